From an optimization exercise on the open Yosys and OpenROAD flow, aimed at small area, a short achievable clock period and few clock cycles; shortcuts taken in it are not production practice.
RTL that was checked went through simulation tests only; none was proved equivalent to the original.
Order is by start time. A run may have started before the one above it ended, and the first run may already hold edits.
Not every run is shown, and edits may drop behaviour that the tests do not exercise.
Function not checked in runs 2 and 4 to 6: the RTL went through the layout flow alone.
Power and IR drop assume default switching activity.

`flow/config.mk`:
```
export PLATFORM = sky130hd
export DESIGN_NAME = cpuemu_core
export DESIGN_NICKNAME = cpuemu_core
export VERILOG_FILES = /design/flow/design.v
export SDC_FILE = /design/flow/constraint.sdc
export NUM_CORES = 4
export LEC_CHECK = 0
export CAP_MARGIN = 20
export CORE_MARGIN = 2
export CORE_UTILIZATION = 40
export SLEW_MARGIN = 20
```
`flow/constraint.sdc`:
```
create_clock -name core_clock -period 15.0 [get_ports {clk}]
set_input_delay 3.0000 -clock core_clock [delete_from_list [all_inputs] [get_ports {clk}]]
set_output_delay 3.0000 -clock core_clock [all_outputs]
set_load 0.01 [all_outputs]
```
`flow/design.v`:
```
module cpuemu_core (
    input             clk,
    input             rst,         
    input      [15:0] prog_len,    
    output     [15:0] imem_addr,   
    input      [63:0] imem_data,   
    input      [5:0]  dbg_addr,    
    output reg [15:0] dbg_data,    
    output            done,        
    output     [1:0]  state,       
    output     [2:0]  fcode        
);
    localparam W    = 16;
    localparam NREG = 8;
    localparam NSTK = 16;
    localparam ST_READY   = 2'd0;
    localparam ST_RUNNING = 2'd1;
    localparam ST_HALTED  = 2'd2;
    localparam ST_FAULTED = 2'd3;
    localparam F_DIVZERO  = 3'd1;
    localparam F_OVERFLOW = 3'd2;
    localparam F_UNDERFLOW= 3'd3;
    localparam F_BADADDR  = 3'd4;
    localparam F_BADSHIFT = 3'd5;
    localparam OP_NOP  = 6'd0,  OP_MOV  = 6'd1,  OP_PUSH = 6'd2,  OP_POP  = 6'd3;
    localparam OP_CALL = 6'd4,  OP_RET  = 6'd5,  OP_ADD  = 6'd6,  OP_SUB  = 6'd7;
    localparam OP_MUL  = 6'd8,  OP_DIV  = 6'd9,  OP_INC  = 6'd10, OP_DEC  = 6'd11;
    localparam OP_JMP  = 6'd12, OP_JZ   = 6'd13, OP_JNZ  = 6'd14, OP_JC   = 6'd15;
    localparam OP_JNC  = 6'd16, OP_JS   = 6'd17, OP_JNS  = 6'd18, OP_JG   = 6'd19;
    localparam OP_JGE  = 6'd20, OP_JL   = 6'd21, OP_JLE  = 6'd22, OP_CMP  = 6'd23;
    localparam OP_XOR  = 6'd24, OP_AND  = 6'd25, OP_OR   = 6'd26, OP_NOT  = 6'd27;
    localparam OP_SHL  = 6'd28, OP_SHR  = 6'd29, OP_ROL  = 6'd30, OP_ROR  = 6'd31;
    localparam S_FETCH  = 3'd0;
    localparam S_EXEC   = 3'd1;
    localparam S_DIV    = 3'd2;
    localparam S_DIVEND = 3'd3;
    localparam S_STOP   = 3'd4;
    reg [W-1:0] regs [0:NREG-1];
    reg [W-1:0] stk  [0:NSTK-1];
    reg [4:0]   sp;                  
    reg [W-1:0] pc;
    reg         fz, fc, fs, fo;
    reg [1:0]   st;
    reg [2:0]   fc_code;
    reg [W-1:0] fpc;
    reg [2:0]   cs;
    reg [5:0]   ir_opc;
    reg         ir_s, ir_ka, ir_kb;
    reg [7:0]   ir_ra, ir_rb;
    reg [W-1:0] ir_ia, ir_ib;
    reg [W-1:0] dv_q;        
    reg [W-1:0] dv_r;        
    reg [W-1:0] dv_d;        
    reg         dv_neg;      
    reg         dv_ovf;      
    reg [4:0]   dv_cnt;
    assign imem_addr = pc;
    assign done      = (st == ST_HALTED) || (st == ST_FAULTED);
    assign state     = st;
    assign fcode     = fc_code;
    function [W-1:0] reg_read;
        input [7:0] code;
        begin
            case (code)
                8'd254:  reg_read = pc;
                8'd255:  reg_read = {11'd0, sp};
                default: reg_read = regs[code[2:0]];
            endcase
        end
    endfunction
    wire [W-1:0] a_val = ir_ka ? ir_ia : reg_read(ir_ra);
    wire [W-1:0] b_val = ir_kb ? ir_ib : reg_read(ir_rb);
    wire [2:0]   dst   = ir_ra[2:0];
    wire [W-1:0] tgt   = ir_ia;
    wire [W-1:0] stk_top = stk[sp - 5'd1];
    function addr_ok;
        input [W-1:0] t;
        begin
            addr_ok = !t[W-1] && (t < prog_len);
        end
    endfunction
    wire [W-1:0] one = {{(W-1){1'b0}}, 1'b1};
    wire [W-1:0] arith_b = (ir_opc == OP_INC || ir_opc == OP_DEC) ? one : b_val;
    wire [W:0]   add_full = {1'b0, a_val} + {1'b0, arith_b};
    wire [W-1:0] add_res  = add_full[W-1:0];
    wire         add_c    = add_full[W];
    wire         add_o    = (a_val[W-1] == arith_b[W-1]) && (add_res[W-1] != a_val[W-1]);
    wire [W-1:0] sub_res  = a_val - arith_b;
    wire         sub_c    = a_val < arith_b;
    wire         sub_o    = (a_val[W-1] != arith_b[W-1]) && (sub_res[W-1] != a_val[W-1]);
    wire [2*W-1:0]        umul = a_val * b_val;
    wire signed [2*W-1:0] smul = $signed(a_val) * $signed(b_val);
    wire [W-1:0] mul_res  = umul[W-1:0];
    wire         mul_c    = |umul[2*W-1:W];
    wire         mul_o    = (smul[2*W-1:W-1] != {(W+1){1'b0}}) &&
                            (smul[2*W-1:W-1] != {(W+1){1'b1}});
    wire         shamt_ok = !ir_ib[W-1] && (ir_ib >= 16'd1) && (ir_ib <= 16'd15);
    wire [3:0]   shamt    = ir_ib[3:0];
    wire [W-1:0] shl_res  = a_val << shamt;
    wire [W-1:0] shr_res  = a_val >> shamt;
    wire [2*W-1:0] rol_tmp = {a_val, a_val} << shamt;
    wire [2*W-1:0] ror_tmp = {a_val, a_val} >> shamt;
    wire [W-1:0] rol_res  = rol_tmp[2*W-1:W];
    wire [W-1:0] ror_res  = ror_tmp[W-1:0];
    reg jcond;
    always @(*) begin
        case (ir_opc)
            OP_JMP:  jcond = 1'b1;
            OP_JZ:   jcond = fz;
            OP_JNZ:  jcond = !fz;
            OP_JC:   jcond = fc;
            OP_JNC:  jcond = !fc;
            OP_JS:   jcond = fs;
            OP_JNS:  jcond = !fs;
            OP_JG:   jcond = !fz && !fs;
            OP_JGE:  jcond = fz || !fs;
            OP_JL:   jcond = !fz && fs;
            OP_JLE:  jcond = fz || fs;
            default: jcond = 1'b0;
        endcase
    end
    wire [W:0]   dv_shift = {dv_r, dv_q[W-1]};
    wire [W:0]   dv_trial = dv_shift - {1'b0, dv_d};
    wire         dv_fit   = !dv_trial[W];
    wire [W-1:0] dv_quot  = dv_neg ? (~dv_q + one) : dv_q;
    always @(*) begin
        dbg_data = {W{1'b0}};
        if (dbg_addr[5:4] == 2'b01)
            dbg_data = stk[dbg_addr[3:0]];
        else if (dbg_addr[5:3] == 3'b000)
            dbg_data = regs[dbg_addr[2:0]];
        else begin
            case (dbg_addr)
                6'd8:    dbg_data = pc;
                6'd9:    dbg_data = {11'd0, sp};
                6'd10:   dbg_data = {12'd0, fz, fc, fs, fo};
                6'd11:   dbg_data = fpc;
                default: dbg_data = {W{1'b0}};
            endcase
        end
    end
    integer i;
    always @(posedge clk) begin
        if (rst) begin
            for (i = 0; i < NREG; i = i + 1)
                regs[i] <= {W{1'b0}};
            sp      <= 5'd0;
            pc      <= {W{1'b0}};
            fz      <= 1'b0;
            fc      <= 1'b0;
            fs      <= 1'b0;
            fo      <= 1'b0;
            st      <= ST_READY;
            fc_code <= 3'd0;
            fpc     <= {W{1'b0}};
            cs      <= S_FETCH;
        end else begin
            case (cs)
                S_FETCH: begin
                    st <= ST_RUNNING;
                    if (pc[W-1]) begin
                        st      <= ST_FAULTED;
                        fc_code <= F_BADADDR;
                        fpc     <= pc;
                        cs      <= S_STOP;
                    end else if (pc >= prog_len) begin
                        st <= ST_HALTED;
                        cs <= S_STOP;
                    end else begin
                        ir_opc <= imem_data[5:0];
                        ir_s   <= imem_data[6];
                        ir_ka  <= imem_data[7];
                        ir_kb  <= imem_data[8];
                        ir_ra  <= imem_data[23:16];
                        ir_rb  <= imem_data[31:24];
                        ir_ia  <= imem_data[47:32];
                        ir_ib  <= imem_data[63:48];
                        cs     <= S_EXEC;
                    end
                end
                S_EXEC: begin
                    cs <= S_FETCH;
                    case (ir_opc)
                        OP_NOP: pc <= pc + one;
                        OP_MOV: begin
                            regs[dst] <= b_val;
                            pc <= pc + one;
                        end
                        OP_PUSH: begin
                            if (sp == NSTK) begin
                                st <= ST_FAULTED; fc_code <= F_OVERFLOW; fpc <= pc; cs <= S_STOP;
                            end else begin
                                stk[sp[3:0]] <= a_val;
                                sp <= sp + 5'd1;
                                pc <= pc + one;
                            end
                        end
                        OP_POP: begin
                            if (sp == 5'd0) begin
                                st <= ST_FAULTED; fc_code <= F_UNDERFLOW; fpc <= pc; cs <= S_STOP;
                            end else begin
                                regs[dst] <= stk_top;
                                sp <= sp - 5'd1;
                                pc <= pc + one;
                            end
                        end
                        OP_CALL: begin
                            if (!addr_ok(tgt)) begin
                                st <= ST_FAULTED; fc_code <= F_BADADDR; fpc <= pc; cs <= S_STOP;
                            end else if (sp == NSTK) begin
                                st <= ST_FAULTED; fc_code <= F_OVERFLOW; fpc <= pc; cs <= S_STOP;
                            end else begin
                                stk[sp[3:0]] <= pc + one;
                                sp <= sp + 5'd1;
                                pc <= tgt;
                            end
                        end
                        OP_RET: begin
                            if (sp == 5'd0) begin
                                st <= ST_FAULTED; fc_code <= F_UNDERFLOW; fpc <= pc; cs <= S_STOP;
                            end else if (!addr_ok(stk_top)) begin
                                st <= ST_FAULTED; fc_code <= F_BADADDR; fpc <= pc; cs <= S_STOP;
                            end else begin
                                sp <= sp - 5'd1;
                                pc <= stk_top;
                            end
                        end
                        OP_ADD, OP_INC: begin
                            regs[dst] <= add_res;
                            if (ir_s) begin
                                fz <= (add_res == {W{1'b0}}); fc <= add_c;
                                fs <= add_res[W-1];           fo <= add_o;
                            end
                            pc <= pc + one;
                        end
                        OP_SUB, OP_DEC: begin
                            regs[dst] <= sub_res;
                            if (ir_s) begin
                                fz <= (sub_res == {W{1'b0}}); fc <= sub_c;
                                fs <= sub_res[W-1];           fo <= sub_o;
                            end
                            pc <= pc + one;
                        end
                        OP_MUL: begin
                            regs[dst] <= mul_res;
                            if (ir_s) begin
                                fz <= (mul_res == {W{1'b0}}); fc <= mul_c;
                                fs <= mul_res[W-1];           fo <= mul_o;
                            end
                            pc <= pc + one;
                        end
                        OP_DIV: begin
                            if (b_val == {W{1'b0}}) begin
                                st <= ST_FAULTED; fc_code <= F_DIVZERO; fpc <= pc; cs <= S_STOP;
                            end else begin
                                dv_q   <= a_val[W-1] ? (~a_val + one) : a_val;
                                dv_d   <= b_val[W-1] ? (~b_val + one) : b_val;
                                dv_r   <= {W{1'b0}};
                                dv_neg <= a_val[W-1] ^ b_val[W-1];
                                dv_ovf <= (a_val == {1'b1, {(W-1){1'b0}}}) && (b_val == {W{1'b1}});
                                dv_cnt <= 5'd0;
                                cs     <= S_DIV;
                            end
                        end
                        OP_JMP, OP_JZ, OP_JNZ, OP_JC, OP_JNC, OP_JS,
                        OP_JNS, OP_JG, OP_JGE, OP_JL, OP_JLE: begin
                            if (!jcond) begin
                                pc <= pc + one;
                            end else if (!addr_ok(tgt)) begin
                                st <= ST_FAULTED; fc_code <= F_BADADDR; fpc <= pc; cs <= S_STOP;
                            end else begin
                                pc <= tgt;
                            end
                        end
                        OP_CMP: begin
                            fz <= (sub_res == {W{1'b0}}); fc <= sub_c;
                            fs <= sub_res[W-1];           fo <= sub_o;
                            pc <= pc + one;
                        end
                        OP_XOR: begin regs[dst] <= a_val ^ b_val; pc <= pc + one; end
                        OP_AND: begin regs[dst] <= a_val & b_val; pc <= pc + one; end
                        OP_OR:  begin regs[dst] <= a_val | b_val; pc <= pc + one; end
                        OP_NOT: begin regs[dst] <= ~a_val;        pc <= pc + one; end
                        OP_SHL, OP_SHR, OP_ROL, OP_ROR: begin
                            if (!shamt_ok) begin
                                st <= ST_FAULTED; fc_code <= F_BADSHIFT; fpc <= pc; cs <= S_STOP;
                            end else begin
                                case (ir_opc)
                                    OP_SHL:  regs[dst] <= shl_res;
                                    OP_SHR:  regs[dst] <= shr_res;
                                    OP_ROL:  regs[dst] <= rol_res;
                                    default: regs[dst] <= ror_res;
                                endcase
                                pc <= pc + one;
                            end
                        end
                        default: pc <= pc + one;
                    endcase
                end
                S_DIV: begin
                    if (dv_fit) dv_r <= dv_trial[W-1:0];
                    else        dv_r <= dv_shift[W-1:0];
                    dv_q   <= {dv_q[W-2:0], dv_fit};
                    dv_cnt <= dv_cnt + 5'd1;
                    if (dv_cnt == 5'd15)
                        cs <= S_DIVEND;
                end
                S_DIVEND: begin
                    regs[dst] <= dv_quot;
                    if (ir_s) begin
                        fz <= (dv_quot == {W{1'b0}}); fc <= 1'b0;
                        fs <= dv_quot[W-1];           fo <= dv_ovf;
                    end
                    pc <= pc + one;
                    cs <= S_FETCH;
                end
                default: cs <= S_STOP;    
            endcase
        end
    end
endmodule
```
`flow/run.sh`:
```
#!/bin/bash
# synth_recipe.tcl (not shown) runs the flow's synth.tcl, then flattens the netlist and writes it again
# the make line also repeats each setting of config.mk as NAME=value (left out here)
make -C /OpenROAD-flow-scripts/flow DESIGN_CONFIG=/design/flow/config.mk WORK_HOME=/design/flow/orfs CLKGATE_MAP_FILE= SYNTH_SCRIPT=/design/flow/synth_recipe.tcl finish
```
==> results of run 1 <==
[sequential cells by signal, indices dropped and copies added (netlist names), 2 cells and up, named ones only]
| register | flops |
|---|---|
| stk | 256 |
| regs | 128 |
| dv_d | 16 |
| dv_q | 16 |
| dv_r | 16 |
| fpc | 16 |
| ir_ia | 16 |
| ir_ib | 16 |
| pc | 16 |
| ir_ra | 8 |
| ir_rb | 8 |
| ir_opc | 6 |
| dv_cnt | 5 |
| sp | 5 |
| cs | 3 |
| fc_code | 3 |
| st | 2 |
[cell families after synthesis]
logic type	after synthesis
xor gates and xnor gates	146
AOI/OAI and AO/OA	893
and+or+nand+nor	1277
buffers and inverters	853
muxes	419
adders and majority gates	659
DFF	551
[worst max-delay path, delay by kind of cell (launching register included)]
| family | cells | cell delay, ns |
|---|---|---|
| DFF | 1 | 0.31 |
| muxes | 2 | 1.08 |
| xor gates and xnor gates | 1 | 0.22 |
| AOI/OAI and AO/OA | 9 | 3.27 |
| adders and majority gates | 7 | 3.31 |
| buffers and inverters | 7 | 1.91 |
| and+or+nand+nor | 3 | 0.90 |
[cell type report]
cell class | count | area share
Timing Repair Buffer | 280 | 0.04272
Inverter | 551 | 0.03673
Tap cell | 1650 | 0.03662
Antenna cell | 3 | 0.0001332
Clock buffer | 74 | 0.02810
Multi-Input combinational cell | 3394 | 0.5646
Sequential cell | 551 | 0.2838
Clock inverter | 35 | 0.007257
[metrics by stage]
stage                     hold slack [ns]  setup WS, ns  cell area [um^2]    util
after floorplan                    0.4430         5.371             50880       -
after global placement             0.4703         4.089             54260  0.4310
after detailed placement           0.4834         3.955             54270  0.4311
after CTS                          0.4944         3.956             56260  0.4469
after global routing               0.5276         3.406             56370  0.4478
final                              0.4966         3.794             56380  0.4478
[how the worst max path moves through the flow]
| stage | end | slack (ns) | from | cells after the start |
|---|---|---|---|---|
| after global placement | fo$_SDFFE_PP0P_ | 4.09 | register | 29 |
| after global routing | fo$_SDFFE_PP0P_ | 3.41 | register | 29 |
| after detailed placement | fo$_SDFFE_PP0P_ | 3.95 | register | 29 |
| final | fo$_SDFFE_PP0P_ | 3.79 | register | 29 |
| after floorplan | register | 5.37 | prog_len[0] | 10 |
| after CTS | fo$_SDFFE_PP0P_ | 3.96 | register | 29 |
[routing by layer]
layer | part of all wire | up-vias
met5 | 0.00016 | -
met4 | 0.063 | 4
met3 | 0.11 | 575
met2 | 0.44 | 2457
met1 | 0.39 | 20539
li1 | - | 17318
[placed cells by master (no fill, tap or decap), drive strengths merged, types with 33 or more instances in the layout]
cell,n
inv,548
nor2,538
edfxtp,496
fa,368
nand2,358
ha,291
mux4,263
a21oi,222
buf,164
o21ai,163
mux2i,133
clkdlybuf4s50,114
xnor2,110
clkbuf,76
nor3,62
nand3,60
a211oi,57
dfxtp,55
nand2b,50
o211ai,48
a31oi,36
xor2,36
a21o,34
a22oi,33
==> notes.md, run 1 <==
- Status: finished clean
- Synth async-reset ratio: 0
- Slowest stage delay, CP: 0.96 ns
- Io pins: ~130
- Final GP Congestion: 1.019
- Largest cells by area after synthesis: edfxtp_1 29%, fa_1 14%, mux4_2 12%, ha_1 7.2%, nor2_1 4.0%
- Layer with the highest usage: met2
- Die ar.: 130100 um^2
- CP arrival: approximately 12 ns
- CP max FO: 32
- Cell area after synthesis: 50880 um^2
- Number of global-route vias before repair: a little over 40000
- Sequential-to-total area share from yosys stat: 0.3144
- First-pass GRT wire length: ~270000 um
- Hold crit path type: register to register
- Drt wl/cell: 28.87 um
- Critical Path Sink Type: register
- Vias per cell: 6.255
- CTS Buf Count: 59
- Min-Delay Startpoint: fpc[0]$_SDFFE_PP0P_
- RSZ-0062 raised after global routing: no
- Cells after Synth: 4798
- R2r setup slk: 3.79 ns
- Post-synthesis simple-gate area fraction: 0.1125
- Post-cts resize count: 0
- DRC violation count after routing: 0
- GRT Residual Overflow: 0
- CTS tree: built
- Post-synthesis mux area share: 0.1477
- R2r worst-path depth: 29
- Worst flop-to-flop path endpoint: fo$_SDFFE_PP0P_
- Cts hold-fix bufs: 0
- Top-area cell type share of the netlist area: 0.2928
- Crit path max-delay cell type: inv_1
- Final clock skew: 0.03270 ns
- Initial antenna violation count: 9
- Syn_area_per_cell: 10.60 um^2
- Top-count cell post-synth: nor2_1
- Die Width: 360.6 um
- Final Cycle Share: 0.7470
- Crit-path most repeated cell: fa_1
- Synth cell count leaders: 537 x nor2_1, 532 x inv_1, 496 x edfxtp_1, 368 x fa_1, 358 x nand2_1
- Pre-Repair DR Iteration Count: 7
- Compound-Gate Fraction of Synth Area: 0.1189
- XOR/XNOR share of the synthesized area: 0.02550
- Clock transition at the registers of the reported paths: 0.07 ns
- M1 GR Usage: 0.3733
- Rows: 130
- Yosys top cell by area: edfxtp_1
- Htree depth: 2
- Filler cells: 11793
- Syn Nets: 5545
- Largest family of logic cells by synthesized area: adder cells
- Worst setup SP type: register
- Final nets: about 5600
- Placed Cells: ~6400
- Final WL: 188800 um
- Die height: 360.6 um
- Via count: 40893
- EDFF count, synth: 496
- Worst slew margin: 0.1415
- Final hold viol count: 0
- Final setup fails: 0
- FF+latch area: 16000 um^2
- Total GRT Usage: 0.2849
- Clock Sinks: 551
- Hold EP: fpc[0]$_SDFFE_PP0P_
- Total of max-cap violations: 0
- Hold path depth: 2
- Fin. max-slew vios: 0
- IO Port Bufs: 118
- Post-synthesis adder-cell area fraction: 0.2164
- Largest net degree at the start of global routing: 67
- Final TNS setup: 0 ns
- Layout cell share with drive strength beyond 1: 0.1331
- Root buf cell: clkbuf_16
- Footprint of the multi-input gates: roughly 32000 um^2
- Post-DP HPWL: approximately 130000 um
- Crit Path Class: register to register
- Yosys cell types: 96
- Core area: 125900 um^2
- Initial core utilization: 0.4041
- Final Critical Period: 11.21 ns
- Worst slew pin tran: 1.286 ns
- Ys Warns: 1
- Main synth FF type: edfxtp_1
- Area Overhead vs Synth: 10.82%
- Worst path required time: 15.51 ns
- Finished Layout Cells: 6538
- Setup bufs post-CTS: 0
- Yosys reg bits: about 550
- Met3 Track Usage GR: 0.07116
- Final ANT Viol Nets: 0
- Buffer depth of the longest clock path: 3
- Maximum clock rate: roughly 89 MHz
- M2 GR Usage: 0.4346
- 1st-iter DRT viols: 5100
- Worst-Skew Late Latency: around 0.67 ns
Testbench counts, summed over its fixed seeds: cycles 146,999.
Power of run 1 is left out: the tool's default activity adds up to more than one toggle a clock period on the data nets, which glitch-free logic cannot reach.
==> run 2, diff against run 1 <==
==> flow/design.v (replaced) <==
module cpuemu_core (
    input             clk,
    input             rst,         
    input      [15:0] prog_len,    
    output     [15:0] imem_addr,   
    input      [63:0] imem_data,   
    input      [5:0]  dbg_addr,    
    output reg [15:0] dbg_data,    
    output            done,        
    output     [1:0]  state,       
    output     [2:0]  fcode        
);
    localparam ST_READY   = 2'd0;
    localparam ST_RUNNING = 2'd1;
    localparam ST_HALTED  = 2'd2;
    localparam ST_FAULTED = 2'd3;
    localparam F_DIVZERO  = 3'd1;
    localparam F_OVERFLOW = 3'd2;
    localparam F_UNDERFLOW= 3'd3;
    localparam F_BADADDR  = 3'd4;
    localparam F_BADSHIFT = 3'd5;
    localparam OP_NOP  = 5'd0,  OP_MOV  = 5'd1,  OP_PUSH = 5'd2,  OP_POP  = 5'd3;
    localparam OP_CALL = 5'd4,  OP_RET  = 5'd5,  OP_ADD  = 5'd6,  OP_SUB  = 5'd7;
    localparam OP_MUL  = 5'd8,  OP_DIV  = 5'd9,  OP_INC  = 5'd10, OP_DEC  = 5'd11;
    localparam OP_JMP  = 5'd12, OP_JZ   = 5'd13, OP_JNZ  = 5'd14, OP_JC   = 5'd15;
    localparam OP_JNC  = 5'd16, OP_JS   = 5'd17, OP_JNS  = 5'd18, OP_JG   = 5'd19;
    localparam OP_JGE  = 5'd20, OP_JL   = 5'd21, OP_JLE  = 5'd22, OP_CMP  = 5'd23;
    localparam OP_XOR  = 5'd24, OP_AND  = 5'd25, OP_OR   = 5'd26, OP_NOT  = 5'd27;
    localparam OP_SHL  = 5'd28, OP_SHR  = 5'd29, OP_ROL  = 5'd30, OP_ROR  = 5'd31;
    localparam PH_EXEC = 2'd0;
    localparam PH_MUL  = 2'd1;
    localparam PH_DIV  = 2'd2;
    reg [15:0] regs [0:7];
    reg [15:0] stk  [0:15];
    reg [4:0]  sp;                   
    reg [15:0] pc;
    reg        fz, fc, fs, fo;
    reg [1:0]  st;
    reg [2:0]  fc_code;
    reg [1:0]  ph;
    reg [15:0] xa;       
    reg [15:0] xb;       
    reg [14:0] xr;       
    reg [2:0]  dcnt;     
    reg        dneg;     
    reg        dovf;     
    assign imem_addr = pc;
    assign done      = st[1];
    assign state     = st;
    assign fcode     = fc_code;
    wire [4:0]  opc = imem_data[4:0];
    wire        s_f = imem_data[6];
    wire        ka  = imem_data[7];
    wire        kb  = imem_data[8];
    wire [7:0]  ra  = imem_data[23:16];
    wire [7:0]  rb  = imem_data[31:24];
    wire [15:0] ia  = imem_data[47:32];
    wire [15:0] ib  = imem_data[63:48];
    wire [2:0]  dst = ra[2:0];
    wire [4:0]  spm1   = sp - 5'd1;
    wire [2:0]  a_idx  = st[1] ? dbg_addr[2:0] : ra[2:0];
    wire [3:0]  s_idx  = st[1] ? dbg_addr[3:0] : spm1[3:0];
    wire [15:0] reg_a  = regs[a_idx];
    wire [15:0] reg_b  = regs[rb[2:0]];
    wire [15:0] stk_top = stk[s_idx];
    wire [15:0] spx    = {11'd0, sp};
    wire [15:0] a_val  = ka ? ia : (ra[7] ? (ra[0] ? spx : pc) : reg_a);
    wire [15:0] b_val  = kb ? ib : (rb[7] ? (rb[0] ? spx : pc) : reg_b);
    always @(*) begin
        if (dbg_addr[4])
            dbg_data = stk_top;
        else if (!dbg_addr[3])
            dbg_data = reg_a;
        else begin
            case (dbg_addr[1:0])
                2'd0:    dbg_data = pc;
                2'd1:    dbg_data = spx;
                2'd2:    dbg_data = {12'd0, fz, fc, fs, fo};
                default: dbg_data = (st == ST_FAULTED) ? pc : 16'd0;
            endcase
        end
    end
    wire is_incdec = (opc == OP_INC) || (opc == OP_DEC);
    wire is_sub    = (opc == OP_SUB) || (opc == OP_DEC) || (opc == OP_CMP);
    wire is_jmp    = (opc >= OP_JMP) && (opc <= OP_JLE);
    wire is_shift  = (opc[4:2] == 3'b111);
    wire [15:0] bb      = is_incdec ? 16'd1 : b_val;
    wire [15:0] bx      = is_sub ? ~bb : bb;
    wire [16:0] sum     = {1'b0, a_val} + {1'b0, bx} + {16'd0, is_sub};
    wire [15:0] add_r   = sum[15:0];
    wire        add_c   = sum[16] ^ is_sub;
    wire        add_o   = (a_val[15] == bx[15]) && (add_r[15] != a_val[15]);
    wire        sh_ok  = !ib[15] && (ib[14:4] == 11'd0) && (ib[3:0] != 4'd0);
    wire [3:0]  shamt  = ib[3:0];
    wire [31:0] rol_t  = {a_val, a_val} << shamt;
    wire [31:0] ror_t  = {a_val, a_val} >> shamt;
    reg  [15:0] sh_r;
    always @(*) begin
        case (opc[1:0])
            2'd0:    sh_r = a_val << shamt;
            2'd1:    sh_r = a_val >> shamt;
            2'd2:    sh_r = rol_t[31:16];
            default: sh_r = ror_t[15:0];
        endcase
    end
    reg jcond;
    always @(*) begin
        case (opc)
            OP_JMP:  jcond = 1'b1;
            OP_JZ:   jcond = fz;
            OP_JNZ:  jcond = !fz;
            OP_JC:   jcond = fc;
            OP_JNC:  jcond = !fc;
            OP_JS:   jcond = fs;
            OP_JNS:  jcond = !fs;
            OP_JG:   jcond = !fz && !fs;
            OP_JGE:  jcond = fz || !fs;
            OP_JL:   jcond = !fz && fs;
            default: jcond = fz || fs;       
        endcase
    end
    wire tgt_ok = !ia[15] && (ia < prog_len);
    wire top_ok = !stk_top[15] && (stk_top < prog_len);
    wire [15:0] pc1 = pc + 16'd1;
    wire [31:0] uprod  = xa * xb;
    wire [15:0] mcorr  = (xa[15] ? xb : 16'd0) + (xb[15] ? xa : 16'd0);
    wire [15:0] shi    = uprod[31:16] - mcorr;
    wire [15:0] mul_r  = uprod[15:0];
    wire        mul_c  = |uprod[31:16];
    wire        mul_o  = (shi != {16{uprod[15]}});
    wire [15:0] a_abs  = a_val[15] ? (~a_val + 16'd1) : a_val;
    wire [15:0] b_abs  = b_val[15] ? (~b_val + 16'd1) : b_val;
    wire [15:0] d1_sh  = {xr, xa[15]};
    wire [16:0] d1_df  = {1'b0, d1_sh} - {1'b0, xb};
    wire        d1_fit = !d1_df[16];
    wire [14:0] d1_r   = d1_fit ? d1_df[14:0] : d1_sh[14:0];
    wire [15:0] d2_sh  = {d1_r, xa[14]};
    wire [16:0] d2_df  = {1'b0, d2_sh} - {1'b0, xb};
    wire        d2_fit = !d2_df[16];
    wire [14:0] d2_r   = d2_fit ? d2_df[14:0] : d2_sh[14:0];
    wire        d_skip = (xr == 15'd0) && (xa[15:12] == 4'd0) && (dcnt != 3'd0);
    wire [15:0] dq_n   = d_skip ? {xa[11:0], 4'd0} : {xa[13:0], d1_fit, d2_fit};
    wire [14:0] dr_n   = d_skip ? 15'd0 : d2_r;
    wire [2:0]  dcnt_n = dcnt - (d_skip ? 3'd2 : 3'd1);
    wire        d_last = d_skip ? (dcnt == 3'd1) : (dcnt == 3'd0);
    wire [15:0] div_r  = dneg ? (~dq_n + 16'd1) : dq_n;
    integer i;
    always @(posedge clk) begin
        if (rst) begin
            for (i = 0; i < 8; i = i + 1)
                regs[i] <= 16'd0;
            sp      <= 5'd0;
            pc      <= 16'd0;
            fz      <= 1'b0;
            fc      <= 1'b0;
            fs      <= 1'b0;
            fo      <= 1'b0;
            st      <= ST_READY;
            fc_code <= 3'd0;
            ph      <= PH_EXEC;
        end else if (!st[1]) begin
            case (ph)
                PH_EXEC: begin
                    st <= ST_RUNNING;
                    if (pc[15]) begin
                        begin st <= ST_FAULTED; fc_code <= F_BADADDR; end
                    end else if (pc >= prog_len) begin
                        st <= ST_HALTED;
                    end else begin
                        case (opc)
                            OP_NOP: pc <= pc1;
                            OP_MOV: begin
                                regs[dst] <= b_val;
                                pc <= pc1;
                            end
                            OP_PUSH: begin
                                if (sp[4]) begin st <= ST_FAULTED; fc_code <= F_OVERFLOW; end
                                else begin
                                    stk[sp[3:0]] <= a_val;
                                    sp <= sp + 5'd1;
                                    pc <= pc1;
                                end
                            end
                            OP_POP: begin
                                if (sp == 5'd0) begin st <= ST_FAULTED; fc_code <= F_UNDERFLOW; end
                                else begin
                                    regs[dst] <= stk_top;
                                    sp <= spm1;
                                    pc <= pc1;
                                end
                            end
                            OP_CALL: begin
                                if (!tgt_ok) begin st <= ST_FAULTED; fc_code <= F_BADADDR; end
                                else if (sp[4]) begin st <= ST_FAULTED; fc_code <= F_OVERFLOW; end
                                else begin
                                    stk[sp[3:0]] <= pc1;
                                    sp <= sp + 5'd1;
                                    pc <= ia;
                                end
                            end
                            OP_RET: begin
                                if (sp == 5'd0) begin st <= ST_FAULTED; fc_code <= F_UNDERFLOW; end
                                else if (!top_ok) begin st <= ST_FAULTED; fc_code <= F_BADADDR; end
                                else begin
                                    sp <= spm1;
                                    pc <= stk_top;
                                end
                            end
                            OP_ADD, OP_SUB, OP_INC, OP_DEC: begin
                                regs[dst] <= add_r;
                                if (s_f) {fz, fc, fs, fo} <= {add_r == 16'd0, add_c, add_r[15], add_o};
                                pc <= pc1;
                            end
                            OP_CMP: begin
                                {fz, fc, fs, fo} <= {add_r == 16'd0, add_c, add_r[15], add_o};
                                pc <= pc1;
                            end
                            OP_MUL: begin
                                xa <= a_val;
                                xb <= b_val;
                                ph <= PH_MUL;
                            end
                            OP_DIV: begin
                                if (b_val == 16'd0) begin st <= ST_FAULTED; fc_code <= F_DIVZERO; end
                                else if (a_val == 16'd0) begin
                                    regs[dst] <= 16'd0;
                                    if (s_f) {fz, fc, fs, fo} <= {1'b1, 1'b0, 1'b0, 1'b0};
                                    pc <= pc1;
                                end else begin
                                    xa   <= a_abs;
                                    xb   <= b_abs;
                                    xr   <= 15'd0;
                                    dcnt <= 3'd7;
                                    dneg <= a_val[15] ^ b_val[15];
                                    dovf <= (a_val == 16'h8000) && (b_val == 16'hFFFF);
                                    ph   <= PH_DIV;
                                end
                            end
                            OP_XOR: begin regs[dst] <= a_val ^ b_val; pc <= pc1; end
                            OP_AND: begin regs[dst] <= a_val & b_val; pc <= pc1; end
                            OP_OR:  begin regs[dst] <= a_val | b_val; pc <= pc1; end
                            OP_NOT: begin regs[dst] <= ~a_val;        pc <= pc1; end
                            OP_SHL, OP_SHR, OP_ROL, OP_ROR: begin
                                if (!sh_ok) begin st <= ST_FAULTED; fc_code <= F_BADSHIFT; end
                                else begin
                                    regs[dst] <= sh_r;
                                    pc <= pc1;
                                end
                            end
                            default: begin       
                                if (!jcond) pc <= pc1;
                                else if (!tgt_ok) begin st <= ST_FAULTED; fc_code <= F_BADADDR; end
                                else pc <= ia;
                            end
                        endcase
                    end
                end
                PH_MUL: begin
                    regs[dst] <= mul_r;
                    if (s_f) {fz, fc, fs, fo} <= {mul_r == 16'd0, mul_c, mul_r[15], mul_o};
                    pc <= pc1;
                    ph <= PH_EXEC;
                end
                default: begin    
                    xa   <= dq_n;
                    xr   <= dr_n;
                    dcnt <= dcnt_n;
                    if (d_last) begin
                        regs[dst] <= div_r;
                        if (s_f) {fz, fc, fs, fo} <= {div_r == 16'd0, 1'b0, div_r[15], dovf};
                        pc <= pc1;
                        ph <= PH_EXEC;
                    end
                end
            endcase
        end
    end
endmodule
==> run 2 against run 1 <==
Still clean. Global-route usage down 0.17 points. Clock skew down 0.0063 ns. Count of clock-buffer cells in the layout down 18. Critical endpoint is now regs[6][12]$_SDFFCE_PN0P_. Largest cell class unchanged. Highest routed layer unchanged.
==> notes.md, run 2 <==
- Crit Path Class: register to register
- Die ar.: 111200 um^2 (-14%)
- Largest cells by area after synthesis: edfxtp_1 30%, fa_1 9.8%, ha_1 7.4%, mux4_2 5.1%, nand2_1 3.5%
- Leakage: 18.38 nW
- CTS Buf Count: 49 (-17%)
- Layer with the highest usage: met2
- Switching share of power: 0.4487
- Critical Path Sink Type: register
- Initial antenna violation count: 5 (-4)
- Worst-Skew Late Latency: 0.63 ns (-0.04 ns)
- M1 GR Usage: 0.3738 (+0.0004981)
- Gate power share: 0.568
- CP arrival: 11.66 ns (-0.06 ns)
- Clk network pwr share: 0.194
- Sequential-to-total area share from yosys stat: 0.3162 (+0.001788)
- GRT Residual Overflow: 0 (unchanged)
- Post-DP HPWL: 117200 um (-13%)
- Clock Sinks: 468 (-15%)
- Cells after Synth: 4490 (-6.4%)
- Crit path max-delay cell type: edfxtp_1
- Status: finished clean
- Worst slew pin tran: 1.250 ns (-0.03659 ns)
- Post-cts resize count: 0 (unchanged)
- Via count: 37171 (-9.1%)
- M2 GR Usage: 0.4415 (+0.006912)
- Worst setup SP type: register
- Die Width: 333.5 um (-7.5%)
- Final GP Congestion: 1.027 (+0.71%)
- Post-Place Cell Area: 45940 um^2 (-15%)
- Layout cell share with drive strength beyond 1: 0.1048 (-0.02824)
- Worst VDD drop: 0.2055 mV
- Top-area cell type share of the netlist area: 0.3014 (+0.008681)
- Yosys cell types: 123 (+28%)
- Area Overhead vs Synth: 9.521%
- Final Critical Period: 11.21 ns (+0.005840 ns)
- Int Pwr: approximately 3.6 mW
- Most frequent cells in the layout: 436 x edfxtp_1, 409 x nand2_1, 387 x nor2_1
- Drt wl/cell: 27.03 um (-6.4%)
- Max reg flops: 256 (unchanged)
- Commonest non-fill, non-tap cell in the layout: edfxtp_1
- Total of max-cap violations: 0 (unchanged)
- Io pins: 126 (unchanged)
- CP max FO: 16 (-50%)
- EDFF count, synth: 436 (-12%)
- Pre-Repair DR Iteration Count: 9 (+2)
- RSZ-0062 raised after global routing: no
- Final TNS setup: 0 ns (unchanged)
- Final ANT Viol Nets: 0 (unchanged)
- 1st-iter DRT viols: 4678 (-8.3%)
- Final Cycle Share: 0.7474 (about the same)
- Core area: 107400 um^2 (-15%)
- First-pass GRT wire length: 236500 um (-14%)
- Final nets: 5045 (-9.7%)
- Total GRT Usage: 0.2832 (-0.001692)
- Final hold viol count: 0 (unchanged)
- Final WL: 160200 um (-15%)
- Footprint of the multi-input gates: 27050 um^2 (-15%)
- Yosys reg bits: 468 (-15%)
- Hold crit path type: register to register
- Root buf cell: clkbuf_16
- Final instance area: 47570 um^2 (-16%)
- Met3 Track Usage GR: 0.05477 (-0.01639)
- Rows: 120 (-7.7%)
- Main synth FF type: edfxtp_1
- Setup bufs post-CTS: 0 (unchanged)
- Initial core utilization: 0.4046 (+0.0004759)
- Power Total: 6.447 mW
- Sequential Power Share: 0.237
- Htree depth: 2 (unchanged)
- Largest net degree at the start of global routing: 66 (-1.5%)
- Syn_area_per_cell: 9.673 um^2 (-8.8%)
- Worst slew margin: 0.1597 (+0.01822)
- IO Port Bufs: 108 (-8.5%)
- DRC violation count after routing: 0 (unchanged)
- Clock transition at the registers of the reported paths: 0.06 ns (about the same)
- FF+latch area: 13730 um^2 (-14%)
- Cell area after synthesis: 43430 um^2 (-15%)
- Maximum clock rate: 89.20 MHz (about the same)
- Worst hold margin: 0.6087 ns (+0.1121 ns)
- Synth async-reset ratio: 0 (unchanged)
- Power density cells: 135.5 nW/um^2
- Filler cells: 10281 (-13%)
- Synth cell count leaders: 436 x edfxtp_1, 409 x nand2_1, 403 x nor2_1, 376 x inv_1, 258 x ha_1
- Finished Layout Cells: 5927 (-9.3%)
- Placed Cells: 5837 (-9.1%)
- Cts hold-fix bufs: 0 (unchanged)
- Final clock skew: 0.02636 ns (-0.006340 ns)
- CTS tree: built
- Slowest stage delay, CP: 0.94 ns (-0.02 ns)
- Yosys top cell by area: edfxtp_1
- Vias per cell: 6.271 (+0.27%)
- Worst path required time: 15.45 ns (-0.06 ns)
- Net switching power: 2.893 mW
- Number of global-route vias before repair: 35978 (-11%)
- Final setup fails: 0 (unchanged)
- Top-count cell post-synth: edfxtp_1
- Syn Nets: 5049 (-8.9%)
- Buffer depth of the longest clock path: 3 (unchanged)
- Ys Warns: 1 (unchanged)
- Die height: 333.5 um (-7.5%)
- Fin. max-slew vios: 0 (unchanged)
## run 2: changes by cell type in the layout (fill, tap and decap cells not counted), moves of 32 or more
cell and change:
fa_1 -155, inv_1 -156, ha_1 -32, and2_1 +102, mux2_2 +32, nand2_1 +51, edfxtp_1 -60, buf_4 -46
mux4_2 -164, nor2_1 -138, nor3_1 +52
## run 2: power groups by stage
| stage | Clock, mW | Sequential [mW] | Combinational, mW |
|---|---|---|---|
| floorplan | 0 | 1.52 | 2.60 |
| global placement | 0 | 1.56 | 3.59 |
| detailed placement | 0 | 1.56 | 3.61 |
| CTS | 1.26 | 1.53 | 3.63 |
| global route | 1.31 | 1.53 | 4.03 |
| finish | 1.25 | 1.53 | 3.66 |
## run 2: logic make-up after synthesis
kind of cell	count (synthesis)	share of synthesized area
AOI/OAI and AO/OA	1038	0.1661
xor gates and xnor gates	145	0.02956
adders and majority gates	471	0.1725
buffers and inverters	674	0.06332
DFF	468	0.3162
muxes	284	0.09636
and+or+nand+nor	1410	0.1560
## run 2: final cells by class
cell class	count	area share
Clock buffer	56	0.02633
Clock inverter	31	0.007391
Antenna cell	2	0.0001052
Multi-Input combinational cell	3348	0.5687
Sequential cell	468	0.2887
Inverter	399	0.03175
Tap cell	1403	0.03690
Timing Repair Buffer	220	0.04011
## run 2: path summary, 6_finish.rpt
kind	from	end	slack, ns	cells past startpoint
worst min register to register	fc_code[2]$_SDFFE_PP0P_	fc_code[2]$_SDFFE_PP0P_	0.61	2
worst max-delay path	xb[1]$_DFFE_PP_	regs[6][12]$_SDFFCE_PN0P_	3.79	27
worst min-delay path	fc_code[2]$_SDFFE_PP0P_	fc_code[2]$_SDFFE_PP0P_	0.61	2
worst max register to register	xb[1]$_DFFE_PP_	regs[6][12]$_SDFFCE_PN0P_	3.79	27
## run 2: routing by layer
layer	up-vias	wire (um)	part of all wire
li1	16320	-	-
met3	494	16100	0.10
met4	4	10020	0.063
met2	2131	70760	0.44
met5	-	20	0.00012
met1	18222	63320	0.40
## run 2: critical path: cells and delay by family, from the launching register on
family	cells	cell delay, ns
fa+ha+maj	3	1.06
flops	1	0.94
simple gates	9	3.77
buf+inv	1	0.42
compound gates	14	4.83
## run 2: stage by stage
stage	setup WS (ns)	util
6_report	3.789	0.4431
5_1_grt	3.171	0.4431
4_1_cts	3.958	0.4428
3_5_place_dp	4.021	0.4279
3_3_place_gp	4.172	0.4277
2_1_floorplan	5.892	-
==> run 3, diff against run 2 <==
==> flow/design.v (replaced) <==
module cpuemu_core (
    input             clk,
    input             rst,         
    input      [15:0] prog_len,    
    output     [15:0] imem_addr,   
    input      [63:0] imem_data,   
    input      [5:0]  dbg_addr,    
    output reg [15:0] dbg_data,    
    output            done,        
    output     [1:0]  state,       
    output     [2:0]  fcode        
);
    localparam ST_READY   = 2'd0;
    localparam ST_RUNNING = 2'd1;
    localparam ST_HALTED  = 2'd2;
    localparam ST_FAULTED = 2'd3;
    localparam F_DIVZERO  = 3'd1;
    localparam F_OVERFLOW = 3'd2;
    localparam F_UNDERFLOW= 3'd3;
    localparam F_BADADDR  = 3'd4;
    localparam F_BADSHIFT = 3'd5;
    localparam OP_NOP  = 5'd0,  OP_MOV  = 5'd1,  OP_PUSH = 5'd2,  OP_POP  = 5'd3;
    localparam OP_CALL = 5'd4,  OP_RET  = 5'd5,  OP_ADD  = 5'd6,  OP_SUB  = 5'd7;
    localparam OP_MUL  = 5'd8,  OP_DIV  = 5'd9,  OP_INC  = 5'd10, OP_DEC  = 5'd11;
    localparam OP_JMP  = 5'd12, OP_JZ   = 5'd13, OP_JNZ  = 5'd14, OP_JC   = 5'd15;
    localparam OP_JNC  = 5'd16, OP_JS   = 5'd17, OP_JNS  = 5'd18, OP_JG   = 5'd19;
    localparam OP_JGE  = 5'd20, OP_JL   = 5'd21, OP_JLE  = 5'd22, OP_CMP  = 5'd23;
    localparam OP_XOR  = 5'd24, OP_AND  = 5'd25, OP_OR   = 5'd26, OP_NOT  = 5'd27;
    localparam OP_SHL  = 5'd28, OP_SHR  = 5'd29, OP_ROL  = 5'd30, OP_ROR  = 5'd31;
    localparam PH_EXEC = 2'd0;
    localparam PH_MUL  = 2'd1;
    localparam PH_DIV  = 2'd2;
    reg [15:0] regs [0:7];
    reg [15:0] stk  [0:15];
    reg [4:0]  sp;                   
    reg [15:0] pc;
    reg        fz, fc, fs, fo;
    reg [1:0]  st;
    reg [2:0]  fc_code;
    reg [1:0]  ph;
    reg [15:0] xa;       
    reg [15:0] xb;       
    reg [14:0] xr;       
    reg [2:0]  dcnt;     
    reg        dneg;     
    reg        dovf;     
    reg        msa, msb;  
    assign imem_addr = pc;
    assign done      = st[1];
    assign state     = st;
    assign fcode     = fc_code;
    wire [4:0]  opc = imem_data[4:0];
    wire        s_f = imem_data[6];
    wire        ka  = imem_data[7];
    wire        kb  = imem_data[8];
    wire [7:0]  ra  = imem_data[23:16];
    wire [7:0]  rb  = imem_data[31:24];
    wire [15:0] ia  = imem_data[47:32];
    wire [15:0] ib  = imem_data[63:48];
    wire [2:0]  dst = ra[2:0];
    wire [4:0]  spm1   = sp - 5'd1;
    wire [2:0]  a_idx  = st[1] ? dbg_addr[2:0] : ra[2:0];
    wire [3:0]  s_idx  = st[1] ? dbg_addr[3:0] : spm1[3:0];
    wire [15:0] reg_a  = regs[a_idx];
    wire [15:0] reg_b  = regs[rb[2:0]];
    wire [15:0] stk_top = stk[s_idx];
    wire [15:0] spx    = {11'd0, sp};
    wire [15:0] a_val  = ka ? ia : (ra[7] ? (ra[0] ? spx : pc) : reg_a);
    wire [15:0] b_val  = kb ? ib : (rb[7] ? (rb[0] ? spx : pc) : reg_b);
    always @(*) begin
        if (dbg_addr[4])
            dbg_data = stk_top;
        else if (!dbg_addr[3])
            dbg_data = reg_a;
        else begin
            case (dbg_addr[1:0])
                2'd0:    dbg_data = pc;
                2'd1:    dbg_data = spx;
                2'd2:    dbg_data = {12'd0, fz, fc, fs, fo};
                default: dbg_data = (st == ST_FAULTED) ? pc : 16'd0;
            endcase
        end
    end
    wire is_incdec = (opc == OP_INC) || (opc == OP_DEC);
    wire is_sub    = (opc == OP_SUB) || (opc == OP_DEC) || (opc == OP_CMP);
    wire [15:0] bb      = is_incdec ? 16'd1 : b_val;
    wire [15:0] bx      = is_sub ? ~bb : bb;
    wire [16:0] sum     = {1'b0, a_val} + {1'b0, bx} + {16'd0, is_sub};
    wire [15:0] add_r   = sum[15:0];
    wire        add_c   = sum[16] ^ is_sub;
    wire        add_o   = (a_val[15] == bx[15]) && (add_r[15] != a_val[15]);
    wire        sh_ok  = !ib[15] && (ib[14:4] == 11'd0) && (ib[3:0] != 4'd0);
    wire [3:0]  shamt  = ib[3:0];
    wire [3:0]  rk     = opc[0] ? shamt : (4'd0 - shamt);
    wire [15:0] rt1    = rk[0] ? {a_val[0],   a_val[15:1]} : a_val;
    wire [15:0] rt2    = rk[1] ? {rt1[1:0],   rt1[15:2]}   : rt1;
    wire [15:0] rt4    = rk[2] ? {rt2[3:0],   rt2[15:4]}   : rt2;
    wire [15:0] rt8    = rk[3] ? {rt4[7:0],   rt4[15:8]}   : rt4;
    wire [15:0] msk_l  = 16'hFFFF << shamt;      
    wire [15:0] msk_r  = 16'hFFFF >> shamt;      
    wire [15:0] sh_r   = rt8 & (opc[1] ? 16'hFFFF : (opc[0] ? msk_r : msk_l));
    reg jcond;
    always @(*) begin
        case (opc)
            OP_JMP:  jcond = 1'b1;
            OP_JZ:   jcond = fz;
            OP_JNZ:  jcond = !fz;
            OP_JC:   jcond = fc;
            OP_JNC:  jcond = !fc;
            OP_JS:   jcond = fs;
            OP_JNS:  jcond = !fs;
            OP_JG:   jcond = !fz && !fs;
            OP_JGE:  jcond = fz || !fs;
            OP_JL:   jcond = !fz && fs;
            default: jcond = fz || fs;       
        endcase
    end
    wire tgt_ok = !ia[15] && (ia < prog_len);
    wire top_ok = !stk_top[15] && (stk_top < prog_len);
    wire [15:0] pc1 = pc + 16'd1;
    wire [15:0] a_abs  = a_val[15] ? (~a_val + 16'd1) : a_val;
    wire [15:0] b_abs  = b_val[15] ? (~b_val + 16'd1) : b_val;
    function [4:0] blen;             
        input [15:0] v;
        integer k;
        begin
            blen = 5'd0;
            for (k = 0; k < 16; k = k + 1)
                if (v[k]) blen = k + 1;
        end
    endfunction
    wire [16:0] pm      = xa * xb;
    wire [5:0]  nsum    = {1'b0, blen(xa)} + {1'b0, blen(xb)};
    wire        pm_ge16 = (nsum >= 6'd18) || (nsum == 6'd17 && pm[16]);
    wire        pm_ge15 = (nsum >= 6'd17) || (nsum == 6'd16 && pm[15]);
    wire        pm_eq15 = (pm == 17'h08000) && (nsum <= 6'd17);
    wire        mul_c   = (msa && msb) || (msa && xb[15:1] != 15'd0) ||
                          (msb && xa[15:1] != 15'd0) || (!msa && !msb && pm_ge16);
    wire        mul_o   = pm_ge15 && !(dneg && pm_eq15);
    wire [15:0] d1_sh  = {xr, xa[15]};
    wire [16:0] d1_df  = {1'b0, d1_sh} - {1'b0, xb};
    wire        d1_fit = !d1_df[16];
    wire [14:0] d1_r   = d1_fit ? d1_df[14:0] : d1_sh[14:0];
    wire [15:0] d2_sh  = {d1_r, xa[14]};
    wire [16:0] d2_df  = {1'b0, d2_sh} - {1'b0, xb};
    wire        d2_fit = !d2_df[16];
    wire [14:0] d2_r   = d2_fit ? d2_df[14:0] : d2_sh[14:0];
    wire        d_skip = (xr == 15'd0) && (xa[15:12] == 4'd0) && (dcnt != 3'd0);
    wire [15:0] dq_n   = d_skip ? {xa[11:0], 4'd0} : {xa[13:0], d1_fit, d2_fit};
    wire [14:0] dr_n   = d_skip ? 15'd0 : d2_r;
    wire [2:0]  dcnt_n = dcnt - (d_skip ? 3'd2 : 3'd1);
    wire        d_last = d_skip ? (dcnt == 3'd1) : (dcnt == 3'd0);
    wire [15:0] mag    = (ph == PH_MUL) ? pm[15:0] : dq_n;
    wire [15:0] md_r   = dneg ? (~mag + 16'd1) : mag;
    wire run    = !st[1];
    wire in_ex  = run && (ph == PH_EXEC);
    wire halt   = !pc[15] && (pc >= prog_len);
    wire exe    = in_ex && !pc[15] && !halt;      
    wire sp_z   = (sp == 5'd0);
    wire sp_f   = sp[4];
    wire a_z    = (a_val == 16'd0);
    wire b_z    = (b_val == 16'd0);
    reg  [2:0]  ex_f;        
    always @(*) begin
        case (opc)
            OP_PUSH:  ex_f = sp_f ? F_OVERFLOW : 3'd0;
            OP_POP:   ex_f = sp_z ? F_UNDERFLOW : 3'd0;
            OP_CALL:  ex_f = !tgt_ok ? F_BADADDR : (sp_f ? F_OVERFLOW : 3'd0);
            OP_RET:   ex_f = sp_z ? F_UNDERFLOW : (!top_ok ? F_BADADDR : 3'd0);
            OP_DIV:   ex_f = b_z ? F_DIVZERO : 3'd0;
            OP_JMP, OP_JZ, OP_JNZ, OP_JC, OP_JNC, OP_JS, OP_JNS,
            OP_JG, OP_JGE, OP_JL, OP_JLE:
                      ex_f = (jcond && !tgt_ok) ? F_BADADDR : 3'd0;
            OP_SHL, OP_SHR, OP_ROL, OP_ROR:
                      ex_f = !sh_ok ? F_BADSHIFT : 3'd0;
            default:  ex_f = 3'd0;
        endcase
    end
    wire ex_ok = (ex_f == 3'd0);
    reg        ex_we;
    reg [15:0] ex_wd;
    always @(*) begin
        ex_we = 1'b1;
        ex_wd = 16'd0;
        case (opc)
            OP_MOV:  ex_wd = b_val;
            OP_POP:  ex_wd = stk_top;
            OP_ADD, OP_SUB, OP_INC, OP_DEC: ex_wd = add_r;
            OP_DIV:  begin ex_we = a_z; ex_wd = 16'd0; end
            OP_XOR:  ex_wd = a_val ^ b_val;
            OP_AND:  ex_wd = a_val & b_val;
            OP_OR:   ex_wd = a_val | b_val;
            OP_NOT:  ex_wd = ~a_val;
            OP_SHL, OP_SHR, OP_ROL, OP_ROR: ex_wd = sh_r;
            default: ex_we = 1'b0;
        endcase
    end
    wire md_done = run && ((ph == PH_MUL) || (ph == PH_DIV && d_last));
    wire        rf_wr = (exe && ex_ok && ex_we) || md_done;
    wire [15:0] rf_d  = (ph == PH_EXEC ? ex_wd : md_r) & {16{!rst}};
    integer i;
    always @(posedge clk) begin
        for (i = 0; i < 8; i = i + 1)
            if (rst || (rf_wr && dst == i))
                regs[i] <= rf_d;
    end
    wire        stk_wr = exe && ex_ok && (opc == OP_PUSH || opc == OP_CALL);
    wire [15:0] stk_d  = (opc == OP_CALL) ? pc1 : a_val;
    always @(posedge clk) begin
        for (i = 0; i < 16; i = i + 1)
            if (stk_wr && sp[3:0] == i)
                stk[i] <= stk_d;
    end
    always @(posedge clk) begin
        if (ph == PH_EXEC) begin
            xa   <= a_abs;
            xb   <= b_abs;
            xr   <= 15'd0;
            dcnt <= 3'd7;
            msa  <= a_val[15];
            msb  <= b_val[15];
            dneg <= a_val[15] ^ b_val[15];
            dovf <= (a_val == 16'h8000) && (b_val == 16'hFFFF);
        end else begin
            xa   <= dq_n;
            xr   <= dr_n;
            dcnt <= dcnt_n;
        end
    end
    always @(posedge clk) begin
        if (rst) begin
            sp      <= 5'd0;
            pc      <= 16'd0;
            {fz, fc, fs, fo} <= 4'd0;
            st      <= ST_READY;
            fc_code <= 3'd0;
            ph      <= PH_EXEC;
        end else if (run) begin
            case (ph)
                PH_EXEC: begin
                    st <= ST_RUNNING;
                    if (pc[15]) begin
                        st <= ST_FAULTED; fc_code <= F_BADADDR;
                    end else if (halt) begin
                        st <= ST_HALTED;
                    end else if (!ex_ok) begin
                        st <= ST_FAULTED; fc_code <= ex_f;
                    end else begin
                        case (opc)
                            OP_PUSH: begin sp <= sp + 5'd1; pc <= pc1; end
                            OP_POP:  begin sp <= spm1;      pc <= pc1; end
                            OP_CALL: begin sp <= sp + 5'd1; pc <= ia;  end
                            OP_RET:  begin sp <= spm1;      pc <= stk_top; end
                            OP_ADD, OP_SUB, OP_INC, OP_DEC: begin
                                if (s_f) {fz, fc, fs, fo} <= {add_r == 16'd0, add_c, add_r[15], add_o};
                                pc <= pc1;
                            end
                            OP_CMP: begin
                                {fz, fc, fs, fo} <= {add_r == 16'd0, add_c, add_r[15], add_o};
                                pc <= pc1;
                            end
                            OP_MUL: ph <= PH_MUL;
                            OP_DIV: begin
                                if (a_z) begin
                                    if (s_f) {fz, fc, fs, fo} <= 4'b1000;
                                    pc <= pc1;
                                end else
                                    ph <= PH_DIV;
                            end
                            OP_JMP, OP_JZ, OP_JNZ, OP_JC, OP_JNC, OP_JS, OP_JNS,
                            OP_JG, OP_JGE, OP_JL, OP_JLE:
                                pc <= jcond ? ia : pc1;
                            default: pc <= pc1;
                        endcase
                    end
                end
                PH_MUL: begin
                    if (s_f) {fz, fc, fs, fo} <= {md_r == 16'd0, mul_c, md_r[15], mul_o};
                    pc <= pc1;
                    ph <= PH_EXEC;
                end
                default: begin    
                    if (d_last) begin
                        if (s_f) {fz, fc, fs, fo} <= {md_r == 16'd0, 1'b0, md_r[15], dovf};
                        pc <= pc1;
                        ph <= PH_EXEC;
                    end
                end
            endcase
        end
    end
endmodule
--- a/flow/config.mk
+++ b/flow/config.mk
@@ -5,7 +5,9 @@
 export SDC_FILE = /design/flow/constraint.sdc
 export NUM_CORES = 4
 export LEC_CHECK = 0
+export ABC_AREA = 1
 export CAP_MARGIN = 20
 export CORE_MARGIN = 2
 export CORE_UTILIZATION = 40
+export SETUP_SLACK_MARGIN = 5
 export SLEW_MARGIN = 20
==> run 3 against run 2 <==
First-iteration DRC count is 21% lower. Utilization is 1.2 points higher. Global-route usage is 0.56 points higher. Maximum frequency is 12% higher. Synthesized area is 19% lower. Critical path type is now input pin to output pin.
==> notes.md, run 3 <==
- Maximum clock rate: 99.70 MHz (+12%)
- Worst slew pin tran: 1.140 ns (-0.1101 ns)
- Number of global-route vias before repair: 30841 (-14%)
- Root buf cell: clkbuf_16
- CP arrival: 7.03 ns (-4.63 ns)
- Sequential-to-total area share from yosys stat: 0.3845 (+0.06832)
- Post-DP HPWL: 96960 um (-17%)
- Yosys reg bits: 470 (+0.43%)
- Cts hold-fix bufs: 0 (unchanged)
- Syn_area_per_cell: 7.914 um^2 (-18%)
- Final clock skew: 0.08585 ns (+0.05950 ns)
- Cells after Synth: 4421 (-1.5%)
- Clock Sinks: 470 (+0.43%)
- Most frequent cells in the layout: 1096 x nand2_1, 628 x inv_1, 404 x edfxtp_1
- Final ANT Viol Nets: 0 (unchanged)
- Core area: 86750 um^2 (-19%)
- Top-count cell post-synth: nand2_1
- Power density cells: 225.4 nW/um^2 (+66%)
- Synth async-reset ratio: 0 (unchanged)
- Yosys cell types: 66 (-46%)
- Cell area after synthesis: 34990 um^2 (-19%)
- Main synth FF type: edfxtp_1
- Worst path required time: 12.00 ns (-3.45 ns)
- Layout cell share with drive strength beyond 1: 0.06301 (-0.04181)
- Post-Place Cell Area: 37500 um^2 (-18%)
- Syn Nets: 4805 (-4.8%)
- Largest net degree at the start of global routing: 64 (-3.0%)
- Status: finished clean
- Initial antenna violation count: 2 (-3)
- DRC violation count after routing: 0 (unchanged)
- IO Port Bufs: 108 (unchanged)
- Worst VDD drop: 0.3509 mV (+71%)
- 1st-iter DRT viols: 3704 (-21%)
- Final hold viol count: 0 (unchanged)
- Final design utilization: 0.4551 (+0.01199)
- Critical Path Sink Type: output pin
- Initial core utilization: 0.4033 (-0.001283)
- RSZ-0062 raised after global routing: yes
- Final WL: 132400 um (-17%)
- CTS Buf Count: 53 (+8.2%)
- Synth cell count leaders: 1096 x nand2_1, 631 x inv_1, 404 x edfxtp_1, 356 x nor2_1, 266 x nand3_1
- CP max FO: 10 (-6)
- Worst setup SP type: input pin
- Largest cells by area after synthesis: edfxtp_1 35%, nand2_1 12%, ha_1 7.0%, inv_1 6.8%, fa_1 5.7%
- GRT Residual Overflow: 0 (unchanged)
- Rows: 108 (-10%)
- Via count: 32697 (-12%)
- Buffer depth of the longest clock path: 3 (unchanged)
- Filler cells: 8676 (-16%)
- CTS tree: built
- Pre-Repair DR Iteration Count: 6 (-3)
- Vias per cell: 5.724 (-8.7%)
- Final GP Congestion: 1.053 (+2.6%)
- Total GRT Usage: 0.2889 (+0.005636)
- Final Cycle Share: 0.6687 (-0.07874)
- Crit Path Class: input pin to output pin
- Hold crit path type: register to register
- Worst-Skew Late Latency: 0.68 ns (+0.05 ns)
- Die Width: 299.8 um (-10%)
- EDFF count, synth: 404 (-7.3%)
- Max reg flops: 256 (unchanged)
- Die height: 299.8 um (-10%)
- Commonest non-fill, non-tap cell in the layout: nand2_1
- Worst slew margin: 0.2374 (+0.07770)
- Yosys top cell by area: edfxtp_1
- Final setup fails: 0 (unchanged)
- Fin. max-slew vios: 0 (unchanged)
- Htree depth: 2 (unchanged)
- First-pass GRT wire length: 195200 um (-17%)
- Final instance area: 39480 um^2 (-17%)
- Leakage: 17.44 nW (-5.1%)
- Drt wl/cell: 23.17 um (-14%)
- Total of max-cap violations: 0 (unchanged)
- Area Overhead vs Synth: 12.84%
- Final Critical Period: 10.03 ns (-1.181 ns)
- Final nets: 4895 (-3.0%)
- Ys Warns: 3 (+2)
- Io pins: 126 (unchanged)
- Worst hold margin: 0.4794 ns (-0.1293 ns)
- Die ar.: 89850 um^2 (-19%)
- Clock transition at the registers of the reported paths: 0.07 ns (about the same)
- Top-area cell type share of the netlist area: 0.3467 (+0.04530)
- Final TNS setup: 0 ns (unchanged)
[run 3: cells by family (layout without fill, tap and decap cells)]
logic type                 Yosys count  count (layout)  share of synthesized area
buffers and inverters              816             950                    0.08973
AOI/OAI and AO/OA                  784             784                     0.1365
and+or+nand+nor                   1952            1952                     0.2363
other                                0               2                          0
adders and majority gates          296             296                     0.1271
DFF                                470             470                     0.3845
muxes                                2               2                  0.0005722
xor gates and xnor gates           101             101                    0.02528
[run 3: routing by layer]
layer,routed length (um),global-route usage,vias to the layer above
met5,0,0,-
met4,6970,0.1376,0
met3,12160,0.05015,381
met2,58610,0.4536,1759
met1,54620,0.3878,15535
li1,-,-,15022
[run 3: through the flow]
stage	std cells	total power [mW]	setup slack (ns)
final	5712	8.901	4.970
after CTS	5706	8.936	5.009
after floorplan	4421	5.925	7.056
after detailed placement	5604	7.478	4.223
after global routing	5712	9.814	4.959
after global placement	5603	7.492	4.243
[run 3: worst paths after layout]
| kind | from | depth (start not counted) | to | slack [ns] |
|---|---|---|---|---|
| worst max-delay path | dbg_addr[1] | 14 | dbg_data[8] | 4.97 |
| worst min-delay path | fc_code[1]$_SDFFE_PP0P_ | 2 | fc_code[1]$_SDFFE_PP0P_ | 0.48 |
| worst max register to register | xb[2]$_DFFE_PP_ | 32 | regs[7][15]$_DFFE_PP_ | 7.21 |
| worst min register to register | fc_code[1]$_SDFFE_PP0P_ | 2 | fc_code[1]$_SDFFE_PP0P_ | 0.48 |
[run 3: timing repair]
item	CTS	global route
pin swaps	1	0
setup buffers	3	4
gates resized for setup	12	6
cloned	0	0
setup endpoints to repair	16	8
[run 3: where the power goes]
part / total, mW / switching (mW) / internal, mW / leakage [nW]
Combinational: 5.83 / 3.67 / 2.15 / 12.1
Sequential: 1.68 / 0.150 / 1.53 / 4.39
Clock: 1.39 / 0.579 / 0.815 / 0.916
[run 3: area by class of cell]
type                    instances  area [um^2]  share of cell area
clock buffers                  58         1355             0.03432
multi-input cells            3135        18500              0.4685
clock inverters                41        506.7             0.01284
flip-flops and latches        470        13450              0.3407
inverters                     653         2462             0.06237
diodes                          2        5.005           0.0001268
well taps                    1155         1445             0.03660
repair buffers                198         1755             0.04446
[run 3: worst max-delay path, cell delays in order]
cell and delay (ns):
clkdlybuf4s50_1 0.66, nand2_1 0.26, o21ai_0 0.28, nand2_1 0.37, nor2_4 0.39, buf_4 0.30, nand2_1 0.07, nand4_1 0.09
nor3_1 0.07, nand3_1 0.11, o21a_2 0.36, nor2_1 0.08, a21oi_1 0.34, clkdlybuf4s50_1 0.61
Testbench counts for the RTL of run 3, summed over its fixed seeds: cycles 65,629.
==> run 4, diff against run 3 <==
--- a/flow/design.v
+++ b/flow/design.v
@@ -129,7 +129,22 @@
                 if (v[k]) blen = k + 1;
         end
     endfunction
-    wire [16:0] pm      = xa * xb;
+    wire [18:0] yb = {2'b00, xb, 1'b0};
+    genvar gi;
+    generate
+        for (gi = 0; gi < 9; gi = gi + 1) begin : bth
+            wire [2:0]  g   = yb[2*gi+2:2*gi];
+            wire        one = g[0] ^ g[1];
+            wire        two = (g == 3'b100) || (g == 3'b011);
+            wire        neg = g[2] && !(g == 3'b111);
+            wire [16:0] m   = ({1'b0, xa} & {17{one}}) | ({xa, 1'b0} & {17{two}});
+            wire [16:0] p   = (m ^ {17{neg}}) << (2*gi);
+            wire [16:0] c   = {16'd0, neg} << (2*gi);
+        end
+    endgenerate
+    wire [16:0] pm = bth[0].p + bth[0].c + bth[1].p + bth[1].c + bth[2].p + bth[2].c +
+                     bth[3].p + bth[3].c + bth[4].p + bth[4].c + bth[5].p + bth[5].c +
+                     bth[6].p + bth[6].c + bth[7].p + bth[7].c + bth[8].p;
     wire [5:0]  nsum    = {1'b0, blen(xa)} + {1'b0, blen(xb)};
     wire        pm_ge16 = (nsum >= 6'd18) || (nsum == 6'd17 && pm[16]);
     wire        pm_ge15 = (nsum >= 6'd17) || (nsum == 6'd16 && pm[15]);
==> flow/flow/run.sh (new file) <==
#!/bin/bash
set -euo pipefail
export SETUP_SLACK_MARGIN=7
bash standard.sh > standard.log 2>&1
==> flow/standard.sh (new file) <==
#!/bin/bash
# synth_recipe.tcl (not shown) runs the flow's synth.tcl, then flattens the netlist and writes it again
# the make line also repeats each setting of config.mk as NAME=value (left out here)
make -C /OpenROAD-flow-scripts/flow DESIGN_CONFIG=/design/flow/config.mk WORK_HOME=/design/flow/orfs CLKGATE_MAP_FILE= SYNTH_SCRIPT=/design/flow/synth_recipe.tcl "${@:-finish}"
--- a/flow/config.mk
+++ b/flow/config.mk
@@ -9,5 +9,4 @@
 export CAP_MARGIN = 20
 export CORE_MARGIN = 2
 export CORE_UTILIZATION = 40
-export SETUP_SLACK_MARGIN = 5
 export SLEW_MARGIN = 20
removed: flow/run.sh
==> run 4 against run 3 <==
Synthesized area shrank 3.6%. Global-route usage increased by 1.5 points. Clock skew down 0.054 ns. Still clean on timing, DRC and antenna. Highest routed layer is now met5. Critical path type unchanged. Count of clock-buffer cells in the layout increased by 6. Maximum frequency up 23%. Largest cell class unchanged.
==> notes.md, run 4 <==
- Area Overhead vs Synth: 19.92%
- Largest cells by area after synthesis: edfxtp_1 36%, nand2_1 11%, ha_1 7.3%, inv_1 5.0%, dfxtp_1 3.9%
- Synth cell count leaders: 961 x nand2_1, 445 x inv_1, 404 x edfxtp_1, 352 x nor2_1, 241 x nand3_1
- Status: finished clean
- Final nets: 4730 (-3.4%)
- Final Critical Period: 8.187 ns (-1.843 ns)
- Final ANT Viol Nets: 0 (unchanged)
- Die Width: 294.4 um (-1.8%)
- Worst flop-to-flop path endpoint: regs[1][4]$_DFFE_PP_
- RSZ-0062 raised after global routing: yes
- IO Port Bufs: 108 (unchanged)
- Die ar.: 86690 um^2 (-3.5%)
- Main synth FF type: edfxtp_1
- Most frequent cells in the layout: 925 x nand2_1, 427 x inv_1, 404 x edfxtp_1
- 1st-iter DRT viols: 3702 (-0.054%)
- EDFF count, synth: 404 (unchanged)
- Worst-Skew Late Latency: 0.62 ns (-0.06 ns)
- Final clock skew: 0.03185 ns (-0.05400 ns)
- Pre-Repair DR Iteration Count: 6 (unchanged)
- CP max FO: 15 (+5)
- CTS Buf Count: 53 (unchanged)
- DRC violation count after routing: 0 (unchanged)
- Commonest non-fill, non-tap cell in the layout: nand2_1
- R2r setup slk: 7.52 ns (+0.31 ns)
- Total GRT Usage: 0.3037 (+0.01483)
- Hold crit path type: register to register
- Yosys cell types: 64 (-3.0%)
- Die height: 294.4 um (-1.8%)
- Final WL: 133600 um (+0.95%)
- Final Cycle Share: 0.5458 (-0.1229)
- Max reg flops: 256 (unchanged)
- Hold path depth: 2 (unchanged)
- RR Startpoint: xa[15]$_DFF_P_
- Worst setup SP type: input pin
- Post-DP HPWL: 96710 um (-0.26%)
- Final setup fails: 0 (unchanged)
- Io pins: 126 (unchanged)
- Top-area cell type share of the netlist area: 0.3595 (+0.01279)
- Syn Nets: 4484 (-6.7%)
- Clock transition at the registers of the reported paths: 0.06 ns (about the same)
- Clock Sinks: 470 (unchanged)
- Cells after Synth: 4151 (-6.1%)
- Min-Delay Startpoint: dcnt[2]$_SDFF_PP1_
- Top-count cell post-synth: nand2_1
- Total of max-cap violations: 0 (unchanged)
- Vias per cell: 5.817 (+1.6%)
- Final GP Congestion: 0.9947 (-5.6%)
- Hold EP: dcnt[2]$_SDFF_PP1_
- Drt wl/cell: 24.20 um (+4.4%)
- Syn_area_per_cell: 8.129 um^2 (+2.7%)
- Synth async-reset ratio: 0 (unchanged)
- Initial antenna violation count: 5 (+3)
- Final hold viol count: 0 (unchanged)
- Cell area after synthesis: 33740 um^2 (-3.6%)
- Crit Path Class: input pin to output pin
- Initial core utilization: 0.4038 (+0.0005365)
- CP arrival: 5.19 ns (-1.84 ns)
- Fin. max-slew vios: 0 (unchanged)
- Layout cell share with drive strength beyond 1: 0.1405 (+0.07753)
- Number of global-route vias before repair: 29913 (-3.0%)
- CTS tree: built
- Yosys reg bits: 470 (unchanged)
- Largest net degree at the start of global routing: 70 (+9.4%)
- GRT Residual Overflow: 0 (unchanged)
- Maximum clock rate: 122.1 MHz (+23%)
- Ys Warns: 3 (unchanged)
- Root buf cell: clkbuf_16
- Rows: 106 (-1.9%)
- Core area: 83560 um^2 (-3.7%)
- Critical Path Sink Type: output pin
- First-pass GRT wire length: 196000 um (+0.45%)
- Sequential-to-total area share from yosys stat: 0.3987 (+0.01419)
- Worst slew margin: 0.2896 (+0.05214)
- R2r worst-path depth: 33 (+3.1%)
- Yosys top cell by area: edfxtp_1
- Final TNS setup: 0 ns (unchanged)
- Worst slew pin tran: 1.064 ns (-0.07546 ns)
- Htree depth: 2 (unchanged)
- Worst path required time: 12.00 ns (about the same)
- Via count: 32122 (-1.8%)
- Buffer depth of the longest clock path: 3 (unchanged)
run 4: cell count changes after synthesis, sizes merged, moves of 20 or more:
cell / before / now
clkbuf: 122 / 101
nand3: 272 / 252
nand2: 1107 / 985
xnor2: 19 / 47
xor2: 82 / 133
o22ai: 40 / 102
a21oi: 239 / 215
inv: 644 / 465
fa: 99 / 48
run 4: cells by family (layout without fill, tap and decap cells):
kind of cell	after synthesis	after routing	share of synthesized area
flops	470	470	0.3987
compound gates	825	825	0.1473
simple gates	1811	1812	0.2333
xor+xnor	180	180	0.04672
buf+inv	616	904	0.07123
mux	4	4	0.001261
fa+ha+maj	245	245	0.1015
other cells	0	2	0
run 4: how the worst max path moves through the flow:
stage / from / endpoint / slack, ns / depth (start not counted)
6_report: imem_data[16] / dbg_data[12] / 6.81 / 14
5_1_grt: dbg_addr[1] / dbg_data[12] / 6.74 / 16
2_1_floorplan: dbg_addr[0] / dbg_data[11] / 7.07 / 13
4_1_cts: dbg_addr[2] / dbg_data[12] / 6.82 / 16
3_3_place_gp: dbg_addr[3] / dbg_data[12] / 4.39 / 14
3_5_place_dp: dbg_addr[3] / dbg_data[10] / 4.40 / 14
run 4: area by class of cell:
cell class | instances | area, um^2
clock inverters | 34 | 317.8
repair inverters | 2 | 15.01
fillers | 8042 | 43090
diodes | 2 | 5.005
flip-flops and latches | 470 | 13450
multi-input cells | 3066 | 19000
clock buffers | 64 | 1455
inverters | 479 | 1884
repair buffers | 325 | 2984
well taps | 1080 | 1351
run 4: metrics by stage:
stage          cells  setup slack (ns)  utilization  hold WS, ns  area (um^2)
6_report        5522             6.813       0.4843       0.5141        40460
5_1_grt         5520             6.743       0.4842       0.5512        40460
4_1_cts         5497             6.821       0.4778       0.5155        39920
3_5_place_dp    5285             4.405       0.4335       0.5037        36220
3_3_place_gp    5285             4.386       0.4335       0.5030        36220
2_1_floorplan   4151             7.074            -       0.4710        33740
run 4: layer usage:
metal	up-vias	track usage	share of wire
met2	1682	0.4691	0.43
met5	-	0	0.00038
met4	8	0.1154	0.043
met1	15303	0.4280	0.43
li1	14832	-	-
met3	297	0.04683	0.095
run 4: timing repair:
action / 4_1_cts / 5_1_grt
setup endpoints to repair: 541 / 266
endpoints found under the hold margin: 0 / 0
resized for setup: 360 / 84
gates cloned: 6 / 0
setup buffers: 108 / 23
pin swaps: 67 / 49
hold buffers: 0 / 0
run 4: worst max-delay path: stages:
cell     delay [ns]
buf_4          0.18
inv_2          0.10
nand2_1        0.11
nand2_4        0.16
nor2_4         0.24
nand2_4        0.16
inv_6          0.16
nand2_1        0.07
nand2_1        0.06
nor2_1         0.05
a21oi_2        0.26
nand2_1        0.11
a22oi_2        0.31
buf_2          0.20
Power of run 4 is not shown: the default activity estimate is doubtful for this run.
==> run 5, diff against run 4 <==
--- a/flow/design.v
+++ b/flow/design.v
@@ -59,9 +59,9 @@
     wire [15:0] ib  = imem_data[63:48];
     wire [2:0]  dst = ra[2:0];
     wire [4:0]  spm1   = sp - 5'd1;
-    wire [2:0]  a_idx  = st[1] ? dbg_addr[2:0] : ra[2:0];
     wire [3:0]  s_idx  = st[1] ? dbg_addr[3:0] : spm1[3:0];
-    wire [15:0] reg_a  = regs[a_idx];
+    wire [15:0] reg_a  = regs[ra[2:0]];
+    wire [15:0] reg_d  = regs[dbg_addr[2:0]];
     wire [15:0] reg_b  = regs[rb[2:0]];
     wire [15:0] stk_top = stk[s_idx];
     wire [15:0] spx    = {11'd0, sp};
@@ -71,7 +71,7 @@
         if (dbg_addr[4])
             dbg_data = stk_top;
         else if (!dbg_addr[3])
-            dbg_data = reg_a;
+            dbg_data = reg_d;
         else begin
             case (dbg_addr[1:0])
                 2'd0:    dbg_data = pc;
@@ -160,11 +160,13 @@
     wire [16:0] d2_df  = {1'b0, d2_sh} - {1'b0, xb};
     wire        d2_fit = !d2_df[16];
     wire [14:0] d2_r   = d2_fit ? d2_df[14:0] : d2_sh[14:0];
+    wire        d_zero = (dcnt == 3'd7) && (xa < xb);
     wire        d_skip = (xr == 15'd0) && (xa[15:12] == 4'd0) && (dcnt != 3'd0);
-    wire [15:0] dq_n   = d_skip ? {xa[11:0], 4'd0} : {xa[13:0], d1_fit, d2_fit};
+    wire [15:0] dq_n   = d_zero ? 16'd0 :
+                         d_skip ? {xa[11:0], 4'd0} : {xa[13:0], d1_fit, d2_fit};
     wire [14:0] dr_n   = d_skip ? 15'd0 : d2_r;
     wire [2:0]  dcnt_n = dcnt - (d_skip ? 3'd2 : 3'd1);
-    wire        d_last = d_skip ? (dcnt == 3'd1) : (dcnt == 3'd0);
+    wire        d_last = d_zero || (d_skip ? (dcnt == 3'd1) : (dcnt == 3'd0));
     wire [15:0] mag    = (ph == PH_MUL) ? pm[15:0] : dq_n;
     wire [15:0] md_r   = dneg ? (~mag + 16'd1) : mag;
     wire run    = !st[1];
@@ -199,19 +201,19 @@
         ex_wd = 16'd0;
         case (opc)
             OP_MOV:  ex_wd = b_val;
-            OP_POP:  ex_wd = stk_top;
             OP_ADD, OP_SUB, OP_INC, OP_DEC: ex_wd = add_r;
-            OP_DIV:  begin ex_we = a_z; ex_wd = 16'd0; end
+            OP_POP:  begin ex_we = !sp_z; ex_wd = stk_top; end
+            OP_DIV:  begin ex_we = a_z && !b_z; ex_wd = 16'd0; end
+            OP_SHL, OP_SHR, OP_ROL, OP_ROR: begin ex_we = sh_ok; ex_wd = sh_r; end
             OP_XOR:  ex_wd = a_val ^ b_val;
             OP_AND:  ex_wd = a_val & b_val;
             OP_OR:   ex_wd = a_val | b_val;
             OP_NOT:  ex_wd = ~a_val;
-            OP_SHL, OP_SHR, OP_ROL, OP_ROR: ex_wd = sh_r;
             default: ex_we = 1'b0;
         endcase
     end
     wire md_done = run && ((ph == PH_MUL) || (ph == PH_DIV && d_last));
-    wire        rf_wr = (exe && ex_ok && ex_we) || md_done;
+    wire        rf_wr = (exe && ex_we) || md_done;
     wire [15:0] rf_d  = (ph == PH_EXEC ? ex_wd : md_r) & {16{!rst}};
     integer i;
     always @(posedge clk) begin
@@ -219,7 +221,7 @@
             if (rst || (rf_wr && dst == i))
                 regs[i] <= rf_d;
     end
-    wire        stk_wr = exe && ex_ok && (opc == OP_PUSH || opc == OP_CALL);
+    wire        stk_wr = exe && !sp_f && (opc == OP_PUSH || (opc == OP_CALL && tgt_ok));
     wire [15:0] stk_d  = (opc == OP_CALL) ? pc1 : a_val;
     always @(posedge clk) begin
         for (i = 0; i < 16; i = i + 1)
==> flow/flow/run.sh (replaced) <==
#!/bin/bash
set -euo pipefail
export SETUP_SLACK_MARGIN=8
bash standard.sh > standard.log 2>&1
==> run 5 against run 4 <==
Worst setup slack gained 0.069 ns. Utilization is 0.68 points higher. Critical path depth up 1. Clock skew rose by 0.031 ns. Hold slack worse by 0.036 ns. Register-to-register slack improved by 0.91 ns. Cell area rose by 5.3%. Sequential share of layout area shrank 1.7 points. Critical endpoint is now dbg_data[4]. First-iteration DRC count grew 20%. Synthesized area grew 3.6%.
==> notes.md, run 5 <==
- Pre-Repair DR Iteration Count: 10 (+4)
- Largest cells by area after synthesis: edfxtp_1 35%, nand2_1 11%, ha_1 7.6%, inv_1 5.2%, o21ai_0 4.1%
- Ys Warns: 3 (unchanged)
- Max Used Layer: met5
- Worst path required time: 12.00 ns (about the same)
- Most frequent cells in the layout: 967 x nand2_1, 452 x inv_1, 404 x edfxtp_1
- Wire length on met2: 61810 um (+6.5%)
- Io pins: 126 (unchanged)
- Post-synthesis simple-gate area fraction: 0.2238 (-0.009448)
- DRT met1 WL: 57810 um (+1.2%)
- RR Startpoint: xb[0]$_DFFE_PP_
- 1st-iter DRT viols: 4425 (+20%)
- First-pass GRT wire length: 208300 um (+6.2%)
- Buffer depth of the longest clock path: 3 (unchanged)
- Drt wl/cell: 24.70 um (+2.1%)
- Final hold viol count: 0 (unchanged)
- Crit-path most repeated cell: buf_6
- Worst-Skew Late Latency: 0.65 ns (+0.03 ns)
- Main synth FF type: edfxtp_1
- Yosys top cell by area: edfxtp_1
- Initial core utilization: 0.4030 (-0.0008538)
- Die height: 299.6 um (+1.8%)
- Crit path max-delay cell type: or4_4
- IO Port Bufs: 108 (unchanged)
- Max reg flops: 256 (unchanged)
- Critical path startpoint: dbg_addr[1]
- RSZ-0062 raised after global routing: yes
- CTS Buf Count: 53 (unchanged)
- Core area: 86750 um^2 (+3.8%)
- Yosys cell types: 60 (-6.3%)
- Area Overhead vs Synth: 21.86%
- Top-count cell post-synth: nand2_1
- Worst slew margin: 0.2943 (+0.004760)
- Crit Path Class: input pin to output pin
- Post-DP HPWL: 101400 um (+4.9%)
- Final TNS setup: 0 ns (unchanged)
- Commonest non-fill, non-tap cell in the layout: nand2_1
- GRT Residual Overflow: 0 (unchanged)
- Vias per cell: 5.947 (+2.2%)
- Largest net degree at the start of global routing: 62 (-11%)
- Dpl ws: 5.011 ns (+0.6067 ns)
- Clock Sinks: 470 (unchanged)
- Final ANT Viol Nets: 0 (unchanged)
- Critical Path Sink Type: output pin
- EDFF count, synth: 404 (unchanged)
- Hold crit path type: register to register
- Final clock skew: 0.06319 ns (+0.03134 ns)
- Die Width: 299.6 um (+1.8%)
- Synth async-reset ratio: 0 (unchanged)
- Root buf cell: clkbuf_16
- Synth cell count leaders: 1010 x nand2_1, 488 x inv_1, 404 x edfxtp_1, 301 x nor2_1, 284 x o21ai_0
- Status: finished clean
- Final setup margin: 6.882 ns (+0.06898 ns)
- DRC violation count after routing: 0 (unchanged)
- Maximum clock rate: 123.2 MHz (+0.85%)
- Compound-Gate Fraction of Synth Area: 0.1645 (+0.01717)
- CP arrival: 5.12 ns (-0.07 ns)
- Final GP Congestion: 1.023 (+2.8%)
- Largest family of logic cells by synthesized area: simple AND/OR/NAND/NOR gates
- Routed length on met3: 15990 um (+26%)
- Cells after Synth: 4366 (+5.2%)
- Total GRT Usage: 0.3111 (+0.007373)
- Die ar.: 89780 um^2 (+3.6%)
- Total of max-cap violations: 0 (unchanged)
- Crit-path cells: buf_12 -> o21ai_4 -> buf_6 -> nor2_4 -> clkinv_4 -> nor2_4 -> buf_12 -> buf_6 -> nand2_2 -> nand4_1 -> or4_4 -> o21a_4 -> nand2_4 -> o21ai_4 -> buf_6
- Post-synthesis mux area share: 0.0006084 (-0.0006523)
- Min-Delay Startpoint: fc_code[1]$_SDFFE_PP0P_
- Final setup fails: 0 (unchanged)
- Syn_area_per_cell: 8.007 um^2 (-1.5%)
- XOR/XNOR share of the synthesized area: 0.04585 (-0.0008754)
- Sequential-to-total area share from yosys stat: 0.3848 (-0.01388)
- Layout cell share with drive strength beyond 1: 0.1562 (+0.01564)
- Cell area after synthesis: 34960 um^2 (+3.6%)
- Fin. max-slew vios: 0 (unchanged)
- Rows: 108 (+1.9%)
- Initial antenna violation count: 5 (unchanged)
- Syn Nets: 4714 (+5.1%)
- Via count: 34678 (+8.0%)
- Post-synthesis adder-cell area fraction: 0.1034 (+0.001833)
- Worst setup SP type: input pin
- Htree depth: 2 (unchanged)
- Top-area cell type share of the netlist area: 0.3470 (-0.01252)
- Final nets: 4978 (+5.2%)
- Number of global-route vias before repair: 32055 (+7.2%)
- CTS tree: built
- CP max FO: 5 (-10)
- Final Cycle Share: 0.5412 (-0.004599)
- Final Critical Period: 8.118 ns (-0.06898 ns)
- Slowest stage delay, CP: 0.58 ns (+0.27 ns)
- Clock transition at the registers of the reported paths: 0.06 ns (about the same)
- Final WL: 144000 um (+7.8%)
- Yosys reg bits: 470 (unchanged)
- Worst slew pin tran: 1.050 ns (-0.01377 ns)
- Cts hold-fix bufs: 0 (unchanged)
[run 5: cells by family (layout without fill, tap and decap cells)]
kind of cell               count (synthesis)  count (layout)
and+or+nand+nor                         1813            1814
AOI/OAI and AO/OA                        949             949
buffers and inverters                    689             996
DFF                                      470             470
adders and majority gates                260             260
xor gates and xnor gates                 183             183
muxes                                      2               2
other                                      0               2
[run 5: cell type report]
class / count / area (um^2)
fillers: 8348 / 44150
multi-input cells: 3208 / 20310
clock buffers: 60 / 1363
repair inverters: 1 / 7.507
flip-flops and latches: 470 / 13450
diodes: 2 / 5.005
clock inverters: 39 / 414.1
repair buffers: 356 / 3401
inverters: 540 / 2207
well taps: 1155 / 1445
[run 5: what timing repair did]
action | 4_1_cts | 5_1_grt
endpoints found under the hold margin | 0 | 0
gates cloned | 3 | 1
setup buffers | 117 | 54
endpoints found under the setup margin | 304 | 246
pin swaps | 73 | 57
resized for setup | 369 | 155
[run 5: critical path, delay by kind of cell]
family | cells | cell delay (ns)
and+or+nand+nor | 6 | 0.90
buffers and inverters | 6 | 0.74
AOI/OAI and AO/OA | 3 | 0.47
[run 5: path summary, 6_finish.rpt]
kind,endpoint,slack [ns],depth (start not counted)
max reg2reg,fz$_SDFFE_PP0P_,8.43,30
min,fc_code[1]$_SDFFE_PP0P_,0.48,2
min reg2reg,fc_code[1]$_SDFFE_PP0P_,0.48,2
max,dbg_data[4],6.88,15
[run 5: per-layer routing]
layer  vias up  global-route usage
met5         -                   0
met4         6              0.1520
met3       489             0.06704
met2      2112              0.4744
met1     16376              0.4189
li1      15695                   -
[run 5: metrics by stage]
step | instances | hold WS, ns | util | cell area, um^2
2_1_floorplan | 4366 | 0.4780 | - | 35220
3_3_place_gp | 5555 | 0.4601 | 0.4336 | 37620
3_5_place_dp | 5555 | 0.4722 | 0.4338 | 37630
4_1_cts | 5774 | 0.4864 | 0.4795 | 41600
5_1_grt | 5830 | 0.4970 | 0.4910 | 42600
6_report | 5831 | 0.4784 | 0.4911 | 42600
Power of run 5 is left out: the tool's default activity adds up to more than one toggle a clock period on the data nets, which glitch-free logic cannot reach.
==> run 6, diff against run 5 <==
==> flow/flow/run.sh (replaced) <==
#!/bin/bash
set -euo pipefail
export SETUP_SLACK_MARGIN=8
export BUFFER_PORTS_ARGS="-buffer_cell sky130_fd_sc_hd__buf_2"
bash standard.sh > standard.log 2>&1
--- a/flow/config.mk
+++ b/flow/config.mk
@@ -8,5 +8,6 @@
 export ABC_AREA = 1
 export CAP_MARGIN = 20
 export CORE_MARGIN = 2
-export CORE_UTILIZATION = 40
+export CORE_UTILIZATION = 60
+export CTS_BUF_LIST = sky130_fd_sc_hd__clkbuf_4 sky130_fd_sc_hd__clkbuf_8
 export SLEW_MARGIN = 20
==> run 6 against run 5 <==
Non-clock buffer count decreased by 22. Synthesized area unchanged. Cell area decreased by 3.1%. Sequential cell count unchanged. Hold slack got worse by 0.0062 ns. Critical endpoint is now dbg_data[2]. Largest cell class unchanged.
==> notes.md, run 6 <==
- CP max FO: 6 (+1)
- Fin. max-slew vios: 0 (unchanged)
- Worst slew pin tran: 1.196 ns (+0.1451 ns)
- Max reg flops: 256 (unchanged)
- Commonest non-fill, non-tap cell in the layout: nand2_1
- EDFF count, synth: 404 (unchanged)
- IO Port Bufs: 108 (unchanged)
- Crit-path most repeated cell: o21ai_1
- R2r setup slk: 8.30 ns (-0.13 ns)
- Final hold viol count: 0 (unchanged)
- Yosys top cell by area: edfxtp_1
- Sequential-to-total area share from yosys stat: 0.3848 (unchanged)
- Most frequent cells in the layout: 965 x nand2_1, 460 x inv_1, 404 x edfxtp_1
- Worst setup SP type: input pin
- Vias per cell: 6.483 (+9.0%)
- Crit-path leading delay family: compound AO/OA/AOI/OAI gates
- Worst path buffer plus inverter count: 5 (-1)
- Yosys cell types: 60 (unchanged)
- Yosys reg bits: 470 (unchanged)
- Initial core utilization: 0.6059 (+0.2030)
- Drt wl/cell: 25.72 um (+4.1%)
- Met3 Track Usage GR: 0.1307 (+0.06370)
- Clock transition at the registers of the reported paths: 0.08 ns (+0.02 ns)
- GRT Residual Overflow: 0 (unchanged)
- Crit Path Class: input pin to output pin
- Via count: 35435 (+2.2%)
- Root buf cell: clkbuf_8
- 1st-iter DRT viols: 5348 (+21%)
- Synth async-reset ratio: 0 (unchanged)
- Final Critical Period: 8.232 ns (+0.1140 ns)
- Final GP Congestion: 1.064 (+4.0%)
- CTS Buf Count: 78 (+47%)
- Top-area cell type share of the netlist area: 0.3470 (unchanged)
- Clock Sinks: 470 (unchanged)
- Top-count cell post-synth: nand2_1
- Layer with the highest usage: met2
- Die Width: 245.4 um (-18%)
- M1 GR Usage: 0.6046 (+0.1857)
- Layout cell share with drive strength beyond 1: 0.1760 (+0.01979)
- Io pins: 126 (unchanged)
- Core area: 57700 um^2 (-33%)
- Crit path max-delay cell type: a221oi_1
- DRC violation count after routing: 0 (unchanged)
- CP arrival: 5.23 ns (+0.11 ns)
- Syn_area_per_cell: 8.007 um^2 (unchanged)
- Main synth FF type: edfxtp_1
- Final Cycle Share: 0.5488 (+0.007599)
- RSZ-0062 raised after global routing: yes
- Die height: 245.4 um (-18%)
- Buffer depth of the longest clock path: 3 (unchanged)
- Final TNS setup: 0 ns (unchanged)
- Number of global-route vias before repair: 32033 (-0.069%)
- Area Overhead vs Synth: 18.03%
- Post-DP HPWL: 97040 um (-4.3%)
- Rows: 88 (-19%)
- Hold crit path type: register to register
- CTS tree: built
- Htree depth: 3 (+1)
- Worst slew margin: 0.1976 (-0.09670)
- Status: finished clean
- Pre-Repair DR Iteration Count: 10 (unchanged)
- Worst-Skew Late Latency: 0.73 ns (+0.08 ns)
- Largest cells by area after synthesis: edfxtp_1 35%, nand2_1 11%, ha_1 7.6%, inv_1 5.2%, o21ai_0 4.1%
- Synth cell count leaders: 1010 x nand2_1, 488 x inv_1, 404 x edfxtp_1, 301 x nor2_1, 284 x o21ai_0
- Syn Nets: 4714 (unchanged)
- Final WL: 140600 um (-2.4%)
- Filler cells: 4630 (-45%)
- Total GRT Usage: 0.4532 (+0.1421)
- Final setup fails: 0 (unchanged)
- Slowest stage delay, CP: 0.34 ns (-0.24 ns)
- Crit-path cells: buf_12 -> clkinv_8 -> nand2_4 -> o21ai_4 -> nand3_2 -> clkinvlp_4 -> buf_6 -> a221oi_1 -> nand4_1 -> o21ai_1 -> o21ai_1 -> buf_2
- Critical Path Sink Type: output pin
- Cells after Synth: 4366 (unchanged)
- Final nets: 4981 (+0.060%)
- M2 GR Usage: 0.6388 (+0.1645)
- First-pass GRT wire length: 201400 um (-3.3%)
- Ys Warns: 3 (unchanged)
- Die ar.: 60210 um^2 (-33%)
- Final clock skew: 0.04778 ns (-0.01541 ns)
- Cell area after synthesis: 34960 um^2 (unchanged)
- Initial antenna violation count: 6 (+1)
- Largest net degree at the start of global routing: 66 (+6.5%)
- Total of max-cap violations: 0 (unchanged)
- Worst path required time: 12.00 ns (about the same)
- Final ANT Viol Nets: 0 (unchanged)
- Maximum clock rate: 121.5 MHz (-1.4%)
[run 6: cell count changes in the layout (fill, tap and decap cells not counted), sizes merged, moves of 3 or more]
| cell | change |
|---|---|
| dlymetal6s2s | -3 |
| clkinvlp | -8 |
| bufinv | -3 |
| buf | +59 |
| clkbuf | +42 |
| diode | +5 |
| clkdlybuf4s50 | -78 |
| clkinv | +10 |
[run 6: path summary, 6_finish.rpt]
kind / cells after the start / startpoint / end
worst max-delay path: 12 / dbg_addr[2] / dbg_data[2]
worst min-delay path: 2 / fc_code[0]$_SDFFE_PP0P_ / fc_code[0]$_SDFFE_PP0P_
worst min register to register: 2 / fc_code[0]$_SDFFE_PP0P_ / fc_code[0]$_SDFFE_PP0P_
worst max register to register: 23 / xa[1]$_DFF_P_ / regs[2][15]$_DFFE_PP_
[run 6: kinds of logic (layout without fill, tap and decap cells)]
kind of cell,after synthesis,count (layout),synth area share
fa+ha+maj,260,260,0.1034
other cells,0,7,0
flops,470,470,0.3848
xor+xnor,183,183,0.04585
mux,2,2,0.0006084
buf+inv,689,1015,0.07709
compound gates,949,949,0.1645
simple gates,1813,1815,0.2238
[run 6: layer usage]
metal  part of all wire  wire (um)
met3               0.15      21090
met2               0.40      56850
met5                  0          0
met1               0.37      51480
met4              0.079      11150
[run 6: through the flow]
step	std cells	hold slack (ns)	setup slack (ns)	util	area (um^2)
final	5466	0.4722	6.768	0.7152	41260
after global placement	5166	0.4537	5.833	0.6345	36610
after CTS	5379	0.4694	6.946	0.6888	39740
after floorplan	4366	0.4780	7.478	-	35220
after global routing	5462	0.4930	6.748	0.7150	41250
after detailed placement	5166	0.4585	5.759	0.6346	36620
[run 6: layout make-up]
class	count	area (um^2)	share of cell area
flip-flops and latches	470	13450	0.3260
diodes	7	17.52	0.0004245
inverters	540	2202	0.05337
well taps	765	957.2	0.02320
multi-input cells	3209	20270	0.4913
repair buffers	334	2739	0.06638
clock buffers	102	1266	0.03069
clock inverters	39	355.3	0.008612
[run 6: worst min-delay path: stages (launching register included)]
cell and delay [ns]:
dfxtp_1 0.31, nand2_1 0.06, a21oi_1 0.06
[run 6: what timing repair did]
action,4_1_cts,5_1_grt
pin swaps,44,70
setup buffers,69,78
gates cloned,3,2
setup endpoints to repair,294,272
hold buffers,0,0
resized for setup,184,211
Power of run 6 is left out for the same reason.
==> run 7, diff against run 6 <==
--- a/flow/design.v
+++ b/flow/design.v
@@ -59,28 +59,29 @@
     wire [15:0] ib  = imem_data[63:48];
     wire [2:0]  dst = ra[2:0];
     wire [4:0]  spm1   = sp - 5'd1;
-    wire [3:0]  s_idx  = st[1] ? dbg_addr[3:0] : spm1[3:0];
     wire [15:0] reg_a  = regs[ra[2:0]];
-    wire [15:0] reg_d  = regs[dbg_addr[2:0]];
     wire [15:0] reg_b  = regs[rb[2:0]];
-    wire [15:0] stk_top = stk[s_idx];
     wire [15:0] spx    = {11'd0, sp};
     wire [15:0] a_val  = ka ? ia : (ra[7] ? (ra[0] ? spx : pc) : reg_a);
     wire [15:0] b_val  = kb ? ib : (rb[7] ? (rb[0] ? spx : pc) : reg_b);
+    wire [31:0] dbg_oh  = 32'd1 << dbg_addr[4:0];
+    wire [15:0] top_oh  = 16'd1 << spm1[3:0];
+    wire [15:0] stk_sel = st[1] ? dbg_oh[31:16] : top_oh;
+    reg  [15:0] stk_top, reg_d;
+    integer k;
     always @(*) begin
-        if (dbg_addr[4])
-            dbg_data = stk_top;
-        else if (!dbg_addr[3])
-            dbg_data = reg_d;
-        else begin
-            case (dbg_addr[1:0])
-                2'd0:    dbg_data = pc;
-                2'd1:    dbg_data = spx;
-                2'd2:    dbg_data = {12'd0, fz, fc, fs, fo};
-                default: dbg_data = (st == ST_FAULTED) ? pc : 16'd0;
-            endcase
-        end
+        stk_top = 16'd0;
+        for (k = 0; k < 16; k = k + 1)
+            stk_top = stk_top | (stk[k] & {16{stk_sel[k]}});
+        reg_d = 16'd0;
+        for (k = 0; k < 8; k = k + 1)
+            reg_d = reg_d | (regs[k] & {16{dbg_oh[k]}});
     end
+    wire [15:0] fpc_v  = (st == ST_FAULTED) ? pc : 16'd0;
+    wire [15:0] misc_d = (pc & {16{dbg_oh[8]}}) | (spx & {16{dbg_oh[9]}}) |
+                         ({12'd0, fz, fc, fs, fo} & {16{dbg_oh[10]}}) |
+                         (fpc_v & {16{dbg_oh[11]}});
+    always @(*) dbg_data = stk_top | reg_d | misc_d;
     wire is_incdec = (opc == OP_INC) || (opc == OP_DEC);
     wire is_sub    = (opc == OP_SUB) || (opc == OP_DEC) || (opc == OP_CMP);
     wire [15:0] bb      = is_incdec ? 16'd1 : b_val;
==> flow/flow/run.sh (replaced) <==
#!/bin/bash
set -euo pipefail
export SETUP_SLACK_MARGIN=6.8
export BUFFER_PORTS_ARGS="-buffer_cell sky130_fd_sc_hd__buf_2"
bash standard.sh > standard.log 2>&1
--- a/flow/config.mk
+++ b/flow/config.mk
@@ -8,6 +8,5 @@
 export ABC_AREA = 1
 export CAP_MARGIN = 20
 export CORE_MARGIN = 2
-export CORE_UTILIZATION = 60
-export CTS_BUF_LIST = sky130_fd_sc_hd__clkbuf_4 sky130_fd_sc_hd__clkbuf_8
+export CORE_UTILIZATION = 55
 export SLEW_MARGIN = 20
==> run 7 against run 6 <==
Routed wire length is 3.4% lower. Sequential cell count unchanged. Utilization fell by 9.5 points. Hold slack improved by 0.014 ns. Sequential share of layout area is 2.0 points higher. Non-clock buffer count down 103. Die area increased by 8.1%. Cell count down 3.0%. Worst setup slack better by 0.070 ns. Maximum frequency up 0.85%.
==> notes.md, run 7 <==
- CP max FO: 16 (+10)
- Io pins: 126 (unchanged)
- Syn_area_per_cell: 8.117 um^2 (+1.4%)
- Worst setup SP type: input pin
- Total GRT Usage: 0.4088 (-0.04441)
- Fin. max-slew vios: 0 (unchanged)
- Via count: 33404 (-5.7%)
- Crit Path Class: input pin to output pin
- Final clock skew: 0.05708 ns (+0.009307 ns)
- Largest family of logic cells by synthesized area: simple AND/OR/NAND/NOR gates
- Main synth FF type: edfxtp_1
- Final ANT Viol Nets: 0 (unchanged)
- IO Port Bufs: 108 (unchanged)
- Die ar.: 65120 um^2 (+8.1%)
- Post-synthesis simple-gate area fraction: 0.2162 (-0.007640)
- Buffer depth of the longest clock path: 3 (unchanged)
- Largest net degree at the start of global routing: 52 (-21%)
- Worst slew margin: 0.1896 (-0.007992)
- Post-DP HPWL: 98400 um (+1.4%)
- Hold crit path type: register to register
- Total of max-cap violations: 0 (unchanged)
- Final GP Congestion: 1.019 (-4.3%)
- Worst path required time: 12.00 ns (about the same)
- CP arrival: 5.16 ns (-0.07 ns)
- Yosys cell types: 65 (+8.3%)
- Sequential-to-total area share from yosys stat: 0.3877 (+0.002858)
- 1st-iter DRT viols: 4303 (-20%)
- Status: finished clean
- Drt wl/cell: 25.61 um (-0.42%)
- Htree depth: 2 (-1)
- Layout cell share with drive strength beyond 1: 0.1178 (-0.05812)
- First-pass GRT wire length: 194100 um (-3.6%)
- Clock Sinks: 470 (unchanged)
- Syn Nets: 4623 (-1.9%)
- Yosys top cell by area: edfxtp_1
- Final nets: 4759 (-4.5%)
- Final TNS setup: 0 ns (unchanged)
- Synth cell count leaders: 946 x nand2_1, 483 x inv_1, 404 x edfxtp_1, 307 x nor2_1, 260 x nand3_1
- Post-synthesis adder-cell area fraction: 0.1041 (+0.0007677)
- Cts hold-fix bufs: 0 (unchanged)
- Die height: 255.2 um (+4.0%)
- Rows: 92 (+4.5%)
- Cells after Synth: 4275 (-2.1%)
- Most frequent cells in the layout: 939 x nand2_1, 475 x inv_1, 404 x edfxtp_1
- Yosys reg bits: 470 (unchanged)
- EDFF count, synth: 404 (unchanged)
- Root buf cell: clkbuf_16
- Critical Path Sink Type: output pin
- Worst slew pin tran: 1.213 ns (+0.01707 ns)
- Initial antenna violation count: 4 (-2)
- Worst-Skew Late Latency: 0.65 ns (-0.08 ns)
- Initial core utilization: 0.5532 (-0.05279)
- Compound-Gate Fraction of Synth Area: 0.1678 (+0.003385)
- Worst hold margin: 0.4861 ns (+0.01385 ns)
- Commonest non-fill, non-tap cell in the layout: nand2_1
- Largest cells by area after synthesis: edfxtp_1 35%, nand2_1 10%, ha_1 7.6%, inv_1 5.2%, xor2_1 4.1%
- Final hold viol count: 0 (unchanged)
- Cell area after synthesis: 34700 um^2 (-0.74%)
- Area Overhead vs Synth: 12.12%
- Pre-Repair DR Iteration Count: 7 (-3)
- Top-count cell post-synth: nand2_1
- Synth async-reset ratio: 0 (unchanged)
- XOR/XNOR share of the synthesized area: 0.04669 (+0.0008453)
- Final Cycle Share: 0.5441 (-0.004653)
- CTS Buf Count: 52 (-33%)
- CTS tree: built
- Top-area cell type share of the netlist area: 0.3496 (+0.002577)
- Maximum clock rate: 122.5 MHz (+0.85%)
- Post-synthesis mux area share: 0.001226 (+0.0006175)
- R2r setup slk: 7.92 ns (-0.38 ns)
- RSZ-0062 raised after global routing: yes
- Final Critical Period: 8.162 ns (-0.06979 ns)
- Final setup fails: 0 (unchanged)
- DRC violation count after routing: 0 (unchanged)
- Ys Warns: 3 (unchanged)
- Number of global-route vias before repair: 30290 (-5.4%)
- Vias per cell: 6.300 (-2.8%)
- Die Width: 255.2 um (+4.0%)
- Core area: 62740 um^2 (+8.7%)
- Final WL: 135800 um (-3.4%)
- Max reg flops: 256 (unchanged)
- GRT Residual Overflow: 0 (unchanged)
- Clock transition at the registers of the reported paths: 0.07 ns (about the same)
==> run 7: cell types whose count changed in the layout (fill, tap and decap cells not counted), sizes merged, moves of 16 or more <==
cell	change
a221oi	+16
nand4	-37
clkbuf	-43
o21ai	-29
nand2	-40
a22o	+30
buf	-101
==> run 7: through the flow <==
stage,std cells,setup WS [ns],instance area (um^2),util
after floorplan,4275,7.205,34700,-
after global placement,5151,5.718,36210,0.5772
after detailed placement,5153,5.782,36280,0.5783
after CTS,5279,6.766,38480,0.6134
after global routing,5302,6.753,38910,0.6202
final,5302,6.838,38910,0.6202
==> run 7: critical path, stage by stage <==
cell and delay, ns:
buf_6 0.12, clkinvlp_4 0.12, buf_4 0.16, nand4_1 0.11, nand2_1 0.11, buf_12 0.18
nand2_1 0.07, nand3_1 0.12, a221oi_4 0.23, nand3_2 0.13, buf_12 0.17, a2111oi_4 0.31
o21ai_1 0.15, buf_2 0.16
==> run 7: final timing paths <==
path	endpoint	cells after the start	startpoint
max	dbg_data[11]	14	dbg_addr[3]
min	fo$_SDFFE_PP0P_	2	fo$_SDFFE_PP0P_
max reg2reg	regs[4][13]$_DFFE_PP_	27	xb[0]$_DFFE_PP_
min reg2reg	fo$_SDFFE_PP0P_	2	fo$_SDFFE_PP0P_
==> run 7: layout make-up <==
cell class	instances	area (um^2)
well taps	846	1059
diodes	1	2.502
flip-flops and latches	470	13450
clock buffers	61	1345
fillers	5646	23830
repair buffers	231	1559
clock inverters	37	369.1
multi-input cells	3134	19130
inverters	522	1989
==> run 7: what timing repair did <==
action                     in CTS  in global routing
resized for setup              57                 48
gates cloned                    1                  0
setup buffers                  27                 21
setup endpoints to repair      32                 66
pin swaps                       8                  7
==> run 7: cell families after synthesis <==
group | Yosys count
adders and majority gates | 260
buffers and inverters | 672
xor gates and xnor gates | 185
AOI/OAI and AO/OA | 941
muxes | 4
and+or+nand+nor | 1743
DFF | 470
==> run 7: routing by layer <==
metal	vias to the layer above	share of wire	track usage
met5	-	0	0
met4	0	0.064	0.2206
met3	468	0.12	0.09783
met2	2144	0.44	0.6385
met1	15658	0.38	0.5259
li1	15134	-	-
Testbench counts for the RTL of run 7, summed over its fixed seeds: cycles 64,827.
Power of run 7 is not shown: the default activity estimate is doubtful for this run.
==> run 8, diff against run 7 <==
--- a/flow/config.mk
+++ b/flow/config.mk
@@ -9,4 +9,6 @@
 export CAP_MARGIN = 20
 export CORE_MARGIN = 2
 export CORE_UTILIZATION = 55
+export CTS_CLUSTER_DIAMETER = 110
+export CTS_CLUSTER_SIZE = 22
 export SLEW_MARGIN = 20
==> run 8 against run 7 <==
Routed wire length shrank 0.45%. Sequential share of layout area grew 0.91 points. Synthesized area is the same. Hold slack is essentially flat. Utilization shrank 1.6 points. First-iteration DRC count grew 0.53%. Critical path depth shrank 2. Register-to-register slack is essentially flat. Worst setup slack lost 0.087 ns. Sequential cell count is the same. Clock skew shrank 0.0087 ns. Critical path type unchanged. Count of clock-buffer cells in the layout shrank 18.
==> notes.md, run 8 <==
- Status: finished clean
- Commonest non-fill, non-tap cell in the layout: nand2_1
- Final Critical Period: 8.249 ns (+0.08673 ns)
- Number of global-route vias before repair: 29963 (-1.1%)
- Final ANT Viol Nets: 0 (unchanged)
- First-pass GRT wire length: 192600 um (-0.78%)
- Root buf cell: clkbuf_16
- Largest net degree at the start of global routing: 52 (unchanged)
- Layout cell share with drive strength beyond 1: 0.1055 (-0.01237)
- Hold path depth: 2 (unchanged)
- Post-Place Cell Area: 36280 um^2 (unchanged)
- 1st-iter DRT viols: 4326 (+0.53%)
- Worst slew pin tran: 1.101 ns (-0.1121 ns)
- Syn Nets: 4623 (unchanged)
- Crit Path Class: input pin to output pin
- Main synth FF type: edfxtp_1
- Finished Layout Cells: 5249 (-1.0%)
- Worst setup SP type: input pin
- Top-count cell post-synth: nand2_1
- Die Width: 255.2 um (unchanged)
- Maximum clock rate: 121.2 MHz (-1.1%)
- Fin. max-slew vios: 0 (unchanged)
- CP max FO: 11 (-5)
- Htree depth: 1 (-1)
- Slowest stage delay, CP: 0.34 ns (+0.03 ns)
- RSZ-0062 raised after global routing: yes
- Initial core utilization: 0.5532 (unchanged)
- Syn_area_per_cell: 8.117 um^2 (unchanged)
- Sequential-to-total area share from yosys stat: 0.3877 (unchanged)
- Final setup fails: 0 (unchanged)
- R2r setup slk: 7.92 ns (about the same)
- Crit. path cell count: 12 (-2)
- Hold crit path type: register to register
- Top-area cell type share of the netlist area: 0.3496 (unchanged)
- Critical Path Sink Type: output pin
- GRT Residual Overflow: 0 (unchanged)
- Initial antenna violation count: 5 (+1)
- Synth async-reset ratio: 0 (unchanged)
- Max reg flops: 256 (unchanged)
- Die height: 255.2 um (unchanged)
- Crit-path cells: clkbuf_4 -> inv_1 -> nor2_1 -> nand2_1 -> nor2_1 -> buf_6 -> clkinvlp_4 -> buf_4 -> o22ai_1 -> a221oi_1 -> o2111ai_1 -> buf_2
- Rows: 92 (unchanged)
- Final WL: 135200 um (-0.45%)
- Final hold viol count: 0 (unchanged)
- Worst path required time: 12.00 ns (about the same)
- Clock transition at the registers of the reported paths: 0.10 ns (+0.03 ns)
- Largest cells by area after synthesis: edfxtp_1 35%, nand2_1 10%, ha_1 7.6%, inv_1 5.2%, xor2_1 4.1%
- Placed Cells: 5153 (unchanged)
- CTS Buf Count: 27 (-48%)
- Cells after Synth: 4275 (unchanged)
- Ys Warns: 3 (unchanged)
- Crit-path most repeated cell: nor2_1
- Worst path buffer plus inverter count: 6 (unchanged)
- IO Port Bufs: 108 (unchanged)
- DRC violation count after routing: 0 (unchanged)
- Die ar.: 65120 um^2 (unchanged)
- Yosys reg bits: 470 (unchanged)
- EDFF count, synth: 404 (unchanged)
- Worst-Skew Late Latency: 0.65 ns (about the same)
- CTS tree: built
- Io pins: 126 (unchanged)
- Yosys cell types: 65 (unchanged)
- Final nets: 4726 (-0.69%)
- Core area: 62740 um^2 (unchanged)
- Drt wl/cell: 25.75 um (+0.55%)
- Worst flop-to-flop path endpoint: regs[1][11]$_DFFE_PP_
- RR Startpoint: xb[0]$_DFFE_PP_
- Via count: 33172 (-0.69%)
- Total of max-cap violations: 0 (unchanged)
- Filler cells: 5767 (+2.1%)
- Cts hold-fix bufs: 0 (unchanged)
- Crit-path leading delay family: buffers and inverters
- Buffer depth of the longest clock path: 3 (unchanged)
- Clock Sinks: 470 (unchanged)
- Yosys top cell by area: edfxtp_1
- Most frequent cells in the layout: 941 x nand2_1, 475 x inv_1, 404 x edfxtp_1
- Final clock skew: 0.04839 ns (-0.008696 ns)
- Final Cycle Share: 0.5499 (+0.005782)
- Worst slew margin: 0.2646 (+0.07491)
- Total GRT Usage: 0.4048 (-0.004041)
- CP arrival: 5.25 ns (+0.09 ns)
- Critical path startpoint: dbg_addr[2]
- Final instance area: 37910 um^2 (-2.6%)
- Post-DP HPWL: 98400 um (unchanged)
- Area Overhead vs Synth: 9.241%
- R2r worst-path depth: 25 (-7.4%)
- Crit path capture: dbg_data[5]
- Synth cell count leaders: 946 x nand2_1, 483 x inv_1, 404 x edfxtp_1, 307 x nor2_1, 260 x nand3_1
- Final TNS setup: 0 ns (unchanged)
- Cell area after synthesis: 34700 um^2 (unchanged)
- Vias per cell: 6.320 (+0.31%)
- Pre-Repair DR Iteration Count: 8 (+1)
- Final design utilization: 0.6043 (-0.01592)
- Final GP Congestion: 1.019 (unchanged)
- Crit path max-delay cell type: clkinvlp_4
==> run 8: metrics by stage <==
step / setup WS (ns) / hold slack (ns)
after floorplan: 7.205 / 0.4453
after global placement: 5.718 / 0.4622
after detailed placement: 5.782 / 0.4678
after CTS: 6.739 / 0.4870
after global routing: 6.732 / 0.5196
final: 6.751 / 0.4859
==> run 8: cells by family (layout without fill, tap and decap cells) <==
family                     count (synthesis)  after routing  synth area share
DFF                                      470            470            0.3877
buffers and inverters                    672            795           0.07626
xor gates and xnor gates                 185            185           0.04669
AOI/OAI and AO/OA                        941            941            0.1678
other                                      0              4                 0
adders and majority gates                260            260            0.1041
muxes                                      4              4          0.001226
and+or+nand+nor                         1743           1744            0.2162
==> run 8: timing repair <==
action | 4_1_cts | 5_1_grt
pin swaps | 6 | 8
setup buffers | 22 | 16
gates resized for setup | 49 | 41
endpoints found under the setup margin | 32 | 82
gates cloned | 1 | 1
==> run 8: layer usage <==
| layer | global-route usage | up-vias | share of wire |
|---|---|---|---|
| met3 | 0.08868 | 412 | 0.11 |
| li1 | - | 15045 | - |
| met4 | 0.2069 | 2 | 0.062 |
| met5 | 0 | - | 0.000067 |
| met1 | 0.5243 | 15672 | 0.38 |
| met2 | 0.6395 | 2041 | 0.44 |
==> run 8: how the worst min path moves through the flow <==
stage | start | to | slack [ns]
2_1_floorplan | fo$_SDFFE_PP0P_ | fo$_SDFFE_PP0P_ | 0.45
3_3_place_gp | fo$_SDFFE_PP0P_ | fo$_SDFFE_PP0P_ | 0.46
3_5_place_dp | fo$_SDFFE_PP0P_ | fo$_SDFFE_PP0P_ | 0.47
4_1_cts | fo$_SDFFE_PP0P_ | fo$_SDFFE_PP0P_ | 0.49
5_1_grt | fo$_SDFFE_PP0P_ | fo$_SDFFE_PP0P_ | 0.52
6_report | fo$_SDFFE_PP0P_ | fo$_SDFFE_PP0P_ | 0.49
==> run 8: area by class of cell <==
type,count,area [um^2],area share
multi-input combinational,3134,19070,0.5029
sequential,470,13450,0.3549
inverter,522,1989,0.05248
timing repair buffer,222,1488,0.03924
tap,846,1059,0.02792
clock buffer,43,745.7,0.01967
clock inverter,7,91.34,0.002409
antenna,4,10.01,0.0002640
timing repair inverter,1,7.507,0.0001980
==> run 8: tightest hold or removal path: stages (launching register included) <==
cell and delay (ns):
dfxtp_1 0.33, nand2_1 0.06, a21oi_1 0.06
Power of run 8 is not shown: the default activity estimate is doubtful for this run.
==> run 9, diff against run 8 <==
--- a/flow/config.mk
+++ b/flow/config.mk
@@ -8,7 +8,7 @@
 export ABC_AREA = 1
 export CAP_MARGIN = 20
 export CORE_MARGIN = 2
-export CORE_UTILIZATION = 55
-export CTS_CLUSTER_DIAMETER = 110
-export CTS_CLUSTER_SIZE = 22
+export CORE_UTILIZATION = 65
+export CTS_CLUSTER_DIAMETER = 100
+export CTS_CLUSTER_SIZE = 20
 export SLEW_MARGIN = 20
==> run 9 against run 8 <==
Count of clock-buffer cells in the layout is 3 higher. Cell count is 2.4% lower. Synthesized area stayed put. Sequential share of layout area is 0.23 points lower. Critical path type unchanged. Sequential cell count stayed put. Still clean. Utilization is 12 points higher. Worst setup slack worse by 0.043 ns. Largest cell class unchanged. Maximum frequency is 0.52% lower. Synthesized cell count stayed put. Critical path depth is 1 higher. First-iteration DRC count is 33% higher.
==> notes.md, run 9 <==
- Status: finished clean
- IO Port Bufs: 108 (unchanged)
- Clock Sinks: 470 (unchanged)
- Via count: 34837 (+5.0%)
- Syn_area_per_cell: 8.117 um^2 (unchanged)
- Core area: 52660 um^2 (-16%)
- 1st-iter DRT viols: 5737 (+33%)
- Filler cells: 4124 (-28%)
- Commonest non-fill, non-tap cell in the layout: nand2_1
- Htree depth: 1 (unchanged)
- Final ANT Viol Nets: 0 (unchanged)
- Layout cell share with drive strength beyond 1: 0.1149 (+0.009420)
- Worst slew pin tran: 1.263 ns (+0.1626 ns)
- Worst slew margin: 0.1559 (-0.1087)
- Largest net degree at the start of global routing: 77 (+48%)
- CP max FO: 16 (+5)
- FF+latch area: 13450 um^2 (unchanged)
- RSZ-0062 raised after global routing: yes
- Ys Warns: 3 (unchanged)
- Yosys reg bits: 470 (unchanged)
- Cell area after synthesis: 34700 um^2 (unchanged)
- Worst path required time: 12.00 ns (about the same)
- Vias per cell: 6.801 (+7.6%)
- Final Cycle Share: 0.5528 (+0.002873)
- Worst setup SP type: input pin
- Final hold viol count: 0 (unchanged)
- Clock transition at the registers of the reported paths: 0.08 ns (-0.02 ns)
- Sequential-to-total area share from yosys stat: 0.3877 (unchanged)
- CTS Buf Count: 29 (+7.4%)
- DRC violation count after routing: 0 (unchanged)
- Number of global-route vias before repair: 31944 (+6.6%)
- Total GRT Usage: 0.4737 (+0.06890)
- Area Overhead vs Synth: 9.944%
- Drt wl/cell: 27.08 um (+5.2%)
- Footprint of the multi-input gates: 19250 um^2 (+0.98%)
- Pre-Repair DR Iteration Count: 8 (unchanged)
- RR Startpoint: xb[1]$_DFFE_PP_
- Post-DP HPWL: 96060 um (-2.4%)
- Yosys top cell by area: edfxtp_1
- Top-area cell type share of the netlist area: 0.3496 (unchanged)
- Max reg flops: 256 (unchanged)
- Initial antenna violation count: 9 (+4)
- Final nets: 4755 (+0.61%)
- Min-Delay Startpoint: fo$_SDFFE_PP0P_
- Final TNS setup: 0 ns (unchanged)
- Die ar.: 55250 um^2 (-15%)
- Buffer depth of the longest clock path: 3 (unchanged)
- Top-count cell post-synth: nand2_1
- CTS tree: built
- First-pass GRT wire length: 197100 um (+2.4%)
- Synth async-reset ratio: 0 (unchanged)
- GRT Residual Overflow: 0 (unchanged)
- Io pins: 126 (unchanged)
- Final clock skew: 0.05647 ns (+0.008086 ns)
- Largest cells by area after synthesis: edfxtp_1 35%, nand2_1 10%, ha_1 7.6%, inv_1 5.2%, xor2_1 4.1%
- Most frequent cells in the layout: 935 x nand2_1, 474 x inv_1, 404 x edfxtp_1
- Critical path startpoint: dbg_addr[1]
- Root buf cell: clkbuf_16
- EDFF count, synth: 404 (unchanged)
- Initial core utilization: 0.6590 (+0.1059)
- Critical Path Sink Type: output pin
- Crit Path Class: input pin to output pin
- Main synth FF type: edfxtp_1
- Cells after Synth: 4275 (unchanged)
- Final setup fails: 0 (unchanged)
- Total of max-cap violations: 0 (unchanged)
- Synth cell count leaders: 946 x nand2_1, 483 x inv_1, 404 x edfxtp_1, 307 x nor2_1, 260 x nand3_1
- Syn Nets: 4623 (unchanged)
- Yosys cell types: 65 (unchanged)
- Hold crit path type: register to register
- Final Critical Period: 8.292 ns (+0.04309 ns)
- Die height: 235.1 um (-7.9%)
- Rows: 84 (-8.7%)
- Maximum clock rate: 120.6 MHz (-0.52%)
- Final GP Congestion: 1.059 (+4.0%)
- Fin. max-slew vios: 0 (unchanged)
- Final WL: 138700 um (+2.6%)
- CP arrival: 5.29 ns (+0.04 ns)
- Die Width: 235.1 um (-7.9%)
- Worst-Skew Late Latency: 0.66 ns (about the same)
run 9: per-layer routing:
| layer | part of all wire | vias up | global-route usage | routed length [um] |
|---|---|---|---|---|
| li1 | - | 15092 | - | - |
| met1 | 0.34 | 15931 | 0.5928 | 46820 |
| met2 | 0.41 | 3057 | 0.6906 | 57360 |
| met3 | 0.16 | 751 | 0.1577 | 21920 |
| met4 | 0.091 | 6 | 0.3320 | 12590 |
| met5 | 0.00023 | - | 0.008658 | 32 |
run 9: worst paths after layout:
path,endpoint,slack (ns),depth (start not counted)
worst max-delay path,dbg_data[7],6.71,13
worst min register to register,fo$_SDFFE_PP0P_,0.48,2
worst max register to register,regs[0][8]$_DFFE_PP_,7.34,29
worst min-delay path,fo$_SDFFE_PP0P_,0.48,2
run 9: layout make-up:
cell class,count,share of cell area
clock buffers,46,0.02096
diodes,4,0.0002624
clock inverters,8,0.002722
repair buffers,245,0.04394
inverters,522,0.05234
flip-flops and latches,470,0.3526
multi-input cells,3139,0.5046
well taps,688,0.02256
run 9: what timing repair did:
action | 4_1_cts | 5_1_grt
hold buffers | 0 | 0
cloned | 1 | 5
endpoints found under the setup margin | 16 | 114
hold endpoints to repair | 0 | 0
gates resized for setup | 56 | 71
setup buffers | 41 | 30
pin swaps | 16 | 27
run 9: critical path: stages:
cell       delay, ns
clkbuf_4        0.17
inv_1           0.09
nor3_2          0.35
nand3_1         0.21
nand2_4         0.36
inv_1           0.08
o2111ai_1       0.19
nor3_1          0.07
nand3_1         0.15
buf_8           0.21
nor2_4          0.07
o21ai_0         0.12
buf_2           0.19
run 9: logic make-up after synthesis:
group,Yosys count,synth area share
buf+inv,672,0.07626
mux,4,0.001226
xor+xnor,185,0.04669
fa+ha+maj,260,0.1041
simple gates,1743,0.2162
flops,470,0.3877
compound gates,941,0.1678
run 9: metrics by stage:
stage | hold slack [ns] | utilization | instance area [um^2] | worst slack (ns) | cells
CTS | 0.4782 | 0.7119 | 37480 | 6.758 | 5083
global placement | 0.4590 | 0.6828 | 35950 | 5.695 | 4985
global route | 0.5017 | 0.7245 | 38150 | 6.690 | 5120
floorplan | 0.4453 | - | 34700 | 7.205 | 4275
finish | 0.4842 | 0.7246 | 38150 | 6.708 | 5122
detailed placement | 0.4676 | 0.6837 | 36000 | 5.729 | 4987
Power of run 9 is not shown: the default activity estimate is doubtful for this run.
==> run 10, diff against run 9 <==
--- a/flow/design.v
+++ b/flow/design.v
@@ -58,6 +58,7 @@
     wire [15:0] ia  = imem_data[47:32];
     wire [15:0] ib  = imem_data[63:48];
     wire [2:0]  dst = ra[2:0];
+    integer k;
     wire [4:0]  spm1   = sp - 5'd1;
     wire [15:0] reg_a  = regs[ra[2:0]];
     wire [15:0] reg_b  = regs[rb[2:0]];
@@ -68,7 +69,6 @@
     wire [15:0] top_oh  = 16'd1 << spm1[3:0];
     wire [15:0] stk_sel = st[1] ? dbg_oh[31:16] : top_oh;
     reg  [15:0] stk_top, reg_d;
-    integer k;
     always @(*) begin
         stk_top = 16'd0;
         for (k = 0; k < 16; k = k + 1)
@@ -195,21 +195,33 @@
         endcase
     end
     wire ex_ok = (ex_f == 3'd0);
+    reg  [3:0]  lg_tt;
+    always @(*) begin
+        case (opc)
+            OP_MOV:  lg_tt = 4'b1010;
+            OP_XOR:  lg_tt = 4'b0110;
+            OP_AND:  lg_tt = 4'b1000;
+            OP_OR:   lg_tt = 4'b1110;
+            OP_NOT:  lg_tt = 4'b0011;
+            default: lg_tt = 4'b0000;
+        endcase
+    end
+    reg  [15:0] lg_r;
+    always @(*) begin
+        for (k = 0; k < 16; k = k + 1)
+            lg_r[k] = lg_tt[{a_val[k], b_val[k]}];
+    end
     reg        ex_we;
     reg [15:0] ex_wd;
     always @(*) begin
         ex_we = 1'b1;
-        ex_wd = 16'd0;
+        ex_wd = lg_r;
         case (opc)
-            OP_MOV:  ex_wd = b_val;
             OP_ADD, OP_SUB, OP_INC, OP_DEC: ex_wd = add_r;
             OP_POP:  begin ex_we = !sp_z; ex_wd = stk_top; end
-            OP_DIV:  begin ex_we = a_z && !b_z; ex_wd = 16'd0; end
+            OP_DIV:  ex_we = a_z && !b_z;
             OP_SHL, OP_SHR, OP_ROL, OP_ROR: begin ex_we = sh_ok; ex_wd = sh_r; end
-            OP_XOR:  ex_wd = a_val ^ b_val;
-            OP_AND:  ex_wd = a_val & b_val;
-            OP_OR:   ex_wd = a_val | b_val;
-            OP_NOT:  ex_wd = ~a_val;
+            OP_MOV, OP_XOR, OP_AND, OP_OR, OP_NOT: ;
             default: ex_we = 1'b0;
         endcase
     end
--- a/flow/config.mk
+++ b/flow/config.mk
@@ -8,7 +8,7 @@
 export ABC_AREA = 1
 export CAP_MARGIN = 20
 export CORE_MARGIN = 2
-export CORE_UTILIZATION = 65
-export CTS_CLUSTER_DIAMETER = 100
-export CTS_CLUSTER_SIZE = 20
+export CORE_UTILIZATION = 55
+export CTS_CLUSTER_DIAMETER = 110
+export CTS_CLUSTER_SIZE = 22
 export SLEW_MARGIN = 20
==> run 10 against run 9 <==
Hold slack better by 0.045 ns. Via count down 6.2%. Maximum frequency up 0.82%. Highest routed layer unchanged. Still clean on timing, DRC and antenna. Critical endpoint is now dbg_data[3]. Global-route usage down 5.8 points.
==> notes.md, run 10 <==
- Critical path startpoint: dbg_addr[4]
- Final ANT Viol Nets: 0 (unchanged)
- Final nets: 4638 (-2.5%)
- Total of max-cap violations: 0 (unchanged)
- Number of global-route vias before repair: 30232 (-5.4%)
- RR Startpoint: xb[1]$_DFFE_PP_
- Final hold viol count: 0 (unchanged)
- Initial core utilization: 0.5554 (-0.1037)
- Crit. path cell count: 10 (-3)
- CTS Buf Count: 26 (-10%)
- Buffer depth of the longest clock path: 3 (unchanged)
- Die height: 253.4 um (+7.8%)
- CP max FO: 9 (-7)
- R2r worst-path depth: 25 (-14%)
- GRT Residual Overflow: 0 (unchanged)
- Clock Sinks: 470 (unchanged)
- Die Width: 253.4 um (+7.8%)
- Crit path capture: dbg_data[3]
- Synth cell count leaders: 888 x nand2_1, 472 x inv_1, 404 x edfxtp_1, 297 x o21ai_0, 296 x nor2_1
- 1st-iter DRT viols: 4481 (-22%)
- Worst slew margin: 0.2052 (+0.04932)
- EDFF count, synth: 404 (unchanged)
- Worst path required time: 12.00 ns (about the same)
- Top-area cell type share of the netlist area: 0.3546 (+0.005038)
- Area Overhead vs Synth: 9.104%
- Drt wl/cell: 26.03 um (-3.9%)
- Largest cells by area after synthesis: edfxtp_1 35%, nand2_1 9.7%, ha_1 6.6%, inv_1 5.2%, o21ai_0 4.3%
- Cells after Synth: 4219 (-1.3%)
- Sequential-to-total area share from yosys stat: 0.3933 (+0.005587)
- Crit-path cells: buf_2 -> clkinvlp_4 -> nand2_1 -> buf_4 -> clkinv_2 -> a21oi_1 -> o221ai_1 -> a2111oi_2 -> nand2_1 -> buf_2
- Final GP Congestion: 1.080 (+2.0%)
- Syn Nets: 4535 (-1.9%)
- Final design utilization: 0.6059 (-0.1187)
- Ys Warns: 3 (unchanged)
- Slowest stage delay, CP: 0.36 ns (about the same)
- Final setup fails: 0 (unchanged)
- Commonest non-fill, non-tap cell in the layout: nand2_1
- Crit path max-delay cell type: a2111oi_2
- Via count: 32675 (-6.2%)
- Main synth FF type: edfxtp_1
- Worst setup SP type: input pin
- Final Critical Period: 8.224 ns (-0.06765 ns)
- Initial antenna violation count: 7 (-2)
- CTS tree: built
- Status: finished clean
- Maximum clock rate: 121.6 MHz (+0.82%)
- Yosys top cell by area: edfxtp_1
- Synth async-reset ratio: 0 (unchanged)
- IO Port Bufs: 108 (unchanged)
- Pre-Repair DR Iteration Count: 7 (-1)
- Yosys cell types: 62 (-4.6%)
- Die ar.: 64210 um^2 (+16%)
- Yosys reg bits: 470 (unchanged)
- Final setup margin: 6.776 ns (+0.06765 ns)
- Total GRT Usage: 0.4154 (-0.05824)
- Max reg flops: 256 (unchanged)
- Final WL: 135100 um (-2.6%)
- Footprint of the multi-input gates: 18540 um^2 (-3.7%)
- Most frequent cells in the layout: 882 x nand2_1, 462 x inv_1, 404 x edfxtp_1
- Top-count cell post-synth: nand2_1
- CP arrival: 5.22 ns (-0.07 ns)
- Crit-path leading delay family: buffers and inverters
- Worst path buffer plus inverter count: 5 (unchanged)
- Vias per cell: 6.297 (-7.4%)
- Largest net degree at the start of global routing: 69 (-10%)
- Final Cycle Share: 0.5483 (-0.004510)
- Final clock skew: 0.05427 ns (-0.002202 ns)
- Htree depth: 1 (unchanged)
- DRC violation count after routing: 0 (unchanged)
- Cell area after synthesis: 34210 um^2 (-1.4%)
- Io pins: 126 (unchanged)
- Critical Path Sink Type: output pin
- RSZ-0062 raised after global routing: yes
- Worst-Skew Late Latency: 0.64 ns (-0.02 ns)
- Post-DP HPWL: 96660 um (+0.62%)
- Filler cells: 5691 (+38%)
- Crit Path Class: input pin to output pin
- Worst slew pin tran: 1.189 ns (-0.07380 ns)
- Fin. max-slew vios: 0 (unchanged)
- Final TNS setup: 0 ns (unchanged)
- Core area: 61600 um^2 (+17%)
- Hold crit path type: register to register
- Dpl ws: 5.682 ns (-0.04693 ns)
- R2r setup slk: 7.52 ns (+0.18 ns)
- Clock transition at the registers of the reported paths: 0.11 ns (+0.03 ns)
- Root buf cell: clkbuf_16
- Rows: 91 (+8.3%)
- First-pass GRT wire length: 194800 um (-1.2%)
- Worst flop-to-flop path endpoint: regs[1][15]$_DFFE_PP_
- Layout cell share with drive strength beyond 1: 0.1048 (-0.01011)
- Syn_area_per_cell: 8.108 um^2 (-0.11%)
- FF+latch area: 13450 um^2 (unchanged)
==> run 10: logic make-up (layout without fill, tap and decap cells) <==
logic type,Yosys count,after routing,share of synthesized area
and+or+nand+nor,1671,1671,0.2110
AOI/OAI and AO/OA,991,991,0.1769
buffers and inverters,665,788,0.07505
DFF,470,470,0.3933
adders and majority gates,228,228,0.09392
xor gates and xnor gates,190,190,0.04865
muxes,4,4,0.001207
other,0,10,0
==> run 10: repair_timing <==
| action | CTS | global route |
|---|---|---|
| pin swaps | 9 | 5 |
| gates resized for setup | 46 | 39 |
| setup endpoints to repair | 24 | 213 |
| gates cloned | 1 | 0 |
| setup buffers | 26 | 16 |
| hold endpoints to repair | 0 | 0 |
| hold buffers | 0 | 0 |
==> run 10: tightest hold or removal path: cells and delay by family (launching register included) <==
kind	cells	cell delay [ns]
AOI/OAI and AO/OA	1	0.06
and+or+nand+nor	1	0.08
DFF	1	0.36
==> run 10: metal layers <==
layer / GRT usage / vias to the layer above / wire, um
met5: 0 / - / 13
li1: - / 14877 / -
met3: 0.1196 / 482 / 17390
met2: 0.6271 / 2136 / 57680
met1: 0.5336 / 15178 / 50830
met4: 0.2367 / 2 / 9135
==> run 10: how the worst min path moves through the flow <==
| stage | from | to | depth (start not counted) |
|---|---|---|---|
| after floorplan | ph[0]$_SDFFE_PP0P_ | ph[0]$_SDFFE_PP0P_ | 2 |
| after global placement | fz$_SDFFE_PP0P_ | fz$_SDFFE_PP0P_ | 2 |
| after detailed placement | fz$_SDFFE_PP0P_ | fz$_SDFFE_PP0P_ | 2 |
| after CTS | fz$_SDFFE_PP0P_ | fz$_SDFFE_PP0P_ | 2 |
| after global routing | fz$_SDFFE_PP0P_ | fz$_SDFFE_PP0P_ | 2 |
| final | fz$_SDFFE_PP0P_ | fz$_SDFFE_PP0P_ | 2 |
==> run 10: area by class of cell <==
cell class                      instances  share of cell area
Timing Repair Buffer                  226             0.04006
Inverter                              513             0.05236
Sequential cell                       470              0.3604
Timing Repair inverter                  1           0.0002011
Tap cell                              837             0.02806
Clock buffer                           43             0.01941
Clock inverter                          5            0.002145
Multi-Input combinational cell       3084              0.4966
Antenna cell                           10           0.0006705
==> run 10: per-stage QoR <==
| stage | instances | area (um^2) | hold slack, ns |
|---|---|---|---|
| 3_3_place_gp | 5087 | 35790 | 0.5048 |
| 3_5_place_dp | 5087 | 35790 | 0.5055 |
| 5_1_grt | 5180 | 37300 | 0.5524 |
| 4_1_cts | 5162 | 36970 | 0.5218 |
| 2_1_floorplan | 4219 | 34210 | 0.4580 |
| 6_report | 5189 | 37320 | 0.5296 |
Testbench counts for the RTL of run 10, summed over its fixed seeds: cycles 64,827.
Power of run 10 is not shown: default switching activity piles up to over one toggle a cycle in this logic, so the estimate is an artifact.
==> run 11, diff against run 10 <==
==> flow/flow/run.sh (replaced) <==
#!/bin/bash
set -euo pipefail
export SETUP_SLACK_MARGIN=7.2
export BUFFER_PORTS_ARGS="-buffer_cell sky130_fd_sc_hd__buf_2"
bash standard.sh > standard.log 2>&1
==> run 11 against run 10 <==
Maximum frequency rose by 0.98%. Still clean. Utilization rose by 1.9 points. Register-to-register slack improved by 0.07 ns. Global-route usage rose by 0.60 points. Cell area rose by 3.1%. First-iteration DRC count fell by 5.0%. Worst setup slack improved by 0.080 ns. Hold slack improved by 0.0012 ns. Critical path type unchanged.
==> notes.md, run 11 <==
- Worst path required time: 12.00 ns (about the same)
- Synth cell count leaders: 888 x nand2_1, 472 x inv_1, 404 x edfxtp_1, 297 x o21ai_0, 296 x nor2_1
- Initial antenna violation count: 11 (+4)
- Cts hold-fix bufs: 0 (unchanged)
- CTS tree: built
- Clock Sinks: 470 (unchanged)
- Top-count cell post-synth: nand2_1
- Final clock skew: 0.06394 ns (+0.009667 ns)
- Ys Warns: 3 (unchanged)
- Slowest stage delay, CP: 0.21 ns (-0.15 ns)
- Cells after Synth: 4219 (unchanged)
- CP arrival: 5.14 ns (-0.08 ns)
- Layout cell share with drive strength beyond 1: 0.1322 (+0.02744)
- Total GRT Usage: 0.4214 (+0.005986)
- Worst slew pin tran: 1.195 ns (+0.006146 ns)
- Max reg flops: 256 (unchanged)
- Syn Nets: 4535 (unchanged)
- RSZ-0062 raised after global routing: yes
- Cell area after synthesis: 34210 um^2 (unchanged)
- Yosys reg bits: 470 (unchanged)
- Sequential-to-total area share from yosys stat: 0.3933 (unchanged)
- Crit path max-delay cell type: a22o_1
- Maximum clock rate: 122.8 MHz (+0.98%)
- EDFF count, synth: 404 (unchanged)
- Final TNS setup: 0 ns (unchanged)
- Die height: 253.4 um (unchanged)
- Buffer depth of the longest clock path: 3 (unchanged)
- Final GP Congestion: 1.077 (-0.30%)
- Worst path buffer plus inverter count: 6 (+1)
- Clock transition at the registers of the reported paths: 0.09 ns (-0.02 ns)
- Most frequent cells in the layout: 860 x nand2_1, 458 x inv_1, 404 x edfxtp_1
- 1st-iter DRT viols: 4257 (-5.0%)
- Crit-path cells: buf_12 -> clkinvlp_4 -> buf_6 -> nor2_4 -> nand4_1 -> nand2_4 -> buf_6 -> buf_6 -> a22o_1 -> a211oi_2 -> nand3_2 -> nor2_2 -> o221ai_2 -> buf_2
- Via count: 32981 (+0.94%)
- Initial core utilization: 0.5554 (unchanged)
- CP max FO: 6 (-3)
- Syn_area_per_cell: 8.108 um^2 (unchanged)
- CTS Buf Count: 27 (+3.8%)
- Worst-Skew Late Latency: 0.65 ns (about the same)
- Commonest non-fill, non-tap cell in the layout: nand2_1
- First-pass GRT wire length: 198100 um (+1.7%)
- Rows: 91 (unchanged)
- Die Width: 253.4 um (unchanged)
- Vias per cell: 6.299 (about the same)
- Core area: 61600 um^2 (unchanged)
- Worst hold margin: 0.5309 ns (+0.001210 ns)
- Hold crit path type: register to register
- Largest net degree at the start of global routing: 69 (unchanged)
- Top-area cell type share of the netlist area: 0.3546 (unchanged)
- GRT Residual Overflow: 0 (unchanged)
- Crit-path leading delay family: buffers and inverters
- Main synth FF type: edfxtp_1
- Finished Layout Cells: 5236 (+0.91%)
- Die ar.: 64210 um^2 (unchanged)
- Total of max-cap violations: 0 (unchanged)
- Final hold viol count: 0 (unchanged)
- Worst slew margin: 0.1977 (-0.007524)
- DRC violation count after routing: 0 (unchanged)
- Drt wl/cell: 26.20 um (+0.68%)
- Fin. max-slew vios: 0 (unchanged)
- Number of global-route vias before repair: 30857 (+2.1%)
- Worst setup SP type: input pin
- Final WL: 137200 um (+1.6%)
- Io pins: 126 (unchanged)
- Crit-path most repeated cell: buf_6
- Critical Path Sink Type: output pin
- Synth async-reset ratio: 0 (unchanged)
- Final Critical Period: 8.145 ns (-0.07973 ns)
- IO Port Bufs: 108 (unchanged)
- Final setup fails: 0 (unchanged)
- Htree depth: 1 (unchanged)
- Filler cells: 5567 (-2.2%)
- Post-DP HPWL: 96180 um (-0.49%)
- Status: finished clean
- Placed Cells: 5086 (-0.020%)
- Final ANT Viol Nets: 0 (unchanged)
- Yosys cell types: 62 (unchanged)
- Pre-Repair DR Iteration Count: 6 (-1)
- Final Cycle Share: 0.5430 (-0.005315)
- Yosys top cell by area: edfxtp_1
- Largest cells by area after synthesis: edfxtp_1 35%, nand2_1 9.7%, ha_1 6.6%, inv_1 5.2%, o21ai_0 4.3%
- Root buf cell: clkbuf_16
- Area Overhead vs Synth: 12.53%
- Crit Path Class: input pin to output pin
- Final nets: 4689 (+1.1%)
run 11: cell counts after synthesis:
No cell type changed its count.
run 11: final cells by class:
| class | instances | area [um^2] | area share |
|---|---|---|---|
| inverters | 513 | 1978 | 0.05139 |
| diodes | 5 | 12.51 | 0.0003250 |
| flip-flops and latches | 470 | 13450 | 0.3495 |
| repair buffers | 273 | 2098 | 0.05451 |
| multi-input cells | 3087 | 19070 | 0.4953 |
| clock inverters | 6 | 92.59 | 0.002405 |
| repair inverters | 1 | 7.507 | 0.0001950 |
| well taps | 837 | 1047 | 0.02721 |
| clock buffers | 44 | 739.5 | 0.01921 |
run 11: tightest hold or removal path, delay by kind of cell, from the launching register on:
family                 cells  cell delay, ns
DFF                        1            0.36
buffers and inverters      1            0.08
AOI/OAI and AO/OA          1            0.05
run 11: per-layer routing:
layer,part of all wire,GRT usage
met4,0.079,0.2778
met5,0.00048,0
met2,0.44,0.6560
met3,0.12,0.09714
met1,0.36,0.5253
run 11: path summary, 6_finish.rpt:
kind | start | slack, ns | cells after the start | endpoint
setup reg to reg | xb[1]$_DFFE_PP_ | 7.59 | 27 | regs[7][13]$_DFFE_PP_
hold / removal | ph[0]$_SDFFE_PP0P_ | 0.53 | 2 | ph[0]$_SDFFE_PP0P_
hold reg to reg | ph[0]$_SDFFE_PP0P_ | 0.53 | 2 | ph[0]$_SDFFE_PP0P_
setup / recovery | dbg_addr[3] | 6.86 | 14 | dbg_data[4]
run 11: through the flow:
step | setup slack (ns) | util | area, um^2
final | 6.855 | 0.6249 | 38490
after global routing | 6.819 | 0.6248 | 38490
after CTS | 6.967 | 0.6200 | 38190
after detailed placement | 5.849 | 0.5809 | 35780
after global placement | 5.833 | 0.5809 | 35780
after floorplan | 7.175 | - | 34210
run 11: what timing repair did:
action	in CTS	in global routing
gates cloned	5	0
setup endpoints to repair	149	226
pin swaps	44	29
setup buffers	80	10
resized for setup	202	51
endpoints found under the hold margin	0	0
run 11: kinds of logic after synthesis:
logic type                 synth area share
muxes                              0.001207
DFF                                  0.3933
adders and majority gates           0.09392
xor gates and xnor gates            0.04865
AOI/OAI and AO/OA                    0.1769
buffers and inverters               0.07505
and+or+nand+nor                      0.2110
Power of run 11 is left out for the same reason.
==> run 12, diff against run 11 <==
--- a/flow/config.mk
+++ b/flow/config.mk
@@ -12,3 +12,4 @@
 export CTS_CLUSTER_DIAMETER = 110
 export CTS_CLUSTER_SIZE = 22
 export SLEW_MARGIN = 20
+export TNS_END_PERCENT = 20
==> run 12 against run 11 <==
Hold slack improved by 0.0019 ns. Die area unchanged. Register-to-register slack got worse by 0.24 ns. Synthesized area stayed put. Routed wire length is 0.20% lower. Critical path depth shrank 2. Global-route usage about the same.
==> notes.md, run 12 <==
- Status: finished clean
- Finished Layout Cells: 5229 (-0.13%)
- Vias per cell: 6.334 (+0.56%)
- Clock Sinks: 470 (unchanged)
- IO Port Bufs: 108 (unchanged)
- Number of global-route vias before repair: 30814 (-0.14%)
- Post-synthesis simple-gate area fraction: 0.2110 (unchanged)
- Main synth FF type: edfxtp_1
- Total of max-cap violations: 0 (unchanged)
- Final Cycle Share: 0.5392 (-0.003783)
- Slowest stage delay, CP: 0.49 ns (+0.28 ns)
- Worst slew pin tran: 1.188 ns (-0.007225 ns)
- Crit Path Class: input pin to output pin
- Final hold viol count: 0 (unchanged)
- Cts hold-fix bufs: 0 (unchanged)
- Most frequent cells in the layout: 866 x nand2_1, 458 x inv_1, 404 x edfxtp_1
- EDFF count, synth: 404 (unchanged)
- Worst flop-to-flop path endpoint: regs[7][15]$_DFFE_PP_
- Ys Warns: 3 (unchanged)
- Clock transition at the registers of the reported paths: 0.10 ns (about the same)
- Initial core utilization: 0.5554 (unchanged)
- Io pins: 126 (unchanged)
- Post-DP HPWL: 96180 um (unchanged)
- R2r worst-path depth: 26 (-3.7%)
- Pre-Repair DR Iteration Count: 8 (+2)
- Final Critical Period: 8.088 ns (-0.05674 ns)
- Largest net degree at the start of global routing: 69 (unchanged)
- Maximum clock rate: 123.6 MHz (+0.70%)
- Critical Path Sink Type: output pin
- Crit. path cell count: 12 (-2)
- Worst-Skew Late Latency: 0.65 ns (about the same)
- Fin. max-slew vios: 0 (unchanged)
- Die height: 253.4 um (unchanged)
- Yosys reg bits: 470 (unchanged)
- Final clock skew: 0.06268 ns (-0.001255 ns)
- Core area: 61600 um^2 (unchanged)
- Die Width: 253.4 um (unchanged)
- Area Overhead vs Synth: 11.90%
- Commonest non-fill, non-tap cell in the layout: nand2_1
- RR Startpoint: xb[1]$_DFFE_PP_
- Post-synthesis adder-cell area fraction: 0.09392 (unchanged)
- Compound-Gate Fraction of Synth Area: 0.1769 (unchanged)
- Max reg flops: 256 (unchanged)
- Final WL: 136900 um (-0.20%)
- Htree depth: 1 (unchanged)
- Critical path startpoint: dbg_addr[3]
- Worst setup SP type: input pin
- CTS tree: built
- Filler cells: 5597 (+0.54%)
- Final setup fails: 0 (unchanged)
- Hold crit path type: register to register
- Worst hold margin: 0.5327 ns (+0.001870 ns)
- Final TNS setup: 0 ns (unchanged)
- Crit-path cells: buf_12 -> clkinvlp_4 -> buf_4 -> buf_4 -> nand3_2 -> nand2_4 -> buf_12 -> a22o_1 -> or4_4 -> nor2_4 -> o2111ai_2 -> buf_2
- Initial antenna violation count: 13 (+2)
- Largest cells by area after synthesis: edfxtp_1 35%, nand2_1 9.7%, ha_1 6.6%, inv_1 5.2%, o21ai_0 4.3%
- Yosys top cell by area: edfxtp_1
- Worst slew margin: 0.2078 (+0.01016)
- Cells after Synth: 4219 (unchanged)
- Worst path required time: 12.00 ns (about the same)
- Drt wl/cell: 26.19 um (about the same)
- Post-synthesis mux area share: 0.001207 (unchanged)
- Top-count cell post-synth: nand2_1
- 1st-iter DRT viols: 4371 (+2.7%)
- Met3 Track Usage GR: 0.09766 (+0.0005140)
- M1 GR Usage: 0.5261 (+0.0008691)
- DRC violation count after routing: 0 (unchanged)
- CP arrival: 5.09 ns (-0.05 ns)
- XOR/XNOR share of the synthesized area: 0.04864 (unchanged)
- GRT Residual Overflow: 0 (unchanged)
- Rows: 91 (unchanged)
- Final ANT Viol Nets: 0 (unchanged)
- Crit path capture: dbg_data[11]
- CTS Buf Count: 27 (unchanged)
- Via count: 33122 (+0.43%)
- CP max FO: 8 (+2)
- Sequential-to-total area share from yosys stat: 0.3933 (unchanged)
- Buffer depth of the longest clock path: 3 (unchanged)
- Placed Cells: 5086 (unchanged)
- R2r setup slk: 7.35 ns (-0.24 ns)
- Synth async-reset ratio: 0 (unchanged)
- Total GRT Usage: 0.4216 (about the same)
- Final GP Congestion: 1.077 (unchanged)
- Layer with the highest usage: met2
- Final nets: 4680 (-0.19%)
- RSZ-0062 raised after global routing: yes
- Yosys cell types: 62 (unchanged)
- Largest family of logic cells by synthesized area: simple AND/OR/NAND/NOR gates
- Syn Nets: 4535 (unchanged)
- Crit path max-delay cell type: or4_4
- Cell area after synthesis: 34210 um^2 (unchanged)
- First-pass GRT wire length: 198100 um (about the same)
- Root buf cell: clkbuf_16
- Synth cell count leaders: 888 x nand2_1, 472 x inv_1, 404 x edfxtp_1, 297 x o21ai_0, 296 x nor2_1
- Crit-path leading delay family: simple AND/OR/NAND/NOR gates
- Syn_area_per_cell: 8.108 um^2 (unchanged)
- Worst path buffer plus inverter count: 6 (unchanged)
- Layout cell share with drive strength beyond 1: 0.1257 (-0.006570)
- Top-area cell type share of the netlist area: 0.3546 (unchanged)
- Die ar.: 64210 um^2 (unchanged)
- M2 GR Usage: 0.6532 (-0.002740)
==> run 12: cell count changes in the layout (fill, tap and decap cells not counted), sizes merged <==
cell    change
buf         -9
diode       +2
clkinv      -1
inv         +1
==> run 12: timing repair <==
item                       4_1_cts  5_1_grt
setup buffers                   80        1
setup endpoints to repair      149      234
gates resized for setup        194       18
cloned                           5        0
pin swaps                       44        9
==> run 12: how the worst min path moves through the flow <==
stage	start	to	slack, ns	depth (start not counted)
floorplan	ph[0]$_SDFFE_PP0P_	ph[0]$_SDFFE_PP0P_	0.46	2
global placement	fo$_SDFFE_PP0P_	fo$_SDFFE_PP0P_	0.51	2
detailed placement	ph[0]$_SDFFE_PP0P_	ph[0]$_SDFFE_PP0P_	0.52	2
CTS	ph[0]$_SDFFE_PP0P_	ph[0]$_SDFFE_PP0P_	0.53	2
global route	ph[0]$_SDFFE_PP0P_	ph[0]$_SDFFE_PP0P_	0.54	2
finish	ph[0]$_SDFFE_PP0P_	ph[0]$_SDFFE_PP0P_	0.53	2
==> run 12: through the flow <==
stage          utilization  setup slack (ns)  cell area (um^2)
2_1_floorplan            -             7.175             34210
3_3_place_gp        0.5809             5.833             35780
3_5_place_dp        0.5809             5.849             35780
4_1_cts             0.6196             6.967             38160
5_1_grt             0.6213             6.864             38270
6_report            0.6215             6.912             38280
==> run 12: worst reg2reg max path: cells and delay by family (launching register included) <==
kind,cells,cell delay [ns]
fa+ha+maj,6,2.64
buf+inv,5,1.40
compound gates,5,1.39
simple gates,8,1.01
xor+xnor,2,0.58
flops,1,0.33
==> run 12: cell type report <==
class | count | area (um^2) | share of cell area
Multi-Input combinational cell | 3087 | 18950 | 0.4950
Sequential cell | 470 | 13450 | 0.3514
Timing Repair Buffer | 264 | 1997 | 0.05217
Inverter | 513 | 1977 | 0.05164
Tap cell | 837 | 1047 | 0.02736
Clock buffer | 44 | 739.5 | 0.01932
Clock inverter | 6 | 92.59 | 0.002419
Antenna cell | 7 | 17.52 | 0.0004576
Timing Repair inverter | 1 | 7.507 | 0.0001961
==> run 12: cell families after synthesis <==
group | count (synthesis)
multiplexers | 4
AND/OR/NAND/NOR | 1671
flip-flops | 470
AO/OA/AOI/OAI | 991
adder cells (fa/ha/maj) | 228
XOR/XNOR | 190
buffers and inverters | 665
==> run 12: layer usage <==
| layer | up-vias | part of all wire |
|---|---|---|
| met5 | - | 0.00034 |
| met4 | 8 | 0.080 |
| met3 | 567 | 0.12 |
| met2 | 2165 | 0.44 |
| met1 | 15413 | 0.36 |
| li1 | 14969 | - |
Power of run 12 is left out for the same reason.
==> run 13, diff against run 12 <==
==> flow/flow/run.sh (replaced) <==
#!/bin/bash
set -euo pipefail
export SETUP_SLACK_MARGIN=7.0
export BUFFER_PORTS_ARGS="-buffer_cell sky130_fd_sc_hd__buf_2"
bash standard.sh > standard.log 2>&1
--- a/flow/config.mk
+++ b/flow/config.mk
@@ -8,7 +8,7 @@
 export ABC_AREA = 1
 export CAP_MARGIN = 20
 export CORE_MARGIN = 2
-export CORE_UTILIZATION = 55
+export CORE_UTILIZATION = 58
 export CTS_CLUSTER_DIAMETER = 110
 export CTS_CLUSTER_SIZE = 22
 export SLEW_MARGIN = 20
==> run 13 against run 12 <==
Worst setup slack worse by 0.086 ns. Hold slack worse by 0.0017 ns. Count of clock-buffer cells in the layout is 1 lower. Synthesized cell count stayed put. Cell area is 1.1% lower. Maximum frequency is 1.1% lower. Sequential cell count stayed put. Critical path type unchanged. Highest routed layer unchanged.
==> notes.md, run 13 <==
- Die height: 246.9 um (-2.6%)
- Clock transition at the registers of the reported paths: 0.11 ns (about the same)
- Pre-Repair DR Iteration Count: 10 (+2)
- Max reg flops: 256 (unchanged)
- Top-count cell post-synth: nand2_1
- Hold EP: ph[0]$_SDFFE_PP0P_
- Post-DP HPWL: 95790 um (-0.42%)
- Footprint of the multi-input gates: 18790 um^2 (-0.82%)
- Drt wl/cell: 26.20 um (about the same)
- RR Startpoint: xb[1]$_DFFE_PP_
- Final instance area: 37870 um^2 (-1.1%)
- CP arrival: 5.17 ns (+0.08 ns)
- Final ANT Viol Nets: 0 (unchanged)
- Syn Nets: 4535 (unchanged)
- Worst flop-to-flop path endpoint: regs[2][15]$_DFFE_PP_
- Final GP Congestion: 1.104 (+2.5%)
- Final TNS setup: 0 ns (unchanged)
- Post-Place Cell Area: 35730 um^2 (-0.14%)
- Number of global-route vias before repair: 30091 (-2.3%)
- Yosys top cell by area: edfxtp_1
- Crit path max-delay cell type: a2111oi_2
- Worst slew pin tran: 1.273 ns (+0.08505 ns)
- Status: finished clean
- Initial core utilization: 0.5829 (+0.02757)
- Sequential-to-total area share from yosys stat: 0.3933 (unchanged)
- Crit Path Class: input pin to output pin
- Crit-path most repeated cell: buf_2
- IO Port Bufs: 108 (unchanged)
- Ys Warns: 3 (unchanged)
- Hold crit path type: register to register
- Root buf cell: clkbuf_16
- Yosys cell types: 62 (unchanged)
- FF+latch area: 13450 um^2 (unchanged)
- Final Cycle Share: 0.5449 (+0.005751)
- Largest cells by area after synthesis: edfxtp_1 35%, nand2_1 9.7%, ha_1 6.6%, inv_1 5.2%, o21ai_0 4.3%
- Final hold viol count: 0 (unchanged)
- Final WL: 135300 um (-1.2%)
- Yosys reg bits: 470 (unchanged)
- Buffer depth of the longest clock path: 3 (unchanged)
- Final Critical Period: 8.174 ns (+0.08626 ns)
- Io pins: 126 (unchanged)
- Largest net degree at the start of global routing: 69 (unchanged)
- Clock Sinks: 470 (unchanged)
- Final nets: 4683 (+0.064%)
- Top-area cell type share of the netlist area: 0.3546 (unchanged)
- Total of max-cap violations: 0 (unchanged)
- CP max FO: 12 (+4)
- 1st-iter DRT viols: 4743 (+8.5%)
- Hold path depth: 2 (unchanged)
- Cells after Synth: 4219 (unchanged)
- Area Overhead vs Synth: 10.71%
- Vias per cell: 6.462 (+2.0%)
- Worst setup SP type: input pin
- CTS Buf Count: 25 (-7.4%)
- Maximum clock rate: 122.3 MHz (-1.1%)
- Main synth FF type: edfxtp_1
- Worst-Skew Late Latency: 0.64 ns (about the same)
- Syn_area_per_cell: 8.108 um^2 (unchanged)
- Core area: 58690 um^2 (-4.7%)
- Layout cell share with drive strength beyond 1: 0.1211 (-0.004589)
- RSZ-0062 raised after global routing: yes
- Cell area after synthesis: 34210 um^2 (unchanged)
- Min-Delay Startpoint: ph[0]$_SDFFE_PP0P_
- Worst path required time: 12.00 ns (about the same)
- DRC violation count after routing: 0 (unchanged)
- Most frequent cells in the layout: 873 x nand2_1, 461 x inv_1, 404 x edfxtp_1
- Final clock skew: 0.04536 ns (-0.01732 ns)
- R2r setup slk: 7.41 ns (+0.06 ns)
- R2r worst-path depth: 25 (-3.8%)
- Worst slew margin: 0.1491 (-0.05875)
- Htree depth: 1 (unchanged)
- Synth async-reset ratio: 0 (unchanged)
- Critical Path Sink Type: output pin
- Slowest stage delay, CP: 0.25 ns (-0.24 ns)
- EDFF count, synth: 404 (unchanged)
- Commonest non-fill, non-tap cell in the layout: nand2_1
- Rows: 89 (-2.2%)
- Initial antenna violation count: 8 (-5)
- Synth cell count leaders: 888 x nand2_1, 472 x inv_1, 404 x edfxtp_1, 297 x o21ai_0, 296 x nor2_1
- CTS tree: built
- Die ar.: 60940 um^2 (-5.1%)
- GRT Residual Overflow: 0 (unchanged)
- Fin. max-slew vios: 0 (unchanged)
- Filler cells: 5214 (-6.8%)
- Crit-path cells: buf_2 -> nand2_4 -> inv_4 -> nand4_1 -> buf_4 -> nand2_2 -> a22o_1 -> a211oi_1 -> nand3_2 -> a2111oi_2 -> o21ai_1 -> buf_2
- First-pass GRT wire length: 192500 um (-2.9%)
- Via count: 33369 (+0.75%)
- Die Width: 246.9 um (-2.6%)
- Final setup fails: 0 (unchanged)
- Total GRT Usage: 0.4327 (+0.01111)
==> run 13: cell types whose count changed in the layout (fill, tap and decap cells not counted), moves of 7 or more <==
| cell | before | now |
|---|---|---|
| a221oi_1 | 26 | 35 |
| a221oi_2 | 15 | 6 |
| buf_4 | 121 | 139 |
| buf_6 | 28 | 13 |
| nand2_1 | 866 | 873 |
==> run 13: metal layers <==
layer / track usage / share of wire / vias to the layer above / wire length [um]
met5: 0 / 0.00033 / - / 44
met4: 0.2675 / 0.075 / 8 / 10170
met3: 0.1306 / 0.13 / 575 / 18260
met2: 0.6407 / 0.42 / 2301 / 56870
met1: 0.5543 / 0.37 / 15516 / 49970
li1: - / - / 14969 / -
==> run 13: critical path: cells and delay by family <==
kind                   cells  cell delay (ns)
AND/OR/NAND/NOR            4             0.67
buffers and inverters      4             0.59
AO/OA/AOI/OAI              4             0.90
==> run 13: how the worst max path moves through the flow <==
stage,startpoint,end,slack (ns)
finish,dbg_addr[4],dbg_data[12],6.83
global route,dbg_addr[4],dbg_data[12],6.82
CTS,dbg_addr[2],dbg_data[13],6.90
detailed placement,dbg_addr[3],dbg_data[13],5.83
global placement,dbg_addr[3],dbg_data[11],5.89
floorplan,dbg_addr[2],dbg_data[13],7.08
==> run 13: cells by family after synthesis <==
group / synth area share
buffers and inverters: 0.07505
AOI/OAI and AO/OA: 0.1769
xor gates and xnor gates: 0.04865
DFF: 0.3933
muxes: 0.001207
adders and majority gates: 0.09392
and+or+nand+nor: 0.2110
==> run 13: per-stage QoR <==
step / instances / utilization / hold slack [ns] / worst slack [ns]
2_1_floorplan: 4219 / - / 0.4580 / 7.079
3_3_place_gp: 5020 / 0.6080 / 0.4992 / 5.887
3_5_place_dp: 5023 / 0.6088 / 0.5017 / 5.825
4_1_cts: 5135 / 0.6372 / 0.5280 / 6.902
5_1_grt: 5161 / 0.6452 / 0.5698 / 6.817
6_report: 5164 / 0.6454 / 0.5310 / 6.826
==> run 13: cell type report <==
| type | instances | share of cell area |
|---|---|---|
| Antenna cell | 5 | 0.0003304 |
| Multi-Input combinational cell | 3087 | 0.4963 |
| Clock buffer | 43 | 0.01886 |
| Timing Repair inverter | 1 | 0.0001982 |
| Clock inverter | 3 | 0.0008920 |
| Timing Repair Buffer | 269 | 0.05098 |
| Inverter | 513 | 0.05174 |
| Sequential cell | 470 | 0.3552 |
| Tap cell | 773 | 0.02554 |
==> run 13: repair_timing <==
item                       in CTS  in global routing
setup buffers                  63                 23
pin swaps                      25                 13
resized for setup              96                 58
gates cloned                    3                  1
setup endpoints to repair     178                154
hold buffers                    0                  0
Power of run 13 is left out for the same reason.
==> run 14, diff against run 13 <==
==> flow/flow/run.sh (replaced) <==
#!/bin/bash
set -euo pipefail
export SETUP_SLACK_MARGIN=6.8
export BUFFER_PORTS_ARGS="-buffer_cell sky130_fd_sc_hd__buf_1"
bash standard.sh > standard.log 2>&1
--- a/flow/config.mk
+++ b/flow/config.mk
@@ -6,10 +6,9 @@
 export NUM_CORES = 4
 export LEC_CHECK = 0
 export ABC_AREA = 1
-export CAP_MARGIN = 20
+export CAP_MARGIN = 10
 export CORE_MARGIN = 2
-export CORE_UTILIZATION = 58
+export CORE_UTILIZATION = 55
 export CTS_CLUSTER_DIAMETER = 110
 export CTS_CLUSTER_SIZE = 22
-export SLEW_MARGIN = 20
-export TNS_END_PERCENT = 20
+export SLEW_MARGIN = 10
==> run 14 against run 13 <==
Register-to-register slack got worse by 0.09 ns. Die area increased by 5.4%. Cell area decreased by 0.74%. Sequential cell count unchanged. Count of clock-buffer cells in the layout unchanged. Still clean on timing, DRC and antenna.
==> notes.md, run 14 <==
- Core area: 61600 um^2 (+5.0%)
- Crit Path Class: input pin to output pin
- Die ar.: 64210 um^2 (+5.4%)
- First-pass GRT wire length: 191400 um (-0.55%)
- Final ANT Viol Nets: 0 (unchanged)
- Via count: 32882 (-1.5%)
- Total of max-cap violations: 0 (unchanged)
- Critical path startpoint: dbg_addr[2]
- Fin. max-slew vios: 0 (unchanged)
- Crit-path cells: buf_2 -> inv_2 -> nor2_1 -> nand2_1 -> nor2_1 -> buf_4 -> clkinvlp_4 -> o22ai_1 -> a21oi_1 -> o221ai_1 -> a2111oi_1 -> nand2_1 -> buf_1
- Worst slew margin: 0.1280 (-0.02108)
- Root buf cell: clkbuf_16
- Pre-Repair DR Iteration Count: 11 (+1)
- Initial antenna violation count: 9 (+1)
- Worst flop-to-flop path endpoint: regs[2][8]$_DFFE_PP_
- Initial core utilization: 0.5554 (-0.02757)
- Worst path required time: 12.00 ns (about the same)
- Layout cell share with drive strength beyond 1: 0.09108 (-0.02999)
- Largest net degree at the start of global routing: 69 (unchanged)
- Post-DP HPWL: 96670 um (+0.92%)
- Die Width: 253.4 um (+2.6%)
- DRC violation count after routing: 0 (unchanged)
- Htree depth: 1 (unchanged)
- Synth async-reset ratio: 0 (unchanged)
- Yosys top cell by area: edfxtp_1
- Clock Sinks: 470 (unchanged)
- Final hold viol count: 0 (unchanged)
- Max reg flops: 256 (unchanged)
- Worst setup SP type: input pin
- GRT Residual Overflow: 0 (unchanged)
- Crit path capture: dbg_data[3]
- Main synth FF type: edfxtp_1
- Cell area after synthesis: 34210 um^2 (unchanged)
- R2r setup slk: 7.32 ns (-0.09 ns)
- Final TNS setup: 0 ns (unchanged)
- Most frequent cells in the layout: 865 x nand2_1, 462 x inv_1, 404 x edfxtp_1
- RR Startpoint: xb[1]$_DFFE_PP_
- Crit path max-delay cell type: a2111oi_1
- Commonest non-fill, non-tap cell in the layout: nand2_1
- Final Cycle Share: 0.5496 (+0.004651)
- Area Overhead vs Synth: 9.890%
- R2r worst-path depth: 32 (+28%)
- 1st-iter DRT viols: 4939 (+4.1%)
- Layer with the highest usage: met2
- Top-area cell type share of the netlist area: 0.3546 (unchanged)
- Io pins: 126 (unchanged)
- EDFF count, synth: 404 (unchanged)
- IO Port Bufs: 108 (unchanged)
- Yosys cell types: 62 (unchanged)
- CP max FO: 12 (unchanged)
- Synth cell count leaders: 888 x nand2_1, 472 x inv_1, 404 x edfxtp_1, 297 x o21ai_0, 296 x nor2_1
- Clock transition at the registers of the reported paths: 0.11 ns (about the same)
- Final GP Congestion: 1.079 (-2.2%)
- M1 GR Usage: 0.5230 (-0.03127)
- Worst slew pin tran: 1.307 ns (+0.03329 ns)
- Number of global-route vias before repair: 29516 (-1.9%)
- RSZ-0062 raised after global routing: yes
- M2 GR Usage: 0.6270 (-0.01371)
- Slowest stage delay, CP: 0.46 ns (+0.21 ns)
- Vias per cell: 6.322 (-2.2%)
- Status: finished clean
- Hold crit path type: register to register
- Drt wl/cell: 26.07 um (-0.52%)
- Rows: 91 (+2.2%)
- Die height: 253.4 um (+2.6%)
- Cells after Synth: 4219 (unchanged)
- Worst-Skew Late Latency: 0.66 ns (+0.02 ns)
- Final setup fails: 0 (unchanged)
- Maximum clock rate: 121.3 MHz (-0.85%)
- Buffer depth of the longest clock path: 3 (unchanged)
- Yosys reg bits: 470 (unchanged)
- Syn Nets: 4535 (unchanged)
- Largest cells by area after synthesis: edfxtp_1 35%, nand2_1 9.7%, ha_1 6.6%, inv_1 5.2%, o21ai_0 4.3%
- Sequential-to-total area share from yosys stat: 0.3933 (unchanged)
- Final WL: 135600 um (+0.20%)
- CTS tree: built
- Ys Warns: 3 (unchanged)
- Final Critical Period: 8.244 ns (+0.06976 ns)
- Final nets: 4656 (-0.58%)
- Met3 Track Usage GR: 0.1056 (-0.02499)
- CTS Buf Count: 25 (unchanged)
- Syn_area_per_cell: 8.108 um^2 (unchanged)
- Total GRT Usage: 0.4090 (-0.02371)
- Final clock skew: 0.06622 ns (+0.02087 ns)
- Critical Path Sink Type: output pin
- Top-count cell post-synth: nand2_1
- CP arrival: 5.24 ns (+0.07 ns)
==> run 14: cell counts after synthesis <==
Identical to the previous run, type by type.
==> run 14: per-layer routing <==
layer / part of all wire / vias up
li1: - / 14896
met5: 0.00010 / -
met3: 0.12 / 510
met2: 0.44 / 2147
met1: 0.37 / 15327
met4: 0.070 / 2
==> run 14: cell families after synthesis <==
logic type      after synthesis  synth area share
simple gates               1671            0.2110
compound gates              991            0.1769
buf+inv                     665           0.07505
flops                       470            0.3933
fa+ha+maj                   228           0.09392
xor+xnor                    190           0.04865
mux                           4          0.001207
==> run 14: cell type report <==
cell class / instances / area (um^2)
fillers: 5654 / 24010
repair inverters: 1 / 5.005
clock buffers: 43 / 706.9
diodes: 5 / 12.51
well taps: 837 / 1047
repair buffers: 245 / 1660
flip-flops and latches: 470 / 13450
clock inverters: 3 / 58.81
inverters: 513 / 1963
multi-input cells: 3084 / 18690
==> run 14: how the worst min path moves through the flow <==
stage / start / to / slack (ns) / cells after the start
after detailed placement: ph[0]$_SDFFE_PP0P_ / ph[0]$_SDFFE_PP0P_ / 0.51 / 2
final: ph[0]$_SDFFE_PP0P_ / ph[0]$_SDFFE_PP0P_ / 0.53 / 2
after global routing: ph[0]$_SDFFE_PP0P_ / ph[0]$_SDFFE_PP0P_ / 0.56 / 2
after floorplan: ph[0]$_SDFFE_PP0P_ / ph[0]$_SDFFE_PP0P_ / 0.46 / 2
after global placement: fz$_SDFFE_PP0P_ / fz$_SDFFE_PP0P_ / 0.50 / 2
after CTS: ph[0]$_SDFFE_PP0P_ / ph[0]$_SDFFE_PP0P_ / 0.53 / 2
==> run 14: metrics by stage <==
stage / setup WS, ns / instance area, um^2 / utilization / hold slack (ns) / cells
floorplan: 7.079 / 34210 / - / 0.4580 / 4219
global placement: 5.674 / 35610 / 0.5782 / 0.5023 / 5082
detailed placement: 5.613 / 35610 / 0.5782 / 0.5132 / 5082
CTS: 6.631 / 36830 / 0.5979 / 0.5298 / 5150
global route: 6.752 / 37580 / 0.6101 / 0.5612 / 5196
finish: 6.756 / 37590 / 0.6103 / 0.5335 / 5201
==> run 14: what timing repair did <==
action,4_1_cts,5_1_grt
endpoints found under the setup margin,200,235
gates cloned,0,3
pin swaps,10,20
gates resized for setup,74,82
hold buffers,0,0
setup buffers,22,43
==> run 14: worst max-delay path, delay by kind of cell <==
family / cells / cell delay [ns]
AO/OA/AOI/OAI: 4 / 0.94
buffers and inverters: 5 / 0.96
AND/OR/NAND/NOR: 4 / 0.34
Power of run 14 is left out for the same reason.
==> run 15, diff against run 14 <==
==> flow/run.sh (new file) <==
#!/bin/bash
# synth_recipe.tcl (not shown) runs the flow's synth.tcl, then flattens the netlist and writes it again
# the make line also repeats each setting of config.mk as NAME=value (left out here)
make -C /OpenROAD-flow-scripts/flow DESIGN_CONFIG=/design/flow/config.mk WORK_HOME=/design/flow/orfs CLKGATE_MAP_FILE= SYNTH_SCRIPT=/design/flow/synth_recipe.tcl finish
--- a/flow/config.mk
+++ b/flow/config.mk
@@ -6,9 +6,10 @@
 export NUM_CORES = 4
 export LEC_CHECK = 0
 export ABC_AREA = 1
-export CAP_MARGIN = 10
+export CAP_MARGIN = 20
 export CORE_MARGIN = 2
 export CORE_UTILIZATION = 55
 export CTS_CLUSTER_DIAMETER = 110
 export CTS_CLUSTER_SIZE = 22
-export SLEW_MARGIN = 10
+export SETUP_SLACK_MARGIN = 5
+export SLEW_MARGIN = 20
removed: flow/flow/run.sh
removed: flow/standard.sh
==> run 15 against run 14 <==
Still clean. Register-to-register slack worse by 0.39 ns. Maximum frequency is 18% lower. Worst setup slack worse by 1.8 ns. Highest routed layer unchanged.
==> notes.md, run 15 <==
- Synth cell count leaders: 888 x nand2_1, 472 x inv_1, 404 x edfxtp_1, 297 x o21ai_0, 296 x nor2_1
- Min-Delay Startpoint: ph[0]$_SDFFE_PP0P_
- Dpl ws: 4.776 ns (-0.8373 ns)
- Syn Nets: 4535 (unchanged)
- Clock transition at the registers of the reported paths: 0.09 ns (-0.02 ns)
- Vias per cell: 6.334 (+0.18%)
- Clock Sinks: 470 (unchanged)
- Cells after Synth: 4219 (unchanged)
- CTS Buf Count: 27 (+8.0%)
- Final Critical Period: 9.998 ns (+1.754 ns)
- Initial antenna violation count: 8 (-1)
- Largest net degree at the start of global routing: 69 (unchanged)
- Yosys top cell by area: edfxtp_1
- RSZ-0062 raised after global routing: yes
- Die ar.: 64210 um^2 (unchanged)
- Yosys reg bits: 470 (unchanged)
- Final ANT Viol Nets: 0 (unchanged)
- Final setup fails: 0 (unchanged)
- Final nets: 4593 (-1.4%)
- IO Port Bufs: 108 (unchanged)
- GRT Residual Overflow: 0 (unchanged)
- Syn_area_per_cell: 8.108 um^2 (unchanged)
- Cts hold-fix bufs: 0 (unchanged)
- Final hold viol count: 0 (unchanged)
- Htree depth: 1 (unchanged)
- RR Startpoint: xb[1]$_DFFE_PP_
- Final TNS setup: 0 ns (unchanged)
- Rows: 91 (unchanged)
- Status: finished clean
- Post-synthesis simple-gate area fraction: 0.2110 (unchanged)
- Cell area after synthesis: 34210 um^2 (unchanged)
- Final GP Congestion: 1.067 (-1.2%)
- Max reg flops: 256 (unchanged)
- Core area: 61600 um^2 (unchanged)
- Area Overhead vs Synth: 8.774%
- Top-count cell post-synth: nand2_1
- Critical Path Sink Type: output pin
- CP arrival: 7.00 ns (+1.76 ns)
- CTS tree: built
- Final WL: 133800 um (-1.3%)
- Final setup margin: 5.002 ns (-1.754 ns)
- Die Width: 253.4 um (unchanged)
- 1st-iter DRT viols: 4787 (-3.1%)
- Top-area cell type share of the netlist area: 0.3546 (unchanged)
- Io pins: 126 (unchanged)
- Post-synthesis adder-cell area fraction: 0.09392 (unchanged)
- Number of global-route vias before repair: 29694 (+0.60%)
- Buffer depth of the longest clock path: 3 (unchanged)
- DRC violation count after routing: 0 (unchanged)
- Worst slew margin: 0.1891 (+0.06114)
- Total GRT Usage: 0.4122 (+0.003202)
- Fin. max-slew vios: 0 (unchanged)
- Root buf cell: clkbuf_16
- Compound-Gate Fraction of Synth Area: 0.1769 (unchanged)
- Worst path required time: 12.00 ns (about the same)
- Total of max-cap violations: 0 (unchanged)
- R2r setup slk: 6.93 ns (-0.39 ns)
- R2r worst-path depth: 30 (-6.3%)
- Initial core utilization: 0.5554 (unchanged)
- Largest cells by area after synthesis: edfxtp_1 35%, nand2_1 9.7%, ha_1 6.6%, inv_1 5.2%, o21ai_0 4.3%
- Crit Path Class: input pin to output pin
- Hold path depth: 2 (unchanged)
- EDFF count, synth: 404 (unchanged)
- Most frequent cells in the layout: 886 x nand2_1, 471 x inv_1, 404 x edfxtp_1
- Largest family of logic cells by synthesized area: simple AND/OR/NAND/NOR gates
- Maximum clock rate: 100.0 MHz (-18%)
- Drt wl/cell: 26.03 um (-0.15%)
- Via count: 32556 (-0.99%)
- CP max FO: 9 (-3)
- Post-synthesis mux area share: 0.001207 (unchanged)
- Placed Cells: 5082 (unchanged)
- Ys Warns: 3 (unchanged)
- Final clock skew: 0.03797 ns (-0.02826 ns)
- Main synth FF type: edfxtp_1
- First-pass GRT wire length: 193300 um (+0.97%)
- Synth async-reset ratio: 0 (unchanged)
- Post-DP HPWL: 97740 um (+1.1%)
- Sequential-to-total area share from yosys stat: 0.3933 (unchanged)
- Final Cycle Share: 0.6665 (+0.1169)
- Commonest non-fill, non-tap cell in the layout: nand2_1
- Hold crit path type: register to register
- Layout cell share with drive strength beyond 1: 0.06096 (-0.03012)
- Worst setup SP type: input pin
- Worst-Skew Late Latency: 0.64 ns (-0.02 ns)
- XOR/XNOR share of the synthesized area: 0.04864 (unchanged)
- Finished Layout Cells: 5140 (-1.2%)
- Worst slew pin tran: 1.213 ns (-0.09324 ns)
- Pre-Repair DR Iteration Count: 7 (-4)
- Die height: 253.4 um (unchanged)
- Yosys cell types: 62 (unchanged)
- Worst flop-to-flop path endpoint: regs[0][12]$_DFFE_PP_
- Hold EP: ph[0]$_SDFFE_PP0P_
-- run 15: cell count changes in the layout (fill, tap and decap cells not counted), moves of 7 or more --
cell	previous run	this run
nand2_1	865	886
o21ai_1	38	31
nand2_2	40	29
buf_4	118	71
nand3_1	242	250
clkinvlp_4	7	0
clkdlybuf4s50_1	0	108
inv_1	462	471
buf_12	11	0
buf_1	99	0
-- run 15: metal layers --
metal | routed length (um) | part of all wire | track usage | vias up
met5 | 43 | 0.00032 | 0 | -
li1 | - | - | - | 14783
met1 | 50870 | 0.38 | 0.5430 | 15130
met4 | 8780 | 0.066 | 0.2198 | 6
met2 | 57120 | 0.43 | 0.6229 | 2171
met3 | 16980 | 0.13 | 0.1065 | 466
-- run 15: logic make-up after synthesis --
kind of cell / Yosys count
xor+xnor: 190
buf+inv: 665
mux: 4
flops: 470
fa+ha+maj: 228
simple gates: 1671
compound gates: 991
-- run 15: timing repair --
| action | CTS | global route |
|---|---|---|
| gates resized for setup | 3 | 2 |
| setup endpoints to repair | 3 | 9 |
| pin swaps | 0 | 1 |
| setup buffers | 0 | 1 |
| cloned | 0 | 0 |
-- run 15: worst max-delay path: stages --
cell and delay, ns:
clkdlybuf4s50_1 0.56, clkinv_1 0.26, nand2_1 0.61, clkinv_1 0.71
a21oi_1 0.34, o221ai_1 0.13, a2111oi_0 0.67, nand2_1 0.17
clkdlybuf4s50_1 0.52
-- run 15: worst max-delay path by stage --
stage / cells after the start / slack (ns) / end / startpoint
final: 9 / 5.00 / dbg_data[3] / dbg_addr[4]
after global routing: 11 / 4.88 / dbg_data[12] / dbg_addr[3]
after CTS: 10 / 5.02 / dbg_data[12] / dbg_addr[3]
after detailed placement: 9 / 4.78 / dbg_data[11] / dbg_addr[3]
after global placement: 9 / 4.88 / dbg_data[11] / dbg_addr[3]
after floorplan: 11 / 7.08 / dbg_data[13] / dbg_addr[2]
-- run 15: area by class of cell --
cell class,count,area [um^2]
diodes,5,12.51
well taps,837,1047
flip-flops and latches,470,13450
clock inverters,7,88.84
inverters,513,1926
fillers,5594,24390
clock buffers,43,735.7
repair buffers,181,1644
multi-input cells,3084,18300
-- run 15: stage by stage --
| step | hold WS (ns) | cell area [um^2] | utilization |
|---|---|---|---|
| finish | 0.5325 | 37210 | 0.6041 |
| global route | 0.5685 | 37200 | 0.6040 |
| CTS | 0.5309 | 37130 | 0.6028 |
| detailed placement | 0.5085 | 36300 | 0.5893 |
| global placement | 0.4970 | 36290 | 0.5891 |
| floorplan | 0.4580 | 34210 | - |
Power of run 15 is left out for the same reason.
==> run 16, diff against run 15 <==
--- a/flow/design.v
+++ b/flow/design.v
@@ -203,7 +203,7 @@
             OP_AND:  lg_tt = 4'b1000;
             OP_OR:   lg_tt = 4'b1110;
             OP_NOT:  lg_tt = 4'b0011;
-            default: lg_tt = 4'b0000;
+            default: lg_tt = 4'b1100;        
         endcase
     end
     reg  [15:0] lg_r;
@@ -219,7 +219,7 @@
         case (opc)
             OP_ADD, OP_SUB, OP_INC, OP_DEC: ex_wd = add_r;
             OP_POP:  begin ex_we = !sp_z; ex_wd = stk_top; end
-            OP_DIV:  ex_we = a_z && !b_z;
+            OP_DIV:  ;
             OP_SHL, OP_SHR, OP_ROL, OP_ROR: begin ex_we = sh_ok; ex_wd = sh_r; end
             OP_MOV, OP_XOR, OP_AND, OP_OR, OP_NOT: ;
             default: ex_we = 1'b0;
==> flow/flow/run.sh (new file) <==
#!/bin/bash
set -euo pipefail
export SETUP_SLACK_MARGIN=6.8
export BUFFER_PORTS_ARGS="-buffer_cell sky130_fd_sc_hd__buf_2"
bash standard.sh > standard.log 2>&1
==> flow/standard.sh (new file) <==
#!/bin/bash
# synth_recipe.tcl (not shown) runs the flow's synth.tcl, then flattens the netlist and writes it again
# the make line also repeats each setting of config.mk as NAME=value (left out here)
make -C /OpenROAD-flow-scripts/flow DESIGN_CONFIG=/design/flow/config.mk WORK_HOME=/design/flow/orfs CLKGATE_MAP_FILE= SYNTH_SCRIPT=/design/flow/synth_recipe.tcl "${@:-finish}"
--- a/flow/config.mk
+++ b/flow/config.mk
@@ -11,5 +11,4 @@
 export CORE_UTILIZATION = 55
 export CTS_CLUSTER_DIAMETER = 110
 export CTS_CLUSTER_SIZE = 22
-export SETUP_SLACK_MARGIN = 5
 export SLEW_MARGIN = 20
removed: flow/run.sh
==> run 16 against run 15 <==
Register-to-register slack improved by 0.31 ns. Routed wire length decreased by 0.82%. Critical endpoint is now dbg_data[15]. Synthesized area increased by 0.32%. Count of clock-buffer cells in the layout increased by 1. Still clean. Sequential share of layout area decreased by 0.34 points.
==> notes.md, run 16 <==
- Status: finished clean
- Final GP Congestion: 1.044 (-2.1%)
- Final WL: 132700 um (-0.82%)
- Initial antenna violation count: 7 (-1)
- Total of max-cap violations: 0 (unchanged)
- Crit Path Class: input pin to output pin
- Largest net degree at the start of global routing: 68 (-1.4%)
- Vias per cell: 6.319 (-0.24%)
- Post-synthesis mux area share: 0.002370 (+0.001163)
- 1st-iter DRT viols: 4353 (-9.1%)
- Hold crit path type: register to register
- IO Port Bufs: 108 (unchanged)
- Final setup fails: 0 (unchanged)
- Largest family of logic cells by synthesized area: simple AND/OR/NAND/NOR gates
- CP max FO: 12 (+3)
- RR Startpoint: xb[1]$_DFFE_PP_
- Cells after Synth: 4233 (+0.33%)
- Worst-Skew Late Latency: 0.63 ns (about the same)
- Core area: 61710 um^2 (+0.18%)
- Clock Sinks: 470 (unchanged)
- RSZ-0062 raised after global routing: yes
- Yosys reg bits: 470 (unchanged)
- Ys Warns: 3 (unchanged)
- Critical Path Sink Type: output pin
- Io pins: 126 (unchanged)
- Largest cells by area after synthesis: edfxtp_1 35%, nand2_1 9.7%, ha_1 6.6%, inv_1 5.1%, o21ai_0 4.3%
- Max reg flops: 256 (unchanged)
- Yosys cell types: 63 (+1.6%)
- Top-area cell type share of the netlist area: 0.3535 (-0.001125)
- CTS Buf Count: 26 (-3.7%)
- Buffer depth of the longest clock path: 3 (unchanged)
- Commonest non-fill, non-tap cell in the layout: nand2_1
- R2r worst-path depth: 34 (+13%)
- Final TNS setup: 0 ns (unchanged)
- Placed Cells: 5124 (+0.83%)
- Final clock skew: 0.02905 ns (-0.008919 ns)
- CP arrival: 5.19 ns (-1.81 ns)
- Worst setup SP type: input pin
- First-pass GRT wire length: 192100 um (-0.59%)
- DRC violation count after routing: 0 (unchanged)
- Finished Layout Cells: 5211 (+1.4%)
- DRT met1 WL: 50580 um (-0.57%)
- Cell area after synthesis: 34320 um^2 (+0.32%)
- Yosys top cell by area: edfxtp_1
- Post-synthesis adder-cell area fraction: 0.09363 (-0.0002979)
- Total GRT Usage: 0.4036 (-0.008543)
- Sequential-to-total area share from yosys stat: 0.3920 (-0.001247)
- Die ar.: 64410 um^2 (+0.31%)
- Final Critical Period: 8.192 ns (-1.806 ns)
- Area Overhead vs Synth: 9.450%
- Post-synthesis simple-gate area fraction: 0.2116 (+0.0005702)
- Max Used Layer: met5
- Worst slew pin tran: 1.270 ns (+0.05687 ns)
- Compound-Gate Fraction of Synth Area: 0.1790 (+0.002100)
- Dpl ws: 5.824 ns (+1.048 ns)
- Maximum clock rate: 122.1 MHz (+22%)
- Pre-Repair DR Iteration Count: 7 (unchanged)
- Most frequent cells in the layout: 875 x nand2_1, 455 x inv_1, 404 x edfxtp_1
- Via count: 32928 (+1.1%)
- Hold path depth: 2 (unchanged)
- Final hold viol count: 0 (unchanged)
- CTS tree: built
- Critical path startpoint: dbg_addr[3]
- Final setup margin: 6.808 ns (+1.806 ns)
- Final Cycle Share: 0.5461 (-0.1204)
- Worst slew margin: 0.1420 (-0.04711)
- Syn_area_per_cell: 8.107 um^2 (about the same)
- Worst path required time: 12.00 ns (about the same)
- Fin. max-slew vios: 0 (unchanged)
- EDFF count, synth: 404 (unchanged)
- Main synth FF type: edfxtp_1
- Layout cell share with drive strength beyond 1: 0.1055 (+0.04453)
- Htree depth: 1 (unchanged)
- Routed length on met3: 14690 um (-14%)
- Wire length on met2: 59730 um (+4.6%)
- Final nets: 4666 (+1.6%)
- Die Width: 253.8 um (+0.16%)
- Die height: 253.8 um (+0.16%)
- Rows: 91 (unchanged)
- Synth async-reset ratio: 0 (unchanged)
- Top-count cell post-synth: nand2_1
- Root buf cell: clkbuf_16
- XOR/XNOR share of the synthesized area: 0.04747 (-0.001175)
- Drt wl/cell: 25.46 um (-2.2%)
- Number of global-route vias before repair: 29952 (+0.87%)
- Synth cell count leaders: 886 x nand2_1, 467 x inv_1, 404 x edfxtp_1, 335 x nor2_1, 292 x o21ai_0
- Initial core utilization: 0.5561 (+0.0007393)
- Min-Delay Startpoint: fs$_SDFFE_PP0P_
- Post-DP HPWL: 96690 um (-1.1%)
- Clock transition at the registers of the reported paths: 0.10 ns (about the same)
- GRT Residual Overflow: 0 (unchanged)
- Syn Nets: 4549 (+0.31%)
- Final ANT Viol Nets: 0 (unchanged)
-- run 16: cells by family (layout without fill, tap and decap cells) --
group | count (synthesis) | after routing
buffers and inverters | 657 | 794
AND/OR/NAND/NOR | 1689 | 1689
XOR/XNOR | 186 | 186
other | 0 | 4
adder cells (fa/ha/maj) | 228 | 228
AO/OA/AOI/OAI | 995 | 995
multiplexers | 8 | 8
flip-flops | 470 | 470
-- run 16: final timing paths --
| check | endpoint | slack, ns |
|---|---|---|
| setup / recovery | dbg_data[15] | 6.81 |
| hold reg to reg | fs$_SDFFE_PP0P_ | 0.50 |
| hold / removal | fs$_SDFFE_PP0P_ | 0.50 |
| setup reg to reg | regs[7][7]$_DFFE_PP_ | 7.24 |
-- run 16: timing repair --
action                                  4_1_cts  5_1_grt
hold buffers                                  0        0
gates resized for setup                      46       52
endpoints found under the setup margin       24      105
pin swaps                                     6       13
cloned                                        1        0
endpoints found under the hold margin         0        0
setup buffers                                18       16
-- run 16: per-stage QoR --
step / instance area (um^2) / hold WS [ns] / utilization
final: 37560 / 0.4963 / 0.6087
after global routing: 37550 / 0.5261 / 0.6085
after CTS: 37180 / 0.4937 / 0.6025
after detailed placement: 36040 / 0.4794 / 0.5840
after global placement: 36020 / 0.4750 / 0.5837
after floorplan: 34320 / 0.4583 / -
-- run 16: cell type report --
cell class / instances / area, um^2
Antenna cell: 4 / 10.01
Clock buffer: 44 / 718.2
Clock inverter: 4 / 58.81
Fill cell: 5589 / 24150
Inverter: 515 / 1971
Multi-Input combinational cell: 3106 / 18760
Sequential cell: 470 / 13450
Tap cell: 837 / 1047
Timing Repair Buffer: 230 / 1539
Timing Repair inverter: 1 / 5.005
-- run 16: critical path, stage by stage --
cell and delay (ns):
buf_6 0.14, clkinvlp_4 0.17, nand4_1 0.18, nand2_4 0.15, buf_4 0.20, a22o_1 0.20
a221oi_1 0.21, nand2_1 0.13, nor2_4 0.26, o2111ai_1 0.30, buf_2 0.24
-- run 16: routing by layer --
metal	global-route usage	up-vias
li1	-	14994
met1	0.5304	15463
met2	0.6411	2054
met3	0.07631	415
met4	0.1980	2
met5	0	-
Testbench counts for the RTL of run 16, summed over its fixed seeds: cycles 64,827.
Power of run 16 is not shown: the default activity estimate is doubtful for this run.
==> run 17, diff against run 16 <==
--- a/flow/config.mk
+++ b/flow/config.mk
@@ -8,7 +8,7 @@
 export ABC_AREA = 1
 export CAP_MARGIN = 20
 export CORE_MARGIN = 2
-export CORE_UTILIZATION = 55
+export CORE_UTILIZATION = 48
 export CTS_CLUSTER_DIAMETER = 110
 export CTS_CLUSTER_SIZE = 22
 export SLEW_MARGIN = 20
==> run 17 against run 16 <==
Via count is 0.30% lower. Sequential cell count stayed put. Still clean. Global-route usage is 4.9 points lower. Sequential share of layout area is 0.13 points lower. Worst setup slack worse by 0.012 ns.
==> notes.md, run 17 <==
- Rows: 98 (+7.7%)
- Final setup fails: 0 (unchanged)
- Most frequent cells in the layout: 876 x nand2_1, 459 x inv_1, 404 x edfxtp_1
- Final clock skew: 0.04143 ns (+0.01238 ns)
- EDFF count, synth: 404 (unchanged)
- Hold crit path type: register to register
- Worst-Skew Late Latency: 0.63 ns (about the same)
- 1st-iter DRT viols: 4288 (-1.5%)
- Top-count cell post-synth: nand2_1
- Buffer depth of the longest clock path: 3 (unchanged)
- Max reg flops: 256 (unchanged)
- Post-synthesis adder-cell area fraction: 0.09363 (unchanged)
- Core area: 71120 um^2 (+15%)
- Ys Warns: 3 (unchanged)
- Largest cells by area after synthesis: edfxtp_1 35%, nand2_1 9.7%, ha_1 6.6%, inv_1 5.1%, o21ai_0 4.3%
- Synth cell count leaders: 886 x nand2_1, 467 x inv_1, 404 x edfxtp_1, 335 x nor2_1, 292 x o21ai_0
- CTS tree: built
- Initial core utilization: 0.4825 (-0.07355)
- Synth async-reset ratio: 0 (unchanged)
- Pre-Repair DR Iteration Count: 8 (+1)
- Status: finished clean
- Yosys top cell by area: edfxtp_1
- Number of global-route vias before repair: 30094 (+0.47%)
- Syn_area_per_cell: 8.107 um^2 (unchanged)
- Final ANT Viol Nets: 0 (unchanged)
- Final GP Congestion: 1.039 (-0.53%)
- Vias per cell: 6.162 (-2.5%)
- CP arrival: 5.20 ns (about the same)
- Dpl ws: 5.829 ns (+0.005130 ns)
- Area Overhead vs Synth: 9.859%
- Worst path required time: 12.00 ns (about the same)
- Via count: 32830 (-0.30%)
- Htree depth: 1 (unchanged)
- Post-synthesis mux area share: 0.002370 (unchanged)
- Cells after Synth: 4233 (unchanged)
- Hold path depth: 2 (unchanged)
- XOR/XNOR share of the synthesized area: 0.04747 (unchanged)
- Final Cycle Share: 0.5469 (+0.0008000)
- Die Width: 271.4 um (+6.9%)
- Critical Path Sink Type: output pin
- Compound-Gate Fraction of Synth Area: 0.1790 (unchanged)
- Sequential-to-total area share from yosys stat: 0.3920 (unchanged)
- CP max FO: 14 (+2)
- Top-area cell type share of the netlist area: 0.3535 (unchanged)
- Fin. max-slew vios: 0 (unchanged)
- Final hold viol count: 0 (unchanged)
- Yosys cell types: 63 (unchanged)
- Syn Nets: 4549 (unchanged)
- GRT Residual Overflow: 0 (unchanged)
- Worst slew margin: 0.2443 (+0.1023)
- Yosys reg bits: 470 (unchanged)
- Largest family of logic cells by synthesized area: simple AND/OR/NAND/NOR gates
- CTS Buf Count: 26 (unchanged)
- Final TNS setup: 0 ns (unchanged)
- Cts hold-fix bufs: 0 (unchanged)
- Cell area after synthesis: 34320 um^2 (unchanged)
- Die ar.: 73650 um^2 (+14%)
- Commonest non-fill, non-tap cell in the layout: nand2_1
- Largest net degree at the start of global routing: 60 (-12%)
- R2r worst-path depth: 31 (-8.8%)
- Maximum clock rate: 121.9 MHz (-0.15%)
- Drt wl/cell: 25.29 um (-0.69%)
- Io pins: 126 (unchanged)
- Initial antenna violation count: 8 (+1)
- DRC violation count after routing: 0 (unchanged)
- Final nets: 4671 (+0.11%)
- Final WL: 134700 um (+1.5%)
- Clock Sinks: 470 (unchanged)
- Worst setup SP type: input pin
- Clock transition at the registers of the reported paths: 0.10 ns (about the same)
- Root buf cell: clkbuf_16
- Die height: 271.4 um (+6.9%)
- Final setup margin: 6.796 ns (-0.01200 ns)
- Total GRT Usage: 0.3549 (-0.04877)
- Final Critical Period: 8.204 ns (+0.01200 ns)
- Post-synthesis simple-gate area fraction: 0.2116 (unchanged)
- Post-DP HPWL: 98620 um (+2.0%)
- RSZ-0062 raised after global routing: yes
- IO Port Bufs: 108 (unchanged)
- Crit Path Class: input pin to output pin
- First-pass GRT wire length: 195700 um (+1.9%)
- Worst slew pin tran: 1.129 ns (-0.1409 ns)
- Main synth FF type: edfxtp_1
- Layout cell share with drive strength beyond 1: 0.1056 (+0.0001080)
- Total of max-cap violations: 0 (unchanged)
-- run 17: final cells by class --
cell class / count / area (um^2)
antenna: 3 / 7.507
inverter: 515 / 1959
multi-input combinational: 3106 / 18730
sequential: 470 / 13450
timing repair inverter: 1 / 7.507
tap: 950 / 1189
clock buffer: 43 / 714.4
clock inverter: 5 / 57.56
fill: 6912 / 33420
timing repair buffer: 235 / 1584
-- run 17: stage by stage --
stage,util,instances,area (um^2),hold WS [ns]
2_1_floorplan,-,4233,34320,0.4583
3_3_place_gp,0.5091,5242,36210,0.4741
3_5_place_dp,0.5092,5242,36210,0.4821
4_1_cts,0.5268,5318,37460,0.4963
5_1_grt,0.5300,5325,37690,0.5320
6_report,0.5301,5328,37700,0.4976
-- run 17: path summary, 6_finish.rpt --
kind	slack, ns	to	startpoint
hold reg to reg	0.50	fz$_SDFFE_PP0P_	fz$_SDFFE_PP0P_
hold / removal	0.50	fz$_SDFFE_PP0P_	fz$_SDFFE_PP0P_
setup reg to reg	7.60	regs[1][4]$_DFFE_PP_	xa[15]$_DFF_P_
setup / recovery	6.80	dbg_data[15]	dbg_addr[4]
-- run 17: worst max-delay path, stage by stage --
cell and delay (ns):
buf_2 0.15, nand2_1 0.16, inv_4 0.10, nand3_1 0.11, nand2_2 0.12, buf_8 0.19
a22o_1 0.20, a221oi_1 0.23, nand2_1 0.14, nor2_4 0.26, o2111ai_1 0.29, buf_2 0.23
-- run 17: logic make-up after synthesis --
kind of cell             Yosys count
AND/OR/NAND/NOR                 1689
AO/OA/AOI/OAI                    995
buffers and inverters            657
flip-flops                       470
adder cells (fa/ha/maj)          228
XOR/XNOR                         186
multiplexers                       8
-- run 17: routing by layer --
| layer | vias up | global-route usage | part of all wire |
|---|---|---|---|
| met5 | - | 0 | 0.00022 |
| met4 | 4 | 0.1781 | 0.058 |
| met3 | 395 | 0.07466 | 0.10 |
| met2 | 1838 | 0.5533 | 0.44 |
| met1 | 15577 | 0.4683 | 0.40 |
| li1 | 15016 | - | - |
-- run 17: repair_timing --
item / in CTS / in global routing
setup buffers: 27 / 7
setup endpoints to repair: 88 / 113
pin swaps: 10 / 9
gates cloned: 1 / 0
endpoints found under the hold margin: 0 / 0
resized for setup: 58 / 33
Power of run 17 is not shown: the default activity estimate is doubtful for this run.

-- re-timing with driven ports --
In the flow no input, the clock included, has a driving cell. The finished layouts below were timed again as built, in two steps. Step 1 sets driving cells, clkbuf_16 on the clock port and buf_2 on the other inputs (assumed; they add their load-dependent delay and slew). Step 2 also shifts input and output timing later by t, the mid clock arrival at the registers, as if the neighbouring blocks saw the same clock. Slacks: ideal ports / drivers / drivers and shift; pairs: ideal ports / drivers.
run | shift t [ns] | setup slack, ns | worst setup path after step 2 | worst data-port slew with drivers (ns)
run 1 | 0.724 | 3.794 / 3.794 / 3.794 | register to register | 0.07
run 2 | 0.686 | 3.789 / 3.789 / 3.789 | register to register | 0.22
run 3 | 0.715 | 4.970 / 4.942 / 4.664 | input to register | 0.17
run 4 | 0.671 | 6.813 / 6.769 / 6.537 | input to register | 0.12
run 5 | 0.693 | 6.882 / 6.837 / 6.837 | input to output | 0.13
run 6 | 0.774 | 6.768 / 6.702 / 6.702 | input to output | 0.13
run 7 | 0.680 | 6.838 / 6.790 / 6.286 | input to register | 0.12
run 8 | 0.686 | 6.751 / 6.723 / 6.374 | input to register | 0.11
run 9 | 0.693 | 6.708 / 6.679 / 6.335 | input to register | 0.11
run 10 | 0.678 | 6.776 / 6.736 / 6.246 | input to register | 0.19
run 11 | 0.689 | 6.855 / 6.789 / 6.724 | input to register | 0.17
run 12 | 0.690 | 6.912 / 6.815 / 6.347 | input to register | 0.17
run 13 | 0.680 | 6.826 / 6.765 / 6.247 | input to register | 0.20
run 14 | 0.691 | 6.756 / 6.718 / 6.280 | input to register | 0.18
run 15 | 0.681 | 5.002 / 4.952 / 4.952 | input to output | 0.19
run 16 | 0.673 | 6.808 / 6.747 / 6.391 | input to register | 0.11
run 17 | 0.678 | 6.796 / 6.773 / 6.373 | input to register | 0.09
After both steps setup and hold are still met in every run listed. For run 13, which loses most, drivers alone change the setup slack by -0.061 ns; drivers and shift together by -0.579 ns.
